Source: an optimization exercise on an open RTL-to-GDS flow (aim: small area). Production flows keep margins and buffers that such runs may drop. RTL that was checked went through simulation tests only; none was proved equivalent to the original. Runs are listed by start time; runs that overlapped did not see each other's results, and the first one shown may already differ from the original design. The series may have gaps, and a smaller design here may also do less where the tests do not look. The RTL of run 6 was laid out without a check of its function. The clock port is modelled as an ideal driver, which makes a skipped or thinned clock tree look cheaper than it is; a real chip needs a root buffer or a tree. Power figures rest on the tool's default switching activity, not on a simulated workload.

--- design/flow/config.mk ---
export PLATFORM = sky130hd
export DESIGN_NAME = dso_ctrl
export DESIGN_NICKNAME = dso_ctrl
export VERILOG_FILES = /design/flow/design.v
export SDC_FILE = /design/flow/constraint.sdc
export NUM_CORES = 4
export LEC_CHECK = 0
export CAP_MARGIN = 20
export CORE_MARGIN = 2
export CORE_UTILIZATION = 40
export SLEW_MARGIN = 20
--- design/flow/constraint.sdc ---
create_clock -name core_clock -period 10.0 [get_ports {clk}]
set_input_delay 2.0000 -clock core_clock [delete_from_list [all_inputs] [get_ports {clk}]]
set_output_delay 2.0000 -clock core_clock [all_outputs]
set_load 0.01 [all_outputs]
--- design/flow/design.v ---
module dso_ctrl #(
    parameter SETTLE_CYCLES = 1000,    
    parameter MAX_SAMPLES   = 65535
) (
    input  wire       clk,
    input  wire       rst,           
    input  wire       rx_valid,
    input  wire [7:0] rx_data,
    output wire       rx_ready,
    output wire       tx_valid,
    output wire [7:0] tx_data,
    input  wire       tx_ready,
    output reg        baud_fast,     
    output reg        baud_init,     
    output reg        ref_cfg,       
    output reg  [7:0] line_oe,
    output reg  [7:0] line_out,
    input  wire       fill,
    input  wire [7:0] data_bus,
    output reg        spi_sck,
    output reg        spi_mosi,
    input  wire       spi_miso
);
    localparam SETTLE_W = $clog2(SETTLE_CYCLES);
    localparam L_TRIG = 0, L_FORCE = 1, L_RDEN = 2, L_SCLK = 3,
               L_EDGE = 4, L_SEL0 = 5, L_SEL1 = 6, L_DACCS = 7;
    localparam [7:0] CMD_VERSION = 8'h76, CMD_SETMULT = 8'h72, CMD_SETDAC = 8'h74,
                     CMD_CAPTURE = 8'h43, CMD_FCAPTURE = 8'h66, CMD_SEND = 8'h73,
                     CMD_SETEDGE = 8'h69, CMD_TOGBAUD = 8'h42, STOP_BYTE = 8'h6E,
                     ACK_BYTE = 8'h43;
    localparam POL_RISING = 1'b0, POL_FALLING = 1'b1;
    localparam [4:0]
        S_BOOT          = 5'd0,
        S_FETCH         = 5'd1,
        S_PARAM         = 5'd2,
        S_VER           = 5'd3,
        S_MUL           = 5'd4,
        S_DAC_CS_LO     = 5'd5,
        S_DAC_HI        = 5'd6,
        S_DAC_LO        = 5'd7,
        S_DAC_CS_HI     = 5'd8,
        S_EDGE_SET      = 5'd9,
        S_BAUD_INIT     = 5'd10,
        S_CAP_RDEN      = 5'd11,
        S_CAP_TRIG_ON   = 5'd12,
        S_CAP_TRIG_OFF  = 5'd13,
        S_CAP_FORCE_ON  = 5'd14,
        S_CAP_FORCE_OFF = 5'd15,
        S_CAP_DELAY     = 5'd16,
        S_CAP_POLL_RX   = 5'd17,
        S_CAP_POLL_FILL = 5'd18,
        S_CAP_ACK       = 5'd19,
        S_XFER_RDEN_ON  = 5'd20,
        S_XFER_POLL     = 5'd21,
        S_XFER_CLK_ON   = 5'd22,
        S_XFER_CLK_OFF  = 5'd23,
        S_XFER_READ     = 5'd24,
        S_XFER_SEND     = 5'd25,
        S_XFER_RDEN_OFF = 5'd26;
    reg  [4:0]  phase;
    reg  [4:0]  step;           
    reg  [7:0]  cmd;
    reg         force_r;
    reg  [7:0]  dev_mult;       
    reg  [7:0]  dev_dac;
    reg         dev_pol;
    reg         polled_stop;
    reg  [7:0]  sample;
    reg  [15:0] ctr;
    reg  [SETTLE_W-1:0] settle;
    reg  [7:0]  spi_shift;
    reg  [3:0]  spi_bit;
    reg         spi_half;
    wire rx_take = rx_valid & rx_ready;
    wire tx_done = tx_valid & tx_ready;
    assign rx_ready = (phase == S_FETCH) | (phase == S_PARAM) |
                      (phase == S_CAP_POLL_RX) | (phase == S_XFER_POLL);
    reg [7:0] ver_byte;
    always @(*) begin
        case (step[3:0])
            4'd0:  ver_byte = 8'h44;
            4'd1:  ver_byte = 8'h53;
            4'd2:  ver_byte = 8'h4F;
            4'd3:  ver_byte = 8'h20;
            4'd4:  ver_byte = 8'h56;
            4'd5:  ver_byte = 8'h65;
            4'd6:  ver_byte = 8'h72;
            4'd7:  ver_byte = 8'h73;
            4'd8:  ver_byte = 8'h69;
            4'd9:  ver_byte = 8'h6F;
            4'd10: ver_byte = 8'h6E;
            4'd11: ver_byte = 8'h20;
            4'd12: ver_byte = 8'h32;
            4'd13: ver_byte = 8'h2E;
            4'd14: ver_byte = 8'h30;
            default: ver_byte = 8'h0A;
        endcase
    end
    assign tx_valid = (phase == S_VER) | (phase == S_CAP_ACK) | (phase == S_XFER_SEND);
    assign tx_data  = (phase == S_VER)     ? ver_byte :
                      (phase == S_CAP_ACK) ? ACK_BYTE : sample;
    wire [15:0] dac_word = 16'h3000 | ({8'h00, dev_dac} << 4);
    wire sel_tristate = (dev_mult == 8'd2);
    wire sel_level    = (dev_mult == 8'd8);
    always @(posedge clk) begin
        if (rst) begin
            phase       <= S_BOOT;
            step        <= 5'd0;
            cmd         <= 8'h00;
            force_r     <= 1'b0;
            dev_mult    <= 8'd2;
            dev_dac     <= 8'd127;
            dev_pol     <= POL_RISING;
            baud_fast   <= 1'b0;
            baud_init   <= 1'b0;
            ref_cfg     <= 1'b0;
            polled_stop <= 1'b0;
            sample      <= 8'h00;
            ctr         <= 16'd0;
            settle      <= {SETTLE_W{1'b0}};
            spi_shift   <= 8'h00;
            spi_bit     <= 4'd0;
            spi_half    <= 1'b0;
            spi_sck     <= 1'b0;
            spi_mosi    <= 1'b0;
            line_oe     <= 8'h00;
            line_out    <= 8'h00;
        end else begin
            baud_init <= 1'b0;
            ref_cfg   <= 1'b0;
            case (phase)
                S_BOOT: begin
                    step <= step + 5'd1;
                    case (step)
                        5'd0:  line_out[L_TRIG]  <= 1'b0;
                        5'd1:  line_oe[L_TRIG]   <= 1'b1;
                        5'd2:  line_out[L_FORCE] <= 1'b0;
                        5'd3:  line_oe[L_FORCE]  <= 1'b1;
                        5'd4:  line_out[L_RDEN]  <= 1'b0;
                        5'd5:  line_oe[L_RDEN]   <= 1'b1;
                        5'd6:  line_out[L_SCLK]  <= 1'b0;
                        5'd7:  line_oe[L_SCLK]   <= 1'b1;
                        5'd8:  line_out[L_EDGE]  <= POL_RISING;
                        5'd9:  line_oe[L_EDGE]   <= 1'b1;
                        5'd10: line_out[L_DACCS] <= 1'b1;
                        5'd11: line_oe[L_DACCS]  <= 1'b1;
                        5'd12: line_oe[L_SEL0]   <= 1'b0;
                        5'd13: line_out[L_SEL0]  <= 1'b0;
                        5'd14: line_oe[L_SEL1]   <= 1'b0;
                        5'd15: line_out[L_SEL1]  <= 1'b0;
                        5'd16: ref_cfg <= 1'b1;
                        default: begin
                            baud_fast <= 1'b0;
                            baud_init <= 1'b1;
                            step      <= 5'd0;
                            phase     <= S_FETCH;
                        end
                    endcase
                end
                S_FETCH: begin
                    if (rx_take) begin
                        cmd  <= rx_data;
                        step <= 5'd0;
                        case (rx_data)
                            CMD_VERSION:  phase <= S_VER;
                            CMD_SETMULT,
                            CMD_SETDAC,
                            CMD_SETEDGE:  phase <= S_PARAM;
                            CMD_CAPTURE:  begin force_r <= 1'b0; phase <= S_CAP_RDEN; end
                            CMD_FCAPTURE: begin force_r <= 1'b1; phase <= S_CAP_RDEN; end
                            CMD_SEND:     phase <= S_XFER_RDEN_ON;
                            CMD_TOGBAUD:  phase <= S_BAUD_INIT;
                            default:      phase <= S_FETCH;
                        endcase
                    end
                end
                S_PARAM: begin
                    if (rx_take) begin
                        phase <= S_FETCH;
                        case (cmd)
                            CMD_SETMULT: begin
                                if (rx_data == 8'h02 || rx_data == 8'h04 || rx_data == 8'h08) begin
                                    dev_mult <= rx_data;
                                    step     <= 5'd0;
                                    phase    <= S_MUL;
                                end
                            end
                            CMD_SETDAC: begin
                                dev_dac <= rx_data;
                                phase   <= S_DAC_CS_LO;
                            end
                            default: begin  
                                if (rx_data == 8'h72) begin
                                    dev_pol <= POL_RISING;
                                    phase   <= S_EDGE_SET;
                                end else if (rx_data == 8'h66) begin
                                    dev_pol <= POL_FALLING;
                                    phase   <= S_EDGE_SET;
                                end
                            end
                        endcase
                    end
                end
                S_VER: begin
                    if (tx_done) begin
                        step <= step + 5'd1;
                        if (step == 5'd15) begin
                            step  <= 5'd0;
                            phase <= S_FETCH;
                        end
                    end
                end
                S_MUL: begin
                    step <= step + 5'd1;
                    case (step[1:0])
                        2'd0: if (sel_tristate) line_oe[L_SEL0]  <= 1'b0;
                              else              line_out[L_SEL0] <= sel_level;
                        2'd1: if (sel_tristate) line_out[L_SEL0] <= 1'b0;
                              else              line_oe[L_SEL0]  <= 1'b1;
                        2'd2: if (sel_tristate) line_oe[L_SEL1]  <= 1'b0;
                              else              line_out[L_SEL1] <= sel_level;
                        default: begin
                            if (sel_tristate) line_out[L_SEL1] <= 1'b0;
                            else              line_oe[L_SEL1]  <= 1'b1;
                            step  <= 5'd0;
                            phase <= S_FETCH;
                        end
                    endcase
                end
                S_DAC_CS_LO: begin
                    line_out[L_DACCS] <= 1'b0;
                    spi_shift <= dac_word[15:8];
                    spi_bit   <= 4'd0;
                    spi_half  <= 1'b0;
                    phase     <= S_DAC_HI;
                end
                S_DAC_HI, S_DAC_LO: begin
                    if (!spi_half) begin
                        spi_sck  <= 1'b0;
                        spi_mosi <= spi_shift[7];
                        spi_half <= 1'b1;
                    end else begin
                        spi_sck   <= 1'b1;
                        spi_shift <= {spi_shift[6:0], 1'b0};
                        spi_half  <= 1'b0;
                        spi_bit   <= spi_bit + 4'd1;
                        if (spi_bit == 4'd7) begin
                            spi_bit <= 4'd0;
                            if (phase == S_DAC_HI) begin
                                spi_shift <= dac_word[7:0];
                                phase     <= S_DAC_LO;
                            end else begin
                                phase     <= S_DAC_CS_HI;
                            end
                        end
                    end
                end
                S_DAC_CS_HI: begin
                    spi_sck  <= 1'b0;
                    spi_mosi <= 1'b0;
                    line_out[L_DACCS] <= 1'b1;
                    phase <= S_FETCH;
                end
                S_EDGE_SET: begin
                    line_out[L_EDGE] <= dev_pol;
                    phase <= S_FETCH;
                end
                S_BAUD_INIT: begin
                    baud_fast <= ~baud_fast;
                    baud_init <= 1'b1;
                    phase     <= S_FETCH;
                end
                S_CAP_RDEN: begin
                    line_out[L_RDEN] <= 1'b0;
                    phase <= S_CAP_TRIG_ON;
                end
                S_CAP_TRIG_ON: begin
                    line_out[L_TRIG] <= 1'b1;
                    phase <= S_CAP_TRIG_OFF;
                end
                S_CAP_TRIG_OFF: begin
                    line_out[L_TRIG] <= 1'b0;
                    settle <= {SETTLE_W{1'b0}};
                    phase  <= force_r ? S_CAP_FORCE_ON : S_CAP_DELAY;
                end
                S_CAP_FORCE_ON: begin
                    line_out[L_FORCE] <= 1'b1;
                    phase <= S_CAP_FORCE_OFF;
                end
                S_CAP_FORCE_OFF: begin
                    line_out[L_FORCE] <= 1'b0;
                    settle <= {SETTLE_W{1'b0}};
                    phase  <= S_CAP_DELAY;
                end
                S_CAP_DELAY: begin
                    settle <= settle + 1'b1;
                    if (settle == SETTLE_CYCLES - 1)
                        phase <= S_CAP_POLL_RX;
                end
                S_CAP_POLL_RX: begin
                    polled_stop <= rx_take && (rx_data == STOP_BYTE);
                    phase <= S_CAP_POLL_FILL;
                end
                S_CAP_POLL_FILL: begin
                    if (polled_stop || fill)
                        phase <= S_CAP_ACK;
                    else
                        phase <= S_CAP_POLL_RX;
                end
                S_CAP_ACK: begin
                    if (tx_done)
                        phase <= S_FETCH;
                end
                S_XFER_RDEN_ON: begin
                    line_out[L_RDEN] <= 1'b1;
                    ctr   <= 16'd0;
                    phase <= S_XFER_POLL;
                end
                S_XFER_POLL: begin
                    if (rx_take && rx_data == STOP_BYTE)
                        phase <= S_XFER_RDEN_OFF;
                    else if (ctr < MAX_SAMPLES)
                        phase <= S_XFER_CLK_ON;
                    else
                        phase <= S_XFER_RDEN_OFF;
                end
                S_XFER_CLK_ON: begin
                    line_out[L_SCLK] <= 1'b1;
                    phase <= S_XFER_CLK_OFF;
                end
                S_XFER_CLK_OFF: begin
                    line_out[L_SCLK] <= 1'b0;
                    phase <= S_XFER_READ;
                end
                S_XFER_READ: begin
                    sample <= data_bus;
                    phase  <= S_XFER_SEND;
                end
                S_XFER_SEND: begin
                    if (tx_done) begin
                        ctr   <= ctr + 16'd1;
                        phase <= S_XFER_POLL;
                    end
                end
                S_XFER_RDEN_OFF: begin
                    line_out[L_RDEN] <= 1'b0;
                    phase <= S_FETCH;
                end
                default: phase <= S_FETCH;
            endcase
        end
    end
    wire unused_ok = &{1'b0, spi_miso};
endmodule
--- design/flow/run.sh ---
#!/bin/bash
# synth_recipe.tcl (not shown) runs the flow's synth.tcl, then flattens the netlist and writes it again
# the make line also repeats each setting of config.mk as NAME=value (left out here)
make -C /OpenROAD-flow-scripts/flow DESIGN_CONFIG=/design/flow/config.mk WORK_HOME=/design/flow/orfs CLKGATE_MAP_FILE= SYNTH_SCRIPT=/design/flow/synth_recipe.tcl finish
==> metrics.md, run 1 <==
| Metric | Value |
|---|---|
| Status | `timing/DRC/antenna clean` |
| DRC viols | `0` |
| Number of core rows | `45` |
| Buf/Inv on CP | `2` |
| Most common cell after layout, fill and taps aside | `dfxtp_1` |
| Grt total ovfl | `0` |
| CTS tree | `done` |
| Initial antenna violation count | `0` |
| WHS | `around 0.47 ns` |
| Placeable Area | `roughly 15000 sq um` |
| Final number of hold-violating endpoints | `0` |
| Post-CTS Setup Inserts | `0` |
| Hold Path Class | `flip-flop to flip-flop` |
| Routed WL | `16200 microns` |
| Net Sw Power | `roughly 390 uW` |
| Initial DRC Count | `a little under 400` |
| Routed length per placed instance | `16.7 microns` |
| Worst setup margin | `~5.2 ns` |
| WP data required | `8.00 ns` |
| Finish-stage setup viols | `0` |
| Critical Path AT | `about 2.8 ns` |
| Most used DFF post-synth | `dfxtp_1` |
| Largest net degree at the start of global routing | `46` |
| Fin cells | `967` |
| Most frequent cells in the layout | `112 x dfxtp_1, 108 x nor2_1, 75 x nand2_1, 50 x clkdlybuf4s50_1, 44 x o21ai_0` |
| Syn. warnings | `1` |
| Post-synth cell types | `84` |
| Die ar. | `between 15000 and 20000 sq um` |
| Yosys reg bits | `~110` |
| Pre-Repair DR Iteration Count | `5` |
| Core Util, Final | `0.467` |
| Overall routing resource usage | `0.208` |
| Max Slew Vio Count | `0` |
| Seq pwr share | `0.406` |
| Sequential area share after synthesis | `0.368` |
| # hold bufs at CTS | `0` |
| Critical path's slowest cell | `nor2b_1` |
| Critical path launch point type | `flip-flop` |
| Worst-Skew Late Latency | `~0.35 ns` |
| Vias in the first global route | `~5400` |
| Achievable Freq | `between 200 and 250 MHz` |
| Clock skew | `about 0.0067 ns` |
| Switching Fraction | `0.327` |
| First-pass GRT wire length | `27300 microns` |
| Total of max-cap violations | `0` |
| Total of cells resized after clock tree synthesis | `0` |
| # clock sinks | `112` |
| Combinational power share | `0.285` |
| Max-slew headroom | `0.391` |
| RePlAce Congestion | `around 0.86` |
| Clock Tree Root | `clkbuf_16` |
| DP Worst Slack | `4.88 ns` |
| Syn avg cell area | `8.24 sq um` |
| Clock group share of total power | `0.309` |
| Largest stage delay on the critical path | `slightly above 0.7 ns` |
| Mapped cell area | `approximately 6100 sq um` |
| CP cell instances | `buf_4, nor2b_1, nand3_1, nand2_1, clkdlybuf4s50_1` |
| Cell count after placement | `951` |
| Worst-Margin Slew | `a little over 0.9 ns` |
| Synth Instances | `between 700 and 800` |
| Final min period | `~4.8 ns` |
| I/O Pins | `53` |
| H-tree Lvls | `3` |
| Post-DR vias/cell | `around 5.7` |
| Setup TNS | `0 ns` |
| Synth-to-Final Area Change | `15.4%` |
| CTS Buf Count | `9` |
| CTS Buffer Depth | `2` |
| Initial Utilization | `0.405` |
| Layout cell share with drive strength beyond 1 | `0.0719` |
| Number of port buffers | `51` |
| Critical path fanouts, max | `26` |
| Die X | `roughly 130 microns` |
| Internal power | `around 800 uW` |
| # nets final | `812` |
| Critical path class | `flip-flop to output port` |
| Fin crit share | `0.480` |
| Syn nets | `a little under 800` |
| Crit end category | `output port` |
| CTS clk-pin slew, worst paths | `about 0.070 ns` |
| Post-synth EDFFs | `0` |
| RSZ-0062 raised after global routing | `false` |
| Die Y | `roughly 130 microns` |
| FFs w/ async S/R, synth | `0` |
| Ant. Diodes | `0` |
| Leak | `roughly 2.5 nW` |
| Pwr dens | `between 150 and 200 nW/um^2` |
| Dpl hpwl | `around 12000 microns` |
| Worst path top cell family by delay | `simple AND/OR/NAND/NOR gates` |
| Via count | `~5600` |
| Antenna viol nets, final | `0` |
| VDD IR max | `between 150 and 200 uV` |
Yosys cell counts (all sizes together), types with 7 or more instances:
cell type / count / share of area
a21oi: 43 / 0.035
and2: 10 / 0.010
and3: 7 / 0.0080
buf: 15 / 0.015
clkbuf: 21 / 0.013
dfxtp: 112 / 0.37
ha: 16 / 0.033
inv: 19 / 0.012
mux2i: 37 / 0.061
nand2: 76 / 0.047
nand3: 33 / 0.028
nand4: 8 / 0.0082
nor2: 112 / 0.072
nor2b: 11 / 0.011
nor3: 20 / 0.019
nor4: 7 / 0.0097
o211ai: 10 / 0.013
o21ai: 48 / 0.041
or3: 9 / 0.0092
xor2: 8 / 0.012
power by group through the flow:
stage | sequential (mW) | combinational, mW | clock (mW)
floorplan | 0.491 | 0.247 | 0
global placement | 0.493 | 0.326 | 0
detailed placement | 0.494 | 0.335 | 0
CTS | 0.483 | 0.337 | 0.378
global route | 0.485 | 0.373 | 0.400
finish | 0.483 | 0.339 | 0.368
path summary, 6_finish.rpt:
kind	start	endpoint	slack, ns	cells past startpoint
worst max-delay path	phase[0]$_SDFFE_PP0P_	tx_valid	5.20	5
worst max register to register	phase[0]$_SDFFE_PP0P_	ver_byte[2]$_DFF_P_	6.30	11
worst min register to register	spi_shift[6]$_SDFFE_PP0P_	spi_shift[6]$_SDFFE_PP0P_	0.47	2
worst min-delay path	spi_shift[6]$_SDFFE_PP0P_	spi_shift[6]$_SDFFE_PP0P_	0.47	2
stage by stage:
step / cell area (sq um) / power [mW]
4_1_cts: 7030 / 1.20
2_1_floorplan: 6090 / 0.738
6_report: 7030 / 1.19
3_3_place_gp: 6730 / 0.819
3_5_place_dp: 6730 / 0.828
5_1_grt: 7030 / 1.26
routing by layer:
layer / wire [microns] / global-route usage / vias up
li1: - / - / 2738
met1: 7410 / 0.271 / 2662
met2: 7650 / 0.345 / 142
met3: 895 / 0.0503 / 15
met4: 225 / 0.0543 / 0
met5: 0 / 0 / -
state kept, by name, summed over array words and instances, names as in the netlist:
register / flops
baud_fast: 1
baud_init: 1
cmd: 8
ctr: 16
dev_dac: 8
dev_mult: 8
dev_pol: 1
force_r: 1
line_oe: 8
line_out: 8
phase: 5
polled_stop: 1
ref_cfg: 1
sample: 8
settle: 10
spi_bit: 4
spi_half: 1
spi_mosi: 1
spi_sck: 1
spi_shift: 8
step: 5
ver_byte: 7
kinds of logic (layout without fill, tap and decap cells):
group                    Yosys count  in the layout  share of synthesized area
AO/OA/AOI/OAI                    175            175                      0.199
XOR/XNOR                          12             12                     0.0173
adder cells (fa/ha/maj)           16             16                     0.0329
buffers and inverters             55             95                     0.0395
flip-flops                       112            112                      0.368
multiplexers                      43             43                     0.0719
AND/OR/NAND/NOR                  326            326                      0.271
worst reg2reg max path, cell delays in order, from the launching register on:
cell and delay [ns]:
dfxtp_1 0.31, buf_4 0.28, nor2b_1 0.73, o211ai_1 0.31
nand4_1 0.33, o21ai_0 0.16, o31a_1 0.17, nor2_1 0.39
inv_1 0.15, ha_1 0.38, mux2_1 0.30, mux2i_1 0.12
cell type report:
class / instances / area, sq um
Clock buffer: 12 / 246
Clock inverter: 4 / 53.8
Fill cell: 1446 / 8010
Inverter: 19 / 71.3
Multi-Input combinational cell: 572 / 3610
Sequential cell: 112 / 2240
Tap cell: 188 / 235
Timing Repair Buffer: 60 / 573
==> run 2: changes to the inputs <==
==> design/flow/design.v (replaced) <==
module dso_ctrl #(
    parameter SETTLE_CYCLES = 1000,    
    parameter MAX_SAMPLES   = 65535
) (
    input  wire       clk,
    input  wire       rst,           
    input  wire       rx_valid,
    input  wire [7:0] rx_data,
    output wire       rx_ready,
    output wire       tx_valid,
    output wire [7:0] tx_data,
    input  wire       tx_ready,
    output reg        baud_fast,     
    output wire       baud_init,     
    output wire       ref_cfg,       
    output wire [7:0] line_oe,
    output wire [7:0] line_out,
    input  wire       fill,
    input  wire [7:0] data_bus,
    output wire       spi_sck,
    output wire       spi_mosi,
    input  wire       spi_miso
);
    localparam [3:0]
        P_BOOT  = 4'd0,     
        P_FETCH = 4'd1,     
        P_PARAM = 4'd2,     
        P_VER   = 4'd3,     
        P_MUL   = 4'd4,     
        P_SPI   = 4'd5,     
        P_BAUD  = 4'd6,     
        P_CAPP  = 4'd7,     
        P_CAPW  = 4'd8,     
        P_ACK   = 4'd9,     
        P_XPOLL = 4'd10,    
        P_XCLK1 = 4'd11,    
        P_XCLK0 = 4'd12,    
        P_XSEND = 4'd13;    
    reg  [3:0]  ph;
    reg  [15:0] c;
    reg         edge_lvl;
    reg         sel0_oe, sel0_out, sel1_oe, sel1_out;
    wire boot  = (ph == P_BOOT);
    wire fetch = (ph == P_FETCH);
    wire param = (ph == P_PARAM);
    wire ver   = (ph == P_VER);
    wire mul   = (ph == P_MUL);
    wire spi   = (ph == P_SPI);
    wire baud  = (ph == P_BAUD);
    wire capp  = (ph == P_CAPP);
    wire capw  = (ph == P_CAPW);
    wire ack   = (ph == P_ACK);
    wire xpoll = (ph == P_XPOLL);
    wire xclk1 = (ph == P_XCLK1);
    wire xclk0 = (ph == P_XCLK0);
    wire xsend = (ph == P_XSEND);
    assign rx_ready = fetch | param | (capw & c[10]) | xpoll;
    assign tx_valid = ver | ack | xsend;
    wire stop_byte = rx_valid & (rx_data == 8'h6E);
    reg [7:0] ver_byte;
    always @(*) begin
        case (c[3:0])
            4'd0:  ver_byte = 8'h44;
            4'd1:  ver_byte = 8'h53;
            4'd2:  ver_byte = 8'h4F;
            4'd3:  ver_byte = 8'h20;
            4'd4:  ver_byte = 8'h56;
            4'd5:  ver_byte = 8'h65;
            4'd6:  ver_byte = 8'h72;
            4'd7:  ver_byte = 8'h73;
            4'd8:  ver_byte = 8'h69;
            4'd9:  ver_byte = 8'h6F;
            4'd10: ver_byte = 8'h6E;
            4'd11: ver_byte = 8'h20;
            4'd12: ver_byte = 8'h32;
            4'd13: ver_byte = 8'h2E;
            4'd14: ver_byte = 8'h30;
            default: ver_byte = 8'h0A;
        endcase
    end
    assign tx_data = xsend ? data_bus : ack ? 8'h43 : ver_byte;
    wire [3:0] bs = c[3:0];
    assign line_oe[0] = ~boot | (bs > 4'd0);
    assign line_oe[1] = ~boot | (bs > 4'd1);
    assign line_oe[2] = ~boot | (bs > 4'd2);
    assign line_oe[3] = ~boot | (bs > 4'd3);
    assign line_oe[4] = ~boot | (bs > 4'd4);
    assign line_oe[5] = sel0_oe;
    assign line_oe[6] = sel1_oe;
    assign line_oe[7] = ~boot | (bs > 4'd6);
    assign line_out[0] = capp & (c[1:0] == 2'd0);
    assign line_out[1] = capp & (c[1:0] == 2'd2) & c[13];    
    assign line_out[2] = xpoll | xclk1 | xclk0 | xsend;
    assign line_out[3] = xclk1;
    assign line_out[4] = edge_lvl;
    assign line_out[5] = sel0_out;
    assign line_out[6] = sel1_out;
    assign line_out[7] = ~spi & (~boot | (bs > 4'd5));
    assign ref_cfg   = boot & c[3];
    assign baud_init = baud;
    wire [15:0] dac_word = {4'b0011, c[15:8], 4'b0000};
    assign spi_mosi = dac_word[~c[4:1]];
    assign spi_sck  = spi & c[0];
    wire c_load = fetch | (param & rx_valid);
    wire c_clr  = capp & (c[1:0] == 2'd3);
    wire c_inc  = boot | mul | spi | capp | (capw & ~c[10]) | ((ver | xsend) & tx_ready);
    wire p_mul_ok = (rx_data == 8'h02) | (rx_data == 8'h04) | (rx_data == 8'h08);
    always @(posedge clk) begin
        if (rst) begin
            ph        <= P_BOOT;
            c         <= 16'd0;
            edge_lvl  <= 1'b0;
            baud_fast <= 1'b0;
            sel0_oe   <= 1'b0;
            sel0_out  <= 1'b0;
            sel1_oe   <= 1'b0;
            sel1_out  <= 1'b0;
        end else begin
            if (c_load)     c <= {rx_data, 8'h00};
            else if (c_clr) c <= 16'd0;
            else            c <= c + {15'd0, c_inc};
            case (ph)
                P_BOOT:  if (c[3]) ph <= P_BAUD;
                P_BAUD:  ph <= P_FETCH;
                P_FETCH: if (rx_valid) begin
                    case (rx_data)
                        8'h76:   ph <= P_VER;
                        8'h72,
                        8'h74,
                        8'h69:   ph <= P_PARAM;
                        8'h43,
                        8'h66:   ph <= P_CAPP;
                        8'h73:   ph <= P_XPOLL;
                        8'h42:   begin baud_fast <= ~baud_fast; ph <= P_BAUD; end
                        default: ph <= P_FETCH;
                    endcase
                end
                P_PARAM: if (rx_valid) begin
                    ph <= P_FETCH;
                    if (c[9]) begin                  
                        if (p_mul_ok) ph <= P_MUL;
                    end else if (c[10]) begin        
                        ph <= P_SPI;
                    end else begin                   
                        if (rx_data == 8'h72) edge_lvl <= 1'b0;
                        if (rx_data == 8'h66) edge_lvl <= 1'b1;
                    end
                end
                P_VER:   if (tx_ready && c[3:0] == 4'd15) ph <= P_FETCH;
                P_MUL: begin
                    case (c[1:0])
                        2'd0: if (c[9]) sel0_oe  <= 1'b0; else sel0_out <= c[11];
                        2'd1: if (c[9]) sel0_out <= 1'b0; else sel0_oe  <= 1'b1;
                        2'd2: if (c[9]) sel1_oe  <= 1'b0; else sel1_out <= c[11];
                        default: begin
                            if (c[9]) sel1_out <= 1'b0; else sel1_oe <= 1'b1;
                            ph <= P_FETCH;
                        end
                    endcase
                end
                P_SPI:   if (c[4:0] == 5'd31) ph <= P_FETCH;
                P_CAPP:  if (c[1:0] == 2'd3) ph <= P_CAPW;
                P_CAPW:  if (c[10] && (fill || stop_byte)) ph <= P_ACK;
                P_ACK:   if (tx_ready) ph <= P_FETCH;
                P_XPOLL: if (stop_byte || c == 16'h72FF) ph <= P_FETCH;
                         else ph <= P_XCLK1;
                P_XCLK1: ph <= P_XCLK0;
                P_XCLK0: ph <= P_XSEND;
                P_XSEND: if (tx_ready) ph <= P_XPOLL;
                default: ph <= P_FETCH;
            endcase
        end
    end
    wire unused_ok = &{1'b0, spi_miso};
endmodule
--- a/design/flow/config.mk
+++ b/design/flow/config.mk
@@ -6,4 +6,5 @@
 export NUM_CORES = 4
 export LEC_CHECK = 0
+export ABC_AREA = 1
 export CAP_MARGIN = 20
 export CORE_MARGIN = 2
==> run 2 against run 1 <==
Against the previous run:
- critical path depth down 2
- non-clock buffer count decreased by 8
- wire length down 54%
- global-route usage increased by 1.2 points
- via count decreased by 50%
- area after synthesis decreased by 57%
- sequential share of layout area fell by 12 points
- clock power decreased by 64%
- still clean on timing, DRC and antenna
- register-to-register slack improved by 0.95 ns
- setup slack got worse by 0.36 ns
==> metrics.md, run 2 <==
| Metric | Value |
|---|---|
| Setup TNS | `0 ns (unchanged)` |
| CTS clk-pin slew, worst paths | `0.08 ns (about the same)` |
| Routed WL | `7510 microns (-54%)` |
| Worst r2r src | `ph[0]$_SDFFE_PP0P_` |
| VDD IR max | `111 uV (-32%)` |
| Post-synthesis compound-gate area fraction | `0.164 (-0.0348)` |
| Worst Setup SP | `data_bus[2]` |
| Simple-gate portion of the synthesized area | `0.401 (+0.130)` |
| Number of port buffers | `51 (unchanged)` |
| Placeable Area | `6350 sq um (-58%)` |
| DRC viols | `0 (unchanged)` |
| Max Slew Vio Count | `0 (unchanged)` |
| Pre-Repair DR Iteration Count | `4 (-1)` |
| Die ar. | `7250 sq um (-55%)` |
| Post-DR vias/cell | `5.15 (-10%)` |
| Tot Pwr | `769 uW (-35%)` |
| Post-synth top cells | `101 x nand2_1, 64 x inv_1, 50 x nor2_1` |
| Vias in the first global route | `2761 (-49%)` |
| Critical path fanouts, max | `1 (-96%)` |
| Layout cell share with drive strength beyond 1 | `0.0899 (+0.0180)` |
| Overall routing resource usage | `0.220 (+0.0119)` |
| Final min period | `5.16 ns (+0.360 ns)` |
| First-pass GRT wire length | `12900 microns (-53%)` |
| Most common cell in the synthesized netlist | `nand2_1` |
| R2r setup slk | `7.25 ns (+0.95 ns)` |
| Die X | `85.1 microns (-33%)` |
| Fill cells | `677 (-53%)` |
| Most common cell after layout, fill and taps aside | `nand2_1` |
| Mux share of post-synthesis cell area | `0 (-0.0719)` |
| I/O Pins | `53 (unchanged)` |
| Fin crit share | `0.516 (+0.0360)` |
| Antenna viol nets, final | `0 (unchanged)` |
| Most used DFF post-synth | `dfxtp_1` |
| Number of core rows | `29 (-36%)` |
| Hold Path Class | `flip-flop to flip-flop` |
| Initial DRC Count | `145 (-63%)` |
| Grt total ovfl | `0 (unchanged)` |
| CTS Buf Count | `5 (-4)` |
| FFs w/ async S/R, synth | `0 (unchanged)` |
| Syn nets | `448 (-42%)` |
| Finish-stage setup viols | `0 (unchanged)` |
| CTS tree | `done` |
| # hold bufs at CTS | `0 (unchanged)` |
| RePlAce Congestion | `0.937 (+8.6%)` |
| Clock Tree Root | `clkbuf_8` |
| Worst-Skew Late Latency | `0.31 ns (-0.04 ns)` |
| Pwr dens | `234 nW/um^2 (+38%)` |
| Total of max-cap violations | `0 (unchanged)` |
| Max reg flops | `16 (unchanged)` |
| Max-slew headroom | `0.643 (+0.252)` |
| Final number of hold-violating endpoints | `0 (unchanged)` |
| Status | `timing/DRC/antenna clean` |
| Clock skew | `0.0133 ns (+0.00661 ns)` |
| Initial Utilization | `0.415 (+0.00959)` |
| Total of cells resized after clock tree synthesis | `0 (unchanged)` |
| Mapped cell area | `2630 sq um (-57%)` |
| Sequential area share after synthesis | `0.251 (-0.117)` |
| Ant. Diodes | `0 (unchanged)` |
| Via count | `2800 (-50%)` |
| Post-synth cell types | `41 (-51%)` |
| Routed length per placed instance | `13.8 microns (-18%)` |
| Crit end category | `output port` |
| Syn avg cell area | `6.30 sq um (-24%)` |
| Area share of xor/xnor cells in the synthesized design | `0.0166 (-0.000628)` |
| Critical path launch point type | `primary input` |
| Dpl hpwl | `5950 microns (-50%)` |
| CTS Buffer Depth | `2 (unchanged)` |
| Critical path class | `primary input to output port` |
| RSZ-0062 raised after global routing | `false` |
| Critical Path AT | `3.16 ns (+0.36 ns)` |
| Syn. warnings | `1 (unchanged)` |
| Largest cells by area after synthesis | `dfxtp_1 25%, nand2_1 14%, inv_1 9.1%` |
| R2R cell count | `14 (+3)` |
| RR Endpoint | `c[14]$_SDFF_PP0_` |
| Synth-to-Final Area Change | `24.8%` |
| Core Util, Final | `0.517 (+0.0499)` |
| Yosys reg bits | `33 (-71%)` |
| Crit path capture | `tx_data[2]` |
| # nets final | `496 (-39%)` |
| Reg with most FFs | `c` |
| H-tree Lvls | `2 (-1)` |
| # clock sinks | `33 (-71%)` |
| Post-synth EDFFs | `0 (unchanged)` |
| Main combinational cell family by area after synthesis | `simple AND/OR/NAND/NOR gates` |
| Initial antenna violation count | `0 (unchanged)` |
| Post-CTS Setup Inserts | `0 (unchanged)` |
| Adder-cell area share of the yosys netlist | `0.0380 (+0.00514)` |
| Most frequent cells in the layout | `101 x nand2_1, 64 x inv_1, 51 x clkdlybuf4s50_1, 50 x nor2_1, 33 x dfxtp_1` |
| Achievable Freq | `194 MHz (-7.0%)` |
| WP data required | `8.00 ns (about the same)` |
| Largest area contributor in the netlist | `dfxtp_1` |
| Worst-Margin Slew | `0.534 ns (-0.372 ns)` |
| Post-synth top area share | `0.251 (-0.117)` |
| Die Y | `85.1 microns (-33%)` |
| Leak | `1.42 nW (-44%)` |
| Synth Instances | `418 (-43%)` |
| Largest net degree at the start of global routing | `16 (-65%)` |
run 2: changes by cell type in the layout (fill, tap and decap cells not counted), moves of 11 or more:
cell	delta
nor3_1	-11
a21oi_1	-21
inv_1	+46
nor2b_1	-11
o21ai_0	-32
dfxtp_1	-79
nor2_1	-58
mux2i_1	-37
nand2_1	+26
run 2: layout make-up:
type,instances,area (sq um),share of cell area
repair buffers,52,518,0.158
clock inverters,3,46.3,0.0141
flip-flops and latches,33,661,0.201
clock buffers,5,68.8,0.0209
multi-input cells,304,1630,0.497
well taps,77,96.3,0.0293
inverters,70,264,0.0804
run 2: per-stage QoR:
| stage | hold slack, ns | cell area (sq um) | worst slack, ns | instances |
|---|---|---|---|---|
| 2_1_floorplan | 0.438 | 2630 | 5.74 | 418 |
| 3_3_place_gp | 0.434 | 3170 | 4.85 | 536 |
| 3_5_place_dp | 0.443 | 3170 | 4.83 | 536 |
| 4_1_cts | 0.461 | 3290 | 4.83 | 544 |
| 5_1_grt | 0.485 | 3290 | 4.81 | 544 |
| 6_report | 0.456 | 3290 | 4.84 | 544 |
run 2: report_power, final:
part	switching, mW	leakage (nW)	internal (mW)	total, mW
clock network	0.0596	0.0543	0.0747	0.134
logic	0.261	1.09	0.182	0.442
registers	0.0324	0.269	0.160	0.193
run 2: logic make-up (layout without fill, tap and decap cells):
family / after synthesis / after routing
compound gates: 69 / 69
fa+ha+maj: 8 / 8
buf+inv: 81 / 130
xor+xnor: 5 / 5
flops: 33 / 33
simple gates: 222 / 222
run 2: per-layer routing:
metal / GRT usage / share of wire / vias to the layer above
met3: 0.0486 / 0.059 / 7
li1: - / - / 1454
met5: 0 / 0 / -
met1: 0.290 / 0.46 / 1263
met4: 0.0476 / 0.0088 / 0
met2: 0.367 / 0.48 / 76
run 2: critical path, stage by stage:
cell and delay [ns]:
clkdlybuf4s50_1 0.46, a32o_1 0.17, clkdlybuf4s50_1 0.53
run 2: worst min-delay path by stage:
stage / from / to / slack, ns / cells past startpoint
floorplan: edge_lvl$_SDFFE_PP0P_ / edge_lvl$_SDFFE_PP0P_ / 0.44 / 2
global placement: baud_fast$_SDFFE_PP0P_ / baud_fast$_SDFFE_PP0P_ / 0.43 / 1
detailed placement: baud_fast$_SDFFE_PP0P_ / baud_fast$_SDFFE_PP0P_ / 0.44 / 1
CTS: baud_fast$_SDFFE_PP0P_ / baud_fast$_SDFFE_PP0P_ / 0.46 / 1
global route: edge_lvl$_SDFFE_PP0P_ / edge_lvl$_SDFFE_PP0P_ / 0.49 / 2
finish: baud_fast$_SDFFE_PP0P_ / baud_fast$_SDFFE_PP0P_ / 0.46 / 1
==> run 3: changes to the inputs <==
==> design/flow/flow/run.sh (new file) <==
#!/bin/bash
set -euo pipefail
bash standard.sh \
  "BUFFER_PORTS_ARGS=-buffer_cell sky130_fd_sc_hd__buf_1" \
  "CTS_ARGS=-sink_clustering_enable -repair_clock_nets -dont_use_dummy_load -buf_list {sky130_fd_sc_hd__clkbuf_4}" \
  finish > standard_flow.log 2>&1
==> design/flow/standard.sh (new file) <==
#!/bin/bash
# synth_recipe.tcl (not shown) runs the flow's synth.tcl, then flattens the netlist and writes it again
# the make line also repeats each setting of config.mk as NAME=value (left out here)
make -C /OpenROAD-flow-scripts/flow DESIGN_CONFIG=/design/flow/config.mk WORK_HOME=/design/flow/orfs CLKGATE_MAP_FILE= SYNTH_SCRIPT=/design/flow/synth_recipe.tcl "${@:-finish}"
removed: design/flow/run.sh
==> run 3 against run 2 <==
Against the previous run:
- hold slack worse by 0.0041 ns
- clock power fell by 49%
- sequential share of layout area increased by 2.8 points
- critical path type unchanged
- highest routed layer unchanged
==> metrics.md, run 3 <==
| Metric | Value |
|---|---|
| Max reg flops | `16 (unchanged)` |
| Initial Utilization | `0.415 (unchanged)` |
| Reg with most FFs | `c` |
| I/O Pins | `53 (unchanged)` |
| Post-synth cell types | `41 (unchanged)` |
| Syn avg cell area | `6.30 sq um (unchanged)` |
| Post-DR vias/cell | `5.14 (-0.20%)` |
| Layout Cell Area excl Fill | `2890 sq um (-12%)` |
| FFs w/ async S/R, synth | `0 (unchanged)` |
| Fin cells | `541 (-0.55%)` |
| Max Slew Vio Count | `0 (unchanged)` |
| Routed length per placed instance | `13.4 microns (-3.0%)` |
| Routed WL | `7240 microns (-3.5%)` |
| DRC viols | `0 (unchanged)` |
| Final number of hold-violating endpoints | `0 (unchanged)` |
| CTS tree | `done` |
| Post-synth EDFFs | `0 (unchanged)` |
| Vias in the first global route | `2657 (-3.8%)` |
| Critical path launch point type | `primary input` |
| Setup TNS | `0 ns (unchanged)` |
| Grt total ovfl | `0 (unchanged)` |
| Routing usage on met2 | `0.354 (-0.0135)` |
| Worst-Margin Slew | `0.536 ns (+0.00224 ns)` |
| Overall routing resource usage | `0.212 (-0.00767)` |
| VDD IR max | `132 uV (+19%)` |
| Worst-Skew Late Latency | `0.35 ns (+0.04 ns)` |
| RR Endpoint | `c[14]$_SDFF_PP0_` |
| Number of core rows | `29 (unchanged)` |
| Die X | `85.1 microns (unchanged)` |
| Post-synth top area share | `0.251 (unchanged)` |
| H-tree Lvls | `2 (unchanged)` |
| Ant. Diodes | `0 (unchanged)` |
| Pwr dens | `224 nW/um^2 (-4.4%)` |
| Initial DRC Count | `160 (+10%)` |
| RSZ-0062 raised after global routing | `false` |
| Dpl cell area | `2850 sq um (-10%)` |
| Syn nets | `448 (unchanged)` |
| Critical Path AT | `2.42 ns (-0.74 ns)` |
| R2R cell count | `14 (unchanged)` |
| Fin crit share | `0.442 (-0.0738)` |
| Met3 global-route usage | `0.0418 (-0.00681)` |
| CTS Buffer Depth | `2 (unchanged)` |
| Critical path class | `primary input to output port` |
| Clock skew | `0.0303 ns (+0.0170 ns)` |
| Synth-to-Final Area Change | `9.74%` |
| Critical path's slowest cell | `a32o_1` |
| Layout cell share with drive strength beyond 1 | `0.0841 (-0.00588)` |
| Critical path fanouts, max | `1 (unchanged)` |
| Worst r2r src | `ph[1]$_SDFFE_PP0P_` |
| Max-slew headroom | `0.642 (-0.00149)` |
| WHS Endpoint | `baud_fast$_SDFFE_PP0P_` |
| Placeable Area | `6350 sq um (unchanged)` |
| # clock sinks | `33 (unchanged)` |
| Worst path top cell family by delay | `compound AO/OA/AOI/OAI gates` |
| CP dominant cell by count | `buf_1` |
| Status | `timing/DRC/antenna clean` |
| Yosys reg bits | `33 (unchanged)` |
| Hold Path Class | `flip-flop to flip-flop` |
| Post-CTS Setup Inserts | `0 (unchanged)` |
| CTS Buf Count | `5 (unchanged)` |
| Worst setup margin | `5.58 ns (+0.738 ns)` |
| # hold bufs at CTS | `0 (unchanged)` |
| Largest stage delay on the critical path | `0.23 ns (-0.30 ns)` |
| Dpl hpwl | `5820 microns (-2.2%)` |
| Fill cells | `705 (+4.1%)` |
| Buf/Inv on CP | `2 (unchanged)` |
| First-pass GRT wire length | `12400 microns (-4.4%)` |
| CP cell instances | `buf_1, a32o_1, buf_1` |
| Total of cells resized after clock tree synthesis | `0 (unchanged)` |
| Synth Instances | `418 (unchanged)` |
| Finish-stage setup viols | `0 (unchanged)` |
| Worst hold stages | `1 (unchanged)` |
| WP data required | `8.00 ns (about the same)` |
| Number of port buffers | `51 (unchanged)` |
| Leak | `1.26 nW (-11%)` |
| DP Worst Slack | `5.58 ns (+0.743 ns)` |
| Via count | `2779 (-0.75%)` |
| Cell count after placement | `536 (unchanged)` |
| Die ar. | `7250 sq um (unchanged)` |
| Largest cells by area after synthesis | `dfxtp_1 25%, nand2_1 14%, inv_1 9.1%` |
| CTS clk-pin slew, worst paths | `0.08 ns (about the same)` |
| # nets final | `496 (unchanged)` |
| Antenna viol nets, final | `0 (unchanged)` |
| Initial antenna violation count | `0 (unchanged)` |
| Largest net degree at the start of global routing | `16 (unchanged)` |
| Pre-Repair DR Iteration Count | `6 (+2)` |
| Most frequent cells in the layout | `101 x nand2_1, 64 x inv_1, 51 x buf_1, 50 x nor2_1, 33 x dfxtp_1` |
| Total of max-cap violations | `0 (unchanged)` |
| Most common cell in the synthesized netlist | `nand2_1` |
| Largest area contributor in the netlist | `dfxtp_1` |
| Crit end category | `output port` |
| Met1 GRT Util | `0.280 (-0.0101)` |
| Most common cell after layout, fill and taps aside | `nand2_1` |
| Grt peak-use layer | `met2` |
| Post-synth top cells | `101 x nand2_1, 64 x inv_1, 50 x nor2_1` |
| RePlAce Congestion | `0.890 (-5.0%)` |
| Clock Tree Root | `clkbuf_4` |
| Most used DFF post-synth | `dfxtp_1` |
| Tot Pwr | `646 uW (-16%)` |
| Syn. warnings | `1 (unchanged)` |
| Achievable Freq | `226 MHz (+17%)` |
| Final min period | `4.42 ns (-0.738 ns)` |
| Sequential area share after synthesis | `0.251 (unchanged)` |
| R2r setup slk | `7.20 ns (-0.05 ns)` |
| Die Y | `85.1 microns (unchanged)` |
| Min-delay src | `baud_fast$_SDFFE_PP0P_` |
| Mapped cell area | `2630 sq um (unchanged)` |
run 3: worst max-delay path by stage:
stage | depth (start not counted) | start | end | slack [ns]
after global routing | 3 | data_bus[3] | tx_data[3] | 5.53
after global placement | 3 | data_bus[4] | tx_data[4] | 5.58
final | 3 | data_bus[2] | tx_data[2] | 5.58
after floorplan | 1 | data_bus[2] | tx_data[2] | 5.74
after CTS | 3 | data_bus[2] | tx_data[2] | 5.58
after detailed placement | 3 | data_bus[2] | tx_data[2] | 5.58
run 3: power by group:
part           total [mW]  switching (mW)  internal, mW  leakage, nW
Sequential          0.192          0.0319         0.160        0.269
Combinational       0.385           0.260         0.125        0.965
Clock              0.0690          0.0454        0.0235       0.0230
Total               0.646           0.338         0.309         1.26
run 3: area by class of cell:
cell class,count,area (sq um),area share
sequential,33,661,0.229
multi-input combinational,304,1630,0.565
inverter,70,264,0.0914
tap,77,96.3,0.0333
clock buffer,5,37.5,0.0130
timing repair buffer,52,199,0.0689
run 3: per-stage QoR:
| stage | util | hold slack, ns |
|---|---|---|
| after floorplan | - | 0.438 |
| after global placement | 0.449 | 0.432 |
| after detailed placement | 0.449 | 0.438 |
| after CTS | 0.455 | 0.452 |
| after global routing | 0.455 | 0.479 |
| final | 0.455 | 0.452 |
run 3: logic make-up after synthesis:
kind of cell,share of synthesized area
fa+ha+maj,0.0380
simple gates,0.401
xor+xnor,0.0166
buf+inv,0.129
flops,0.251
compound gates,0.164
run 3: worst register-to-register path, stage by stage, from the launching register on:
cell	delay, ns
dfxtp_1	0.38
nor2_1	0.34
inv_2	0.10
nor2_4	0.22
inv_1	0.09
o2111ai_1	0.11
ha_1	0.21
ha_1	0.18
inv_1	0.05
nor2_1	0.26
nand3_1	0.21
nor2_1	0.18
nand2_1	0.10
o31ai_1	0.20
o21ai_0	0.09
run 3: per-layer routing:
layer	vias up	wire [microns]
met5	-	0
met4	0	81
met3	8	439
met2	75	3430
met1	1242	3290
li1	1454	-
==> run 4: changes to the inputs <==
==> design/flow/flow/run.sh (replaced) <==
#!/bin/bash
set -euo pipefail
bash standard.sh \
  "BUFFER_PORTS_ARGS=-buffer_cell sky130_fd_sc_hd__buf_1" \
  "CTS_ARGS=-sink_clustering_enable -repair_clock_nets -dont_use_dummy_load -buf_list {sky130_fd_sc_hd__clkbuf_8}" \
  finish > standard_flow.log 2>&1
==> run 4 against run 3 <==
Against the previous run:
- still clean on timing, DRC and antenna
- cell count unchanged
- synthesized cell count unchanged
- register-to-register slack worse by 0.03 ns
- largest cell class unchanged
- highest routed layer unchanged
==> metrics.md, run 4 <==
| Metric | Value |
|---|---|
| Status | `timing/DRC/antenna clean` |
| Total of max-cap violations | `0 (unchanged)` |
| CP dominant cell by count | `buf_1` |
| # nets final | `496 (unchanged)` |
| Final min period | `4.42 ns (+0.00204 ns)` |
| Clock Tree Root | `clkbuf_8` |
| Multi-input logic area | `1630 sq um (unchanged)` |
| Largest area contributor in the netlist | `dfxtp_1` |
| Largest cells by area after synthesis | `dfxtp_1 25%, nand2_1 14%, inv_1 9.1%` |
| Net Sw Power | `344 uW (+1.8%)` |
| Initial Utilization | `0.415 (unchanged)` |
| Largest net degree at the start of global routing | `16 (unchanged)` |
| Grt total ovfl | `0 (unchanged)` |
| R2r setup slk | `7.17 ns (-0.03 ns)` |
| Worst Setup SP | `data_bus[4]` |
| Max reg flops | `16 (unchanged)` |
| CTS clk-pin slew, worst paths | `0.06 ns (-0.02 ns)` |
| Sequential area share after synthesis | `0.251 (unchanged)` |
| Most frequent cells in the layout | `101 x nand2_1, 64 x inv_1, 51 x buf_1, 50 x nor2_1, 33 x dfxtp_1` |
| Worst setup margin | `5.58 ns (-0.00204 ns)` |
| Hold Path Class | `flip-flop to flip-flop` |
| Die X | `85.1 microns (unchanged)` |
| Total of cells resized after clock tree synthesis | `0 (unchanged)` |
| Synth Instances | `418 (unchanged)` |
| Number of port buffers | `51 (unchanged)` |
| Yosys reg bits | `33 (unchanged)` |
| Die Y | `85.1 microns (unchanged)` |
| Fin crit share | `0.442 (about the same)` |
| VDD IR max | `145 uV (+10%)` |
| Post-DR vias/cell | `5.17 (+0.65%)` |
| Worst-Skew Late Latency | `0.29 ns (-0.06 ns)` |
| RePlAce Congestion | `0.890 (unchanged)` |
| Number of core rows | `29 (unchanged)` |
| Initial DRC Count | `155 (-3.1%)` |
| CTS Buf Count | `5 (unchanged)` |
| Crit end category | `output port` |
| Most used DFF post-synth | `dfxtp_1` |
| Pre-Repair DR Iteration Count | `4 (-2)` |
| Post-synth top area share | `0.251 (unchanged)` |
| Layout Cell Area excl Fill | `2920 sq um (+1.1%)` |
| CP cell instances | `buf_1, a32o_1, buf_1` |
| Max Slew Vio Count | `0 (unchanged)` |
| Final number of hold-violating endpoints | `0 (unchanged)` |
| DP Worst Slack | `5.58 ns (unchanged)` |
| H-tree Lvls | `2 (unchanged)` |
| Post-synth top cells | `101 x nand2_1, 64 x inv_1, 50 x nor2_1` |
| Ant. Diodes | `0 (unchanged)` |
| Syn nets | `448 (unchanged)` |
| Leak | `1.27 nW (+1.0%)` |
| RSZ-0062 raised after global routing | `false` |
| # clock sinks | `33 (unchanged)` |
| Min-delay src | `baud_fast$_SDFFE_PP0P_` |
| Syn. warnings | `1 (unchanged)` |
| Die ar. | `7250 sq um (unchanged)` |
| Critical path fanouts, max | `1 (unchanged)` |
| Post-CTS Setup Inserts | `0 (unchanged)` |
| Overall routing resource usage | `0.210 (-0.00161)` |
| Finish-stage setup viols | `0 (unchanged)` |
| Worst path top cell family by delay | `compound AO/OA/AOI/OAI gates` |
| Mapped cell area | `2630 sq um (unchanged)` |
| Setup TNS | `0 ns (unchanged)` |
| WP data required | `8.00 ns (about the same)` |
| Initial antenna violation count | `0 (unchanged)` |
| Reg with most FFs | `c` |
| Via count | `2797 (+0.65%)` |
| Pwr dens | `231 nW/um^2 (+3.1%)` |
| Dpl hpwl | `5820 microns (unchanged)` |
| Achievable Freq | `226 MHz (about the same)` |
| DRC viols | `0 (unchanged)` |
| Switching Fraction | `0.510 (-0.0125)` |
| Combinational power share | `0.576 (-0.020)` |
| Dpl cell area | `2850 sq um (unchanged)` |
| Seq pwr share | `0.286 (-0.011)` |
| Critical Path AT | `2.42 ns (about the same)` |
| Antenna viol nets, final | `0 (unchanged)` |
| Core Util, Final | `0.460 (+0.00493)` |
| Worst r2r src | `ph[1]$_SDFFE_PP0P_` |
| I/O Pins | `53 (unchanged)` |
| Clock skew | `0.0192 ns (-0.0111 ns)` |
| Critical path class | `primary input to output port` |
| Max-slew headroom | `0.607 (-0.0348)` |
| Worst-Margin Slew | `0.588 ns (+0.0521 ns)` |
| FFs w/ async S/R, synth | `0 (unchanged)` |
| Placeable Area | `6350 sq um (unchanged)` |
| Critical path launch point type | `primary input` |
| Routed length per placed instance | `13.5 microns (+0.57%)` |
| Clock group share of total power | `0.137 (+0.030)` |
| Most common cell after layout, fill and taps aside | `nand2_1` |
| Post-synth cell types | `41 (unchanged)` |
| Internal power | `330 uW (+7.0%)` |
| WHS | `0.448 ns (-0.00459 ns)` |
| Vias in the first global route | `2656 (-0.038%)` |
| Syn avg cell area | `6.30 sq um (unchanged)` |
| CTS Buffer Depth | `2 (unchanged)` |
| FF+latch area | `661 sq um (unchanged)` |
| # hold bufs at CTS | `0 (unchanged)` |
| First-pass GRT wire length | `12400 microns (-0.17%)` |
| Synth-to-Final Area Change | `10.9%` |
| CTS tree | `done` |
| Fill cells | `706 (+0.14%)` |
| Tot Pwr | `674 uW (+4.2%)` |
| Routed WL | `7290 microns (+0.57%)` |
| Buf/Inv on CP | `2 (unchanged)` |
| Layout cell share with drive strength beyond 1 | `0.0841 (unchanged)` |
| Critical path's slowest cell | `a32o_1` |
| Post-synth EDFFs | `0 (unchanged)` |
| Fin cells | `541 (unchanged)` |
| Largest stage delay on the critical path | `0.23 ns (about the same)` |
| Most common cell in the synthesized netlist | `nand2_1` |
| Cell count after placement | `536 (unchanged)` |
==> run 4: cell count changes in the layout (fill, tap and decap cells not counted) <==
cell      change
clkbuf_8      +5
clkbuf_4      -5
==> run 4: logic make-up after synthesis <==
logic type | share of synthesized area
AO/OA/AOI/OAI | 0.164
AND/OR/NAND/NOR | 0.401
flip-flops | 0.251
XOR/XNOR | 0.0166
buffers and inverters | 0.129
adder cells (fa/ha/maj) | 0.0380
==> run 4: area by class of cell <==
cell class | count | area share
sequential | 33 | 0.226
inverter | 70 | 0.0904
multi-input combinational | 304 | 0.559
timing repair buffer | 52 | 0.0681
tap | 77 | 0.0330
clock buffer | 5 | 0.0236
==> run 4: worst register-to-register path, cell delays in order (launching register included) <==
cell and delay, ns:
dfxtp_1 0.37, nor2_1 0.35, inv_2 0.11, nor2_4 0.23
inv_1 0.09, o2111ai_1 0.11, ha_1 0.21, ha_1 0.18
inv_1 0.05, nor2_1 0.26, nand3_1 0.21, nor2_1 0.18
nand2_1 0.10, o31ai_1 0.19, o21ai_0 0.09
==> run 4: worst paths after layout <==
check	to	cells after the start
setup reg to reg	c[14]$_SDFF_PP0_	14
setup / recovery	tx_data[4]	3
hold reg to reg	baud_fast$_SDFFE_PP0P_	1
hold / removal	baud_fast$_SDFFE_PP0P_	1
==> run 4: per-layer routing <==
layer  vias up  track usage  routed length (microns)
met5         -            0                        0
met4         0       0.0491                       85
met3        12       0.0418                      342
met2        69        0.352                     3420
met1      1264        0.279                     3440
li1       1452            -                        -
==> run 4: power by group through the flow <==
| stage | logic, mW | clock network, mW | registers, mW |
|---|---|---|---|
| floorplan | 0.297 | 0 | 0.179 |
| global placement | 0.383 | 0 | 0.194 |
| detailed placement | 0.388 | 0 | 0.194 |
| CTS | 0.390 | 0.0954 | 0.192 |
| global route | 0.437 | 0.0999 | 0.197 |
| finish | 0.388 | 0.0925 | 0.193 |
==> run 5: changes to the inputs <==
==> design/flow/flow/run.sh (replaced) <==
#!/bin/bash
# The standard layout, with three changes: combinational cells that
# synthesis sized up are set back to the smallest size before floorplan,
# the ports get the smallest buffer, and the clock tree has no dummy loads.
# Each tool's output goes to a log file of its own here.
set -euo pipefail
ARGS=("BUFFER_PORTS_ARGS=-buffer_cell sky130_fd_sc_hd__buf_1"
      "CTS_ARGS=-sink_clustering_enable -repair_clock_nets -dont_use_dummy_load -buf_list {sky130_fd_sc_hd__clkbuf_8}")
bash standard.sh "${ARGS[@]}" synth > synth.log 2>&1
export RESULTS=$PWD/orfs/results/$FLOW_PLATFORM/dso_ctrl/base
openroad -no_init -exit flow/downsize.tcl > downsize.log 2>&1
bash standard.sh "${ARGS[@]}" finish > standard_flow.log 2>&1
==> design/flow/flow/downsize.tcl (new file) <==
# Replace each combinational cell that synthesis sized up by the same
# function at drive strength 1 (or 0); the placement-stage repair sizes
# up again only what slew, capacitance or timing need. Registers keep
# the cells synthesis gave them.
set odb $::env(RESULTS)/1_synth.odb
read_liberty $::env(FLOW_HOME)/platforms/sky130hd/lib/sky130_fd_sc_hd__tt_025C_1v80.lib
read_db $odb
set db [ord::get_db]
set n 0
foreach inst [[ord::get_db_block] getInsts] {
  set m [[$inst getMaster] getName]
  if {![regexp {^(sky130_fd_sc_hd__[a-z0-9]+)_([0-9]+)$} $m -> base sz]} { continue }
  if {$sz <= 1} { continue }
  if {[regexp {__(df|edf|sdf|dl|sedf|clk)} $base]} { continue }
  foreach cand [list ${base}_1 ${base}_0] {
    if {[$db findMaster $cand] ne "NULL"} {
      if {[catch {replace_cell [$inst getName] $cand} err]} {
        puts "skip [$inst getName] $m -> $cand: $err"
      } else {
        puts "downsize [$inst getName] $m -> $cand"
        incr n
      }
      break
    }
  }
}
puts "downsized $n cells"
write_db $odb
==> run 5 against run 4 <==
Against the previous run:
- wire length is 0.71% lower
- global-route usage up 1.6 points
- critical path depth did not move
- clock power up 2%
- power down 6.1%
- utilization is 0.76 points higher
- critical endpoint is now tx_data[5]
==> metrics.md, run 5 <==
| Metric | Value |
|---|---|
| Status | `timing/DRC/antenna clean` |
| Pre-Repair DR Iteration Count | `4 (unchanged)` |
| Via count | `2788 (-0.32%)` |
| CTS Buf Count | `5 (unchanged)` |
| Finish-stage setup viols | `0 (unchanged)` |
| Critical Path AT | `2.43 ns (about the same)` |
| Routed length per placed instance | `13.4 microns (-0.35%)` |
| Ant. Diodes | `0 (unchanged)` |
| Worst-Margin Slew | `0.631 ns (+0.0422 ns)` |
| Core Util, Final | `0.467 (+0.00755)` |
| Synth Instances | `418 (unchanged)` |
| Final min period | `4.43 ns (+0.00799 ns)` |
| Crit end category | `output port` |
| Number of core rows | `28 (-3.4%)` |
| Placeable Area | `5920 sq um (-6.8%)` |
| CTS Buffer Depth | `2 (unchanged)` |
| Synth-to-Final Area Change | `13.1%` |
| Reg with most FFs | `c` |
| Total of cells resized after clock tree synthesis | `0 (unchanged)` |
| Vias in the first global route | `2502 (-5.8%)` |
| Leak | `1.21 nW (-4.7%)` |
| VDD IR max | `114 uV (-22%)` |
| Largest net degree at the start of global routing | `16 (unchanged)` |
| Antenna viol nets, final | `0 (unchanged)` |
| Clock Tree Root | `clkbuf_8` |
| Grt total ovfl | `0 (unchanged)` |
| Die ar. | `6760 sq um (-6.7%)` |
| Layout cell share with drive strength beyond 1 | `0.0151 (-0.0690)` |
| R2R cell count | `14 (unchanged)` |
| Initial antenna violation count | `0 (unchanged)` |
| I/O Pins | `53 (unchanged)` |
| Overall routing resource usage | `0.227 (+0.0163)` |
| Worst r2r src | `ph[0]$_SDFFE_PP0P_` |
| Syn avg cell area | `5.85 sq um (-7.0%)` |
| Routed WL | `7230 microns (-0.71%)` |
| Largest stage delay on the critical path | `0.23 ns (about the same)` |
| First-pass GRT wire length | `11700 microns (-5.0%)` |
| Dpl hpwl | `5670 microns (-2.6%)` |
| Hold Path Class | `flip-flop to flip-flop` |
| H-tree Lvls | `2 (unchanged)` |
| CP cell instances | `buf_1, a32o_1, buf_1` |
| Pwr dens | `229 nW/um^2 (-0.93%)` |
| # hold bufs at CTS | `0 (unchanged)` |
| Fin crit share | `0.443 (+0.000799)` |
| Number of port buffers | `51 (unchanged)` |
| Worst hold stages | `1 (unchanged)` |
| Initial DRC Count | `186 (+20%)` |
| Worst-Skew Late Latency | `0.29 ns (about the same)` |
| Achievable Freq | `226 MHz (-0.18%)` |
| Initial Utilization | `0.413 (-0.00123)` |
| Buf/Inv on CP | `2 (unchanged)` |
| Critical path launch point type | `primary input` |
| Final number of hold-violating endpoints | `0 (unchanged)` |
| CP dominant cell by count | `buf_1` |
| Mapped cell area | `2450 sq um (-7.0%)` |
| Tot Pwr | `633 uW (-6.1%)` |
| Most common cell after layout, fill and taps aside | `nand2_1` |
| Post-CTS Setup Inserts | `0 (unchanged)` |
| Clock skew | `0.00867 ns (-0.0105 ns)` |
| # nets final | `496 (unchanged)` |
| Syn nets | `448 (unchanged)` |
| Worst Setup SP | `data_bus[5]` |
| RePlAce Congestion | `0.967 (+8.7%)` |
| RSZ-0062 raised after global routing | `false` |
| # clock sinks | `33 (unchanged)` |
| Syn. warnings | `1 (unchanged)` |
| Max-slew headroom | `0.578 (-0.0291)` |
| Critical path fanouts, max | `1 (unchanged)` |
| CTS clk-pin slew, worst paths | `0.07 ns (about the same)` |
| Setup TNS | `0 ns (unchanged)` |
| Most frequent cells in the layout | `114 x nand2_1, 69 x inv_1, 61 x nor2_1, 51 x buf_1, 33 x dfxtp_1` |
| Min-delay src | `baud_fast$_SDFFE_PP0P_` |
| Total of max-cap violations | `0 (unchanged)` |
| Cell depth of the worst setup path | `3 (unchanged)` |
| Max reg flops | `16 (unchanged)` |
| CTS tree | `done` |
| Critical path's slowest cell | `a32o_1` |
| Critical path class | `primary input to output port` |
| Max Slew Vio Count | `0 (unchanged)` |
| Post-DR vias/cell | `5.17 (about the same)` |
| DRC viols | `0 (unchanged)` |
| Die Y | `82.2 microns (-3.4%)` |
| WP data required | `8.00 ns (about the same)` |
| Die X | `82.2 microns (-3.4%)` |
| Worst path top cell family by delay | `compound AO/OA/AOI/OAI gates` |
run 5: worst paths after layout:
kind	to	slack (ns)
setup / recovery	tx_data[5]	5.57
hold / removal	baud_fast$_SDFFE_PP0P_	0.45
setup reg to reg	c[14]$_SDFF_PP0_	6.89
hold reg to reg	baud_fast$_SDFFE_PP0P_	0.45
run 5: report_power, final:
group / leakage (nW) / internal (mW) / switching, mW / total [mW]
clock: 0.0359 / 0.0449 / 0.0493 / 0.0943
sequential: 0.269 / 0.160 / 0.0284 / 0.189
combinational: 0.906 / 0.111 / 0.239 / 0.350
total: 1.21 / 0.316 / 0.317 / 0.633
run 5: through the flow:
step	instance area, sq um	cells	worst slack, ns	hold slack (ns)
floorplan	2450	418	5.74	0.437
global placement	2700	534	5.57	0.433
detailed placement	2700	534	5.57	0.441
CTS	2770	539	5.57	0.451
global route	2770	539	5.53	0.459
finish	2770	539	5.57	0.451
run 5: layout make-up:
| class | instances | area (sq um) |
|---|---|---|
| clock buffers | 5 | 68.8 |
| fillers | 679 | 3150 |
| inverters | 70 | 264 |
| multi-input cells | 304 | 1480 |
| flip-flops and latches | 33 | 661 |
| well taps | 75 | 93.8 |
| repair buffers | 52 | 199 |
run 5: routing by layer:
| layer | wire length, microns | vias to the layer above | GRT usage |
|---|---|---|---|
| met4 | 73 | 0 | 0.0583 |
| met1 | 3400 | 1236 | 0.297 |
| li1 | - | 1439 | - |
| met5 | 0 | - | 0 |
| met3 | 444 | 7 | 0.0424 |
| met2 | 3310 | 106 | 0.381 |
==> run 6: changes to the inputs <==
--- a/design/flow/design.v
+++ b/design/flow/design.v
@@ -32,5 +32,4 @@
         P_CAPP  = 4'd7,     
         P_CAPW  = 4'd8,     
-        P_ACK   = 4'd9,     
         P_XPOLL = 4'd10,    
         P_XCLK1 = 4'd11,    
@@ -50,15 +49,15 @@
     wire capp  = (ph == P_CAPP);
     wire capw  = (ph == P_CAPW);
-    wire ack   = (ph == P_ACK);
     wire xpoll = (ph == P_XPOLL);
     wire xclk1 = (ph == P_XCLK1);
     wire xclk0 = (ph == P_XCLK0);
     wire xsend = (ph == P_XSEND);
-    assign rx_ready = fetch | param | (capw & c[10]) | xpoll;
-    assign tx_valid = ver | ack | xsend;
+    assign rx_ready = fetch | param | (capw & c[11]) | xpoll;
+    assign tx_valid = ver | xsend;
     wire stop_byte = rx_valid & (rx_data == 8'h6E);
     reg [7:0] ver_byte;
     always @(*) begin
-        case (c[3:0])
+        if (c[11]) ver_byte = 8'h43;
+        else case (c[3:0])
             4'd0:  ver_byte = 8'h44;
             4'd1:  ver_byte = 8'h53;
@@ -79,5 +78,5 @@
         endcase
     end
-    assign tx_data = xsend ? data_bus : ack ? 8'h43 : ver_byte;
+    assign tx_data = xsend ? data_bus : ver_byte;
     wire [3:0] bs = c[3:0];
     assign line_oe[0] = ~boot | (bs > 4'd0);
@@ -103,6 +102,13 @@
     assign spi_sck  = spi & c[0];
     wire c_load = fetch | (param & rx_valid);
-    wire c_clr  = capp & (c[1:0] == 2'd3);
-    wire c_inc  = boot | mul | spi | capp | (capw & ~c[10]) | ((ver | xsend) & tx_ready);
+    wire c_set  = capp & (c[1:0] == 2'd3);      
+    wire c_inc  = boot | mul | spi | capp | (capw & ~c[11]) | ((ver | xsend) & tx_ready);
+    wire [16:0] cy;
+    assign cy[0] = c_inc;
+    genvar gi;
+    generate for (gi = 0; gi < 16; gi = gi + 1) begin : g_inc
+        assign cy[gi+1] = cy[gi] & c[gi];
+    end endgenerate
+    wire [15:0] c_nxt = c ^ cy[15:0];
     wire p_mul_ok = (rx_data == 8'h02) | (rx_data == 8'h04) | (rx_data == 8'h08);
     always @(posedge clk) begin
@@ -118,6 +124,6 @@
         end else begin
             if (c_load)     c <= {rx_data, 8'h00};
-            else if (c_clr) c <= 16'd0;
-            else            c <= c + {15'd0, c_inc};
+            else if (c_set) c <= {c[15:11], 11'h100};
+            else            c <= c_nxt;
             case (ph)
                 P_BOOT:  if (c[3]) ph <= P_BAUD;
@@ -147,5 +153,5 @@
                     end
                 end
-                P_VER:   if (tx_ready && c[3:0] == 4'd15) ph <= P_FETCH;
+                P_VER:   if (tx_ready && (c[11] || c[3:0] == 4'd15)) ph <= P_FETCH;
                 P_MUL: begin
                     case (c[1:0])
@@ -161,6 +167,5 @@
                 P_SPI:   if (c[4:0] == 5'd31) ph <= P_FETCH;
                 P_CAPP:  if (c[1:0] == 2'd3) ph <= P_CAPW;
-                P_CAPW:  if (c[10] && (fill || stop_byte)) ph <= P_ACK;
-                P_ACK:   if (tx_ready) ph <= P_FETCH;
+                P_CAPW:  if (c[11] && (fill || stop_byte)) ph <= P_VER;
                 P_XPOLL: if (stop_byte || c == 16'h72FF) ph <= P_FETCH;
                          else ph <= P_XCLK1;
==> design/flow/flow/run.sh (replaced) <==
#!/bin/bash
# The standard layout (standard.sh), with these changes:
# - synthesis maps the logic with an area-oriented ABC script (flow/synth.tcl,
#   flow/abc.script); the registers are the standard synthesis's;
# - combinational cells that synthesis sized up are set back to the smallest
#   size before floorplan (flow/downsize.tcl); placement repair sizes up
#   again what slew, capacitance or timing need;
# - the ports get the smallest buffer, sky130_fd_sc_hd__buf_1;
# - the clock tree has no dummy loads.
# Each tool's output goes to a log file of its own here.
set -euo pipefail
export OWN_ABC_SCRIPT=$PWD/flow/abc.script
ARGS=("SYNTH_SCRIPT=$PWD/flow/synth.tcl"
      "BUFFER_PORTS_ARGS=-buffer_cell sky130_fd_sc_hd__buf_1"
      "CTS_ARGS=-sink_clustering_enable -repair_clock_nets -dont_use_dummy_load -buf_list {sky130_fd_sc_hd__clkbuf_8}")
bash standard.sh "${ARGS[@]}" synth > synth.log 2>&1
export RESULTS=$PWD/orfs/results/$FLOW_PLATFORM/dso_ctrl/base
openroad -no_init -exit flow/downsize.tcl > downsize.log 2>&1
bash standard.sh "${ARGS[@]}" finish > standard_flow.log 2>&1
==> design/flow/flow/abc.script (new file) <==
strash
dch -f
amap
topo
==> design/flow/flow/synth.tcl (new file) <==
# The standard synthesis script (synth_recipe.tcl), with one change: the
# technology mapping step runs ABC with flow/abc.script, an area-oriented
# script, in place of ORFS's. Registers, their names and cells are as in the
# standard synthesis; only the combinational mapping differs.
proc synth {args} { yosys synth -nofsm -noshare {*}$args }
proc abc {args} {
  set i [lsearch -exact $args -script]
  if {$i >= 0} { lset args [expr {$i + 1}] $::env(OWN_ABC_SCRIPT) }
  yosys abc {*}$args
}
source $::env(SCRIPTS_DIR)/synth.tcl
# left out here: clear keep_hierarchy, flatten, clean up, hide names made inside functions, write 1_2_yosys.v
==> run 6 against run 5 <==
Against the previous run:
- still clean on timing, DRC and antenna
- cell area down 8.2%
- combinational power up 7.4%
- sequential share of layout area up 2.1 points
- synthesized cell count down 28%
- cell count down 22%
- utilization up 0.25 points
- power up 4.6%
- wire length down 15%
- clock skew up 0.0046 ns
- largest cell class unchanged
==> metrics.md, run 6 <==
| Metric | Value |
|---|---|
| Vias in the first global route | `2154 (-14%)` |
| Worst-Skew Late Latency | `0.28 ns (about the same)` |
| Dpl hpwl | `4820 microns (-15%)` |
| Dpl cell area | `2470 sq um (-8.4%)` |
| Overall routing resource usage | `0.206 (-0.0203)` |
| Tot Pwr | `662 uW (+4.6%)` |
| Fin crit share | `0.523 (+0.0796)` |
| RePlAce Congestion | `0.920 (-4.9%)` |
| Pwr dens | `261 nW/um^2 (+14%)` |
| Die Y | `78.2 microns (-4.8%)` |
| Achievable Freq | `191 MHz (-15%)` |
| Status | `timing/DRC/antenna clean` |
| Fill cells | `605 (-11%)` |
| Die ar. | `6120 sq um (-9.4%)` |
| Max-slew headroom | `0.440 (-0.138)` |
| Finish-stage setup viols | `0 (unchanged)` |
| Total of cells resized after clock tree synthesis | `0 (unchanged)` |
| Placeable Area | `5410 sq um (-8.7%)` |
| R2R cell count | `24 (+10)` |
| H-tree Lvls | `2 (unchanged)` |
| FF+latch area | `661 sq um (unchanged)` |
| Total of max-cap violations | `0 (unchanged)` |
| # nets final | `396 (-20%)` |
| Initial DRC Count | `139 (-25%)` |
| Routed length per placed instance | `14.5 microns (+8.1%)` |
| Setup TNS | `0 ns (unchanged)` |
| Most common cell after layout, fill and taps aside | `nor2_1` |
| Syn avg cell area | `7.32 sq um (+25%)` |
| I/O Pins | `53 (unchanged)` |
| CTS tree | `done` |
| Min-delay src | `baud_fast$_SDFFE_PP0P_` |
| Synth Instances | `301 (-28%)` |
| Fin cells | `423 (-22%)` |
| WHS | `0.464 ns (+0.0129 ns)` |
| VDD IR max | `151 uV (+33%)` |
| Largest net degree at the start of global routing | `18 (+2)` |
| Routed WL | `6140 microns (-15%)` |
| Multi-input logic area | `1370 sq um (-7.7%)` |
| Antenna viol nets, final | `0 (unchanged)` |
| Final number of hold-violating endpoints | `0 (unchanged)` |
| Max Slew Vio Count | `0 (unchanged)` |
| Via count | `2308 (-17%)` |
| Initial Utilization | `0.408 (-0.00549)` |
| CTS Buffer Depth | `2 (unchanged)` |
| Ant. Diodes | `0 (unchanged)` |
| Post-DR vias/cell | `5.46 (+5.5%)` |
| Post-CTS Setup Inserts | `0 (unchanged)` |
| Crit end category | `flip-flop` |
| Layout cell share with drive strength beyond 1 | `0.0199 (+0.00486)` |
| Pre-Repair DR Iteration Count | `4 (unchanged)` |
| Synth-to-Final Area Change | `15.2%` |
| Number of port buffers | `51 (unchanged)` |
| Syn nets | `344 (-23%)` |
| Die X | `78.2 microns (-4.8%)` |
| Clock skew | `0.0133 ns (+0.00461 ns)` |
| First-pass GRT wire length | `10100 microns (-14%)` |
| WP data required | `10.20 ns (+2.20 ns)` |
| Syn. warnings | `1 (unchanged)` |
| Hold Path Class | `flip-flop to flip-flop` |
| Critical path class | `primary input to flip-flop` |
| Most frequent cells in the layout | `53 x nor2_1, 51 x buf_1, 39 x clkinv_1, 33 x dfxtp_1, 27 x nand2_1` |
| Grt total ovfl | `0 (unchanged)` |
| Final min period | `5.23 ns (+0.796 ns)` |
| WHS Endpoint | `baud_fast$_SDFFE_PP0P_` |
| Critical path fanouts, max | `3 (+2)` |
| RSZ-0062 raised after global routing | `false` |
| Critical Path AT | `5.43 ns (+3.00 ns)` |
| # clock sinks | `33 (unchanged)` |
| Number of core rows | `27 (-3.6%)` |
| Leak | `0.929 nW (-23%)` |
| Initial antenna violation count | `0 (unchanged)` |
| R2r setup slk | `5.33 ns (-1.56 ns)` |
| RR Endpoint | `c[14]$_SDFFE_PP0P_` |
| Cell count after placement | `418 (-22%)` |
| CTS Buf Count | `5 (unchanged)` |
| DRC viols | `0 (unchanged)` |
| Worst r2r src | `ph[1]$_SDFFE_PP0P_` |
| Layout Cell Area excl Fill | `2540 sq um (-8.2%)` |
| Critical path launch point type | `primary input` |
| Worst-Margin Slew | `0.840 ns (+0.210 ns)` |
| # hold bufs at CTS | `0 (unchanged)` |
| Mapped cell area | `2200 sq um (-9.9%)` |
| Clock Tree Root | `clkbuf_8` |
| Worst hold stages | `1 (unchanged)` |
| CTS clk-pin slew, worst paths | `0.06 ns (about the same)` |
-- run 6: how the worst max path moves through the flow --
stage,startpoint,to,slack (ns),depth (start not counted)
after floorplan,tx_ready,c[14]$_SDFFE_PP0P_,4.84,18
after global placement,tx_ready,c[14]$_SDFFE_PP0P_,4.50,19
after detailed placement,tx_ready,c[15]$_SDFFE_PP0P_,4.46,19
after CTS,tx_ready,c[14]$_SDFFE_PP0P_,4.76,19
after global routing,tx_ready,c[15]$_SDFFE_PP0P_,4.50,19
final,tx_ready,c[14]$_SDFFE_PP0P_,4.77,19
-- run 6: layout make-up --
cell class,instances,share of cell area
clock buffers,5,0.0271
repair buffers,53,0.0813
multi-input cells,221,0.538
inverters,39,0.0576
flip-flops and latches,33,0.260
well taps,72,0.0355
-- run 6: through the flow --
step           setup WS, ns  utilization
3_5_place_dp           4.46        0.457
4_1_cts                4.76        0.470
3_3_place_gp           4.50        0.457
6_report               4.77        0.470
5_1_grt                4.50        0.470
2_1_floorplan          4.84            -
-- run 6: critical path, cell delays in order --
cell,delay [ns]
buf_1,0.11
a211o_1,0.28
ha_1,0.19
ha_1,0.18
ha_1,0.18
ha_1,0.18
ha_1,0.19
ha_1,0.18
ha_1,0.18
ha_1,0.18
ha_1,0.18
ha_1,0.18
ha_1,0.18
ha_1,0.18
ha_1,0.18
ha_1,0.19
ha_1,0.27
nand2_1,0.04
a31oi_1,0.18
-- run 6: power by group --
part | internal [mW] | switching [mW]
clock | 0.0449 | 0.0460
sequential | 0.163 | 0.0320
combinational | 0.134 | 0.242
-- run 6: layer usage --
layer | up-vias | routed length, microns | track usage
li1 | 1200 | - | -
met1 | 1069 | 2990 | 0.275
met2 | 35 | 2900 | 0.353
met3 | 4 | 208 | 0.0287
met4 | 0 | 44 | 0.0474
met5 | - | 0 | 0
==> run 7: changes to the inputs <==
--- a/design/flow/design.v
+++ b/design/flow/design.v
@@ -56,26 +56,8 @@
     assign tx_valid = ver | xsend;
     wire stop_byte = rx_valid & (rx_data == 8'h6E);
-    reg [7:0] ver_byte;
-    always @(*) begin
-        if (c[11]) ver_byte = 8'h43;
-        else case (c[3:0])
-            4'd0:  ver_byte = 8'h44;
-            4'd1:  ver_byte = 8'h53;
-            4'd2:  ver_byte = 8'h4F;
-            4'd3:  ver_byte = 8'h20;
-            4'd4:  ver_byte = 8'h56;
-            4'd5:  ver_byte = 8'h65;
-            4'd6:  ver_byte = 8'h72;
-            4'd7:  ver_byte = 8'h73;
-            4'd8:  ver_byte = 8'h69;
-            4'd9:  ver_byte = 8'h6F;
-            4'd10: ver_byte = 8'h6E;
-            4'd11: ver_byte = 8'h20;
-            4'd12: ver_byte = 8'h32;
-            4'd13: ver_byte = 8'h2E;
-            4'd14: ver_byte = 8'h30;
-            default: ver_byte = 8'h0A;
-        endcase
-    end
+    localparam [127:0] VER_STR = {
+        8'h0A, 8'h30, 8'h2E, 8'h32, 8'h20, 8'h6E, 8'h6F, 8'h69,
+        8'h73, 8'h72, 8'h65, 8'h56, 8'h20, 8'h4F, 8'h53, 8'h44};
+    wire [7:0] ver_byte = c[11] ? 8'h43 : VER_STR[{c[3:0], 3'b000} +: 8];
     assign tx_data = xsend ? data_bus : ver_byte;
     wire [3:0] bs = c[3:0];
==> run 7 against run 6 <==
Against the previous run:
- still clean on timing, DRC and antenna
- power decreased by 16%
- via count decreased by 2.7%
- sequential cell count decreased by 7
- clock skew decreased by 0.0067 ns
- cell area decreased by 8.2%
- critical endpoint unchanged
- highest routed layer unchanged
==> metrics.md, run 7 <==
| Metric | Value |
|---|---|
| Core Util, Final | `0.484 (+0.0142)` |
| First-pass GRT wire length | `9670 microns (-4.8%)` |
| # hold bufs at CTS | `0 (unchanged)` |
| Die X | `75.3 microns (-3.8%)` |
| R2R cell count | `23 (-4.2%)` |
| Cell count after placement | `413 (-1.2%)` |
| Critical Path AT | `5.42 ns (about the same)` |
| # clock sinks | `26 (-21%)` |
| R2r setup slk | `5.28 ns (-0.05 ns)` |
| Total of max-cap violations | `0 (unchanged)` |
| Post-CTS Setup Inserts | `0 (unchanged)` |
| Achievable Freq | `192 MHz (+0.40%)` |
| Max-slew headroom | `0.456 (+0.0159)` |
| Switching Fraction | `0.512 (+0.0285)` |
| Ant. Diodes | `0 (unchanged)` |
| Hold Path Class | `flip-flop to flip-flop` |
| Final number of hold-violating endpoints | `0 (unchanged)` |
| Number of core rows | `25 (-7.4%)` |
| Overall routing resource usage | `0.220 (+0.0135)` |
| Finish-stage setup viols | `0 (unchanged)` |
| Routed WL | `5870 microns (-4.4%)` |
| Reg with most FFs | `c` |
| RR Endpoint | `c[15]$_SDFFE_PP0P_` |
| Placeable Area | `4820 sq um (-11%)` |
| Syn. warnings | `1 (unchanged)` |
| Antenna viol nets, final | `0 (unchanged)` |
| Die ar. | `5660 sq um (-7.5%)` |
| Dpl hpwl | `4530 microns (-6.0%)` |
| Max Slew Vio Count | `0 (unchanged)` |
| Critical path fanouts, max | `3 (unchanged)` |
| Leak | `0.872 nW (-6.1%)` |
| VDD IR max | `88.0 uV (-42%)` |
| WHS Endpoint | `baud_fast$_SDFFE_PP0P_` |
| Min-delay src | `baud_fast$_SDFFE_PP0P_` |
| WP data required | `10.21 ns (about the same)` |
| Largest stage delay on the critical path | `0.26 ns (-0.02 ns)` |
| Worst-Skew Late Latency | `0.27 ns (about the same)` |
| Worst-Margin Slew | `0.810 ns (-0.0301 ns)` |
| Most common cell after layout, fill and taps aside | `nor2_1` |
| Dpl cell area | `2290 sq um (-7.3%)` |
| Max reg flops | `16` |
| Tot Pwr | `555 uW (-16%)` |
| Fin cells | `416 (-1.7%)` |
| Fin crit share | `0.521 (-0.00210)` |
| Pwr dens | `238 nW/um^2 (-8.7%)` |
| # nets final | `393 (-0.76%)` |
| Clock group share of total power | `0.113 (-0.024)` |
| Initial DRC Count | `218 (+57%)` |
| RePlAce Congestion | `0.955 (+3.7%)` |
| Via count | `2245 (-2.7%)` |
| Crit end category | `flip-flop` |
| Setup TNS | `0 ns (unchanged)` |
| Critical path launch point type | `primary input` |
| Grt total ovfl | `0 (unchanged)` |
| DRC viols | `0 (unchanged)` |
| Status | `timing/DRC/antenna clean` |
| Post-DR vias/cell | `5.40 (-1.1%)` |
| Total of cells resized after clock tree synthesis | `0 (unchanged)` |
| Pre-Repair DR Iteration Count | `4 (unchanged)` |
| Synth Instances | `300 (-0.33%)` |
| Internal power | `271 uW (-21%)` |
| CTS Buffer Depth | `2 (unchanged)` |
| Critical path class | `primary input to flip-flop` |
| CP cell instances | `buf_1, a211o_1, ha_1, ha_1, ha_1, ha_1, ha_1, ha_1, ha_1, ha_1, ha_1, ha_1, ha_1, ha_1, ha_1, ha_1, ha_1, nand3_1, a31oi_1` |
| Syn nets | `342 (-0.58%)` |
| Syn avg cell area | `6.77 sq um (-7.6%)` |
| Layout Cell Area excl Fill | `2330 sq um (-8.2%)` |
| CP dominant cell by count | `ha_1` |
| CTS tree | `done` |
| Most frequent cells in the layout | `56 x nor2_1, 51 x buf_1, 36 x nand2_1, 33 x clkinv_1, 26 x dfxtp_1` |
| Number of port buffers | `51 (unchanged)` |
| Layout cell share with drive strength beyond 1 | `0.0115 (-0.00848)` |
| CTS Buf Count | `3 (-2)` |
| Clock Tree Root | `clkbuf_8` |
| RSZ-0062 raised after global routing | `false` |
| Initial Utilization | `0.422 (+0.0137)` |
| Largest net degree at the start of global routing | `19 (+1)` |
| Routed length per placed instance | `14.1 microns (-2.8%)` |
| Final min period | `5.21 ns (-0.0210 ns)` |
| Vias in the first global route | `2012 (-6.6%)` |
| Clock skew | `0.00660 ns (-0.00667 ns)` |
| CTS clk-pin slew, worst paths | `0.10 ns (+0.04 ns)` |
| Critical path's slowest cell | `a211o_1` |
| H-tree Lvls | `1 (-1)` |
| Worst r2r src | `ph[3]$_SDFFE_PP0P_` |
| I/O Pins | `53 (unchanged)` |
| Worst hold stages | `1 (unchanged)` |
| Initial antenna violation count | `0 (unchanged)` |
| Combinational power share | `0.617 (+0.050)` |
| Synth-to-Final Area Change | `14.8%` |
| Mapped cell area | `2030 sq um (-7.9%)` |
| Seq pwr share | `0.271 (-0.024)` |
| Die Y | `75.3 microns (-3.8%)` |
| Net Sw Power | `284 uW (-11%)` |
## run 7: critical path, delay by kind of cell
kind | cells | cell delay (ns)
AND/OR/NAND/NOR | 1 | 0.06
adder cells (fa/ha/maj) | 15 | 2.80
buffers and inverters | 1 | 0.10
AO/OA/AOI/OAI | 2 | 0.44
## run 7: final cells by class
class	instances	area, sq um
Fill cell	533	2480
Timing Repair Buffer	52	199
Inverter	33	124
Sequential cell	26	520
Tap cell	67	83.8
Multi-Input combinational cell	235	1360
Clock buffer	3	41.3
## run 7: power by group through the flow
stage / Sequential [mW] / Combinational [mW] / Clock [mW]
2_1_floorplan: 0.144 / 0.247 / 0
3_3_place_gp: 0.152 / 0.340 / 0
3_5_place_dp: 0.152 / 0.340 / 0
4_1_cts: 0.150 / 0.342 / 0.0637
5_1_grt: 0.154 / 0.391 / 0.0692
6_report: 0.150 / 0.342 / 0.0626
## run 7: worst max-delay path by stage
stage / start / end / slack (ns) / cells after the start
floorplan: tx_ready / c[14]$_SDFFE_PP0P_ / 4.82 / 18
global placement: tx_ready / c[14]$_SDFFE_PP0P_ / 4.48 / 19
detailed placement: tx_ready / c[14]$_SDFFE_PP0P_ / 4.50 / 19
CTS: tx_ready / c[14]$_SDFFE_PP0P_ / 4.77 / 19
global route: tx_ready / c[14]$_SDFFE_PP0P_ / 4.58 / 19
finish: tx_ready / c[14]$_SDFFE_PP0P_ / 4.79 / 19
## run 7: per-stage QoR
| step | setup slack (ns) | hold WS (ns) |
|---|---|---|
| 2_1_floorplan | 4.82 | 0.442 |
| 3_3_place_gp | 4.48 | 0.434 |
| 3_5_place_dp | 4.50 | 0.439 |
| 4_1_cts | 4.77 | 0.454 |
| 5_1_grt | 4.58 | 0.480 |
| 6_report | 4.79 | 0.454 |
## run 7: metal layers
metal | vias to the layer above | wire [microns] | track usage | part of all wire
met2 | 80 | 2600 | 0.356 | 0.44
met3 | 4 | 330 | 0.0214 | 0.056
met4 | 0 | 38 | 0.0487 | 0.0065
li1 | 1174 | - | - | -
met1 | 987 | 2900 | 0.317 | 0.49
met5 | - | 0 | 0 | 0
==> run 8: changes to the inputs <==
--- a/design/flow/design.v
+++ b/design/flow/design.v
@@ -39,5 +39,5 @@
     reg  [15:0] c;
     reg         edge_lvl;
-    reg         sel0_oe, sel0_out, sel1_oe, sel1_out;
+    reg         sel_oe, sel_out;    
     wire boot  = (ph == P_BOOT);
     wire fetch = (ph == P_FETCH);
@@ -67,22 +67,28 @@
     assign line_oe[3] = ~boot | (bs > 4'd3);
     assign line_oe[4] = ~boot | (bs > 4'd4);
-    assign line_oe[5] = sel0_oe;
-    assign line_oe[6] = sel1_oe;
+    wire s0_first  = mul;                        
+    wire s0_second = mul & (c[1:0] != 2'd0);     
+    wire s1_first  = mul & c[1];
+    wire s1_second = mul & (c[1:0] == 2'd3);
+    assign line_oe[5] = s0_second ? ~c[13] : s0_first ? (sel_oe & ~c[13]) : sel_oe;
+    assign line_oe[6] = s1_second ? ~c[13] : s1_first ? (sel_oe & ~c[13]) : sel_oe;
     assign line_oe[7] = ~boot | (bs > 4'd6);
     assign line_out[0] = capp & (c[1:0] == 2'd0);
-    assign line_out[1] = capp & (c[1:0] == 2'd2) & c[13];    
+    assign line_out[1] = capp & (c[1:0] == 2'd2) & c[15];    
     assign line_out[2] = xpoll | xclk1 | xclk0 | xsend;
     assign line_out[3] = xclk1;
     assign line_out[4] = edge_lvl;
-    assign line_out[5] = sel0_out;
-    assign line_out[6] = sel1_out;
+    assign line_out[5] = s0_second ? c[9] : s0_first ? (c[13] ? sel_out : c[9]) : sel_out;
+    assign line_out[6] = s1_second ? c[9] : s1_first ? (c[13] ? sel_out : c[9]) : sel_out;
     assign line_out[7] = ~spi & (~boot | (bs > 4'd5));
     assign ref_cfg   = boot & c[3];
     assign baud_init = baud;
-    wire [15:0] dac_word = {4'b0011, c[15:8], 4'b0000};
+    wire [7:0]  p_byte   = {c[11], c[8], c[15], c[10], c[9], c[14], c[13], c[12]};
+    wire [15:0] dac_word = {4'b0011, p_byte, 4'b0000};
     assign spi_mosi = dac_word[~c[4:1]];
     assign spi_sck  = spi & c[0];
     wire c_load = fetch | (param & rx_valid);
-    wire c_set  = capp & (c[1:0] == 2'd3);      
+    wire [7:0] rx_perm = {rx_data[5], rx_data[2], rx_data[1], rx_data[0],
+                          rx_data[7], rx_data[4], rx_data[3], rx_data[6]};
     wire c_inc  = boot | mul | spi | capp | (capw & ~c[11]) | ((ver | xsend) & tx_ready);
     wire [16:0] cy;
@@ -100,11 +106,8 @@
             edge_lvl  <= 1'b0;
             baud_fast <= 1'b0;
-            sel0_oe   <= 1'b0;
-            sel0_out  <= 1'b0;
-            sel1_oe   <= 1'b0;
-            sel1_out  <= 1'b0;
+            sel_oe    <= 1'b0;
+            sel_out   <= 1'b0;
         end else begin
-            if (c_load)     c <= {rx_data, 8'h00};
-            else if (c_set) c <= {c[15:11], 11'h100};
+            if (c_load)     c <= {rx_perm, 8'h00};
             else            c <= c_nxt;
             case (ph)
@@ -126,7 +129,7 @@
                 P_PARAM: if (rx_valid) begin
                     ph <= P_FETCH;
-                    if (c[9]) begin                  
+                    if (c[13]) begin                 
                         if (p_mul_ok) ph <= P_MUL;
-                    end else if (c[10]) begin        
+                    end else if (c[14]) begin        
                         ph <= P_SPI;
                     end else begin                   
@@ -136,19 +139,13 @@
                 end
                 P_VER:   if (tx_ready && (c[11] || c[3:0] == 4'd15)) ph <= P_FETCH;
-                P_MUL: begin
-                    case (c[1:0])
-                        2'd0: if (c[9]) sel0_oe  <= 1'b0; else sel0_out <= c[11];
-                        2'd1: if (c[9]) sel0_out <= 1'b0; else sel0_oe  <= 1'b1;
-                        2'd2: if (c[9]) sel1_oe  <= 1'b0; else sel1_out <= c[11];
-                        default: begin
-                            if (c[9]) sel1_out <= 1'b0; else sel1_oe <= 1'b1;
-                            ph <= P_FETCH;
-                        end
-                    endcase
+                P_MUL: if (c[1:0] == 2'd3) begin
+                    sel_oe  <= ~c[13];
+                    sel_out <= c[9];
+                    ph      <= P_FETCH;
                 end
                 P_SPI:   if (c[4:0] == 5'd31) ph <= P_FETCH;
                 P_CAPP:  if (c[1:0] == 2'd3) ph <= P_CAPW;
                 P_CAPW:  if (c[11] && (fill || stop_byte)) ph <= P_VER;
-                P_XPOLL: if (stop_byte || c == 16'h72FF) ph <= P_FETCH;
+                P_XPOLL: if (stop_byte || c == 16'hB4FF) ph <= P_FETCH;
                          else ph <= P_XCLK1;
                 P_XCLK1: ph <= P_XCLK0;
==> run 8 against run 7 <==
Against the previous run:
- sequential power rose by 3%
- cell count fell by 8.7%
- non-clock buffer count up 1
- largest power group unchanged
- setup slack worse by 0.027 ns
==> metrics.md, run 8 <==
| Metric | Value |
|---|---|
| Status | `timing/DRC/antenna clean` |
| Post-synth cell types | `37` |
| Post-synth top cells | `53 x nor2_1, 35 x clkinv_1, 24 x dfxtp_1` |
| Largest net degree at the start of global routing | `18 (-1)` |
| Crit end category | `flip-flop` |
| Critical Path AT | `5.38 ns (-0.04 ns)` |
| Max reg flops | `16 (unchanged)` |
| Initial antenna violation count | `0 (unchanged)` |
| Post-DR vias/cell | `5.61 (+3.9%)` |
| Most used DFF post-synth | `dfxtp_1` |
| Critical path fanouts, max | `2 (-1)` |
| Synth-to-Final Area Change | `16.0%` |
| H-tree Lvls | `1 (unchanged)` |
| Simple-gate portion of the synthesized area | `0.283` |
| Mapped cell area | `1920 sq um (-5.3%)` |
| RR Endpoint | `c[15]$_SDFF_PP0_` |
| Dpl cell area | `2190 sq um (-4.4%)` |
| FFs w/ async S/R, synth | `0` |
| Fin cells | `380 (-8.7%)` |
| Post-synthesis compound-gate area fraction | `0.262` |
| Fin crit share | `0.523 (+0.00265)` |
| Worst-Margin Slew | `0.655 ns (-0.155 ns)` |
| Vias in the first global route | `1851 (-8.0%)` |
| # hold bufs at CTS | `0 (unchanged)` |
| RSZ-0062 raised after global routing | `false` |
| Post-CTS Setup Inserts | `0 (unchanged)` |
| Final min period | `5.23 ns (+0.0265 ns)` |
| Worst hold stages | `1 (unchanged)` |
| CTS tree | `done` |
| Initial DRC Count | `165 (-24%)` |
| Routed length per placed instance | `14.0 microns (-0.38%)` |
| WHS Endpoint | `baud_fast$_SDFFE_PP0P_` |
| Syn avg cell area | `7.07 sq um (+4.4%)` |
| Via count | `2130 (-5.1%)` |
| R2R cell count | `26 (+13%)` |
| Ant. Diodes | `0 (unchanged)` |
| Post-synth EDFFs | `0` |
| Overall routing resource usage | `0.204 (-0.0154)` |
| Die ar. | `5380 sq um (-5.0%)` |
| Post-synth top area share | `0.249` |
| Final number of hold-violating endpoints | `0 (unchanged)` |
| Dpl hpwl | `4340 microns (-4.2%)` |
| Max Slew Vio Count | `0 (unchanged)` |
| Clock Tree Root | `clkbuf_8` |
| I/O Pins | `53 (unchanged)` |
| Mux share of post-synthesis cell area | `0` |
| Sequential area share after synthesis | `0.249` |
| # clock sinks | `24 (-7.7%)` |
| R2r setup slk | `5.11 ns (-0.17 ns)` |
| Max-slew headroom | `0.560 (+0.104)` |
| Setup TNS | `0 ns (unchanged)` |
| Most common cell after layout, fill and taps aside | `nor2_1` |
| Pwr dens | `251 nW/um^2 (+5.7%)` |
| Total of cells resized after clock tree synthesis | `0 (unchanged)` |
| Cell count after placement | `377 (-8.7%)` |
| Min-delay src | `baud_fast$_SDFFE_PP0P_` |
| Number of core rows | `25 (unchanged)` |
| DRC viols | `0 (unchanged)` |
| Syn nets | `314 (-8.2%)` |
| Hold Path Class | `flip-flop to flip-flop` |
| Main combinational cell family by area after synthesis | `simple AND/OR/NAND/NOR gates` |
| Antenna viol nets, final | `0 (unchanged)` |
| VDD IR max | `91.2 uV (+3.6%)` |
| Area share of xor/xnor cells in the synthesized design | `0` |
| Leak | `0.855 nW (-2.0%)` |
| Pre-Repair DR Iteration Count | `4 (unchanged)` |
| Die Y | `73.3 microns (-2.5%)` |
| Worst-Skew Late Latency | `0.26 ns (about the same)` |
| Most frequent cells in the layout | `53 x nor2_1, 51 x buf_1, 35 x clkinv_1, 24 x dfxtp_1, 22 x nand2_1` |
| Finish-stage setup viols | `0 (unchanged)` |
| Number of port buffers | `51 (unchanged)` |
| Largest cells by area after synthesis | `dfxtp_1 25%, ha_1 13%, nor2_1 10%` |
| Routed WL | `5340 microns (-9.0%)` |
| CTS clk-pin slew, worst paths | `0.08 ns (-0.02 ns)` |
| Initial Utilization | `0.410 (-0.0117)` |
| CTS Buf Count | `3 (unchanged)` |
| Fill cells | `510 (-4.3%)` |
| Worst r2r src | `ph[0]$_SDFFE_PP0P_` |
| WP data required | `10.15 ns (-0.06 ns)` |
| Grt total ovfl | `0 (unchanged)` |
| Achievable Freq | `191 MHz (-0.51%)` |
| Critical path launch point type | `primary input` |
| Reg with most FFs | `c` |
| Most common cell in the synthesized netlist | `nor2_1` |
| Placeable Area | `4690 sq um (-2.6%)` |
| Yosys reg bits | `24` |
| Layout Cell Area excl Fill | `2230 sq um (-4.3%)` |
| Total of max-cap violations | `0 (unchanged)` |
| Die X | `73.3 microns (-2.5%)` |
| Syn. warnings | `1 (unchanged)` |
| Largest area contributor in the netlist | `dfxtp_1` |
| First-pass GRT wire length | `8760 microns (-9.4%)` |
| Critical path class | `primary input to flip-flop` |
| YS chip area | `between 1500 and 2000 sq um` |
| CTS Buffer Depth | `2 (unchanged)` |
| # nets final | `370 (-5.9%)` |
| Adder-cell area share of the yosys netlist | `0.130` |
| Clock skew | `0.00439 ns (-0.00222 ns)` |
| Layout cell share with drive strength beyond 1 | `0.0153 (+0.00388)` |
| Synth Instances | `272 (-9.3%)` |
| RePlAce Congestion | `0.884 (-7.4%)` |
==> run 8: critical path, cell delays in order <==
cell       delay, ns
buf_1           0.08
nand2_1         0.06
o2111ai_1       0.16
ha_1            0.24
ha_1            0.18
ha_1            0.18
ha_1            0.18
ha_1            0.19
ha_1            0.18
ha_1            0.18
ha_1            0.18
ha_1            0.18
ha_1            0.18
ha_1            0.18
ha_1            0.17
ha_1            0.17
ha_1            0.18
ha_1            0.19
nand2_1         0.06
o21ai_0         0.07
o22ai_1         0.14
nor2_1          0.06
==> run 8: per-stage QoR <==
step	total power [mW]	utilization	worst slack [ns]	hold WS (ns)
6_report	0.561	0.475	4.77	0.453
5_1_grt	0.618	0.475	4.51	0.496
4_1_cts	0.565	0.475	4.74	0.462
3_5_place_dp	0.507	0.467	4.46	0.452
3_3_place_gp	0.508	0.467	4.47	0.436
2_1_floorplan	0.393	-	4.85	0.473
==> run 8: logic make-up after synthesis <==
kind of cell,Yosys count
DFF,24
and+or+nand+nor,119
buffers and inverters,37
adders and majority gates,20
AOI/OAI and AO/OA,72
==> run 8: worst max-delay path by stage <==
stage | start | endpoint | slack (ns)
3_5_place_dp | tx_ready | c[15]$_SDFF_PP0_ | 4.46
6_report | tx_ready | c[15]$_SDFF_PP0_ | 4.77
2_1_floorplan | tx_ready | c[14]$_SDFF_PP0_ | 4.85
3_3_place_gp | tx_ready | c[15]$_SDFF_PP0_ | 4.47
5_1_grt | tx_ready | c[15]$_SDFF_PP0_ | 4.51
4_1_cts | tx_ready | c[15]$_SDFF_PP0_ | 4.74
==> run 8: routing by layer <==
layer / part of all wire / track usage / routed length, microns
met1: 0.51 / 0.306 / 2740
met2: 0.43 / 0.322 / 2290
met3: 0.055 / 0.0192 / 293
met4: 0.0024 / 0.0364 / 13
met5: 0 / 0 / 0
==> run 8: power by group <==
part | internal, mW | switching (mW) | total [mW]
combinational | 0.134 | 0.217 | 0.351
clock | 0.0269 | 0.0292 | 0.0561
sequential | 0.119 | 0.0346 | 0.154
total | 0.280 | 0.281 | 0.561
==> run 8: layout make-up <==
| type | count | area (sq um) | area share |
|---|---|---|---|
| clock buffers | 3 | 41.3 | 0.0185 |
| inverters | 35 | 131 | 0.0589 |
| multi-input cells | 211 | 1300 | 0.584 |
| flip-flops and latches | 24 | 480 | 0.215 |
| well taps | 54 | 67.6 | 0.0303 |
| repair buffers | 53 | 206 | 0.0925 |
==> run 9: changes to the inputs <==
--- a/design/flow/design.v
+++ b/design/flow/design.v
@@ -71,18 +71,18 @@
     wire s1_first  = mul & c[1];
     wire s1_second = mul & (c[1:0] == 2'd3);
-    assign line_oe[5] = s0_second ? ~c[13] : s0_first ? (sel_oe & ~c[13]) : sel_oe;
-    assign line_oe[6] = s1_second ? ~c[13] : s1_first ? (sel_oe & ~c[13]) : sel_oe;
+    assign line_oe[5] = s0_second ? c[13] : s0_first ? (sel_oe & c[13]) : sel_oe;
+    assign line_oe[6] = s1_second ? c[13] : s1_first ? (sel_oe & c[13]) : sel_oe;
     assign line_oe[7] = ~boot | (bs > 4'd6);
     assign line_out[0] = capp & (c[1:0] == 2'd0);
-    assign line_out[1] = capp & (c[1:0] == 2'd2) & c[15];    
+    assign line_out[1] = capp & (c[1:0] == 2'd2) & c[14];    
     assign line_out[2] = xpoll | xclk1 | xclk0 | xsend;
     assign line_out[3] = xclk1;
     assign line_out[4] = edge_lvl;
-    assign line_out[5] = s0_second ? c[9] : s0_first ? (c[13] ? sel_out : c[9]) : sel_out;
-    assign line_out[6] = s1_second ? c[9] : s1_first ? (c[13] ? sel_out : c[9]) : sel_out;
+    assign line_out[5] = s0_second ? c[9] : s0_first ? (c[13] ? c[9] : sel_out) : sel_out;
+    assign line_out[6] = s1_second ? c[9] : s1_first ? (c[13] ? c[9] : sel_out) : sel_out;
     assign line_out[7] = ~spi & (~boot | (bs > 4'd5));
     assign ref_cfg   = boot & c[3];
     assign baud_init = baud;
-    wire [7:0]  p_byte   = {c[11], c[8], c[15], c[10], c[9], c[14], c[13], c[12]};
+    wire [7:0]  p_byte   = {c[11], ~c[8], ~c[15], ~c[10], c[9], c[14], ~c[13], ~c[12]};
     wire [15:0] dac_word = {4'b0011, p_byte, 4'b0000};
     assign spi_mosi = dac_word[~c[4:1]];
@@ -90,6 +90,6 @@
     wire c_load = fetch | (param & rx_valid);
     wire [7:0] rx_perm = {rx_data[5], rx_data[2], rx_data[1], rx_data[0],
-                          rx_data[7], rx_data[4], rx_data[3], rx_data[6]};
-    wire c_inc  = boot | mul | spi | capp | (capw & ~c[11]) | ((ver | xsend) & tx_ready);
+                          rx_data[7], rx_data[4], rx_data[3], rx_data[6]} ^ 8'hB5;
+    wire c_inc  = boot | mul | spi | capp | (capw & ~c[11]) | xpoll | (ver & tx_ready);
     wire [16:0] cy;
     assign cy[0] = c_inc;
@@ -129,5 +129,5 @@
                 P_PARAM: if (rx_valid) begin
                     ph <= P_FETCH;
-                    if (c[13]) begin                 
+                    if (~c[13]) begin                
                         if (p_mul_ok) ph <= P_MUL;
                     end else if (c[14]) begin        
@@ -138,14 +138,14 @@
                     end
                 end
-                P_VER:   if (tx_ready && (c[11] || c[3:0] == 4'd15)) ph <= P_FETCH;
-                P_MUL: if (c[1:0] == 2'd3) begin
-                    sel_oe  <= ~c[13];
+                P_VER:   if ((tx_ready && c[11]) || cy[4]) ph <= P_FETCH;    
+                P_MUL: if (cy[2]) begin                  
+                    sel_oe  <= c[13];
                     sel_out <= c[9];
                     ph      <= P_FETCH;
                 end
-                P_SPI:   if (c[4:0] == 5'd31) ph <= P_FETCH;
-                P_CAPP:  if (c[1:0] == 2'd3) ph <= P_CAPW;
+                P_SPI:   if (cy[5]) ph <= P_FETCH;           
+                P_CAPP:  if (cy[2]) ph <= P_CAPW;            
                 P_CAPW:  if (c[11] && (fill || stop_byte)) ph <= P_VER;
-                P_XPOLL: if (stop_byte || c == 16'hB4FF) ph <= P_FETCH;
+                P_XPOLL: if (stop_byte || cy[16]) ph <= P_FETCH;    
                          else ph <= P_XCLK1;
                 P_XCLK1: ph <= P_XCLK0;
==> run 9 against run 8 <==
Against the previous run:
- hold slack better by 0.0014 ns
- sequential power about the same
- non-clock buffer count is 2 lower
- maximum frequency down 12%
- highest routed layer unchanged
- clock-buffer cell count did not move
- area after synthesis fell by 1.9%
- largest power group unchanged
==> metrics.md, run 9 <==
| Metric | Value |
|---|---|
| Dpl hpwl | `4320 microns (-0.45%)` |
| Critical Path AT | `6.13 ns (+0.75 ns)` |
| Hold Path Class | `flip-flop to flip-flop` |
| Yosys reg bits | `24 (unchanged)` |
| CTS clk-pin slew, worst paths | `0.07 ns (about the same)` |
| Pwr dens | `212 nW/um^2 (-16%)` |
| Routed length per placed instance | `14.2 microns (+1.1%)` |
| Initial antenna violation count | `0 (unchanged)` |
| Synth-to-Final Area Change | `15.4%` |
| # nets final | `369 (-0.27%)` |
| Syn avg cell area | `6.94 sq um (-1.9%)` |
| Overall routing resource usage | `0.209 (+0.00465)` |
| Via count | `2081 (-2.3%)` |
| Max-slew headroom | `0.474 (-0.0856)` |
| Cell count after placement | `373 (-1.1%)` |
| Fin cells | `376 (-1.1%)` |
| # hold bufs at CTS | `0 (unchanged)` |
| Syn. warnings | `1 (unchanged)` |
| Area share of xor/xnor cells in the synthesized design | `0 (unchanged)` |
| Reg with most FFs | `c` |
| # clock sinks | `24 (unchanged)` |
| CTS Buf Count | `3 (unchanged)` |
| RSZ-0062 raised after global routing | `false` |
| Syn nets | `315 (+0.32%)` |
| Post-synthesis compound-gate area fraction | `0.269 (+0.00635)` |
| Most frequent cells in the layout | `51 x buf_1, 50 x nor2_1, 30 x clkinv_1, 28 x nand2_1` |
| Main combinational cell family by area after synthesis | `simple AND/OR/NAND/NOR gates` |
| FFs w/ async S/R, synth | `0 (unchanged)` |
| Fin crit share | `0.593 (+0.0696)` |
| FF+latch area | `480 sq um (unchanged)` |
| Final min period | `5.93 ns (+0.696 ns)` |
| RePlAce Congestion | `0.876 (-0.89%)` |
| Initial DRC Count | `134 (-19%)` |
| Ant. Diodes | `0 (unchanged)` |
| Leak | `0.872 nW (+2.0%)` |
| Fill cells | `497 (-2.5%)` |
| Synth Instances | `272 (unchanged)` |
| Most common cell in the synthesized netlist | `nor2_1` |
| Adder-cell area share of the yosys netlist | `0.139 (+0.00909)` |
| Initial Utilization | `0.425 (+0.0147)` |
| Largest net degree at the start of global routing | `20 (+2)` |
| Post-DR vias/cell | `5.53 (-1.3%)` |
| R2r setup slk | `4.85 ns (-0.26 ns)` |
| Most used DFF post-synth | `dfxtp_1` |
| Crit end category | `flip-flop` |
| Critical path class | `primary input to flip-flop` |
| CTS Buffer Depth | `2 (unchanged)` |
| Antenna viol nets, final | `0 (unchanged)` |
| Most common cell after layout, fill and taps aside | `buf_1` |
| Die X | `72.7 microns (-0.89%)` |
| Final number of hold-violating endpoints | `0 (unchanged)` |
| Post-synth EDFFs | `0 (unchanged)` |
| WHS | `0.455 ns (+0.00138 ns)` |
| Total of cells resized after clock tree synthesis | `0 (unchanged)` |
| Largest cells by area after synthesis | `dfxtp_1 25%, ha_1 14%, nor2_1 9.9%` |
| Routed WL | `5340 microns (about the same)` |
| Mapped cell area | `1890 sq um (-1.9%)` |
| Achievable Freq | `169 MHz (-12%)` |
| Post-CTS Setup Inserts | `0 (unchanged)` |
| Clock Tree Root | `clkbuf_8` |
| Total of max-cap violations | `0 (unchanged)` |
| Placeable Area | `4440 sq um (-5.3%)` |
| First-pass GRT wire length | `8760 microns (unchanged)` |
| Worst-Skew Late Latency | `0.27 ns (about the same)` |
| CTS tree | `done` |
| Die ar. | `5280 sq um (-1.8%)` |
| VDD IR max | `113 uV (+24%)` |
| Critical path fanouts, max | `4 (+2)` |
| YS chip area | `1890 sq um (-1.9%)` |
| Pre-Repair DR Iteration Count | `5 (+1)` |
| Die Y | `72.7 microns (-0.89%)` |
| Multi-input logic area | `1290 sq um (-1.3%)` |
| Worst-Margin Slew | `0.768 ns (+0.114 ns)` |
| Mux share of post-synthesis cell area | `0 (unchanged)` |
| Number of port buffers | `51 (unchanged)` |
| Finish-stage setup viols | `0 (unchanged)` |
| Clock skew | `0.0115 ns (+0.00716 ns)` |
| Grt total ovfl | `0 (unchanged)` |
| Post-synth top cells | `50 x nor2_1, 30 x clkinv_1, 28 x nand2_1` |
| Critical path launch point type | `primary input` |
| Setup TNS | `0 ns (unchanged)` |
| Max Slew Vio Count | `0 (unchanged)` |
| Status | `timing/DRC/antenna clean` |
| Layout cell share with drive strength beyond 1 | `0.00926 (-0.00608)` |
| WP data required | `10.20 ns (+0.05 ns)` |
| Vias in the first global route | `1812 (-2.1%)` |
| Post-synth top area share | `0.254 (+0.00477)` |
| Simple-gate portion of the synthesized area | `0.271 (-0.0117)` |
| Number of core rows | `24 (-4.0%)` |
| Max reg flops | `16 (unchanged)` |
| H-tree Lvls | `1 (unchanged)` |
| Largest area contributor in the netlist | `dfxtp_1` |
| I/O Pins | `53 (unchanged)` |
| DRC viols | `0 (unchanged)` |
| Sequential area share after synthesis | `0.254 (+0.00477)` |
| Post-synth cell types | `36 (-2.7%)` |
[run 9: final cells by class]
class | count | area share
inverters | 30 | 0.0517
clock buffers | 3 | 0.0190
multi-input cells | 216 | 0.591
well taps | 52 | 0.0299
repair buffers | 51 | 0.0879
flip-flops and latches | 24 | 0.221
[run 9: cell families (layout without fill, tap and decap cells)]
family          count (synthesis)  after routing
fa+ha+maj                      21             21
buf+inv                        32             84
flops                          24             24
simple gates                  116            116
compound gates                 79             79
[run 9: per-layer routing]
| metal | vias to the layer above | GRT usage | routed length, microns |
|---|---|---|---|
| li1 | 1095 | - | - |
| met5 | - | 0 | 0 |
| met2 | 75 | 0.321 | 2300 |
| met4 | 0 | 0.0658 | 74 |
| met3 | 7 | 0.0235 | 328 |
| met1 | 904 | 0.306 | 2630 |
[run 9: report_power, final]
group          total (mW)  internal [mW]  switching, mW
Clock              0.0563         0.0269         0.0294
Sequential          0.151          0.117         0.0339
Combinational       0.253         0.0913          0.162
[run 9: worst paths after layout]
kind              cells past startpoint                    from                endpoint
setup / recovery                     24                tx_ready      ph[1]$_SDFFE_PP0P_
hold / removal                        1  baud_fast$_SDFFE_PP0P_  baud_fast$_SDFFE_PP0P_
setup reg to reg                     27      ph[1]$_SDFFE_PP0P_      ph[1]$_SDFFE_PP0P_
hold reg to reg                       1  baud_fast$_SDFFE_PP0P_  baud_fast$_SDFFE_PP0P_
[run 9: per-stage QoR]
stage               cell area (sq um)  power [mW]  setup WS, ns   util
detailed placement               2140       0.406          3.77  0.481
floorplan                        1890       0.322          4.34      -
CTS                              2180       0.464          4.03  0.490
global route                     2180       0.506          3.83  0.490
global placement                 2140       0.406          3.80  0.481
finish                           2180       0.461          4.07  0.490
[run 9: critical path, stage by stage]
cell	delay, ns
buf_1	0.10
a21oi_1	0.13
o221ai_1	0.17
ha_1	0.23
ha_1	0.24
ha_1	0.20
ha_1	0.22
ha_1	0.24
ha_1	0.20
ha_1	0.19
ha_1	0.18
ha_1	0.18
ha_1	0.18
ha_1	0.18
ha_1	0.18
ha_1	0.18
ha_1	0.18
ha_1	0.18
ha_1	0.17
o31ai_1	0.30
a211oi_1	0.08
nor2_1	0.10
a21oi_1	0.05
nor2_1	0.08
==> run 10: changes to the inputs <==
--- a/design/flow/flow/run.sh
+++ b/design/flow/flow/run.sh
@@ -7,10 +7,13 @@
 #   again what slew, capacitance or timing need;
 # - the ports get the smallest buffer, sky130_fd_sc_hd__buf_1;
-# - the clock tree has no dummy loads.
+# - the clock tree has no dummy loads, and after CTS one buffer drives all
+#   the registers' clock pins (flow/post_cts.tcl).
 # Each tool's output goes to a log file of its own here.
 set -euo pipefail
 export OWN_ABC_SCRIPT=$PWD/flow/abc.script
+export ROOT_CLKBUF=sky130_fd_sc_hd__buf_12
 ARGS=("SYNTH_SCRIPT=$PWD/flow/synth.tcl"
       "BUFFER_PORTS_ARGS=-buffer_cell sky130_fd_sc_hd__buf_1"
+      "POST_CTS_TCL=$PWD/flow/post_cts.tcl"
       "CTS_ARGS=-sink_clustering_enable -repair_clock_nets -dont_use_dummy_load -buf_list {sky130_fd_sc_hd__clkbuf_8}")
 bash standard.sh "${ARGS[@]}" synth > synth.log 2>&1
==> design/flow/flow/post_cts.tcl (new file) <==
# After clock tree synthesis: drive every clock sink straight from the root
# clock buffer. The leaf buffers that CTS added are removed and their sinks
# moved to the root buffer's net; the root buffer is sized for the load.
set block [ord::get_db_block]
set root [$block findInst clkbuf_0_clk]
if {$root ne "NULL"} {
  set rootnet [[$root findITerm X] getNet]
  set leaves {}
  foreach it [$rootnet getITerms] {
    set inst [$it getInst]
    if {$inst ne $root && [string match "*clkbuf*" [[$inst getMaster] getName]]} {
      lappend leaves $inst
    }
  }
  foreach inst $leaves {
    set outnet [[$inst findITerm X] getNet]
    foreach it [$outnet getITerms] {
      if {[$it getInst] ne $inst} {
        $it disconnect
        $it connect $rootnet
      }
    }
    puts "removed leaf clock buffer [$inst getName]"
    odb::dbInst_destroy $inst
    odb::dbNet_destroy $outnet
  }
  replace_cell clkbuf_0_clk $::env(ROOT_CLKBUF)
  estimate_parasitics -placement
  report_clock_skew
}
==> run 10 against run 9 <==
Against the previous run:
- still clean on timing, DRC and antenna
- setup slack lost 0.13 ns
- sequential share of layout area up 0.22 points
- via count up 1.5%
- non-clock buffer count unchanged
- critical path depth is the same
==> metrics.md, run 10 <==
| Metric | Value |
|---|---|
| Status | `timing/DRC/antenna clean` |
| Number of port buffers | `51 (unchanged)` |
| Critical path class | `primary input to flip-flop` |
| CTS clk-pin slew, worst paths | `0.10 ns (+0.03 ns)` |
| Hold Path Class | `flip-flop to flip-flop` |
| VDD IR max | `89.1 uV (-21%)` |
| Total of max-cap violations | `0 (unchanged)` |
| Area share of xor/xnor cells in the synthesized design | `0 (unchanged)` |
| Adder-cell area share of the yosys netlist | `0.139 (unchanged)` |
| Mux share of post-synthesis cell area | `0 (unchanged)` |
| Max reg flops | `16 (unchanged)` |
| Reg with most FFs | `c` |
| Initial DRC Count | `149 (+11%)` |
| WP data required | `10.08 ns (-0.12 ns)` |
| Via count | `2113 (+1.5%)` |
| Core Util, Final | `0.485 (-0.00479)` |
| Largest stage delay on the critical path | `0.30 ns (about the same)` |
| Fin crit share | `0.606 (+0.0131)` |
| Dpl hpwl | `4320 microns (unchanged)` |
| Largest cells by area after synthesis | `dfxtp_1 25%, ha_1 14%, nor2_1 9.9%` |
| Initial antenna violation count | `0 (unchanged)` |
| Routed WL | `5400 microns (+1.1%)` |
| Syn nets | `315 (unchanged)` |
| DRC viols | `0 (unchanged)` |
| Post-synthesis compound-gate area fraction | `0.269 (unchanged)` |
| Finish-stage setup viols | `0 (unchanged)` |
| Final number of hold-violating endpoints | `0 (unchanged)` |
| Tot Pwr | `447 uW (-3.0%)` |
| Achievable Freq | `165 MHz (-2.2%)` |
| Post-DR vias/cell | `5.65 (+2.1%)` |
| Ant. Diodes | `0 (unchanged)` |
| Syn avg cell area | `6.94 sq um (unchanged)` |
| Pwr dens | `207 nW/um^2 (-2.0%)` |
| Pre-Repair DR Iteration Count | `4 (-1)` |
| Most frequent cells in the layout | `51 x buf_1, 50 x nor2_1, 30 x clkinv_1, 28 x nand2_1` |
| Fill cells | `495 (-0.40%)` |
| Antenna viol nets, final | `0 (unchanged)` |
| RePlAce Congestion | `0.876 (unchanged)` |
| Most common cell in the synthesized netlist | `nor2_1` |
| Clock skew | `0.00158 ns (-0.00997 ns)` |
| Layout cell share with drive strength beyond 1 | `0.00311 (-0.00615)` |
| Grt total ovfl | `0 (unchanged)` |
| Yosys reg bits | `24 (unchanged)` |
| CP dominant cell by count | `ha_1` |
| Placeable Area | `4440 sq um (unchanged)` |
| FFs w/ async S/R, synth | `0 (unchanged)` |
| # clock sinks | `24 (unchanged)` |
| Number of core rows | `24 (unchanged)` |
| WHS | `0.458 ns (+0.00286 ns)` |
| CP cell instances | `buf_1, a21oi_1, o221ai_1, ha_1, ha_1, ha_1, ha_1, ha_1, ha_1, ha_1, ha_1, ha_1, ha_1, ha_1, ha_1, ha_1, ha_1, ha_1, ha_1, o31ai_1, a211oi_1, nor2_1, a21oi_1, nor2_1` |
| Critical path's slowest cell | `o31ai_1` |
| Crit end category | `flip-flop` |
| YS chip area | `1890 sq um (unchanged)` |
| Most common cell after layout, fill and taps aside | `buf_1` |
| Synth-to-Final Area Change | `14.3%` |
| I/O Pins | `53 (unchanged)` |
| Die X | `72.7 microns (unchanged)` |
| Post-synth EDFFs | `0 (unchanged)` |
| # nets final | `367 (-0.54%)` |
| Mapped cell area | `1890 sq um (unchanged)` |
| Die Y | `72.7 microns (unchanged)` |
| Max Slew Vio Count | `0 (unchanged)` |
| Simple-gate portion of the synthesized area | `0.271 (unchanged)` |
| Worst-Margin Slew | `0.764 ns (-0.00421 ns)` |
| Critical path launch point type | `primary input` |
| Setup TNS | `0 ns (unchanged)` |
| Post-synth top area share | `0.254 (unchanged)` |
| Initial Utilization | `0.425 (unchanged)` |
| Sequential area share after synthesis | `0.254 (unchanged)` |
| Main combinational cell family by area after synthesis | `simple AND/OR/NAND/NOR gates` |
| Most used DFF post-synth | `dfxtp_1` |
| Vias in the first global route | `1792 (-1.1%)` |
| Critical Path AT | `6.14 ns (about the same)` |
| Largest net degree at the start of global routing | `25 (+25%)` |
| Buf/Inv on CP | `1 (unchanged)` |
| Leak | `0.860 nW (-1.4%)` |
| Max-slew headroom | `0.477 (+0.00288)` |
| Largest area contributor in the netlist | `dfxtp_1` |
| Overall routing resource usage | `0.222 (+0.0132)` |
| Syn. warnings | `1 (unchanged)` |
| Synth Instances | `272 (unchanged)` |
| Post-synth cell types | `36 (unchanged)` |
| Die ar. | `5280 sq um (unchanged)` |
| First-pass GRT wire length | `8710 microns (-0.48%)` |
| Worst path top cell family by delay | `adder cells` |
| Post-synth top cells | `50 x nor2_1, 30 x clkinv_1, 28 x nand2_1` |
| Final min period | `6.06 ns (+0.131 ns)` |
| Critical path fanouts, max | `4 (unchanged)` |
| RSZ-0062 raised after global routing | `false` |
| Worst-Skew Late Latency | `0.13 ns (-0.14 ns)` |
| Routed length per placed instance | `14.4 microns (+1.7%)` |
run 10: changes by cell type in the layout (fill, tap and decap cells not counted), sizes merged:
cell | before | now
buf | 51 | 52
clkbuf | 3 | 0
run 10: logic make-up after synthesis:
| kind of cell | count (synthesis) |
|---|---|
| adder cells (fa/ha/maj) | 21 |
| flip-flops | 24 |
| AO/OA/AOI/OAI | 79 |
| AND/OR/NAND/NOR | 116 |
| buffers and inverters | 32 |
run 10: metrics by stage:
step / cells / area, sq um / worst slack (ns)
after floorplan: 272 / 1890 / 4.34
after global placement: 373 / 2140 / 3.80
final: 374 / 2160 / 3.94
after global routing: 374 / 2160 / 3.71
after detailed placement: 373 / 2140 / 3.77
run 10: area by class of cell:
class | count | area (sq um) | area share
Clock buffer | 1 | 20.0 | 0.00929
Multi-Input combinational cell | 216 | 1290 | 0.597
Tap cell | 52 | 65.1 | 0.0302
Sequential cell | 24 | 480 | 0.223
Inverter | 30 | 113 | 0.0522
Timing Repair Buffer | 51 | 191 | 0.0888
run 10: path summary, 6_finish.rpt:
check | from | endpoint | slack [ns] | depth (start not counted)
max reg2reg | ph[1]$_SDFFE_PP0P_ | ph[1]$_SDFFE_PP0P_ | 4.83 | 27
min reg2reg | baud_fast$_SDFFE_PP0P_ | baud_fast$_SDFFE_PP0P_ | 0.46 | 1
max | tx_ready | ph[1]$_SDFFE_PP0P_ | 3.94 | 24
min | baud_fast$_SDFFE_PP0P_ | baud_fast$_SDFFE_PP0P_ | 0.46 | 1
run 10: metal layers:
metal  routed length (microns)  global-route usage  share of wire  up-vias
met5                         0                   0              0        -
met4                        76              0.0350          0.014        0
met3                       352              0.0193          0.065       10
met2                      2310               0.347           0.43       83
met1                      2660               0.338           0.49      922
li1                          -                   -              -     1098
run 10: report_power, final:
group / switching, mW / internal, mW
clock network: 0.0245 / 0.0163
logic: 0.163 / 0.0913
registers: 0.0345 / 0.117
==> run 11: changes to the inputs <==
--- a/design/flow/design.v
+++ b/design/flow/design.v
@@ -23,17 +23,17 @@
 );
     localparam [3:0]
-        P_BOOT  = 4'd0,     
-        P_FETCH = 4'd1,     
-        P_PARAM = 4'd2,     
-        P_VER   = 4'd3,     
-        P_MUL   = 4'd4,     
-        P_SPI   = 4'd5,     
-        P_BAUD  = 4'd6,     
-        P_CAPP  = 4'd7,     
-        P_CAPW  = 4'd8,     
-        P_XPOLL = 4'd10,    
-        P_XCLK1 = 4'd11,    
-        P_XCLK0 = 4'd12,    
-        P_XSEND = 4'd13;    
+        P_BOOT  = 4'd4,     
+        P_FETCH = 4'd11,     
+        P_PARAM = 4'd8,     
+        P_VER   = 4'd0,     
+        P_MUL   = 4'd13,     
+        P_SPI   = 4'd15,     
+        P_BAUD  = 4'd1,     
+        P_CAPP  = 4'd10,     
+        P_CAPW  = 4'd5,     
+        P_XPOLL = 4'd9,    
+        P_XCLK1 = 4'd2,    
+        P_XCLK0 = 4'd6,    
+        P_XSEND = 4'd7;    
     reg  [3:0]  ph;
     reg  [15:0] c;
==> run 11 against run 10 <==
Against the previous run:
- clock power increased by 2%
- cell area increased by 0.87%
- maximum frequency decreased by 1.4%
- non-clock buffer count increased by 1
- critical path type unchanged
- sequential cell count unchanged
- via count unchanged
- power decreased by 3.4%
==> metrics.md, run 11 <==
| Metric | Value |
|---|---|
| Status | `timing/DRC/antenna clean` |
| Max reg flops | `16 (unchanged)` |
| Layout cell share with drive strength beyond 1 | `0.00623 (+0.00312)` |
| Post-synth EDFFs | `0 (unchanged)` |
| Routed length per placed instance | `14.2 microns (-1.7%)` |
| FFs w/ async S/R, synth | `0 (unchanged)` |
| Vias in the first global route | `1780 (-0.67%)` |
| Dpl cell area | `2150 sq um (+0.88%)` |
| Largest area contributor in the netlist | `dfxtp_1` |
| Ant. Diodes | `0 (unchanged)` |
| Most used DFF post-synth | `dfxtp_1` |
| Placeable Area | `4660 sq um (+4.9%)` |
| CP dominant cell by count | `ha_1` |
| Final number of hold-violating endpoints | `0 (unchanged)` |
| Via count | `2113 (unchanged)` |
| Worst hold stages | `1 (unchanged)` |
| WP data required | `10.01 ns (-0.07 ns)` |
| YS chip area | `1900 sq um (+0.46%)` |
| Worst path top cell family by delay | `adder cells` |
| Layout Cell Area excl Fill | `2170 sq um (+0.87%)` |
| Cell count after placement | `374 (+0.27%)` |
| I/O Pins | `53 (unchanged)` |
| Worst-Skew Late Latency | `0.13 ns (about the same)` |
| Syn nets | `313 (-0.63%)` |
| Post-synth top cells | `50 x nor2_1, 33 x clkinv_1, 24 x dfxtp_1` |
| Crit end category | `flip-flop` |
| Number of core rows | `25 (+4.2%)` |
| Syn. warnings | `1 (unchanged)` |
| Largest cells by area after synthesis | `dfxtp_1 25%, ha_1 14%, nor2_1 9.9%` |
| Fin cells | `375 (+0.27%)` |
| Mapped cell area | `1900 sq um (+0.46%)` |
| Post-DR vias/cell | `5.63 (-0.27%)` |
| Synth Instances | `270 (-0.74%)` |
| Die ar. | `5310 sq um (+0.44%)` |
| CP cell instances | `buf_1, a21oi_1, o2111ai_1, ha_1, ha_1, ha_1, ha_1, ha_1, ha_1, ha_1, ha_1, ha_1, ha_1, ha_1, ha_1, ha_1, ha_1, ha_1, ha_1, nor2_1, o32ai_1, a2111oi_0, a211oi_1` |
| Buf/Inv on CP | `1 (unchanged)` |
| Routed WL | `5320 microns (-1.4%)` |
| Synth-to-Final Area Change | `14.7%` |
| Max-slew headroom | `0.678 (+0.201)` |
| Number of port buffers | `51 (unchanged)` |
| Post-synth top area share | `0.252 (-0.00117)` |
| CTS clk-pin slew, worst paths | `0.10 ns (about the same)` |
| # clock sinks | `24 (unchanged)` |
| Pwr dens | `199 nW/um^2 (-4.2%)` |
| VDD IR max | `71.3 uV (-20%)` |
| Final min period | `6.15 ns (+0.0871 ns)` |
| Most frequent cells in the layout | `51 x buf_1, 50 x nor2_1, 33 x clkinv_1, 24 x dfxtp_1, 23 x o21ai_0` |
| R2R cell count | `25 (-7.4%)` |
| Finish-stage setup viols | `0 (unchanged)` |
| Clock skew | `0.00673 ns (+0.00515 ns)` |
| Setup TNS | `0 ns (unchanged)` |
| Hold Path Class | `flip-flop to flip-flop` |
| Initial Utilization | `0.407 (-0.0178)` |
| First-pass GRT wire length | `8530 microns (-2.1%)` |
| Antenna viol nets, final | `0 (unchanged)` |
| Worst-Margin Slew | `0.470 ns (-0.294 ns)` |
| Pre-Repair DR Iteration Count | `4 (unchanged)` |
| Total of max-cap violations | `0 (unchanged)` |
| Initial antenna violation count | `0 (unchanged)` |
| Grt total ovfl | `0 (unchanged)` |
| Largest net degree at the start of global routing | `25 (unchanged)` |
| RSZ-0062 raised after global routing | `false` |
| Die Y | `72.8 microns (+0.22%)` |
| Syn avg cell area | `7.02 sq um (+1.2%)` |
| Reg with most FFs | `c` |
| Overall routing resource usage | `0.220 (-0.00217)` |
| DRC viols | `0 (unchanged)` |
| Critical path launch point type | `primary input` |
| Cell depth of the worst setup path | `23 (-4.2%)` |
| Critical path class | `primary input to flip-flop` |
| Most common cell after layout, fill and taps aside | `buf_1` |
| Critical path's slowest cell | `a2111oi_0` |
| Critical path fanouts, max | `3 (-1)` |
| Initial DRC Count | `174 (+17%)` |
| Largest stage delay on the critical path | `0.42 ns (+0.12 ns)` |
| # nets final | `366 (-0.27%)` |
| Yosys reg bits | `24 (unchanged)` |
| Most common cell in the synthesized netlist | `nor2_1` |
| Dpl hpwl | `4250 microns (-1.6%)` |
| Die X | `72.8 microns (+0.22%)` |
| Achievable Freq | `163 MHz (-1.4%)` |
| Fin crit share | `0.615 (+0.00871)` |
| Critical Path AT | `6.16 ns (+0.02 ns)` |
| RePlAce Congestion | `0.932 (+6.4%)` |
| Leak | `0.870 nW (+1.1%)` |
| Max Slew Vio Count | `0 (unchanged)` |
| Sequential area share after synthesis | `0.252 (-0.00117)` |
| Post-synth cell types | `40 (+11%)` |
[run 11: cell count changes after synthesis, moves of 2 or more]
cell | previous run | this run
a21oi_1 | 24 | 20
o21ai_0 | 20 | 23
nor4_1 | 4 | 1
nand3_1 | 1 | 4
a211oi_1 | 2 | 4
o22ai_1 | 4 | 6
o32a_1 | 3 | 1
nand2_1 | 28 | 20
nor3_1 | 12 | 9
clkinv_1 | 30 | 33
[run 11: power breakdown]
part | switching (mW) | internal [mW] | leakage [nW] | total (mW)
clock | 0.0253 | 0.0163 | 0.00940 | 0.0416
sequential | 0.0200 | 0.110 | 0.195 | 0.130
combinational | 0.167 | 0.0934 | 0.665 | 0.261
[run 11: cells by family after synthesis]
| kind of cell | Yosys count | synth area share |
|---|---|---|
| compound gates | 83 | 0.283 |
| buf+inv | 35 | 0.0730 |
| simple gates | 107 | 0.253 |
| fa+ha+maj | 21 | 0.138 |
| flops | 24 | 0.252 |
[run 11: per-stage QoR]
| stage | hold slack (ns) | setup slack, ns | total power, mW | utilization |
|---|---|---|---|---|
| 3_5_place_dp | 0.443 | 3.73 | 0.391 | 0.462 |
| 2_1_floorplan | 0.463 | 4.25 | 0.312 | - |
| 3_3_place_gp | 0.435 | 3.74 | 0.392 | 0.462 |
| 6_report | 0.452 | 3.85 | 0.432 | 0.467 |
| 5_1_grt | 0.521 | 3.55 | 0.478 | 0.467 |
[run 11: final cells by class]
cell class / instances / area [sq um]
Fill cell: 509 / 2490
Multi-Input combinational cell: 211 / 1280
Sequential cell: 24 / 480
Timing Repair Buffer: 52 / 199
Inverter: 33 / 124
Tap cell: 54 / 67.6
Clock buffer: 1 / 20.0
[run 11: path summary, 6_finish.rpt]
kind | from | end | slack [ns]
max | tx_ready | ph[0]$_SDFFE_PP0P_ | 3.85
min reg2reg | baud_fast$_SDFFE_PP0P_ | baud_fast$_SDFFE_PP0P_ | 0.45
min | baud_fast$_SDFFE_PP0P_ | baud_fast$_SDFFE_PP0P_ | 0.45
max reg2reg | ph[1]$_SDFFE_PP0P_ | ph[0]$_SDFFE_PP0P_ | 4.76
[run 11: layer usage]
layer  track usage  wire, microns
met3        0.0207            324
met4        0.0288             26
met5             0              0
met2         0.347           2400
met1         0.333           2570
==> run 12: changes to the inputs <==
--- a/design/flow/design.v
+++ b/design/flow/design.v
@@ -23,17 +23,17 @@
 );
     localparam [3:0]
-        P_BOOT  = 4'd4,     
-        P_FETCH = 4'd11,     
-        P_PARAM = 4'd8,     
-        P_VER   = 4'd0,     
-        P_MUL   = 4'd13,     
-        P_SPI   = 4'd15,     
-        P_BAUD  = 4'd1,     
-        P_CAPP  = 4'd10,     
-        P_CAPW  = 4'd5,     
-        P_XPOLL = 4'd9,    
-        P_XCLK1 = 4'd2,    
-        P_XCLK0 = 4'd6,    
-        P_XSEND = 4'd7;    
+        P_BOOT  = 4'd0,     
+        P_FETCH = 4'd1,     
+        P_PARAM = 4'd2,     
+        P_VER   = 4'd3,     
+        P_MUL   = 4'd4,     
+        P_SPI   = 4'd5,     
+        P_BAUD  = 4'd6,     
+        P_CAPP  = 4'd7,     
+        P_CAPW  = 4'd8,     
+        P_XPOLL = 4'd10,    
+        P_XCLK1 = 4'd11,    
+        P_XCLK0 = 4'd12,    
+        P_XSEND = 4'd13;    
     reg  [3:0]  ph;
     reg  [15:0] c;
--- a/design/flow/flow/run.sh
+++ b/design/flow/flow/run.sh
@@ -2,4 +2,5 @@
 # The standard layout (standard.sh), with these changes:
 # - synthesis maps the logic with an area-oriented ABC script (flow/synth.tcl,
+#   flow/abc.script: deep AIG resynthesis, then area mapping;
 #   flow/abc.script); the registers are the standard synthesis's;
 # - combinational cells that synthesis sized up are set back to the smallest
==> design/flow/flow/abc.script (replaced) <==
strash
&get -n
&deepsyn -T 10
&put
dch -f
amap
topo
==> run 12 against run 11 <==
Against the previous run:
- combinational power grew 11%
- synthesized cell count shrank 1.9%
- register-to-register slack gained 0.15 ns
- setup slack lost 0.12 ns
- cell count shrank 2.1%
- still clean
- power grew 9.2%
==> metrics.md, run 12 <==
| Metric | Value |
|---|---|
| Post-synth top cells | `43 x clkinv_1, 43 x nor2_1, 25 x nand2_1` |
| Post-synth top area share | `0.259 (+0.00612)` |
| Dpl hpwl | `4220 microns (-0.82%)` |
| R2R cell count | `24 (-4.0%)` |
| Cell depth of the worst setup path | `23 (unchanged)` |
| RePlAce Congestion | `0.887 (-4.8%)` |
| FFs w/ async S/R, synth | `0 (unchanged)` |
| # clock sinks | `24 (unchanged)` |
| Crit end category | `flip-flop` |
| Total of max-cap violations | `0 (unchanged)` |
| Leak | `0.808 nW (-7.1%)` |
| Clock skew | `0.00311 ns (-0.00362 ns)` |
| Critical path launch point type | `primary input` |
| RR Endpoint | `ph[3]$_SDFFE_PP0P_` |
| Routed WL | `5270 microns (-0.90%)` |
| Adder-cell area share of the yosys netlist | `0.141 (+0.00335)` |
| Syn. warnings | `1 (unchanged)` |
| Post-synth cell types | `35 (-13%)` |
| RSZ-0062 raised after global routing | `false` |
| Status | `timing/DRC/antenna clean` |
| Syn nets | `308 (-1.6%)` |
| Fin crit share | `0.627 (+0.0119)` |
| Pre-Repair DR Iteration Count | `6 (+2)` |
| Worst-Margin Slew | `0.551 ns (+0.0807 ns)` |
| Layout cell share with drive strength beyond 1 | `0.00317 (-0.00306)` |
| Area share of xor/xnor cells in the synthesized design | `0 (unchanged)` |
| Max reg flops | `16 (unchanged)` |
| CP dominant cell by count | `ha_1` |
| Worst Setup SP | `tx_ready` |
| Finish-stage setup viols | `0 (unchanged)` |
| Main combinational cell family by area after synthesis | `compound AO/OA/AOI/OAI gates` |
| Die ar. | `5190 sq um (-2.3%)` |
| Via count | `2058 (-2.6%)` |
| VDD IR max | `91.6 uV (+28%)` |
| Overall routing resource usage | `0.218 (-0.00216)` |
| CP cell instances | `buf_1, clkinv_1, o22a_1, o311ai_0, ha_1, ha_1, ha_1, ha_1, ha_1, ha_1, ha_1, ha_1, ha_1, ha_1, ha_1, ha_1, ha_1, ha_1, ha_1, ha_1, o41ai_1, o21bai_1, a31oi_1` |
| Synth-to-Final Area Change | `14.5%` |
| Largest cells by area after synthesis | `dfxtp_1 26%, ha_1 14%, clkinv_1 8.7%` |
| Routed length per placed instance | `14.4 microns (+1.3%)` |
| Sequential area share after synthesis | `0.259 (+0.00612)` |
| Antenna viol nets, final | `0 (unchanged)` |
| Post-DR vias/cell | `5.61 (-0.48%)` |
| Vias in the first global route | `1696 (-4.7%)` |
| Synth Instances | `265 (-1.9%)` |
| Initial Utilization | `0.419 (+0.0125)` |
| CTS clk-pin slew, worst paths | `0.10 ns (about the same)` |
| Worst path top cell family by delay | `adder cells` |
| Post-synth EDFFs | `0 (unchanged)` |
| Largest stage delay on the critical path | `0.53 ns (+0.11 ns)` |
| I/O Pins | `53 (unchanged)` |
| Critical path class | `primary input to flip-flop` |
| Pwr dens | `223 nW/um^2 (+12%)` |
| Final min period | `6.27 ns (+0.119 ns)` |
| Grt total ovfl | `0 (unchanged)` |
| Die Y | `72.0 microns (-1.1%)` |
| Worst-Skew Late Latency | `0.13 ns (about the same)` |
| YS chip area | `1860 sq um (-2.4%)` |
| Critical path's slowest cell | `o41ai_1` |
| Syn avg cell area | `6.98 sq um (-0.53%)` |
| Critical Path AT | `6.28 ns (+0.12 ns)` |
| Yosys reg bits | `24 (unchanged)` |
| Max-slew headroom | `0.628 (-0.0505)` |
| First-pass GRT wire length | `8220 microns (-3.6%)` |
| Placeable Area | `4410 sq um (-5.3%)` |
| Reg with most FFs | `c` |
| Hold Path Class | `flip-flop to flip-flop` |
| R2r setup slk | `4.91 ns (+0.15 ns)` |
| Most frequent cells in the layout | `51 x buf_1, 43 x clkinv_1, 43 x nor2_1, 25 x nand2_1, 24 x dfxtp_1` |
| Number of core rows | `24 (-4.0%)` |
| Min-delay src | `baud_fast$_SDFFE_PP0P_` |
| Initial DRC Count | `178 (+2.3%)` |
| Final number of hold-violating endpoints | `0 (unchanged)` |
| Most used DFF post-synth | `dfxtp_1` |
| Buf/Inv on CP | `2 (+1)` |
| Largest net degree at the start of global routing | `25 (unchanged)` |
| Mapped cell area | `1850 sq um (-2.4%)` |
| WP data required | `10.02 ns (about the same)` |
| Ant. Diodes | `0 (unchanged)` |
| Post-synthesis compound-gate area fraction | `0.259 (-0.0248)` |
| Initial antenna violation count | `0 (unchanged)` |
| DRC viols | `0 (unchanged)` |
| # nets final | `360 (-1.6%)` |
| Achievable Freq | `160 MHz (-1.9%)` |
| Critical path fanouts, max | `3 (unchanged)` |
| Max Slew Vio Count | `0 (unchanged)` |
| Die X | `72.0 microns (-1.1%)` |
| Most common cell after layout, fill and taps aside | `buf_1` |
| Largest area contributor in the netlist | `dfxtp_1` |
| Worst r2r src | `ph[0]$_SDFFE_PP0P_` |
| Number of port buffers | `51 (unchanged)` |
| Tot Pwr | `472 uW (+9.2%)` |
| Mux share of post-synthesis cell area | `0 (unchanged)` |
| Setup TNS | `0 ns (unchanged)` |
| Simple-gate portion of the synthesized area | `0.246 (-0.00666)` |
| Crit path capture | `ph[3]$_SDFFE_PP0P_` |
==> run 12: how the worst min path moves through the flow <==
stage | to | slack (ns) | cells after the start
floorplan | sel_out$_SDFFE_PP0P_ | 0.45 | 2
finish | baud_fast$_SDFFE_PP0P_ | 0.46 | 1
global placement | baud_fast$_SDFFE_PP0P_ | 0.43 | 1
detailed placement | baud_fast$_SDFFE_PP0P_ | 0.45 | 1
global route | baud_fast$_SDFFE_PP0P_ | 0.48 | 1
==> run 12: layer usage <==
metal / wire length, microns / vias up / GRT usage
li1: - / 1042 / -
met1: 2340 / 894 / 0.320
met2: 2270 / 111 / 0.332
met3: 540 / 11 / 0.0333
met4: 121 / 0 / 0.0587
met5: 0 / - / 0
==> run 12: logic make-up (layout without fill, tap and decap cells) <==
family                     count (synthesis)  count (layout)
DFF                                       24              24
and+or+nand+nor                          103             103
AOI/OAI and AO/OA                         72              72
buffers and inverters                     45              95
adders and majority gates                 21              21
==> run 12: final cells by class <==
class	instances	area [sq um]
timing repair buffer	51	191
multi-input combinational	196	1200
fill	489	2290
clock buffer	1	20.0
tap	52	65.1
sequential	24	480
inverter	43	161
==> run 12: power breakdown <==
part	switching, mW	total, mW	internal [mW]
Sequential	0.0291	0.141	0.112
Combinational	0.184	0.289	0.105
Clock	0.0255	0.0418	0.0163
Total	0.239	0.472	0.233
==> run 12: metrics by stage <==
step / utilization / hold slack [ns] / instance area (sq um) / setup slack, ns / instances
after global placement: 0.476 / 0.431 / 2100 / 3.59 / 366
after global routing: 0.480 / 0.483 / 2120 / 3.46 / 367
final: 0.480 / 0.460 / 2120 / 3.73 / 367
after detailed placement: 0.476 / 0.447 / 2100 / 3.58 / 366
after floorplan: - / 0.453 / 1850 / 4.13 / 265
==> run 13: changes to the inputs <==
--- a/design/flow/flow/run.sh
+++ b/design/flow/flow/run.sh
@@ -2,6 +2,6 @@
 # The standard layout (standard.sh), with these changes:
 # - synthesis maps the logic with an area-oriented ABC script (flow/synth.tcl,
-#   flow/abc.script: deep AIG resynthesis, then area mapping;
-#   flow/abc.script); the registers are the standard synthesis's;
+#   flow/abc.script: deep AIG resynthesis, then area mapping); the registers
+#   are the standard synthesis's;
 # - combinational cells that synthesis sized up are set back to the smallest
 #   size before floorplan (flow/downsize.tcl); placement repair sizes up
==> run 13 against run 12 <==
Against the previous run:
- maximum frequency unchanged
- combinational power about the same
- first-iteration DRC count unchanged
- clock skew unchanged
- sequential share of layout area unchanged
- clock-buffer cell count unchanged
- critical path depth unchanged
- power unchanged
- die area unchanged
- synthesized cell count unchanged
- critical path type unchanged
- highest routed layer unchanged
==> metrics.md, run 13 <==
| Metric | Value |
|---|---|
| Status | `timing/DRC/antenna clean` |
| Clock skew | `0.00311 ns (unchanged)` |
| VDD IR max | `91.6 uV (unchanged)` |
| Critical Path AT | `6.28 ns (about the same)` |
| Final min period | `6.27 ns (unchanged)` |
| RSZ-0062 raised after global routing | `false` |
| Number of core rows | `24 (unchanged)` |
| Most common cell after layout, fill and taps aside | `buf_1` |
| Post-synth top area share | `0.259 (unchanged)` |
| Largest area contributor in the netlist | `dfxtp_1` |
| Most frequent cells in the layout | `51 x buf_1, 43 x clkinv_1, 43 x nor2_1, 25 x nand2_1, 24 x dfxtp_1` |
| I/O Pins | `53 (unchanged)` |
| Mapped cell area | `1850 sq um (unchanged)` |
| DRC viols | `0 (unchanged)` |
| Critical path fanouts, max | `3 (unchanged)` |
| Synth-to-Final Area Change | `14.5% (unchanged)` |
| Fill cells | `489 (unchanged)` |
| CTS clk-pin slew, worst paths | `0.10 ns (about the same)` |
| Final number of hold-violating endpoints | `0 (unchanged)` |
| # clock sinks | `24 (unchanged)` |
| Core Util, Final | `0.480 (unchanged)` |
| Max-slew headroom | `0.628 (unchanged)` |
| Critical path launch point type | `primary input` |
| Largest cells by area after synthesis | `dfxtp_1 26%, ha_1 14%, clkinv_1 8.7%` |
| Post-synth top cells | `43 x clkinv_1, 43 x nor2_1, 25 x nand2_1` |
| Largest net degree at the start of global routing | `25 (unchanged)` |
| First-pass GRT wire length | `8220 microns (unchanged)` |
| FFs w/ async S/R, synth | `0 (unchanged)` |
| Routed length per placed instance | `14.4 microns (unchanged)` |
| Pre-Repair DR Iteration Count | `6 (unchanged)` |
| DP Worst Slack | `3.58 ns (unchanged)` |
| Die Y | `72.0 microns (unchanged)` |
| Antenna viol nets, final | `0 (unchanged)` |
| Post-synth EDFFs | `0 (unchanged)` |
| Critical path class | `primary input to flip-flop` |
| YS chip area | `1860 sq um (unchanged)` |
| RePlAce Congestion | `0.887 (unchanged)` |
| Initial antenna violation count | `0 (unchanged)` |
| Vias in the first global route | `1696 (unchanged)` |
| Die X | `72.0 microns (unchanged)` |
| WP data required | `10.02 ns (about the same)` |
| # nets final | `360 (unchanged)` |
| Number of port buffers | `51 (unchanged)` |
| Most used DFF post-synth | `dfxtp_1` |
| Post-DR vias/cell | `5.61 (unchanged)` |
| Ant. Diodes | `0 (unchanged)` |
| Routed WL | `5270 microns (unchanged)` |
| Syn avg cell area | `6.98 sq um (unchanged)` |
| Fin cells | `367 (unchanged)` |
| Grt total ovfl | `0 (unchanged)` |
| Total of max-cap violations | `0 (unchanged)` |
| Pwr dens | `223 nW/um^2 (unchanged)` |
| Fin crit share | `0.627 (unchanged)` |
| Worst-Skew Late Latency | `0.13 ns (about the same)` |
| Overall routing resource usage | `0.218 (unchanged)` |
| Die ar. | `5190 sq um (unchanged)` |
| Reg with most FFs | `c` |
| Yosys reg bits | `24 (unchanged)` |
| Worst-Margin Slew | `0.551 ns (unchanged)` |
| Met1 GRT Util | `0.320 (unchanged)` |
| Routing usage on met2 | `0.332 (unchanged)` |
| Max Slew Vio Count | `0 (unchanged)` |
| Met3 global-route usage | `0.0333 (unchanged)` |
| Worst setup margin | `3.73 ns (unchanged)` |
| Hold Path Class | `flip-flop to flip-flop` |
| Leak | `0.808 nW (unchanged)` |
| Dpl hpwl | `4220 microns (unchanged)` |
| Crit end category | `flip-flop` |
| Synth Instances | `265 (unchanged)` |
| Cell count after placement | `366 (unchanged)` |
| Post-synth cell types | `35 (unchanged)` |
| R2r setup slk | `4.91 ns (about the same)` |
| Initial Utilization | `0.419 (unchanged)` |
| Syn nets | `308 (unchanged)` |
| Sequential area share after synthesis | `0.259 (unchanged)` |
| Tot Pwr | `472 uW (unchanged)` |
| Layout cell share with drive strength beyond 1 | `0.00317 (unchanged)` |
| Achievable Freq | `160 MHz (unchanged)` |
| Setup TNS | `0 ns (unchanged)` |
| Placeable Area | `4410 sq um (unchanged)` |
| Initial DRC Count | `178 (unchanged)` |
| Via count | `2058 (unchanged)` |
| Grt peak-use layer | `met2` |
| Max reg flops | `16 (unchanged)` |
| Finish-stage setup viols | `0 (unchanged)` |
| Syn. warnings | `1 (unchanged)` |
run 13: cell counts after synthesis:
No cell type changed its count.
run 13: area by class of cell:
cell class                 instances  area, sq um  share of cell area
clock buffer                       1         20.0             0.00945
inverter                          43          161              0.0762
multi-input combinational        196         1200               0.567
sequential                        24          480               0.227
tap                               52         65.1              0.0307
timing repair buffer              51          191              0.0903
run 13: metal layers:
layer | vias to the layer above | part of all wire
met2 | 111 | 0.43
met3 | 11 | 0.10
met1 | 894 | 0.44
met5 | - | 0
met4 | 0 | 0.023
li1 | 1042 | -
run 13: through the flow:
stage               cell area (sq um)  hold WS, ns
detailed placement               2100        0.447
finish                           2120        0.460
global route                     2120        0.483
floorplan                        1850        0.453
global placement                 2100        0.431
run 13: final timing paths:
kind,startpoint,to,cells past startpoint
worst max-delay path,tx_ready,ph[3]$_SDFFE_PP0P_,23
worst min register to register,baud_fast$_SDFFE_PP0P_,baud_fast$_SDFFE_PP0P_,1
worst min-delay path,baud_fast$_SDFFE_PP0P_,baud_fast$_SDFFE_PP0P_,1
worst max register to register,ph[0]$_SDFFE_PP0P_,ph[3]$_SDFFE_PP0P_,24
run 13: critical path: stages:
cell and delay [ns]:
buf_1 0.09, clkinv_1 0.06, o22a_1 0.13, o311ai_0 0.13, ha_1 0.22, ha_1 0.22
ha_1 0.20, ha_1 0.22, ha_1 0.23, ha_1 0.20, ha_1 0.18, ha_1 0.18
ha_1 0.18, ha_1 0.18, ha_1 0.18, ha_1 0.18, ha_1 0.18, ha_1 0.18
ha_1 0.18, ha_1 0.17, o41ai_1 0.53, o21bai_1 0.19, a31oi_1 0.09
run 13: cell families (layout without fill, tap and decap cells):
family | after synthesis | after routing | synth area share
flops | 24 | 24 | 0.259
buf+inv | 45 | 95 | 0.0949
simple gates | 103 | 103 | 0.246
compound gates | 72 | 72 | 0.259
fa+ha+maj | 21 | 21 | 0.141
run 13: report_power, final:
group / total [mW] / switching (mW) / internal (mW)
clock network: 0.0418 / 0.0255 / 0.0163
logic: 0.289 / 0.184 / 0.105
registers: 0.141 / 0.0291 / 0.112
==> run 14: changes to the inputs <==
==> design/flow/flow/run.sh (replaced) <==
#!/bin/bash
# The standard layout (standard.sh), with these changes:
# - synthesis maps the logic with area-oriented ABC scripts (flow/synth.tcl,
#   flow/abc*.script: area mapping, some after deep AIG resynthesis); each is
#   run, and the one whose netlist is smallest is kept. The registers are the
#   standard synthesis's in every case;
# - combinational cells that synthesis sized up are set back to the smallest
#   size before floorplan (flow/downsize.tcl); placement repair sizes up
#   again what slew, capacitance or timing need;
# - the ports get the smallest buffer, sky130_fd_sc_hd__buf_1;
# - the clock tree has no dummy loads, and after CTS one buffer drives all
#   the registers' clock pins (flow/post_cts.tcl).
# Each tool's output goes to a log file of its own here.
set -euo pipefail
export ROOT_CLKBUF=sky130_fd_sc_hd__buf_12
export RESULTS=$PWD/orfs/results/$FLOW_PLATFORM/dso_ctrl/base
ARGS=("SYNTH_SCRIPT=$PWD/flow/synth.tcl"
      "BUFFER_PORTS_ARGS=-buffer_cell sky130_fd_sc_hd__buf_1"
      "POST_CTS_TCL=$PWD/flow/post_cts.tcl"
      "CTS_ARGS=-sink_clustering_enable -repair_clock_nets -dont_use_dummy_load -buf_list {sky130_fd_sc_hd__clkbuf_8}")
best=""
best_area=""
mkdir -p synth_candidates
for s in flow/abc*.script; do
  n=$(basename "$s" .script)
  export OWN_ABC_SCRIPT=$PWD/$s
  rm -rf orfs
  bash standard.sh "${ARGS[@]}" synth > "synth_$n.log" 2>&1
  openroad -no_init -exit flow/downsize.tcl > "downsize_$n.log" 2>&1
  a=$(sed -n 's/^DSAREA //p' "downsize_$n.log")
  echo "$n $a" >> synth_candidates/areas.txt
  rm -rf "synth_candidates/$n"
  cp -a orfs "synth_candidates/$n"
  if [[ -z "$best" ]] || awk -v a="$a" -v b="$best_area" 'BEGIN { exit !(a < b) }'; then
    best=$n
    best_area=$a
  fi
done
echo "kept $best $best_area" >> synth_candidates/areas.txt
rm -rf orfs
cp -a "synth_candidates/$best" orfs
rm -rf synth_candidates/abc*
bash standard.sh "${ARGS[@]}" finish > standard_flow.log 2>&1
==> design/flow/flow/abc1.script (new file) <==
strash
dch -f
amap
topo
==> design/flow/flow/abc2.script (new file) <==
strash
&get -n
&deepsyn -T 10
&put
dch -f
amap
topo
==> design/flow/flow/abc3.script (new file) <==
strash
&get -n
&deepsyn -T 10 -t
&put
dch -f
amap
topo
==> design/flow/flow/abc4.script (new file) <==
strash
&get -n
&deepsyn -T 10 -S 7
&put
dch -f
amap
topo
==> design/flow/flow/abc5.script (new file) <==
strash
ifraig
&get -n
&deepsyn -T 10
&put
dch -f
amap
topo
--- a/design/flow/flow/downsize.tcl
+++ b/design/flow/flow/downsize.tcl
@@ -27,2 +27,6 @@
 puts "downsized $n cells"
 write_db $odb
+set a 0.0
+foreach inst [[ord::get_db_block] getInsts] { set m [$inst getMaster]; set a [expr {$a + double([$m getWidth]) * [$m getHeight]}] }
+set u [[ord::get_db_block] getDbUnitsPerMicron]
+puts "DSAREA [expr {$a / ($u * $u)}]"
removed: design/flow/flow/abc.script
==> run 14 against run 13 <==
Against the previous run:
- still clean
- cell count is the same
- sequential share of layout area is the same
- power is the same
- synthesized cell count is the same
- first-iteration DRC count is the same
- critical path type unchanged
==> metrics.md, run 14 <==
| Metric | Value |
|---|---|
| Status | `timing/DRC/antenna clean` |
| DRC viols | `0 (unchanged)` |
| Placeable Area | `4410 sq um (unchanged)` |
| Tot Pwr | `472 uW (unchanged)` |
| Worst hold stages | `1 (unchanged)` |
| Initial Utilization | `0.419 (unchanged)` |
| Final min period | `6.27 ns (unchanged)` |
| Number of port buffers | `51 (unchanged)` |
| Clock skew | `0.00311 ns (unchanged)` |
| # clock sinks | `24 (unchanged)` |
| Critical path launch point type | `primary input` |
| VDD IR max | `91.6 uV (unchanged)` |
| Initial DRC Count | `178 (unchanged)` |
| Most used DFF post-synth | `dfxtp_1` |
| Die X | `72.0 microns (unchanged)` |
| Largest cells by area after synthesis | `dfxtp_1 26%, ha_1 14%, clkinv_1 8.7%` |
| Antenna viol nets, final | `0 (unchanged)` |
| Max reg flops | `16 (unchanged)` |
| I/O Pins | `53 (unchanged)` |
| Largest net degree at the start of global routing | `25 (unchanged)` |
| Mux share of post-synthesis cell area | `0 (unchanged)` |
| Achievable Freq | `160 MHz (unchanged)` |
| Max-slew headroom | `0.628 (unchanged)` |
| Synth-to-Final Area Change | `14.5% (unchanged)` |
| YS chip area | `1860 sq um (unchanged)` |
| Crit end category | `flip-flop` |
| Post-synth EDFFs | `0 (unchanged)` |
| Post-synth cell types | `35 (unchanged)` |
| Total of max-cap violations | `0 (unchanged)` |
| WHS | `0.460 ns (unchanged)` |
| Mapped cell area | `1850 sq um (unchanged)` |
| Leak | `0.808 nW (unchanged)` |
| Worst-Skew Late Latency | `0.13 ns (about the same)` |
| Layout Cell Area excl Fill | `2120 sq um (unchanged)` |
| Routed length per placed instance | `14.4 microns (unchanged)` |
| Setup TNS | `0 ns (unchanged)` |
| Adder-cell area share of the yosys netlist | `0.141 (unchanged)` |
| CTS clk-pin slew, worst paths | `0.10 ns (about the same)` |
| R2r setup slk | `4.91 ns (about the same)` |
| Via count | `2058 (unchanged)` |
| Fin crit share | `0.627 (unchanged)` |
| Post-DR vias/cell | `5.61 (unchanged)` |
| Simple-gate portion of the synthesized area | `0.246 (unchanged)` |
| R2R cell count | `24 (unchanged)` |
| Post-synthesis compound-gate area fraction | `0.259 (unchanged)` |
| Syn. warnings | `1 (unchanged)` |
| Worst-Margin Slew | `0.551 ns (unchanged)` |
| RePlAce Congestion | `0.887 (unchanged)` |
| Initial antenna violation count | `0 (unchanged)` |
| Syn nets | `308 (unchanged)` |
| Post-synth top area share | `0.259 (unchanged)` |
| Ant. Diodes | `0 (unchanged)` |
| Yosys reg bits | `24 (unchanged)` |
| Number of core rows | `24 (unchanged)` |
| Reg with most FFs | `c` |
| Vias in the first global route | `1696 (unchanged)` |
| Pre-Repair DR Iteration Count | `6 (unchanged)` |
| Most common cell after layout, fill and taps aside | `buf_1` |
| Main combinational cell family by area after synthesis | `compound AO/OA/AOI/OAI gates` |
| Layout cell share with drive strength beyond 1 | `0.00317 (unchanged)` |
| Max Slew Vio Count | `0 (unchanged)` |
| Area share of xor/xnor cells in the synthesized design | `0 (unchanged)` |
| Sequential area share after synthesis | `0.259 (unchanged)` |
| Critical path class | `primary input to flip-flop` |
| Die Y | `72.0 microns (unchanged)` |
| First-pass GRT wire length | `8220 microns (unchanged)` |
| Overall routing resource usage | `0.218 (unchanged)` |
| Synth Instances | `265 (unchanged)` |
| RSZ-0062 raised after global routing | `false` |
| Syn avg cell area | `6.98 sq um (unchanged)` |
| Critical path fanouts, max | `3 (unchanged)` |
| Critical Path AT | `6.28 ns (about the same)` |
| Dpl cell area | `2100 sq um (unchanged)` |
| Post-synth top cells | `43 x clkinv_1, 43 x nor2_1, 25 x nand2_1` |
| Hold Path Class | `flip-flop to flip-flop` |
| Most frequent cells in the layout | `51 x buf_1, 43 x clkinv_1, 43 x nor2_1, 25 x nand2_1, 24 x dfxtp_1` |
| Final number of hold-violating endpoints | `0 (unchanged)` |
| WP data required | `10.02 ns (about the same)` |
| Grt total ovfl | `0 (unchanged)` |
| Finish-stage setup viols | `0 (unchanged)` |
| # nets final | `360 (unchanged)` |
| FFs w/ async S/R, synth | `0 (unchanged)` |
| Die ar. | `5190 sq um (unchanged)` |
| Routed WL | `5270 microns (unchanged)` |
| Pwr dens | `223 nW/um^2 (unchanged)` |
| Dpl hpwl | `4220 microns (unchanged)` |
| Largest area contributor in the netlist | `dfxtp_1` |
-- run 14: cell counts in the layout (fill, tap and decap cells not counted) --
Identical to the previous run, type by type.
-- run 14: logic make-up (layout without fill, tap and decap cells) --
group                    after synthesis  after routing
AND/OR/NAND/NOR                      103            103
AO/OA/AOI/OAI                         72             72
buffers and inverters                 45             95
flip-flops                            24             24
adder cells (fa/ha/maj)               21             21
-- run 14: power breakdown --
part | leakage (nW) | switching [mW] | internal (mW)
Combinational | 0.603 | 0.184 | 0.105
Sequential | 0.195 | 0.0291 | 0.112
Clock | 0.00940 | 0.0255 | 0.0163
-- run 14: path summary, 6_finish.rpt --
kind                                              from                     end
worst min-delay path            baud_fast$_SDFFE_PP0P_  baud_fast$_SDFFE_PP0P_
worst max-delay path                          tx_ready      ph[3]$_SDFFE_PP0P_
worst max register to register      ph[0]$_SDFFE_PP0P_      ph[3]$_SDFFE_PP0P_
worst min register to register  baud_fast$_SDFFE_PP0P_  baud_fast$_SDFFE_PP0P_
-- run 14: layout make-up --
class                   instances  area [sq um]
inverters                      43           161
repair buffers                 51           191
fillers                       489          2290
well taps                      52          65.1
flip-flops and latches         24           480
clock buffers                   1          20.0
multi-input cells             196          1200
-- run 14: stage by stage --
| stage | util | worst slack (ns) | instances |
|---|---|---|---|
| after floorplan | - | 4.13 | 265 |
| after global placement | 0.476 | 3.59 | 366 |
| after detailed placement | 0.476 | 3.58 | 366 |
| after global routing | 0.480 | 3.46 | 367 |
| final | 0.480 | 3.73 | 367 |
-- run 14: worst max-delay path, stage by stage --
cell,delay [ns]
buf_1,0.09
clkinv_1,0.06
o22a_1,0.13
o311ai_0,0.13
ha_1,0.22
ha_1,0.22
ha_1,0.20
ha_1,0.22
ha_1,0.23
ha_1,0.20
ha_1,0.18
ha_1,0.18
ha_1,0.18
ha_1,0.18
ha_1,0.18
ha_1,0.18
ha_1,0.18
ha_1,0.18
ha_1,0.18
ha_1,0.17
o41ai_1,0.53
o21bai_1,0.19
a31oi_1,0.09
-- run 14: metal layers --
layer | global-route usage | up-vias | wire length, microns
li1 | - | 1042 | -
met3 | 0.0333 | 11 | 540
met1 | 0.320 | 894 | 2340
met2 | 0.332 | 111 | 2270
met5 | 0 | - | 0
met4 | 0.0587 | 0 | 121
==> run 15: changes to the inputs <==
--- a/design/flow/flow/run.sh
+++ b/design/flow/flow/run.sh
@@ -3,6 +3,7 @@
 # - synthesis maps the logic with area-oriented ABC scripts (flow/synth.tcl,
 #   flow/abc*.script: area mapping, some after deep AIG resynthesis); each is
-#   run, and the one whose netlist is smallest is kept. The registers are the
-#   standard synthesis's in every case;
+#   run, and the one whose netlist is smallest is kept. No half-adder cells
+#   are extracted before ABC. The registers are the standard synthesis's in
+#   every case;
 # - combinational cells that synthesis sized up are set back to the smallest
 #   size before floorplan (flow/downsize.tcl); placement repair sizes up
==> design/flow/flow/synth.tcl (replaced) <==
# The standard synthesis script (synth_recipe.tcl), with two changes: the
# technology mapping step runs ABC with the script $OWN_ABC_SCRIPT, an
# area-oriented script, in place of ORFS's; and XOR/AND pairs are left to ABC
# rather than extracted as half-adder cells, so that ABC can merge them with
# the logic around them. Registers, their names and cells are as in the
# standard synthesis; only the combinational mapping differs.
proc synth {args} { yosys synth -nofsm -noshare {*}$args }
proc extract_fa {args} { puts "extract_fa skipped" }
proc abc {args} {
  set i [lsearch -exact $args -script]
  if {$i >= 0} { lset args [expr {$i + 1}] $::env(OWN_ABC_SCRIPT) }
  yosys abc {*}$args
}
source $::env(SCRIPTS_DIR)/synth.tcl
# left out here: clear keep_hierarchy, flatten, clean up, hide names made inside functions, write 1_2_yosys.v
==> run 15 against run 14 <==
Against the previous run:
- clock power is 2% lower
- largest cell class unchanged
- critical path type unchanged
- critical endpoint unchanged
- clock skew fell by 0.0015 ns
- synthesized cell count stayed put
- sequential share of layout area up 2.0 points
- sequential power about the same
- clock-buffer cell count unchanged
- cell area shrank 8.1%
- utilization is 0.34 points higher
==> metrics.md, run 15 <==
| Metric | Value |
|---|---|
| Syn. warnings | `1 (unchanged)` |
| Setup TNS | `0 ns (unchanged)` |
| Largest cells by area after synthesis | `dfxtp_1 28%, nor2_1 14%, clkinv_1 7.1%` |
| WP data required | `10.01 ns (about the same)` |
| WHS | `0.481 ns (+0.0212 ns)` |
| Post-synth top cells | `65 x nor2_1, 32 x clkinv_1, 26 x nand2_1` |
| Yosys reg bits | `24 (unchanged)` |
| Final number of hold-violating endpoints | `0 (unchanged)` |
| Via count | `2040 (-0.87%)` |
| YS chip area | `1690 sq um (-9.1%)` |
| Most common cell after layout, fill and taps aside | `nor2_1` |
| Achievable Freq | `192 MHz (+20%)` |
| CP dominant cell by count | `nand2_1` |
| Initial DRC Count | `140 (-21%)` |
| Grt total ovfl | `0 (unchanged)` |
| Largest area contributor in the netlist | `dfxtp_1` |
| Pre-Repair DR Iteration Count | `5 (-1)` |
| Largest net degree at the start of global routing | `25 (unchanged)` |
| Placeable Area | `4030 sq um (-8.7%)` |
| Total of max-cap violations | `0 (unchanged)` |
| Fin cells | `365 (-0.54%)` |
| Post-synth cell types | `37 (+5.7%)` |
| Mapped cell area | `1680 sq um (-9.1%)` |
| Post-DR vias/cell | `5.59 (-0.33%)` |
| FFs w/ async S/R, synth | `0 (unchanged)` |
| Antenna viol nets, final | `0 (unchanged)` |
| Tot Pwr | `433 uW (-8.3%)` |
| Syn nets | `287 (-6.8%)` |
| Multi-input logic area | `1070 sq um (-11%)` |
| Status | `timing/DRC/antenna clean` |
| Most frequent cells in the layout | `65 x nor2_1, 51 x buf_1, 32 x clkinv_1, 26 x nand2_1, 24 x dfxtp_1` |
| First-pass GRT wire length | `8070 microns (-1.8%)` |
| Routed WL | `5160 microns (-2.1%)` |
| Routed length per placed instance | `14.1 microns (-1.5%)` |
| Dpl hpwl | `4170 microns (-1.2%)` |
| Cell count after placement | `364 (-0.55%)` |
| Synth-to-Final Area Change | `15.8%` |
| Ant. Diodes | `0 (unchanged)` |
| # clock sinks | `24 (unchanged)` |
| Most used DFF post-synth | `dfxtp_1` |
| Hold Path Class | `flip-flop to flip-flop` |
| Reg with most FFs | `c` |
| Max Slew Vio Count | `0 (unchanged)` |
| Sequential area share after synthesis | `0.284 (+0.0259)` |
| Critical path fanouts, max | `5 (+2)` |
| CP cell instances | `buf_1, clkinv_1, nor3_1, nor4_1, nor2_1, nand2_1, nor2_1, and3_1, and3_1, nand2_1, nor2_1, nand2_1, nor2_1, nand2_1, nor3_1, nand2_1, nand2_1, o21a_1, o311a_1, nor3_1` |
| Leak | `0.602 nW (-25%)` |
| Most common cell in the synthesized netlist | `nor2_1` |
| Worst Setup SP | `tx_ready` |
| Post-synth top area share | `0.284 (+0.0259)` |
| Clock skew | `0.00160 ns (-0.00151 ns)` |
| Critical path class | `primary input to flip-flop` |
| RSZ-0062 raised after global routing | `false` |
| Worst-Skew Late Latency | `0.13 ns (about the same)` |
| RePlAce Congestion | `0.926 (+4.4%)` |
| Layout cell share with drive strength beyond 1 | `0.00317 (unchanged)` |
| Fin crit share | `0.521 (-0.106)` |
| Critical path launch point type | `primary input` |
| Synth Instances | `265 (unchanged)` |
| # nets final | `339 (-5.8%)` |
| Crit end category | `flip-flop` |
| R2R cell count | `21 (-13%)` |
| Finish-stage setup viols | `0 (unchanged)` |
| FF+latch area | `480 sq um (unchanged)` |
| Buf/Inv on CP | `2 (unchanged)` |
| Pwr dens | `222 nW/um^2 (-0.19%)` |
| Worst hold stages | `1 (unchanged)` |
| Fill cells | `465 (-4.9%)` |
| Critical Path AT | `5.22 ns (-1.06 ns)` |
| Largest stage delay on the critical path | `0.34 ns (-0.19 ns)` |
| Final min period | `5.21 ns (-1.06 ns)` |
| WHS Endpoint | `baud_fast$_SDFFE_PP0P_` |
| VDD IR max | `65.5 uV (-28%)` |
| Initial antenna violation count | `0 (unchanged)` |
| Worst r2r src | `ph[0]$_SDFFE_PP0P_` |
| DRC viols | `0 (unchanged)` |
| Die Y | `68.8 microns (-4.4%)` |
| I/O Pins | `53 (unchanged)` |
| RR Endpoint | `ph[3]$_SDFFE_PP0P_` |
| Number of core rows | `23 (-4.2%)` |
| Max reg flops | `16 (unchanged)` |
| Die X | `68.8 microns (-4.4%)` |
| Post-synth EDFFs | `0 (unchanged)` |
| CTS clk-pin slew, worst paths | `0.10 ns (about the same)` |
| Worst-Margin Slew | `0.585 ns (+0.0338 ns)` |
| R2r setup slk | `5.64 ns (+0.73 ns)` |
| Vias in the first global route | `1727 (+1.8%)` |
| Overall routing resource usage | `0.241 (+0.0228)` |
| Die ar. | `4740 sq um (-8.6%)` |
| Max-slew headroom | `0.607 (-0.0207)` |
| Worst path top cell family by delay | `simple AND/OR/NAND/NOR gates` |
| Syn avg cell area | `6.35 sq um (-9.1%)` |
| Initial Utilization | `0.417 (-0.00183)` |
| Number of port buffers | `51 (unchanged)` |
| Min-delay src | `baud_fast$_SDFFE_PP0P_` |
| Critical path's slowest cell | `nor3_1` |
==> run 15: changes by cell type after synthesis, moves of 5 or more <==
cell,change
nor2_1,+22
ha_1,-21
clkinv_1,-11
nor2b_1,-9
o22ai_1,-8
nor3_1,+7
a21oi_1,+5
o32ai_1,+5
==> run 15: how the worst max path moves through the flow <==
stage,end,depth (start not counted),slack (ns)
5_1_grt,ph[3]$_SDFFE_PP0P_,20,4.39
2_1_floorplan,ph[3]$_SDFFE_PP0P_,19,5.42
3_5_place_dp,ph[3]$_SDFFE_PP0P_,20,4.70
6_report,ph[3]$_SDFFE_PP0P_,20,4.79
3_3_place_gp,ph[3]$_SDFFE_PP0P_,20,4.78
==> run 15: worst register-to-register path, cell delays in order, from the launching register on <==
cell and delay [ns]:
dfxtp_1 0.47, clkinv_1 0.28, nor2_1 0.25, clkinv_1 0.15, nor3_1 0.22, nor4_1 0.11
nor2_1 0.22, nand2_1 0.13, nor2_1 0.32, and3_1 0.28, and3_1 0.22, nand2_1 0.10
nor2_1 0.16, nand2_1 0.10, nor2_1 0.22, nand2_1 0.13, nor3_1 0.34, nand2_1 0.13
nand2_1 0.08, o21a_1 0.13, o311a_1 0.16, nor3_1 0.04
==> run 15: area by class of cell <==
class	instances	share of cell area
repair buffers	51	0.0983
inverters	32	0.0617
flip-flops and latches	24	0.247
multi-input cells	207	0.551
well taps	50	0.0321
clock buffers	1	0.0103
==> run 15: kinds of logic (layout without fill, tap and decap cells) <==
| family | after synthesis | count (layout) | share of synthesized area |
|---|---|---|---|
| buffers and inverters | 34 | 84 | 0.0800 |
| AOI/OAI and AO/OA | 78 | 78 | 0.310 |
| DFF | 24 | 24 | 0.284 |
| and+or+nand+nor | 129 | 129 | 0.325 |
==> run 15: where the power goes <==
group,switching [mW],leakage [nW],internal [mW]
logic,0.165,0.398,0.0892
clock network,0.0245,0.00940,0.0163
registers,0.0253,0.195,0.113
total,0.215,0.602,0.218
==> run 15: routing by layer <==
layer	wire length, microns	track usage	part of all wire	vias up
met5	0	0	0	-
met4	30	0.0368	0.0058	0
met3	405	0.0244	0.078	4
met2	2330	0.395	0.45	100
met1	2400	0.347	0.47	897
li1	-	-	-	1039
==> run 15: metrics by stage <==
step / utilization / worst slack [ns] / cell area, sq um
floorplan: - / 5.42 / 1680
finish: 0.484 / 4.79 / 1950
global placement: 0.479 / 4.78 / 1930
detailed placement: 0.479 / 4.70 / 1930
global route: 0.484 / 4.39 / 1950
==> run 16: changes to the inputs <==
--- a/design/flow/design.v
+++ b/design/flow/design.v
@@ -25,5 +25,7 @@
         P_BOOT  = 4'd0,     
         P_FETCH = 4'd1,     
-        P_PARAM = 4'd2,     
+        P_PARR  = 4'd2,     
+        P_PART  = 4'd14,    
+        P_PARI  = 4'd15,    
         P_VER   = 4'd3,     
         P_MUL   = 4'd4,     
@@ -42,5 +44,8 @@
     wire boot  = (ph == P_BOOT);
     wire fetch = (ph == P_FETCH);
-    wire param = (ph == P_PARAM);
+    wire parr  = (ph == P_PARR);
+    wire part  = (ph == P_PART);
+    wire pari  = (ph == P_PARI);
+    wire param = parr | part | pari;
     wire ver   = (ph == P_VER);
     wire mul   = (ph == P_MUL);
@@ -88,5 +93,5 @@
     assign spi_mosi = dac_word[~c[4:1]];
     assign spi_sck  = spi & c[0];
-    wire c_load = fetch | (param & rx_valid);
+    wire c_load = fetch | param;
     wire [7:0] rx_perm = {rx_data[5], rx_data[2], rx_data[1], rx_data[0],
                           rx_data[7], rx_data[4], rx_data[3], rx_data[6]} ^ 8'hB5;
@@ -101,7 +106,11 @@
     wire p_mul_ok = (rx_data == 8'h02) | (rx_data == 8'h04) | (rx_data == 8'h08);
     always @(posedge clk) begin
+        if (rst)         c[3:0] <= 4'd0;
+        else if (c_load) c[3:0] <= 4'd0;
+        else             c[3:0] <= c_nxt[3:0];
+        if (c_load) c[15:4] <= {rx_perm, 4'h0};
+        else        c[15:4] <= c_nxt[15:4];
         if (rst) begin
             ph        <= P_BOOT;
-            c         <= 16'd0;
             edge_lvl  <= 1'b0;
             baud_fast <= 1'b0;
@@ -109,6 +118,4 @@
             sel_out   <= 1'b0;
         end else begin
-            if (c_load)     c <= {rx_perm, 8'h00};
-            else            c <= c_nxt;
             case (ph)
                 P_BOOT:  if (c[3]) ph <= P_BAUD;
@@ -117,7 +124,7 @@
                     case (rx_data)
                         8'h76:   ph <= P_VER;
-                        8'h72,
-                        8'h74,
-                        8'h69:   ph <= P_PARAM;
+                        8'h72:   ph <= P_PARR;
+                        8'h74:   ph <= P_PART;
+                        8'h69:   ph <= P_PARI;
                         8'h43,
                         8'h66:   ph <= P_CAPP;
@@ -127,14 +134,10 @@
                     endcase
                 end
-                P_PARAM: if (rx_valid) begin
+                P_PARR:  if (rx_valid) ph <= p_mul_ok ? P_MUL : P_FETCH;
+                P_PART:  if (rx_valid) ph <= P_SPI;
+                P_PARI:  if (rx_valid) begin
                     ph <= P_FETCH;
-                    if (~c[13]) begin                
-                        if (p_mul_ok) ph <= P_MUL;
-                    end else if (c[14]) begin        
-                        ph <= P_SPI;
-                    end else begin                   
-                        if (rx_data == 8'h72) edge_lvl <= 1'b0;
-                        if (rx_data == 8'h66) edge_lvl <= 1'b1;
-                    end
+                    if (rx_data == 8'h72) edge_lvl <= 1'b0;
+                    if (rx_data == 8'h66) edge_lvl <= 1'b1;
                 end
                 P_VER:   if ((tx_ready && c[11]) || cy[4]) ph <= P_FETCH;    
==> run 16 against run 15 <==
Against the previous run:
- still clean
- via count decreased by 1.3%
- maximum frequency decreased by 1.3%
- hold slack got worse by 0.019 ns
- combinational power increased by 15%
- critical path depth increased by 1
- sequential power increased by 13%
- area after synthesis decreased by 0.45%
- clock-buffer cell count unchanged
- setup slack got worse by 0.067 ns
- utilization increased by 0.35 points
- power increased by 13%
- first-iteration DRC count increased by 24%
- highest routed layer unchanged
==> metrics.md, run 16 <==
| Metric | Value |
|---|---|
| Setup TNS | `0 ns (unchanged)` |
| Layout cell share with drive strength beyond 1 | `0.00643 (+0.00326)` |
| CTS clk-pin slew, worst paths | `0.10 ns (about the same)` |
| Finish-stage setup viols | `0 (unchanged)` |
| Most common cell in the synthesized netlist | `nor2_1` |
| Largest stage delay on the critical path | `0.35 ns (about the same)` |
| Total of max-cap violations | `0 (unchanged)` |
| WP data required | `10.01 ns (about the same)` |
| Dpl hpwl | `4000 microns (-4.1%)` |
| Placeable Area | `4000 sq um (-0.71%)` |
| Synth Instances | `260 (-1.9%)` |
| Buf/Inv on CP | `1 (-1)` |
| CP cell instances | `buf_1, or2_0, a31oi_1, a31oi_1, nand2_1, nor2_1, nand2_1, nor2_1, and3_1, and3_1, nand2_1, nor2_1, nand2_1, nor2_1, nand2_1, nor2_1, nand2_1, nor2_1, nor4_1, nor4b_1, a211oi_1` |
| Mapped cell area | `1670 sq um (-0.45%)` |
| Tot Pwr | `491 uW (+13%)` |
| Achievable Freq | `190 MHz (-1.3%)` |
| RePlAce Congestion | `0.852 (-8.0%)` |
| Post-synth cell types | `38 (+2.7%)` |
| Internal power | `243 uW (+12%)` |
| Die ar. | `4720 sq um (-0.42%)` |
| Max Slew Vio Count | `0 (unchanged)` |
| Final min period | `5.28 ns (+0.0670 ns)` |
| Post-synth top cells | `58 x nor2_1, 37 x clkinv_1, 28 x nand2_1` |
| Critical Path AT | `5.28 ns (+0.06 ns)` |
| Max-slew headroom | `0.653 (+0.0458)` |
| R2R cell count | `22 (+4.8%)` |
| Critical path fanouts, max | `4 (-1)` |
| Yosys reg bits | `24 (unchanged)` |
| Critical path class | `primary input to flip-flop` |
| # clock sinks | `24 (unchanged)` |
| Seq pwr share | `0.318 (about the same)` |
| Final number of hold-violating endpoints | `0 (unchanged)` |
| Synth-to-Final Area Change | `16.4%` |
| RSZ-0062 raised after global routing | `false` |
| I/O Pins | `53 (unchanged)` |
| VDD IR max | `92.7 uV (+42%)` |
| Post-synth top area share | `0.286 (+0.00127)` |
| Sequential area share after synthesis | `0.286 (+0.00127)` |
| Fill cells | `448 (-3.7%)` |
| Via count | `2014 (-1.3%)` |
| Critical path launch point type | `primary input` |
| FFs w/ async S/R, synth | `0 (unchanged)` |
| Hold Path Class | `flip-flop to flip-flop` |
| Antenna viol nets, final | `0 (unchanged)` |
| Leak | `0.615 nW (+2.1%)` |
| Net Sw Power | `247 uW (+15%)` |
| Routed WL | `4930 microns (-4.6%)` |
| Status | `timing/DRC/antenna clean` |
| Worst path top cell family by delay | `simple AND/OR/NAND/NOR gates` |
| Max layer used | `met4` |
| Pwr dens | `252 nW/um^2 (+13%)` |
| Switching Fraction | `0.504 (+0.00775)` |
| Fin crit share | `0.528 (+0.00670)` |
| DR WL met2 | `2100 microns (-9.8%)` |
| Vias in the first global route | `1707 (-1.2%)` |
| Worst hold stages | `1 (unchanged)` |
| Syn avg cell area | `6.44 sq um (+1.5%)` |
| Crit end category | `flip-flop` |
| Post-synth EDFFs | `0 (unchanged)` |
| Wl on met1 | `2290 microns (-4.8%)` |
| Die X | `68.7 microns (-0.21%)` |
| Routed length per placed instance | `13.7 microns (-3.5%)` |
| Cell depth of the worst setup path | `21 (+5.0%)` |
| Post-DR vias/cell | `5.58 (-0.18%)` |
| DRC viols | `0 (unchanged)` |
| Initial antenna violation count | `0 (unchanged)` |
| Worst-Skew Late Latency | `0.14 ns (about the same)` |
| # nets final | `335 (-1.2%)` |
| Critical path's slowest cell | `nor4b_1` |
| Worst-Margin Slew | `0.515 ns (-0.0696 ns)` |
| Die Y | `68.7 microns (-0.21%)` |
| Syn. warnings | `1 (unchanged)` |
| Max reg flops | `16 (unchanged)` |
| Combinational power share | `0.595 (+0.008)` |
| YS chip area | `1680 sq um (-0.44%)` |
| First-pass GRT wire length | `8020 microns (-0.61%)` |
| Clock group share of total power | `0.087 (-0.007)` |
| Overall routing resource usage | `0.241 (+0.000597)` |
| Largest area contributor in the netlist | `dfxtp_1` |
| Number of core rows | `23 (unchanged)` |
| Largest cells by area after synthesis | `dfxtp_1 29%, nor2_1 13%, clkinv_1 8.3%` |
| Number of port buffers | `51 (unchanged)` |
| Clock skew | `0.00457 ns (+0.00296 ns)` |
| Pre-Repair DR Iteration Count | `5 (unchanged)` |
| Most common cell after layout, fill and taps aside | `nor2_1` |
| Reg with most FFs | `c` |
| Ant. Diodes | `0 (unchanged)` |
| Grt total ovfl | `0 (unchanged)` |
| Most used DFF post-synth | `dfxtp_1` |
| Syn nets | `282 (-1.7%)` |
| Initial DRC Count | `173 (+24%)` |
| Most frequent cells in the layout | `58 x nor2_1, 51 x buf_1, 37 x clkinv_1, 28 x nand2_1, 24 x dfxtp_1` |
| Largest net degree at the start of global routing | `25 (unchanged)` |
| Routed length on met3 | `455 microns (+12%)` |
| Initial Utilization | `0.419 (+0.00113)` |
==> run 16: cell type report <==
cell class,count,area (sq um),share of cell area
flip-flops and latches,24,480,0.247
clock buffers,1,20.0,0.0103
repair buffers,52,199,0.102
multi-input cells,197,1050,0.538
well taps,50,62.6,0.0321
inverters,37,139,0.0713
==> run 16: per-layer routing <==
metal  vias up  GRT usage
met1       869      0.353
li1       1041          -
met5         -          0
met3         8     0.0292
met4         0     0.0539
met2        96      0.377
==> run 16: logic make-up after synthesis <==
group | Yosys count | share of synthesized area
AOI/OAI and AO/OA | 73 | 0.297
buffers and inverters | 39 | 0.0915
and+or+nand+nor | 124 | 0.326
DFF | 24 | 0.286
==> run 16: power by group through the flow <==
stage / logic (mW) / registers (mW) / clock network [mW]
2_1_floorplan: 0.211 / 0.148 / 0
5_1_grt: 0.335 / 0.162 / 0.0478
6_report: 0.292 / 0.156 / 0.0429
3_3_place_gp: 0.291 / 0.159 / 0
3_5_place_dp: 0.291 / 0.158 / 0
==> run 16: worst paths after layout <==
kind,start,slack [ns],end
worst max-delay path,tx_ready,4.72,ph[1]$_SDFFE_PP0P_
worst max register to register,ph[1]$_SDFFE_PP0P_,6.07,ph[1]$_SDFFE_PP0P_
worst min-delay path,baud_fast$_SDFFE_PP0P_,0.46,baud_fast$_SDFFE_PP0P_
worst min register to register,baud_fast$_SDFFE_PP0P_,0.46,baud_fast$_SDFFE_PP0P_
==> run 16: stage by stage <==
| step | hold slack, ns | cell area [sq um] | worst slack, ns | utilization | std cells |
|---|---|---|---|---|---|
| 2_1_floorplan | 0.464 | 1670 | 5.35 | - | 260 |
| 6_report | 0.463 | 1950 | 4.72 | 0.487 | 361 |
| 3_3_place_gp | 0.436 | 1930 | 4.63 | 0.482 | 360 |
| 5_1_grt | 0.505 | 1950 | 4.29 | 0.487 | 361 |
| 3_5_place_dp | 0.441 | 1930 | 4.62 | 0.482 | 360 |

[what the ideal ports hide]
The flow's constraints put no driver on any port. The routed layouts listed below were extracted and timed again, unchanged, in two steps.
Step 1 sets driving cells, clkbuf_16 on the clock port and buf_2 on the other inputs (assumed; they add their load-dependent delay and slew).
Step 2, shift: input delay + t, output delay - t, t = (earliest + latest rising clock arrival at the registers) / 2. This alone moves slack from input paths to output paths.
a / b / c = ideal ports / drivers / drivers and shift; a / b = the first two.
| run | shift t [ns] | setup WS [ns] | hold WS [ns] | worst data-port slew with drivers (ns) |
|---|---|---|---|---|
| run 1 | 0.397 | 5.199 / 5.152 / 4.909 | 0.468 / 0.468 / 0.468 | 0.04 |
| run 2 | 0.330 | 4.839 / 4.815 / 4.815 | 0.456 / 0.456 / 0.456 | 0.04 |
| run 3 | 0.362 | 5.577 / 5.555 / 5.555 | 0.452 / 0.452 / 0.452 | 0.04 |
| run 4 | 0.309 | 5.575 / 5.553 / 5.553 | 0.448 / 0.448 / 0.448 | 0.04 |
| run 5 | 0.312 | 5.567 / 5.543 / 5.543 | 0.451 / 0.451 / 0.451 | 0.03 |
| run 6 | 0.303 | 4.771 / 4.779 / 4.476 | 0.464 / 0.464 / 0.464 | 0.03 |
| run 7 | 0.297 | 4.792 / 4.787 / 4.490 | 0.454 / 0.454 / 0.454 | 0.04 |
| run 8 | 0.282 | 4.766 / 4.762 / 4.479 | 0.453 / 0.453 / 0.453 | 0.03 |
| run 9 | 0.286 | 4.069 / 4.070 / 3.783 | 0.455 / 0.455 / 0.455 | 0.03 |
| run 10 | 0.161 | 3.939 / 3.946 / 3.785 | 0.458 / 0.458 / 0.458 | 0.03 |
| run 11 | 0.166 | 3.852 / 3.855 / 3.689 | 0.452 / 0.452 / 0.452 | 0.04 |
| run 12 | 0.166 | 3.733 / 3.738 / 3.572 | 0.460 / 0.460 / 0.460 | 0.03 |
| run 13 | 0.166 | 3.733 / 3.738 / 3.572 | 0.460 / 0.460 / 0.460 | 0.03 |
| run 14 | 0.166 | 3.733 / 3.738 / 3.572 | 0.460 / 0.460 / 0.460 | 0.03 |
| run 15 | 0.161 | 4.791 / 4.800 / 4.640 | 0.481 / 0.481 / 0.481 | 0.03 |
| run 16 | 0.168 | 4.724 / 4.731 / 4.563 | 0.463 / 0.463 / 0.463 | 0.03 |
After both steps setup and hold are still met in every run listed. The setup slack of run 7, which loses most, moves by -0.005 ns with the drivers and by -0.302 ns with both steps.
